What follows belongs to an exercise in optimizing a design on an open flow for small area, a short achievable clock period and few clock cycles per item; a production flow would make more cautious choices.
In this exercise RTL edits were held to simulation tests only and were not proved equivalent to the original.
Runs are listed by start time; runs that overlapped did not see each other's results, and the first one shown may already differ from the original design.
The series may have gaps, and a smaller design here may also do less where the tests do not look.
Power and IR drop assume default switching activity.

**flow/design.v**
```verilog
module scb_bank (
    input  wire         clk,
    input  wire         rst,           
    input  wire         cmd_valid,
    output wire         cmd_ready,
    input  wire [2:0]   cmd_op,
    input  wire [7:0]   cmd_id,
    input  wire [15:0]  cmd_val,
    input  wire [253:0] cmd_bank,
    output reg          rsp_valid,
    output wire [7:0]   rsp_status,
    output wire [7:0]   rsp_detail,
    output reg  [14:0]  rsp_value,
    output reg  [4:0]   rsp_index,
    output wire [253:0] rsp_bank
);
    localparam [2:0] OP_LOAD = 3'd0, OP_STORE = 3'd1, OP_GET = 3'd2, OP_SET = 3'd3,
                     OP_INC  = 3'd4, OP_ISFULL = 3'd5, OP_TOTAL = 3'd6, OP_FINDMAX = 3'd7;
    reg [253:0] bank;
    assign rsp_bank = bank;
    reg       ready_r;
    reg       v0;
    reg [2:0] op0;
    reg [4:0] id0;
    reg       idbad0;
    reg [9:0] val0;
    reg       vbad0;
    assign cmd_ready = ready_r;
    wire acc      = cmd_valid & ready_r;
    wire load_now = acc & (cmd_op == OP_LOAD);
    always @(posedge clk) begin
        if (rst) begin
            v0      <= 1'b0;
            ready_r <= 1'b1;
        end else begin
            v0      <= acc;
            ready_r <= ~(acc & (cmd_op == OP_STORE));
        end
        op0    <= cmd_op;
        id0    <= cmd_id[4:0];
        idbad0 <= (cmd_id > 8'd24);
        val0   <= cmd_val[9:0];
        vbad0  <= |cmd_val[15:10];
    end
    reg [9:0] cur;
    integer i;
    always @(*) begin
        cur = 10'd0;
        for (i = 0; i < 25; i = i + 1)
            if (id0 == i)
                cur = cur | bank[10*i +: 10];
    end
    wire sat = &cur;
    wire inc_ok = v0 & (op0 == OP_INC) & ~idbad0 & ~sat;
    wire set_ok = v0 & (op0 == OP_SET) & ~idbad0 & ~vbad0;
    wire we     = inc_ok | set_ok;
    wire [9:0] wdata = op0[2] ? cur + 10'd1 : val0;
    reg [14:0] total;
    always @(*) begin
        total = 15'd0;
        for (i = 0; i < 25; i = i + 1)
            total = total + {5'd0, bank[10*i +: 10]};
    end
    reg [24:0] cand, hit;
    reg [9:0]  max_v;
    reg [4:0]  max_i;
    integer b;
    always @(*) begin
        cand = {25{1'b1}};
        for (b = 9; b >= 0; b = b - 1) begin
            for (i = 0; i < 25; i = i + 1)
                hit[i] = cand[i] & bank[10*i + b];
            max_v[b] = |hit;
            if (|hit)
                cand = hit;
        end
        max_i = 5'd0;
        for (i = 24; i >= 0; i = i - 1)
            if (cand[i])
                max_i = i;
    end
    always @(posedge clk) begin
        if (rst)
            bank <= 254'd0;
        else if (load_now)
            bank <= cmd_bank;
        else if (we) begin
            for (i = 0; i < 25; i = i + 1)
                if (id0 == i)
                    bank[10*i +: 10] <= wdata;
        end
    end
    wire id_op   = (op0 == OP_GET) | (op0 == OP_SET) | (op0 == OP_INC) | (op0 == OP_ISFULL);
    wire e_range = idbad0 & id_op;
    wire e_val   = ~idbad0 & (op0 == OP_SET) & vbad0;
    wire e_sat   = ~idbad0 & (op0 == OP_INC) & sat;
    reg [1:0] st;
    reg [2:0] dt;
    assign rsp_status = {6'd0, st};
    assign rsp_detail = {5'd0, dt};
    always @(posedge clk) begin
        rsp_valid <= ~rst & v0;
        st <= {e_range, e_range | e_val | e_sat};
        dt <= {e_sat, e_val, e_range | e_val};
        case (op0)
            OP_ISFULL:  rsp_value <= {14'd0, sat};
            OP_TOTAL:   rsp_value <= total;
            OP_FINDMAX: rsp_value <= {5'd0, max_v};
            default:    rsp_value <= {5'd0, cur};
        endcase
        rsp_index <= max_i;
    end
endmodule
```
**flow/constraint.sdc**
```tcl
create_clock -name core_clock -period 50.0 [get_ports {clk}]
set_input_delay 10.0000 -clock core_clock [delete_from_list [all_inputs] [get_ports {clk}]]
set_output_delay 10.0000 -clock core_clock [all_outputs]
set_load 0.01 [all_outputs]
```
**flow/config.mk**
```make
export PLATFORM = sky130hd
export DESIGN_NAME = scb_bank
export DESIGN_NICKNAME = scb_bank
export VERILOG_FILES = /design/flow/design.v
export SDC_FILE = /design/flow/constraint.sdc
export NUM_CORES = 4
export LEC_CHECK = 0
export CAP_MARGIN = 20
export CORE_MARGIN = 2
export CORE_UTILIZATION = 40
export SLEW_MARGIN = 20
```
**flow/run.sh**
```bash
#!/bin/bash
# synth_recipe.tcl (not shown) runs the flow's synth.tcl, then flattens the netlist and writes it again
# the make line also repeats each setting of config.mk as NAME=value (left out here)
make -C /OpenROAD-flow-scripts/flow DESIGN_CONFIG=/design/flow/config.mk WORK_HOME=/design/flow/orfs CLKGATE_MAP_FILE= SYNTH_SCRIPT=/design/flow/synth_recipe.tcl finish
```
==> metrics.md, run 1 <==
| Metric | Value |
|---|---|
| Net Sw Power | `roughly 0.51 mW` |
| Hold path start | `bank[252]$_SDFFE_PP0P_` |
| # hold bufs at CTS | `0` |
| Fillers | `6,107` |
| Post-Place Setup Slack | `~36,000 ps` |
| Via Count | `between 30,000 and 40,000` |
| Post-Synthesis Mean Instance Area | `just over 8 um2` |
| Grt ovf | `0` |
| Slew margin rel. | `0.156` |
| Met1 Use GR | `0.591` |
| Post-CTS sizing | `0` |
| Placer Congestion | `1.14` |
| Crit path max-delay family | `simple AND/OR/NAND/NOR gates` |
| Grt met2 use | `0.772` |
| Post-CTS Setup Inserts | `0` |
| Reg-to-reg critical path endpoint | `rsp_index[0]$_SDFF_PP0_` |
| Cell Rows | `95` |
| Fin. max-slew vios | `0` |
| # nets final | `4,343` |
| Post-DP HPWL | `136,000 um` |
| Syn-to-layout area delta | `30.8%` |
| Flop2flop setup slack | `about 35,000 ps` |
| Largest net degree at the start of global routing | `between 150 and 200` |
| Worst Reg-to-Reg Cells | `28` |
| Hold Path Class | `flip-flop to flip-flop` |
| Tmin final | `around 15,000 ps` |
| Worst Path Max Fanout | `between 60 and 70` |
| Final wirelength | `around 190,000 um` |
| Fin Setup TNS | `0 ps` |
| Deepest clock path buffer count | `3` |
| Worst-Margin Slew | `~1300 ps` |
| EDFF count, synth | `0` |
| ANT nets after route | `0` |
| Combinational share of power | `0.501` |
| Ys Warns | `1` |
| Most frequent cells in the layout | `clkdlybuf4s50_1 (563), nor2_1 (558), inv_1 (302), dfxtp_1 (302), a221oi_1 (276)` |
| Top_reg_cell synth | `dfxtp_1` |
| Drt drc | `0` |
| Sw Ratio | `0.451` |
| Mean number of vias per cell | `about 7.3` |
| Ports | `between 500 and 600` |
| Busiest layer in global routing | `met2` |
| PortBufs | `between 500 and 600` |
| Commonest non-fill, non-tap cell in the layout | `clkdlybuf4s50_1` |
| Die Ht | `about 260 um` |
| Internal power | `approximately 0.62 mW` |
| Post-Syn Area | `approximately 27,000 um2` |
| CTS tree | `built` |
| Peak supply drop | `0.0271 mV` |
| Num CTS Buffers | `36` |
| Critical-path top delay cell | `nor2_2` |
| Final setup fails | `0` |
| Final cycle utilization of the critical path | `0.291` |
| Worst endpoint data arrival time | `15,040 ps` |
| First-pass GRT wire length | `260,000 um` |
| Clk sinks | `~300` |
| Met3 usage in global routing | `0.193` |
| Initial antenna violation count | `9` |
| Post-Route Skew | `about 50 ps` |
| Wire per inst | `roughly 40 um` |
| Storage element area | `6050 um2` |
| Reg2reg start | `bank[69]$_SDFFE_PP0P_` |
| Power share of the clock group | `0.252` |
| Number of detailed-route iterations in the first pass | `13` |
| Worst min-delay path endpoint | `bank[252]$_SDFFE_PP0P_` |
| Final WS setup | `between 30,000 and 40,000 ps` |
| Leakage | `approximately 13 nW` |
| Worst setup SP type | `flip-flop` |
| Clk slew on worst S/H paths | `approximately 60 ps` |
| Power consumption | `around 1.1 mW` |
| RSZ-0062 raised after global routing | `false` |
| Pwr Density | `approximately 32 nW/um2` |
| Count of cell types in the netlist | `approximately 110` |
| Gr usage total | `0.521` |
| Initial DRC Count | `roughly 6,200` |
| Critical path type | `flip-flop to flip-flop` |
| Hold-critical path depth | `2` |
| Fmax | `~69 MHz` |
| Die area | `70,000 um2` |
| Critical Path Max Stage Delay | `around 840 ps` |
| Max_cap viols | `0` |
| Layout cell share with drive strength beyond 1 | `0.0988` |
| Vias in the first global route | `between 30,000 and 40,000` |
| Crit end category | `flip-flop` |
| Seq/Total Area, Yosys | `0.223` |
| Most frequent CP cell | `nand2_1` |
| Mapped Cells | `between 3,000 and 4,000` |
| Starting Density | `0.404` |
| Final Hold Viols | `0` |
| Asr flop ratio synth | `0` |
| Multi-input gate area | `around 19,000 um2` |
| Die width | `around 260 um` |
| Sequential share of power | `0.247` |
| Synthesis-stage register bit count | `302` |
| Worst-skew pair later-pin latency | `about 630 ps` |
| Worst EP required | `50,480 ps` |
| Htree depth | `2` |
| Status | `complete, no violations` |
| Area of the core | `approximately 67,000 um2` |
| Worst path bufs/invs | `3` |
| Root buf cell | `clkbuf_16` |
-- synth_stat cells, types with 23 or more instances --
| cell type | count | area, um2 |
|---|---|---|
| nand2_1 | 104 | 390 |
| a222oi_1 | 29 | 290 |
| a22o_1 | 43 | 377 |
| o221ai_1 | 31 | 272 |
| dfxtp_1 | 302 | 6050 |
| and3_1 | 29 | 181 |
| a21oi_1 | 93 | 465 |
| o21ai_0 | 45 | 225 |
| o21a_1 | 32 | 240 |
| nand4_1 | 86 | 538 |
| o2111ai_1 | 62 | 543 |
| a221oi_1 | 276 | 2420 |
| clkbuf_1 | 268 | 1010 |
| ha_1 | 35 | 438 |
| and2_1 | 39 | 244 |
| nand3_1 | 119 | 596 |
| o211ai_1 | 34 | 255 |
| fa_1 | 225 | 4500 |
| nor2_1 | 565 | 2120 |
| nor4_1 | 23 | 144 |
| inv_1 | 302 | 1130 |
| a22oi_1 | 125 | 938 |
| o221a_2 | 26 | 293 |
-- cells by family (layout without fill, tap and decap cells) --
group | Yosys count | in the layout | share of synthesized area
AND/OR/NAND/NOR | 1072 | 1072 | 0.186
AO/OA/AOI/OAI | 1021 | 1021 | 0.306
buffers and inverters | 629 | 1129 | 0.0932
flip-flops | 302 | 302 | 0.223
adder cells (fa/ha/maj) | 260 | 260 | 0.182
XOR/XNOR | 19 | 19 | 0.00613
multiplexers | 11 | 11 | 0.00447
other | 1 | 16 | 0.000138
-- power groups by stage --
stage	clock, mW	combinational, mW	sequential (mW)
floorplan	0	0.332	0.277
CTS	0.282	0.535	0.276
detailed placement	0	0.532	0.281
global placement	0	0.523	0.281
global route	0.292	0.589	0.277
finish	0.283	0.563	0.278
-- sequential cells by signal (all words and copies together), names as in the netlist, 2 cells and up --
| register | flops |
|---|---|
| bank | 254 |
| rsp_value | 15 |
| val0 | 10 |
| id0 | 5 |
| rsp_index | 5 |
| dt | 3 |
| op0 | 3 |
| st | 2 |
-- worst max-delay path by stage --
stage / cells after the start / slack (ps) / end / start
floorplan: 8 / 38240 / bank[24]$_SDFFE_PP0P_ / cmd_op[0]
global placement: 28 / 36550 / rsp_index[1]$_SDFF_PP0_ / bank[69]$_SDFFE_PP0P_
detailed placement: 7 / 36330 / bank[137]$_SDFFE_PP0P_ / cmd_op[0]
CTS: 28 / 36560 / rsp_index[1]$_SDFF_PP0_ / bank[69]$_SDFFE_PP0P_
global route: 28 / 35430 / rsp_index[0]$_SDFF_PP0_ / bank[69]$_SDFFE_PP0P_
finish: 28 / 35430 / rsp_index[0]$_SDFF_PP0_ / bank[69]$_SDFFE_PP0P_
-- layout make-up --
type	instances	area share
Antenna cell	5	0.000352
Clock buffer	49	0.0293
Clock inverter	15	0.00542
Inverter	303	0.0320
Multi-Input combinational cell	2394	0.531
Sequential cell	302	0.170
Tap cell	873	0.0307
Timing Repair Buffer	762	0.201
-- layer usage --
metal | vias up | wire [um]
met5 | - | 150
met4 | 12 | 21000
met3 | 1262 | 25500
met2 | 3527 | 78900
met1 | 16390 | 62200
li1 | 13257 | -
-- per-stage QoR --
step                std cells  hold WS (ps)  instance area, um2   util
floorplan                3325           429               27200      -
global placement         4633           443               34200  0.509
detailed placement       4633           453               34200  0.509
CTS                      4697           463               35400  0.528
global route             4698           491               35500  0.529
finish                   4703           471               35500  0.529
-- worst register-to-register path, delay by kind of cell (launching register included) --
| family | cells | cell delay, ps |
|---|---|---|
| AO/OA/AOI/OAI | 12 | 6190 |
| adder cells (fa/ha/maj) | 1 | 390 |
| AND/OR/NAND/NOR | 12 | 6390 |
| buffers and inverters | 3 | 950 |
| flip-flops | 1 | 500 |
Testbench counts, summed over its fixed seeds: cycles 16,527, commands 16,000.
==> run 2, diff against run 1 <==
--- a/flow/design.v
+++ b/flow/design.v
@@ -16,7 +16,8 @@
 );
     localparam [2:0] OP_LOAD = 3'd0, OP_STORE = 3'd1, OP_GET = 3'd2, OP_SET = 3'd3,
                      OP_INC  = 3'd4, OP_ISFULL = 3'd5, OP_TOTAL = 3'd6, OP_FINDMAX = 3'd7;
-    reg [253:0] bank;
+    reg  [253:0] nbank;
+    wire [253:0] bank = ~nbank;
     assign rsp_bank = bank;
     reg       ready_r;
     reg       v0;
@@ -55,12 +56,527 @@
     wire set_ok = v0 & (op0 == OP_SET) & ~idbad0 & ~vbad0;
     wire we     = inc_ok | set_ok;
     wire [9:0] wdata = op0[2] ? cur + 10'd1 : val0;
-    reg [14:0] total;
-    always @(*) begin
-        total = 15'd0;
-        for (i = 0; i < 25; i = i + 1)
-            total = total + {5'd0, bank[10*i +: 10]};
-    end
+    wire ts251, tc252, ts255, tc256, ts259, tc260, ts263, tc264, ts267, tc268, ts271, tc272;
+    wire ts275, tc276, ts279, tc280, ts283, tc284, ts287, tc288, ts291, tc292, ts295, tc296;
+    wire ts299, tc300, ts303, tc304, ts307, tc308, ts311, tc312, ts315, tc316, ts319, tc320;
+    wire ts323, tc324, ts327, tc328, ts331, tc332, ts335, tc336, ts339, tc340, ts343, tc344;
+    wire ts347, tc348, ts351, tc352, ts355, tc356, ts359, tc360, ts363, tc364, ts367, tc368;
+    wire ts371, tc372, ts375, tc376, ts379, tc380, ts383, tc384, ts387, tc388, ts391, tc392;
+    wire ts395, tc396, ts399, tc400, ts403, tc404, ts407, tc408, ts411, tc412, ts415, tc416;
+    wire ts419, tc420, ts423, tc424, ts427, tc428, ts431, tc432, ts435, tc436, ts439, tc440;
+    wire ts443, tc444, ts447, tc448, ts451, tc452, ts455, tc456, ts459, tc460, ts463, tc464;
+    wire ts467, tc468, ts471, tc472, ts475, tc476, ts479, tc480, ts483, tc484, ts487, tc488;
+    wire ts491, tc492, ts495, tc496, ts499, tc500, ts503, tc504, ts507, tc508, ts511, tc512;
+    wire ts515, tc516, ts519, tc520, ts523, tc524, ts527, tc528, ts531, tc532, ts535, tc536;
+    wire ts539, tc540, ts543, tc544, ts547, tc548, ts551, tc552, ts555, tc556, ts559, tc560;
+    wire ts563, tc564, ts567, tc568, ts571, tc572, ts575, tc576, ts579, tc580, ts583, tc584;
+    wire ts587, tc588, ts591, tc592, ts595, tc596, ts599, tc600, ts603, tc604, ts607, tc608;
+    wire ts611, tc612, ts615, tc616, ts619, tc620, ts623, tc624, ts627, tc628, ts631, tc632;
+    wire ts635, tc636, ts639, tc640, ts643, tc644, ts647, tc648, ts651, tc652, ts655, tc656;
+    wire ts659, tc660, ts663, tc664, ts667, tc668, ts671, tc672, ts675, tc676, ts679, tc680;
+    wire ts683, tc684, ts687, tc688, ts691, tc692, ts695, tc696, ts699, tc700, ts703, tc704;
+    wire ts707, tc708, ts711, tc712, ts715, tc716, ts719, tc720, ts723, tc724, ts727, tc728;
+    wire ts731, tc732, ts735, tc736, ts739, tc740, ts743, tc744, ts747, tc748, ts751, tc752;
+    wire ts755, tc756, ts759, tc760, ts763, tc764, ts767, tc768, ts771, tc772, ts775, tc776;
+    wire ts779, tc780, ts783, tc784, ts787, tc788, ts791, tc792, ts795, tc796, ts799, tc800;
+    wire ts803, tc804, ts807, tc808, ts811, tc812, ts815, tc816, ts819, tc820, ts823, tc824;
+    wire ts827, tc828, ts831, tc832, ts835, tc836, ts839, tc840, ts843, tc844, ts847, tc848;
+    wire ts851, tc852, ts855, tc856, ts859, tc860, ts863, tc864, ts867, tc868, ts871, tc872;
+    wire ts875, tc876, ts879, tc880, ts883, tc884, ts887, tc888, ts891, tc892, ts895, tc896;
+    wire ts899, tc900, ts903, tc904, ts907, tc908, ts911, tc912, ts915, tc916, ts919, tc920;
+    wire ts923, tc924, ts927, tc928, ts931, tc932, ts935, tc936, ts939, tc940, ts943, tc944;
+    wire ts947, tc948, ts951, tc952, ts955, tc956, ts959, tc960, ts963, tc964, ts967, tc968;
+    wire ts971, tc972, ts975, tc976, ts979, tc980, ts983, tc984, ts987, tc988, ts991, tc992;
+    wire ts995, tc996, ts999, tc1000, ts1003, tc1004, ts1007, tc1008, ts1011, tc1012, ts1015, tc1016;
+    wire ts1019, tc1020, ts1023, tc1024, ts1027, tc1028, ts1031, tc1032, ts1035, tc1036, ts1039, tc1040;
+    wire ts1043, tc1044, ts1047, tc1048, ts1051, tc1052, ts1055, tc1056, ts1059, tc1060, ts1063, tc1064;
+    wire ts1067, tc1068, ts1071, tc1072, ts1075, tc1076, ts1079, tc1080, ts1083, tc1084, ts1087, tc1088;
+    wire ts1091, tc1092, ts1095, tc1096, ts1099, tc1100, ts1103, tc1104, ts1107, tc1108, ts1111, tc1112;
+    wire ts1115, tc1116, ts1119, tc1120, ts1123, tc1124, ts1127, tc1128, ts1131, tc1132, ts1135, tc1136;
+    wire ts1139, tc1140, ts1143, tc1144, ts1147, tc1148, ts1151, tc1152, ts1155, tc1156, ts1159, tc1160;
+    wire ts1163, tc1164, ts1167, tc1168, ts1171, tc1172, ts1175, tc1176, ts1179, tc1180, ts1183, tc1184;
+    wire ts1187, tc1188, ts1191, tc1192, ts1195, tc1196, ts1199, tc1200, ts1203, tc1204, ts1207, tc1208;
+    assign ts251 = nbank[0] ^ nbank[10] ^ nbank[20];
+    assign tc252 = (nbank[0] & nbank[10]) | (nbank[0] & nbank[20]) | (nbank[10] & nbank[20]);
+    assign ts255 = nbank[30] ^ nbank[40] ^ nbank[50];
+    assign tc256 = (nbank[30] & nbank[40]) | (nbank[30] & nbank[50]) | (nbank[40] & nbank[50]);
+    assign ts259 = nbank[60] ^ nbank[70] ^ nbank[80];
+    assign tc260 = (nbank[60] & nbank[70]) | (nbank[60] & nbank[80]) | (nbank[70] & nbank[80]);
+    assign ts263 = nbank[90] ^ nbank[100] ^ nbank[110];
+    assign tc264 = (nbank[90] & nbank[100]) | (nbank[90] & nbank[110]) | (nbank[100] & nbank[110]);
+    assign ts267 = nbank[120] ^ nbank[130] ^ nbank[140];
+    assign tc268 = (nbank[120] & nbank[130]) | (nbank[120] & nbank[140]) | (nbank[130] & nbank[140]);
+    assign ts271 = nbank[150] ^ nbank[160] ^ nbank[170];
+    assign tc272 = (nbank[150] & nbank[160]) | (nbank[150] & nbank[170]) | (nbank[160] & nbank[170]);
+    assign ts275 = nbank[180] ^ nbank[190] ^ nbank[200];
+    assign tc276 = (nbank[180] & nbank[190]) | (nbank[180] & nbank[200]) | (nbank[190] & nbank[200]);
+    assign ts279 = nbank[210] ^ nbank[220] ^ nbank[230];
+    assign tc280 = (nbank[210] & nbank[220]) | (nbank[210] & nbank[230]) | (nbank[220] & nbank[230]);
+    assign ts283 = nbank[240] ^ ts251 ^ ts255;
+    assign tc284 = (nbank[240] & ts251) | (nbank[240] & ts255) | (ts251 & ts255);
+    assign ts287 = ts259 ^ ts263 ^ ts267;
+    assign tc288 = (ts259 & ts263) | (ts259 & ts267) | (ts263 & ts267);
+    assign ts291 = ts271 ^ ts275 ^ ts279;
+    assign tc292 = (ts271 & ts275) | (ts271 & ts279) | (ts275 & ts279);
+    assign ts295 = ts283 ^ ts287 ^ ts291;
+    assign tc296 = (ts283 & ts287) | (ts283 & ts291) | (ts287 & ts291);
+    assign ts299 = nbank[1] ^ nbank[11] ^ nbank[21];
+    assign tc300 = (nbank[1] & nbank[11]) | (nbank[1] & nbank[21]) | (nbank[11] & nbank[21]);
+    assign ts303 = nbank[31] ^ nbank[41] ^ nbank[51];
+    assign tc304 = (nbank[31] & nbank[41]) | (nbank[31] & nbank[51]) | (nbank[41] & nbank[51]);
+    assign ts307 = nbank[61] ^ nbank[71] ^ nbank[81];
+    assign tc308 = (nbank[61] & nbank[71]) | (nbank[61] & nbank[81]) | (nbank[71] & nbank[81]);
+    assign ts311 = nbank[91] ^ nbank[101] ^ nbank[111];
+    assign tc312 = (nbank[91] & nbank[101]) | (nbank[91] & nbank[111]) | (nbank[101] & nbank[111]);
+    assign ts315 = nbank[121] ^ nbank[131] ^ nbank[141];
+    assign tc316 = (nbank[121] & nbank[131]) | (nbank[121] & nbank[141]) | (nbank[131] & nbank[141]);
+    assign ts319 = nbank[151] ^ nbank[161] ^ nbank[171];
+    assign tc320 = (nbank[151] & nbank[161]) | (nbank[151] & nbank[171]) | (nbank[161] & nbank[171]);
+    assign ts323 = nbank[181] ^ nbank[191] ^ nbank[201];
+    assign tc324 = (nbank[181] & nbank[191]) | (nbank[181] & nbank[201]) | (nbank[191] & nbank[201]);
+    assign ts327 = nbank[211] ^ nbank[221] ^ nbank[231];
+    assign tc328 = (nbank[211] & nbank[221]) | (nbank[211] & nbank[231]) | (nbank[221] & nbank[231]);
+    assign ts331 = nbank[241] ^ tc252 ^ tc256;
+    assign tc332 = (nbank[241] & tc252) | (nbank[241] & tc256) | (tc252 & tc256);
+    assign ts335 = tc260 ^ tc264 ^ tc268;
+    assign tc336 = (tc260 & tc264) | (tc260 & tc268) | (tc264 & tc268);
+    assign ts339 = tc272 ^ tc276 ^ tc280;
+    assign tc340 = (tc272 & tc276) | (tc272 & tc280) | (tc276 & tc280);
+    assign ts343 = ts299 ^ ts303 ^ ts307;
+    assign tc344 = (ts299 & ts303) | (ts299 & ts307) | (ts303 & ts307);
+    assign ts347 = ts311 ^ ts315 ^ ts319;
+    assign tc348 = (ts311 & ts315) | (ts311 & ts319) | (ts315 & ts319);
+    assign ts351 = ts323 ^ ts327 ^ tc284;
+    assign tc352 = (ts323 & ts327) | (ts323 & tc284) | (ts327 & tc284);
+    assign ts355 = tc288 ^ tc292 ^ ts331;
+    assign tc356 = (tc288 & tc292) | (tc288 & ts331) | (tc292 & ts331);
+    assign ts359 = ts335 ^ ts339 ^ ts343;
+    assign tc360 = (ts335 & ts339) | (ts335 & ts343) | (ts339 & ts343);
+    assign ts363 = ts347 ^ tc296 ^ ts351;
+    assign tc364 = (ts347 & tc296) | (ts347 & ts351) | (tc296 & ts351);
+    assign ts367 = ts355 ^ ts359 ^ ts363;
+    assign tc368 = (ts355 & ts359) | (ts355 & ts363) | (ts359 & ts363);
+    assign ts371 = nbank[2] ^ nbank[12] ^ nbank[22];
+    assign tc372 = (nbank[2] & nbank[12]) | (nbank[2] & nbank[22]) | (nbank[12] & nbank[22]);
+    assign ts375 = nbank[32] ^ nbank[42] ^ nbank[52];
+    assign tc376 = (nbank[32] & nbank[42]) | (nbank[32] & nbank[52]) | (nbank[42] & nbank[52]);
+    assign ts379 = nbank[62] ^ nbank[72] ^ nbank[82];
+    assign tc380 = (nbank[62] & nbank[72]) | (nbank[62] & nbank[82]) | (nbank[72] & nbank[82]);
+    assign ts383 = nbank[92] ^ nbank[102] ^ nbank[112];
+    assign tc384 = (nbank[92] & nbank[102]) | (nbank[92] & nbank[112]) | (nbank[102] & nbank[112]);
+    assign ts387 = nbank[122] ^ nbank[132] ^ nbank[142];
+    assign tc388 = (nbank[122] & nbank[132]) | (nbank[122] & nbank[142]) | (nbank[132] & nbank[142]);
+    assign ts391 = nbank[152] ^ nbank[162] ^ nbank[172];
+    assign tc392 = (nbank[152] & nbank[162]) | (nbank[152] & nbank[172]) | (nbank[162] & nbank[172]);
+    assign ts395 = nbank[182] ^ nbank[192] ^ nbank[202];
+    assign tc396 = (nbank[182] & nbank[192]) | (nbank[182] & nbank[202]) | (nbank[192] & nbank[202]);
+    assign ts399 = nbank[212] ^ nbank[222] ^ nbank[232];
+    assign tc400 = (nbank[212] & nbank[222]) | (nbank[212] & nbank[232]) | (nbank[222] & nbank[232]);
+    assign ts403 = nbank[242] ^ tc300 ^ tc304;
+    assign tc404 = (nbank[242] & tc300) | (nbank[242] & tc304) | (tc300 & tc304);
+    assign ts407 = tc308 ^ tc312 ^ tc316;
+    assign tc408 = (tc308 & tc312) | (tc308 & tc316) | (tc312 & tc316);
+    assign ts411 = tc320 ^ tc324 ^ tc328;
+    assign tc412 = (tc320 & tc324) | (tc320 & tc328) | (tc324 & tc328);
+    assign ts415 = ts371 ^ ts375 ^ ts379;
+    assign tc416 = (ts371 & ts375) | (ts371 & ts379) | (ts375 & ts379);
+    assign ts419 = ts383 ^ ts387 ^ ts391;
+    assign tc420 = (ts383 & ts387) | (ts383 & ts391) | (ts387 & ts391);
+    assign ts423 = ts395 ^ ts399 ^ tc332;
+    assign tc424 = (ts395 & ts399) | (ts395 & tc332) | (ts399 & tc332);
+    assign ts427 = tc336 ^ tc340 ^ tc344;
+    assign tc428 = (tc336 & tc340) | (tc336 & tc344) | (tc340 & tc344);
+    assign ts431 = tc348 ^ ts403 ^ ts407;
+    assign tc432 = (tc348 & ts403) | (tc348 & ts407) | (ts403 & ts407);
+    assign ts435 = ts411 ^ ts415 ^ ts419;
+    assign tc436 = (ts411 & ts415) | (ts411 & ts419) | (ts415 & ts419);
+    assign ts439 = tc352 ^ tc356 ^ ts423;
+    assign tc440 = (tc352 & tc356) | (tc352 & ts423) | (tc356 & ts423);
+    assign ts443 = tc360 ^ ts427 ^ ts431;
+    assign tc444 = (tc360 & ts427) | (tc360 & ts431) | (ts427 & ts431);
+    assign ts447 = ts435 ^ tc364 ^ ts439;
+    assign tc448 = (ts435 & tc364) | (ts435 & ts439) | (tc364 & ts439);
+    assign ts451 = ts443 ^ tc368 ^ ts447;
+    assign tc452 = (ts443 & tc368) | (ts443 & ts447) | (tc368 & ts447);
+    assign ts455 = nbank[3] ^ nbank[13] ^ nbank[23];
+    assign tc456 = (nbank[3] & nbank[13]) | (nbank[3] & nbank[23]) | (nbank[13] & nbank[23]);
+    assign ts459 = nbank[33] ^ nbank[43] ^ nbank[53];
+    assign tc460 = (nbank[33] & nbank[43]) | (nbank[33] & nbank[53]) | (nbank[43] & nbank[53]);
+    assign ts463 = nbank[63] ^ nbank[73] ^ nbank[83];
+    assign tc464 = (nbank[63] & nbank[73]) | (nbank[63] & nbank[83]) | (nbank[73] & nbank[83]);
+    assign ts467 = nbank[93] ^ nbank[103] ^ nbank[113];
+    assign tc468 = (nbank[93] & nbank[103]) | (nbank[93] & nbank[113]) | (nbank[103] & nbank[113]);
+    assign ts471 = nbank[123] ^ nbank[133] ^ nbank[143];
+    assign tc472 = (nbank[123] & nbank[133]) | (nbank[123] & nbank[143]) | (nbank[133] & nbank[143]);
+    assign ts475 = nbank[153] ^ nbank[163] ^ nbank[173];
+    assign tc476 = (nbank[153] & nbank[163]) | (nbank[153] & nbank[173]) | (nbank[163] & nbank[173]);
+    assign ts479 = nbank[183] ^ nbank[193] ^ nbank[203];
+    assign tc480 = (nbank[183] & nbank[193]) | (nbank[183] & nbank[203]) | (nbank[193] & nbank[203]);
+    assign ts483 = nbank[213] ^ nbank[223] ^ nbank[233];
+    assign tc484 = (nbank[213] & nbank[223]) | (nbank[213] & nbank[233]) | (nbank[223] & nbank[233]);
+    assign ts487 = nbank[243] ^ tc372 ^ tc376;
+    assign tc488 = (nbank[243] & tc372) | (nbank[243] & tc376) | (tc372 & tc376);
+    assign ts491 = tc380 ^ tc384 ^ tc388;
+    assign tc492 = (tc380 & tc384) | (tc380 & tc388) | (tc384 & tc388);
+    assign ts495 = tc392 ^ tc396 ^ tc400;
+    assign tc496 = (tc392 & tc396) | (tc392 & tc400) | (tc396 & tc400);
+    assign ts499 = ts455 ^ ts459 ^ ts463;
+    assign tc500 = (ts455 & ts459) | (ts455 & ts463) | (ts459 & ts463);
+    assign ts503 = ts467 ^ ts471 ^ ts475;
+    assign tc504 = (ts467 & ts471) | (ts467 & ts475) | (ts471 & ts475);
+    assign ts507 = ts479 ^ ts483 ^ tc404;
+    assign tc508 = (ts479 & ts483) | (ts479 & tc404) | (ts483 & tc404);
+    assign ts511 = tc408 ^ tc412 ^ tc416;
+    assign tc512 = (tc408 & tc412) | (tc408 & tc416) | (tc412 & tc416);
+    assign ts515 = tc420 ^ ts487 ^ ts491;
+    assign tc516 = (tc420 & ts487) | (tc420 & ts491) | (ts487 & ts491);
+    assign ts519 = ts495 ^ ts499 ^ ts503;
+    assign tc520 = (ts495 & ts499) | (ts495 & ts503) | (ts499 & ts503);
+    assign ts523 = tc424 ^ tc428 ^ tc432;
+    assign tc524 = (tc424 & tc428) | (tc424 & tc432) | (tc428 & tc432);
+    assign ts527 = ts507 ^ tc436 ^ ts511;
+    assign tc528 = (ts507 & tc436) | (ts507 & ts511) | (tc436 & ts511);
+    assign ts531 = ts515 ^ ts519 ^ tc440;
+    assign tc532 = (ts515 & ts519) | (ts515 & tc440) | (ts519 & tc440);
+    assign ts535 = tc444 ^ ts523 ^ ts527;
+    assign tc536 = (tc444 & ts523) | (tc444 & ts527) | (ts523 & ts527);
+    assign ts539 = tc448 ^ ts531 ^ ts535;
+    assign tc540 = (tc448 & ts531) | (tc448 & ts535) | (ts531 & ts535);
+    assign ts543 = ~(tc452 ^ ts539);
+    assign tc544 = tc452 | ts539;
+    assign ts547 = nbank[4] ^ nbank[14] ^ nbank[24];
+    assign tc548 = (nbank[4] & nbank[14]) | (nbank[4] & nbank[24]) | (nbank[14] & nbank[24]);
+    assign ts551 = nbank[34] ^ nbank[44] ^ nbank[54];
+    assign tc552 = (nbank[34] & nbank[44]) | (nbank[34] & nbank[54]) | (nbank[44] & nbank[54]);
+    assign ts555 = nbank[64] ^ nbank[74] ^ nbank[84];
+    assign tc556 = (nbank[64] & nbank[74]) | (nbank[64] & nbank[84]) | (nbank[74] & nbank[84]);
+    assign ts559 = nbank[94] ^ nbank[104] ^ nbank[114];
+    assign tc560 = (nbank[94] & nbank[104]) | (nbank[94] & nbank[114]) | (nbank[104] & nbank[114]);
+    assign ts563 = nbank[124] ^ nbank[134] ^ nbank[144];
+    assign tc564 = (nbank[124] & nbank[134]) | (nbank[124] & nbank[144]) | (nbank[134] & nbank[144]);
+    assign ts567 = nbank[154] ^ nbank[164] ^ nbank[174];
+    assign tc568 = (nbank[154] & nbank[164]) | (nbank[154] & nbank[174]) | (nbank[164] & nbank[174]);
+    assign ts571 = nbank[184] ^ nbank[194] ^ nbank[204];
+    assign tc572 = (nbank[184] & nbank[194]) | (nbank[184] & nbank[204]) | (nbank[194] & nbank[204]);
+    assign ts575 = nbank[214] ^ nbank[224] ^ nbank[234];
+    assign tc576 = (nbank[214] & nbank[224]) | (nbank[214] & nbank[234]) | (nbank[224] & nbank[234]);
+    assign ts579 = nbank[244] ^ tc456 ^ tc460;
+    assign tc580 = (nbank[244] & tc456) | (nbank[244] & tc460) | (tc456 & tc460);
+    assign ts583 = tc464 ^ tc468 ^ tc472;
+    assign tc584 = (tc464 & tc468) | (tc464 & tc472) | (tc468 & tc472);
+    assign ts587 = tc476 ^ tc480 ^ tc484;
+    assign tc588 = (tc476 & tc480) | (tc476 & tc484) | (tc480 & tc484);
+    assign ts591 = ts547 ^ ts551 ^ ts555;
+    assign tc592 = (ts547 & ts551) | (ts547 & ts555) | (ts551 & ts555);
+    assign ts595 = ts559 ^ ts563 ^ ts567;
+    assign tc596 = (ts559 & ts563) | (ts559 & ts567) | (ts563 & ts567);
+    assign ts599 = ts571 ^ ts575 ^ tc488;
+    assign tc600 = (ts571 & ts575) | (ts571 & tc488) | (ts575 & tc488);
+    assign ts603 = tc492 ^ tc496 ^ tc500;
+    assign tc604 = (tc492 & tc496) | (tc492 & tc500) | (tc496 & tc500);
+    assign ts607 = tc504 ^ ts579 ^ ts583;
+    assign tc608 = (tc504 & ts579) | (tc504 & ts583) | (ts579 & ts583);
+    assign ts611 = ts587 ^ ts591 ^ ts595;
+    assign tc612 = (ts587 & ts591) | (ts587 & ts595) | (ts591 & ts595);
+    assign ts615 = tc508 ^ tc512 ^ tc516;
+    assign tc616 = (tc508 & tc512) | (tc508 & tc516) | (tc512 & tc516);
+    assign ts619 = ts599 ^ tc520 ^ ts603;
+    assign tc620 = (ts599 & tc520) | (ts599 & ts603) | (tc520 & ts603);
+    assign ts623 = ts607 ^ ts611 ^ tc524;
+    assign tc624 = (ts607 & ts611) | (ts607 & tc524) | (ts611 & tc524);
+    assign ts627 = tc528 ^ ts615 ^ ts619;
+    assign tc628 = (tc528 & ts615) | (tc528 & ts619) | (ts615 & ts619);
+    assign ts631 = tc532 ^ ts623 ^ tc536;
+    assign tc632 = (tc532 & ts623) | (tc532 & tc536) | (ts623 & tc536);
+    assign ts635 = ts627 ^ tc540 ^ ts631;
+    assign tc636 = (ts627 & tc540) | (ts627 & ts631) | (tc540 & ts631);
+    assign ts639 = ~(tc544 ^ ts635);
+    assign tc640 = tc544 | ts635;
+    assign ts643 = nbank[5] ^ nbank[15] ^ nbank[25];
+    assign tc644 = (nbank[5] & nbank[15]) | (nbank[5] & nbank[25]) | (nbank[15] & nbank[25]);
+    assign ts647 = nbank[35] ^ nbank[45] ^ nbank[55];
+    assign tc648 = (nbank[35] & nbank[45]) | (nbank[35] & nbank[55]) | (nbank[45] & nbank[55]);
+    assign ts651 = nbank[65] ^ nbank[75] ^ nbank[85];
+    assign tc652 = (nbank[65] & nbank[75]) | (nbank[65] & nbank[85]) | (nbank[75] & nbank[85]);
+    assign ts655 = nbank[95] ^ nbank[105] ^ nbank[115];
+    assign tc656 = (nbank[95] & nbank[105]) | (nbank[95] & nbank[115]) | (nbank[105] & nbank[115]);
+    assign ts659 = nbank[125] ^ nbank[135] ^ nbank[145];
+    assign tc660 = (nbank[125] & nbank[135]) | (nbank[125] & nbank[145]) | (nbank[135] & nbank[145]);
+    assign ts663 = nbank[155] ^ nbank[165] ^ nbank[175];
+    assign tc664 = (nbank[155] & nbank[165]) | (nbank[155] & nbank[175]) | (nbank[165] & nbank[175]);
+    assign ts667 = nbank[185] ^ nbank[195] ^ nbank[205];
+    assign tc668 = (nbank[185] & nbank[195]) | (nbank[185] & nbank[205]) | (nbank[195] & nbank[205]);
+    assign ts671 = nbank[215] ^ nbank[225] ^ nbank[235];
+    assign tc672 = (nbank[215] & nbank[225]) | (nbank[215] & nbank[235]) | (nbank[225] & nbank[235]);
+    assign ts675 = nbank[245] ^ tc548 ^ tc552;
+    assign tc676 = (nbank[245] & tc548) | (nbank[245] & tc552) | (tc548 & tc552);
+    assign ts679 = tc556 ^ tc560 ^ tc564;
+    assign tc680 = (tc556 & tc560) | (tc556 & tc564) | (tc560 & tc564);
+    assign ts683 = tc568 ^ tc572 ^ tc576;
+    assign tc684 = (tc568 & tc572) | (tc568 & tc576) | (tc572 & tc576);
+    assign ts687 = ts643 ^ ts647 ^ ts651;
+    assign tc688 = (ts643 & ts647) | (ts643 & ts651) | (ts647 & ts651);
+    assign ts691 = ts655 ^ ts659 ^ ts663;
+    assign tc692 = (ts655 & ts659) | (ts655 & ts663) | (ts659 & ts663);
+    assign ts695 = ts667 ^ ts671 ^ tc580;
+    assign tc696 = (ts667 & ts671) | (ts667 & tc580) | (ts671 & tc580);
+    assign ts699 = tc584 ^ tc588 ^ tc592;
+    assign tc700 = (tc584 & tc588) | (tc584 & tc592) | (tc588 & tc592);
+    assign ts703 = tc596 ^ ts675 ^ ts679;
+    assign tc704 = (tc596 & ts675) | (tc596 & ts679) | (ts675 & ts679);
+    assign ts707 = ts683 ^ ts687 ^ ts691;
+    assign tc708 = (ts683 & ts687) | (ts683 & ts691) | (ts687 & ts691);
+    assign ts711 = tc600 ^ tc604 ^ tc608;
+    assign tc712 = (tc600 & tc604) | (tc600 & tc608) | (tc604 & tc608);
+    assign ts715 = ts695 ^ tc612 ^ ts699;
+    assign tc716 = (ts695 & tc612) | (ts695 & ts699) | (tc612 & ts699);
+    assign ts719 = ts703 ^ ts707 ^ tc616;
+    assign tc720 = (ts703 & ts707) | (ts703 & tc616) | (ts707 & tc616);
+    assign ts723 = tc620 ^ ts711 ^ ts715;
+    assign tc724 = (tc620 & ts711) | (tc620 & ts715) | (ts711 & ts715);
+    assign ts727 = tc624 ^ ts719 ^ tc628;
+    assign tc728 = (tc624 & ts719) | (tc624 & tc628) | (ts719 & tc628);
+    assign ts731 = ts723 ^ tc632 ^ ts727;
+    assign tc732 = (ts723 & tc632) | (ts723 & ts727) | (tc632 & ts727);
+    assign ts735 = tc636 ^ ts731 ^ tc640;
+    assign tc736 = (tc636 & ts731) | (tc636 & tc640) | (ts731 & tc640);
+    assign ts739 = nbank[6] ^ nbank[16] ^ nbank[26];
+    assign tc740 = (nbank[6] & nbank[16]) | (nbank[6] & nbank[26]) | (nbank[16] & nbank[26]);
+    assign ts743 = nbank[36] ^ nbank[46] ^ nbank[56];
+    assign tc744 = (nbank[36] & nbank[46]) | (nbank[36] & nbank[56]) | (nbank[46] & nbank[56]);
+    assign ts747 = nbank[66] ^ nbank[76] ^ nbank[86];
+    assign tc748 = (nbank[66] & nbank[76]) | (nbank[66] & nbank[86]) | (nbank[76] & nbank[86]);
+    assign ts751 = nbank[96] ^ nbank[106] ^ nbank[116];
+    assign tc752 = (nbank[96] & nbank[106]) | (nbank[96] & nbank[116]) | (nbank[106] & nbank[116]);
+    assign ts755 = nbank[126] ^ nbank[136] ^ nbank[146];
+    assign tc756 = (nbank[126] & nbank[136]) | (nbank[126] & nbank[146]) | (nbank[136] & nbank[146]);
+    assign ts759 = nbank[156] ^ nbank[166] ^ nbank[176];
+    assign tc760 = (nbank[156] & nbank[166]) | (nbank[156] & nbank[176]) | (nbank[166] & nbank[176]);
+    assign ts763 = nbank[186] ^ nbank[196] ^ nbank[206];
+    assign tc764 = (nbank[186] & nbank[196]) | (nbank[186] & nbank[206]) | (nbank[196] & nbank[206]);
+    assign ts767 = nbank[216] ^ nbank[226] ^ nbank[236];
+    assign tc768 = (nbank[216] & nbank[226]) | (nbank[216] & nbank[236]) | (nbank[226] & nbank[236]);
+    assign ts771 = nbank[246] ^ tc644 ^ tc648;
+    assign tc772 = (nbank[246] & tc644) | (nbank[246] & tc648) | (tc644 & tc648);
+    assign ts775 = tc652 ^ tc656 ^ tc660;
+    assign tc776 = (tc652 & tc656) | (tc652 & tc660) | (tc656 & tc660);
+    assign ts779 = tc664 ^ tc668 ^ tc672;
+    assign tc780 = (tc664 & tc668) | (tc664 & tc672) | (tc668 & tc672);
+    assign ts783 = ts739 ^ ts743 ^ ts747;
+    assign tc784 = (ts739 & ts743) | (ts739 & ts747) | (ts743 & ts747);
+    assign ts787 = ts751 ^ ts755 ^ ts759;
+    assign tc788 = (ts751 & ts755) | (ts751 & ts759) | (ts755 & ts759);
+    assign ts791 = ts763 ^ ts767 ^ tc676;
+    assign tc792 = (ts763 & ts767) | (ts763 & tc676) | (ts767 & tc676);
+    assign ts795 = tc680 ^ tc684 ^ tc688;
+    assign tc796 = (tc680 & tc684) | (tc680 & tc688) | (tc684 & tc688);
+    assign ts799 = tc692 ^ ts771 ^ ts775;
+    assign tc800 = (tc692 & ts771) | (tc692 & ts775) | (ts771 & ts775);
+    assign ts803 = ts779 ^ ts783 ^ ts787;
+    assign tc804 = (ts779 & ts783) | (ts779 & ts787) | (ts783 & ts787);
+    assign ts807 = tc696 ^ tc700 ^ tc704;
+    assign tc808 = (tc696 & tc700) | (tc696 & tc704) | (tc700 & tc704);
+    assign ts811 = ts791 ^ tc708 ^ ts795;
+    assign tc812 = (ts791 & tc708) | (ts791 & ts795) | (tc708 & ts795);
+    assign ts815 = ts799 ^ ts803 ^ tc712;
+    assign tc816 = (ts799 & ts803) | (ts799 & tc712) | (ts803 & tc712);
+    assign ts819 = tc716 ^ ts807 ^ ts811;
+    assign tc820 = (tc716 & ts807) | (tc716 & ts811) | (ts807 & ts811);
+    assign ts823 = tc720 ^ ts815 ^ tc724;
+    assign tc824 = (tc720 & ts815) | (tc720 & tc724) | (ts815 & tc724);
+    assign ts827 = ts819 ^ tc728 ^ ts823;
+    assign tc828 = (ts819 & tc728) | (ts819 & ts823) | (tc728 & ts823);
+    assign ts831 = tc732 ^ ts827 ^ tc736;
+    assign tc832 = (tc732 & ts827) | (tc732 & tc736) | (ts827 & tc736);
+    assign ts835 = nbank[7] ^ nbank[17] ^ nbank[27];
+    assign tc836 = (nbank[7] & nbank[17]) | (nbank[7] & nbank[27]) | (nbank[17] & nbank[27]);
+    assign ts839 = nbank[37] ^ nbank[47] ^ nbank[57];
+    assign tc840 = (nbank[37] & nbank[47]) | (nbank[37] & nbank[57]) | (nbank[47] & nbank[57]);
+    assign ts843 = nbank[67] ^ nbank[77] ^ nbank[87];
+    assign tc844 = (nbank[67] & nbank[77]) | (nbank[67] & nbank[87]) | (nbank[77] & nbank[87]);
+    assign ts847 = nbank[97] ^ nbank[107] ^ nbank[117];
+    assign tc848 = (nbank[97] & nbank[107]) | (nbank[97] & nbank[117]) | (nbank[107] & nbank[117]);
+    assign ts851 = nbank[127] ^ nbank[137] ^ nbank[147];
+    assign tc852 = (nbank[127] & nbank[137]) | (nbank[127] & nbank[147]) | (nbank[137] & nbank[147]);
+    assign ts855 = nbank[157] ^ nbank[167] ^ nbank[177];
+    assign tc856 = (nbank[157] & nbank[167]) | (nbank[157] & nbank[177]) | (nbank[167] & nbank[177]);
+    assign ts859 = nbank[187] ^ nbank[197] ^ nbank[207];
+    assign tc860 = (nbank[187] & nbank[197]) | (nbank[187] & nbank[207]) | (nbank[197] & nbank[207]);
+    assign ts863 = nbank[217] ^ nbank[227] ^ nbank[237];
+    assign tc864 = (nbank[217] & nbank[227]) | (nbank[217] & nbank[237]) | (nbank[227] & nbank[237]);
+    assign ts867 = nbank[247] ^ tc740 ^ tc744;
+    assign tc868 = (nbank[247] & tc740) | (nbank[247] & tc744) | (tc740 & tc744);
+    assign ts871 = tc748 ^ tc752 ^ tc756;
+    assign tc872 = (tc748 & tc752) | (tc748 & tc756) | (tc752 & tc756);
+    assign ts875 = tc760 ^ tc764 ^ tc768;
+    assign tc876 = (tc760 & tc764) | (tc760 & tc768) | (tc764 & tc768);
+    assign ts879 = ts835 ^ ts839 ^ ts843;
+    assign tc880 = (ts835 & ts839) | (ts835 & ts843) | (ts839 & ts843);
+    assign ts883 = ts847 ^ ts851 ^ ts855;
+    assign tc884 = (ts847 & ts851) | (ts847 & ts855) | (ts851 & ts855);
+    assign ts887 = ts859 ^ ts863 ^ tc772;
+    assign tc888 = (ts859 & ts863) | (ts859 & tc772) | (ts863 & tc772);
+    assign ts891 = tc776 ^ tc780 ^ tc784;
+    assign tc892 = (tc776 & tc780) | (tc776 & tc784) | (tc780 & tc784);
+    assign ts895 = tc788 ^ ts867 ^ ts871;
+    assign tc896 = (tc788 & ts867) | (tc788 & ts871) | (ts867 & ts871);
+    assign ts899 = ts875 ^ ts879 ^ ts883;
+    assign tc900 = (ts875 & ts879) | (ts875 & ts883) | (ts879 & ts883);
+    assign ts903 = tc792 ^ tc796 ^ tc800;
+    assign tc904 = (tc792 & tc796) | (tc792 & tc800) | (tc796 & tc800);
+    assign ts907 = ts887 ^ tc804 ^ ts891;
+    assign tc908 = (ts887 & tc804) | (ts887 & ts891) | (tc804 & ts891);
+    assign ts911 = ts895 ^ ts899 ^ tc808;
+    assign tc912 = (ts895 & ts899) | (ts895 & tc808) | (ts899 & tc808);
+    assign ts915 = tc812 ^ ts903 ^ ts907;
+    assign tc916 = (tc812 & ts903) | (tc812 & ts907) | (ts903 & ts907);
+    assign ts919 = tc816 ^ ts911 ^ tc820;
+    assign tc920 = (tc816 & ts911) | (tc816 & tc820) | (ts911 & tc820);
+    assign ts923 = ts915 ^ tc824 ^ ts919;
+    assign tc924 = (ts915 & tc824) | (ts915 & ts919) | (tc824 & ts919);
+    assign ts927 = tc828 ^ ts923 ^ tc832;
+    assign tc928 = (tc828 & ts923) | (tc828 & tc832) | (ts923 & tc832);
+    assign ts931 = nbank[8] ^ nbank[18] ^ nbank[28];
+    assign tc932 = (nbank[8] & nbank[18]) | (nbank[8] & nbank[28]) | (nbank[18] & nbank[28]);
+    assign ts935 = nbank[38] ^ nbank[48] ^ nbank[58];
+    assign tc936 = (nbank[38] & nbank[48]) | (nbank[38] & nbank[58]) | (nbank[48] & nbank[58]);
+    assign ts939 = nbank[68] ^ nbank[78] ^ nbank[88];
+    assign tc940 = (nbank[68] & nbank[78]) | (nbank[68] & nbank[88]) | (nbank[78] & nbank[88]);
+    assign ts943 = nbank[98] ^ nbank[108] ^ nbank[118];
+    assign tc944 = (nbank[98] & nbank[108]) | (nbank[98] & nbank[118]) | (nbank[108] & nbank[118]);
+    assign ts947 = nbank[128] ^ nbank[138] ^ nbank[148];
+    assign tc948 = (nbank[128] & nbank[138]) | (nbank[128] & nbank[148]) | (nbank[138] & nbank[148]);
+    assign ts951 = nbank[158] ^ nbank[168] ^ nbank[178];
+    assign tc952 = (nbank[158] & nbank[168]) | (nbank[158] & nbank[178]) | (nbank[168] & nbank[178]);
+    assign ts955 = nbank[188] ^ nbank[198] ^ nbank[208];
+    assign tc956 = (nbank[188] & nbank[198]) | (nbank[188] & nbank[208]) | (nbank[198] & nbank[208]);
+    assign ts959 = nbank[218] ^ nbank[228] ^ nbank[238];
+    assign tc960 = (nbank[218] & nbank[228]) | (nbank[218] & nbank[238]) | (nbank[228] & nbank[238]);
+    assign ts963 = nbank[248] ^ tc836 ^ tc840;
+    assign tc964 = (nbank[248] & tc836) | (nbank[248] & tc840) | (tc836 & tc840);
+    assign ts967 = tc844 ^ tc848 ^ tc852;
+    assign tc968 = (tc844 & tc848) | (tc844 & tc852) | (tc848 & tc852);
+    assign ts971 = tc856 ^ tc860 ^ tc864;
+    assign tc972 = (tc856 & tc860) | (tc856 & tc864) | (tc860 & tc864);
+    assign ts975 = ts931 ^ ts935 ^ ts939;
+    assign tc976 = (ts931 & ts935) | (ts931 & ts939) | (ts935 & ts939);
+    assign ts979 = ts943 ^ ts947 ^ ts951;
+    assign tc980 = (ts943 & ts947) | (ts943 & ts951) | (ts947 & ts951);
+    assign ts983 = ts955 ^ ts959 ^ tc868;
+    assign tc984 = (ts955 & ts959) | (ts955 & tc868) | (ts959 & tc868);
+    assign ts987 = tc872 ^ tc876 ^ tc880;
+    assign tc988 = (tc872 & tc876) | (tc872 & tc880) | (tc876 & tc880);
+    assign ts991 = tc884 ^ ts963 ^ ts967;
+    assign tc992 = (tc884 & ts963) | (tc884 & ts967) | (ts963 & ts967);
+    assign ts995 = ts971 ^ ts975 ^ ts979;
+    assign tc996 = (ts971 & ts975) | (ts971 & ts979) | (ts975 & ts979);
+    assign ts999 = tc888 ^ tc892 ^ tc896;
+    assign tc1000 = (tc888 & tc892) | (tc888 & tc896) | (tc892 & tc896);
+    assign ts1003 = ts983 ^ tc900 ^ ts987;
+    assign tc1004 = (ts983 & tc900) | (ts983 & ts987) | (tc900 & ts987);
+    assign ts1007 = ts991 ^ ts995 ^ tc904;
+    assign tc1008 = (ts991 & ts995) | (ts991 & tc904) | (ts995 & tc904);
+    assign ts1011 = tc908 ^ ts999 ^ ts1003;
+    assign tc1012 = (tc908 & ts999) | (tc908 & ts1003) | (ts999 & ts1003);
+    assign ts1015 = tc912 ^ ts1007 ^ tc916;
+    assign tc1016 = (tc912 & ts1007) | (tc912 & tc916) | (ts1007 & tc916);
+    assign ts1019 = ts1011 ^ tc920 ^ ts1015;
+    assign tc1020 = (ts1011 & tc920) | (ts1011 & ts1015) | (tc920 & ts1015);
+    assign ts1023 = tc924 ^ ts1019 ^ tc928;
+    assign tc1024 = (tc924 & ts1019) | (tc924 & tc928) | (ts1019 & tc928);
+    assign ts1027 = nbank[9] ^ nbank[19] ^ nbank[29];
+    assign tc1028 = (nbank[9] & nbank[19]) | (nbank[9] & nbank[29]) | (nbank[19] & nbank[29]);
+    assign ts1031 = nbank[39] ^ nbank[49] ^ nbank[59];
+    assign tc1032 = (nbank[39] & nbank[49]) | (nbank[39] & nbank[59]) | (nbank[49] & nbank[59]);
+    assign ts1035 = nbank[69] ^ nbank[79] ^ nbank[89];
+    assign tc1036 = (nbank[69] & nbank[79]) | (nbank[69] & nbank[89]) | (nbank[79] & nbank[89]);
+    assign ts1039 = nbank[99] ^ nbank[109] ^ nbank[119];
+    assign tc1040 = (nbank[99] & nbank[109]) | (nbank[99] & nbank[119]) | (nbank[109] & nbank[119]);
+    assign ts1043 = nbank[129] ^ nbank[139] ^ nbank[149];
+    assign tc1044 = (nbank[129] & nbank[139]) | (nbank[129] & nbank[149]) | (nbank[139] & nbank[149]);
+    assign ts1047 = nbank[159] ^ nbank[169] ^ nbank[179];
+    assign tc1048 = (nbank[159] & nbank[169]) | (nbank[159] & nbank[179]) | (nbank[169] & nbank[179]);
+    assign ts1051 = nbank[189] ^ nbank[199] ^ nbank[209];
+    assign tc1052 = (nbank[189] & nbank[199]) | (nbank[189] & nbank[209]) | (nbank[199] & nbank[209]);
+    assign ts1055 = nbank[219] ^ nbank[229] ^ nbank[239];
+    assign tc1056 = (nbank[219] & nbank[229]) | (nbank[219] & nbank[239]) | (nbank[229] & nbank[239]);
+    assign ts1059 = nbank[249] ^ tc932 ^ tc936;
+    assign tc1060 = (nbank[249] & tc932) | (nbank[249] & tc936) | (tc932 & tc936);
+    assign ts1063 = tc940 ^ tc944 ^ tc948;
+    assign tc1064 = (tc940 & tc944) | (tc940 & tc948) | (tc944 & tc948);
+    assign ts1067 = tc952 ^ tc956 ^ tc960;
+    assign tc1068 = (tc952 & tc956) | (tc952 & tc960) | (tc956 & tc960);
+    assign ts1071 = ts1027 ^ ts1031 ^ ts1035;
+    assign tc1072 = (ts1027 & ts1031) | (ts1027 & ts1035) | (ts1031 & ts1035);
+    assign ts1075 = ts1039 ^ ts1043 ^ ts1047;
+    assign tc1076 = (ts1039 & ts1043) | (ts1039 & ts1047) | (ts1043 & ts1047);
+    assign ts1079 = ts1051 ^ ts1055 ^ tc964;
+    assign tc1080 = (ts1051 & ts1055) | (ts1051 & tc964) | (ts1055 & tc964);
+    assign ts1083 = tc968 ^ tc972 ^ tc976;
+    assign tc1084 = (tc968 & tc972) | (tc968 & tc976) | (tc972 & tc976);
+    assign ts1087 = tc980 ^ ts1059 ^ ts1063;
+    assign tc1088 = (tc980 & ts1059) | (tc980 & ts1063) | (ts1059 & ts1063);
+    assign ts1091 = ts1067 ^ ts1071 ^ ts1075;
+    assign tc1092 = (ts1067 & ts1071) | (ts1067 & ts1075) | (ts1071 & ts1075);
+    assign ts1095 = tc984 ^ tc988 ^ tc992;
+    assign tc1096 = (tc984 & tc988) | (tc984 & tc992) | (tc988 & tc992);
+    assign ts1099 = ts1079 ^ tc996 ^ ts1083;
+    assign tc1100 = (ts1079 & tc996) | (ts1079 & ts1083) | (tc996 & ts1083);
+    assign ts1103 = ts1087 ^ ts1091 ^ tc1000;
+    assign tc1104 = (ts1087 & ts1091) | (ts1087 & tc1000) | (ts1091 & tc1000);
+    assign ts1107 = tc1004 ^ ts1095 ^ ts1099;
+    assign tc1108 = (tc1004 & ts1095) | (tc1004 & ts1099) | (ts1095 & ts1099);
+    assign ts1111 = tc1008 ^ ts1103 ^ tc1012;
+    assign tc1112 = (tc1008 & ts1103) | (tc1008 & tc1012) | (ts1103 & tc1012);
+    assign ts1115 = ts1107 ^ tc1016 ^ ts1111;
+    assign tc1116 = (ts1107 & tc1016) | (ts1107 & ts1111) | (tc1016 & ts1111);
+    assign ts1119 = tc1020 ^ ts1115 ^ tc1024;
+    assign tc1120 = (tc1020 & ts1115) | (tc1020 & tc1024) | (ts1115 & tc1024);
+    assign ts1123 = tc1028 ^ tc1032 ^ tc1036;
+    assign tc1124 = (tc1028 & tc1032) | (tc1028 & tc1036) | (tc1032 & tc1036);
+    assign ts1127 = tc1040 ^ tc1044 ^ tc1048;
+    assign tc1128 = (tc1040 & tc1044) | (tc1040 & tc1048) | (tc1044 & tc1048);
+    assign ts1131 = tc1052 ^ tc1056 ^ tc1060;
+    assign tc1132 = (tc1052 & tc1056) | (tc1052 & tc1060) | (tc1056 & tc1060);
+    assign ts1135 = tc1064 ^ tc1068 ^ tc1072;
+    assign tc1136 = (tc1064 & tc1068) | (tc1064 & tc1072) | (tc1068 & tc1072);
+    assign ts1139 = tc1076 ^ ts1123 ^ ts1127;
+    assign tc1140 = (tc1076 & ts1123) | (tc1076 & ts1127) | (ts1123 & ts1127);
+    assign ts1143 = tc1080 ^ tc1084 ^ tc1088;
+    assign tc1144 = (tc1080 & tc1084) | (tc1080 & tc1088) | (tc1084 & tc1088);
+    assign ts1147 = ts1131 ^ tc1092 ^ ts1135;
+    assign tc1148 = (ts1131 & tc1092) | (ts1131 & ts1135) | (tc1092 & ts1135);
+    assign ts1151 = ts1139 ^ tc1096 ^ tc1100;
+    assign tc1152 = (ts1139 & tc1096) | (ts1139 & tc1100) | (tc1096 & tc1100);
+    assign ts1155 = ts1143 ^ ts1147 ^ tc1104;
+    assign tc1156 = (ts1143 & ts1147) | (ts1143 & tc1104) | (ts1147 & tc1104);
+    assign ts1159 = tc1108 ^ ts1151 ^ ts1155;
+    assign tc1160 = (tc1108 & ts1151) | (tc1108 & ts1155) | (ts1151 & ts1155);
+    assign ts1163 = tc1112 ^ ts1159 ^ tc1116;
+    assign tc1164 = (tc1112 & ts1159) | (tc1112 & tc1116) | (ts1159 & tc1116);
+    assign ts1167 = ~(ts1163 ^ tc1120);
+    assign tc1168 = ts1163 | tc1120;
+    assign ts1171 = tc1124 ^ tc1128 ^ tc1132;
+    assign tc1172 = (tc1124 & tc1128) | (tc1124 & tc1132) | (tc1128 & tc1132);
+    assign ts1175 = tc1136 ^ tc1140 ^ tc1144;
+    assign tc1176 = (tc1136 & tc1140) | (tc1136 & tc1144) | (tc1140 & tc1144);
+    assign ts1179 = ts1171 ^ tc1148 ^ tc1152;
+    assign tc1180 = (ts1171 & tc1148) | (ts1171 & tc1152) | (tc1148 & tc1152);
+    assign ts1183 = ts1175 ^ tc1156 ^ ts1179;
+    assign tc1184 = (ts1175 & tc1156) | (ts1175 & ts1179) | (tc1156 & ts1179);
+    assign ts1187 = tc1160 ^ ts1183 ^ tc1164;
+    assign tc1188 = (tc1160 & ts1183) | (tc1160 & tc1164) | (ts1183 & tc1164);
+    assign ts1191 = ~(ts1187 ^ tc1168);
+    assign tc1192 = ts1187 | tc1168;
+    assign ts1195 = tc1172 ^ tc1176 ^ tc1180;
+    assign tc1196 = (tc1172 & tc1176) | (tc1172 & tc1180) | (tc1176 & tc1180);
+    assign ts1199 = tc1184 ^ ts1195 ^ tc1188;
+    assign tc1200 = (tc1184 & ts1195) | (tc1184 & tc1188) | (ts1195 & tc1188);
+    assign ts1203 = ~(ts1199 ^ tc1192);
+    assign tc1204 = ts1199 | tc1192;
+    assign ts1207 = tc1196 ^ tc1200 ^ tc1204;
+    assign tc1208 = (tc1196 & tc1200) | (tc1196 & tc1204) | (tc1200 & tc1204);
+    wire [14:0] total = ~{tc1208, ts1207, ts1203, ts1191, ts1167, ts1119, ts1023, ts927, ts831, ts735, ts639, ts543, ts451, ts367, ts295};
     reg [24:0] cand, hit;
     reg [9:0]  max_v;
     reg [4:0]  max_i;
@@ -79,17 +595,25 @@
             if (cand[i])
                 max_i = i;
     end
-    always @(posedge clk) begin
-        if (rst)
-            bank <= 254'd0;
-        else if (load_now)
-            bank <= cmd_bank;
-        else if (we) begin
-            for (i = 0; i < 25; i = i + 1)
-                if (id0 == i)
-                    bank[10*i +: 10] <= wdata;
+    reg [24:0] wr, hd;
+    wire ld = load_now & ~rst;
+    always @(*) begin
+        for (i = 0; i < 25; i = i + 1) begin
+            wr[i] = ~rst & ~load_now & we & (id0 == i);
+            hd[i] = ~rst & ~load_now & ~(we & (id0 == i));
         end
     end
+    wire hs = ~rst & ~load_now;
+    reg [253:0] nbank_d;
+    always @(*) begin
+        for (i = 0; i < 25; i = i + 1)
+            nbank_d[10*i +: 10] = ~(({10{ld}} & cmd_bank[10*i +: 10]) |
+                                    ({10{wr[i]}} & wdata) |
+                                    ({10{hd[i]}} & bank[10*i +: 10]));
+        nbank_d[253:250] = ~(({4{ld}} & cmd_bank[253:250]) | ({4{hs}} & bank[253:250]));
+    end
+    always @(posedge clk)
+        nbank <= nbank_d;
     wire id_op   = (op0 == OP_GET) | (op0 == OP_SET) | (op0 == OP_INC) | (op0 == OP_ISFULL);
     wire e_range = idbad0 & id_op;
     wire e_val   = ~idbad0 & (op0 == OP_SET) & vbad0;
==> flow/flow/run.sh (new file) <==
#!/bin/bash
# Standard ORFS layout, with two changes to how it is made:
#  - ports are buffered with sky130_fd_sc_hd__buf_1 instead of the buffer
#    buffer_ports picks by itself (clkdlybuf4s50_1);
#  - repair_timing is asked to keep a setup slack margin, so the resizer works
#    on the critical paths although the 50 ns clock is met with a wide margin.
# The design, clock period and constraints are the standard flow's, unchanged.
set -euo pipefail
export BUFFER_PORTS_ARGS="-buffer_cell sky130_fd_sc_hd__buf_1"
export SETUP_SLACK_MARGIN=38
bash standard.sh > standard.log 2>&1
==> flow/standard.sh (new file) <==
#!/bin/bash
# synth_recipe.tcl (not shown) runs the flow's synth.tcl, then flattens the netlist and writes it again
# the make line also repeats each setting of config.mk as NAME=value (left out here)
make -C /OpenROAD-flow-scripts/flow DESIGN_CONFIG=/design/flow/config.mk WORK_HOME=/design/flow/orfs CLKGATE_MAP_FILE= SYNTH_SCRIPT=/design/flow/synth_recipe.tcl "${@:-finish}"
--- a/flow/config.mk
+++ b/flow/config.mk
@@ -5,6 +5,7 @@
 export SDC_FILE = /design/flow/constraint.sdc
 export NUM_CORES = 4
 export LEC_CHECK = 0
+export ABC_AREA = 1
 export CAP_MARGIN = 20
 export CORE_MARGIN = 2
 export CORE_UTILIZATION = 40
removed: flow/run.sh
==> run 2 against run 1 <==
Compared with the run above: maximum frequency rose by 22%; critical path depth decreased by 17; synthesized cell count about the same; global-route usage is 12 points lower; core utilization is 4.0 points lower; area after synthesis is 11% lower; largest cell class unchanged; highest routed layer is now met4.
==> metrics.md, run 2 <==
| Metric | Value |
|---|---|
| Pwr Density | `about 46 nW/um2` |
| Vias in the first global route | `approximately 26,000` |
| Placer Congestion | `between 1 and 1.5` |
| Starting Density | `0.402` |
| Biggest register | `nbank` |
| Area share of the largest cell type after synthesis | `0.250` |
| Initial DRC Count | `3,788` |
| Internal power | `between 0.6 and 0.7 mW` |
| Sw Ratio | `0.487` |
| Worst endpoint data arrival time | `roughly 12,000 ps` |
| Top post-synthesis cells by area | `dfxtp_1 (25%), fa_1 (19%), nand2_1 (9.9%)` |
| Largest net degree at the start of global routing | `a little under 100` |
| CTS tree | `built` |
| Post-Route Skew | `21.8 ps` |
| Grt ovf | `0` |
| Sequential share of power | `0.192` |
| ANT nets after route | `0` |
| Fin. max-slew vios | `0` |
| Initial antenna violation count | `1` |
| Layout Utilization | `0.489` |
| Top flop regs | `nbank: 254 flops, rsp_value: 15 flops, val0: 10 flops` |
| WHS | `between 400 and 500 ps` |
| Wire per inst | `27.6 um` |
| Final wirelength | `about 130,000 um` |
| Final WS setup | `~38,000 ps` |
| Die width | `~250 um` |
| Top cells by count, synth | `nand2_1 (641), inv_1 (608), nor2_1 (398)` |
| Worst setup SP type | `primary input` |
| Number of detailed-route iterations in the first pass | `8` |
| Power share of the clock group | `0.227` |
| Most frequent cells in the layout | `nand2_1 (625), inv_1 (605), buf_1 (564), nor2_1 (383), nand3_1 (350)` |
| Top-count cell post-synth | `nand2_1` |
| Antenna cells | `0` |
| Post-Place Setup Slack | `35,720 ps` |
| PortBufs | `564` |
| Gr usage total | `0.402` |
| Worst-skew pair later-pin latency | `between 500 and 600 ps` |
| Flop2flop setup slack | `about 39,000 ps` |
| Cell taking the most area after synthesis | `dfxtp_1` |
| Tmin final | `11,970 ps` |
| First-pass GRT wire length | `182,000 um` |
| # nets final | `~4,400` |
| Fmax | `roughly 84 MHz` |
| Slew margin rel. | `0.248` |
| Asr flop ratio synth | `0` |
| Hold-critical path depth | `2` |
| Ports | `~580` |
| Worst Reg-to-Reg Cells | `between 70 and 80` |
| Via Count | `about 28,000` |
| Syn-to-layout area delta | `21.7%` |
| Status | `complete, no violations` |
| Post-DP HPWL | `about 110,000 um` |
| Top_reg_cell synth | `dfxtp_1` |
| Num CTS Buffers | `38` |
| Max_cap viols | `0` |
| Power consumption | `approximately 1.3 mW` |
| Synthesis-stage register bit count | `approximately 300` |
| Mean number of vias per cell | `roughly 5.9` |
| Drt drc | `0` |
| Count of cell types in the netlist | `44` |
| Clk slew on worst S/H paths | `around 60 ps` |
| Root buf cell | `clkbuf_16` |
| Crit end category | `flip-flop` |
| Area of the core | `approximately 60,000 um2` |
| Worst EP required | `approximately 50,000 ps` |
| Clk sinks | `just over 300` |
| Leakage | `about 15 nW` |
| Seq/Total Area, Yosys | `0.250` |
| Net Sw Power | `0.654 mW` |
| Ys Warns | `1` |
| Fin Setup TNS | `0 ps` |
| Critical path type | `primary input to flip-flop` |
| Commonest non-fill, non-tap cell in the layout | `nand2_1` |
| Cell Rows | `90` |
| RSZ-0062 raised after global routing | `true` |
| Post-Syn Area | `~24,000 um2` |
| EDFF count, synth | `0` |
| Max reg flops | `around 250` |
| Combinational share of power | `0.581` |
| Die Ht | `250 um` |
| Deepest clock path buffer count | `3` |
| Worst-Margin Slew | `1130 ps` |
| Mapped Cells | `between 3,000 and 4,000` |
| Fillers | `between 6,000 and 7,000` |
| Final cycle utilization of the critical path | `0.239` |
| Final setup fails | `0` |
| Hold Path Class | `flip-flop to flip-flop` |
| Worst Path Max Fanout | `29` |
| Htree depth | `2` |
| Final Hold Viols | `0` |
| Layout cell share with drive strength beyond 1 | `0.0714` |
| Die area | `roughly 62,000 um2` |
| Post-Synthesis Mean Instance Area | `approximately 7.3 um2` |
| Peak supply drop | `around 0.033 mV` |
==> run 2: area by class of cell <==
type / instances / area (um2) / area share
timing repair buffer: 643 / 3000 / 0.102
sequential: 302 / 6060 / 0.206
clock inverter: 14 / 211 / 0.00718
clock buffer: 53 / 1130 / 0.0384
tap: 782 / 978 / 0.0332
inverter: 634 / 2380 / 0.0809
multi-input combinational: 2288 / 15700 / 0.532
==> run 2: power groups by stage <==
stage	clock network, mW	registers [mW]	logic, mW
final	0.305	0.258	0.782
after global routing	0.315	0.259	0.859
after CTS	0.306	0.258	0.712
after detailed placement	0	0.263	0.674
after global placement	0	0.263	0.670
after floorplan	0	0.263	0.511
==> run 2: routing by layer <==
layer,track usage,vias to the layer above,part of all wire
met5,0,-,0
met4,0.215,0,0.066
met3,0.0966,376,0.11
met2,0.643,1893,0.45
met1,0.503,13254,0.37
li1,-,12078,-
==> run 2: worst paths after layout <==
kind	startpoint	endpoint
max	cmd_op[1]	nbank[7]$_DFF_P_
min	ready_r$_SDFF_PP1_	v0$_SDFF_PP0_
max reg2reg	nbank[89]$_DFF_P_	rsp_index[3]$_SDFF_PP0_
min reg2reg	ready_r$_SDFF_PP1_	v0$_SDFF_PP0_
==> run 2: metrics by stage <==
stage	instance area (um2)	instances
floorplan	24200	3327
global placement	26900	4578
detailed placement	26900	4578
CTS	28800	4684
global route	29400	4716
finish	29400	4716
==> run 2: critical path, stage by stage <==
cell and delay [ps]:
buf_1 110, or4_1 580, nand2_1 150, buf_12 210, inv_4 160, nand2_2 120
buf_8 260, nor2_1 220, inv_2 200, nor2_1 60, a221oi_1 290
==> run 2: what timing repair did <==
item                                    in CTS  in global routing
gates resized for setup                     44                 79
cloned                                      14                  9
hold buffers                                 0                  0
pin swaps                                   18                 31
setup buffers                               25                 23
endpoints found under the setup margin     213                134
==> run 2: kinds of logic (layout without fill, tap and decap cells) <==
logic type | after synthesis | in the layout | synth area share
flops | 302 | 302 | 0.250
simple gates | 1481 | 1503 | 0.264
buf+inv | 759 | 1344 | 0.128
fa+ha+maj | 245 | 245 | 0.200
other cells | 1 | 11 | 0.000155
xor+xnor | 4 | 4 | 0.00145
compound gates | 525 | 525 | 0.157
Testbench counts for the RTL of run 2, summed over its fixed seeds: cycles 16,527, commands 16,000.
==> run 3, diff against run 2 <==
--- a/flow/flow/run.sh
+++ b/flow/flow/run.sh
@@ -7,5 +7,5 @@
 # The design, clock period and constraints are the standard flow's, unchanged.
 set -euo pipefail
 export BUFFER_PORTS_ARGS="-buffer_cell sky130_fd_sc_hd__buf_1"
-export SETUP_SLACK_MARGIN=38
+export SETUP_SLACK_MARGIN=38.5
 bash standard.sh > standard.log 2>&1
--- a/flow/config.mk
+++ b/flow/config.mk
@@ -9,4 +9,6 @@
 export CAP_MARGIN = 20
 export CORE_MARGIN = 2
 export CORE_UTILIZATION = 40
+export CTS_BUF_LIST = sky130_fd_sc_hd__clkbuf_2 sky130_fd_sc_hd__clkbuf_4
+export CTS_CLUSTER_SIZE = 40
 export SLEW_MARGIN = 20
==> run 3 against run 2 <==
Compared with the run above: setup slack improved by 380 ps; non-clock buffer count is 174 higher; power grew 0.94%; global-route usage is 1.6 points higher; critical path depth down 4; clock skew is 73 ps higher.
==> metrics.md, run 3 <==
| Metric | Value |
|---|---|
| Status | `complete, no violations` |
| Pwr Density | `41.2 nW/um2` |
| Crit end category | `flip-flop` |
| Final cycle utilization of the critical path | `0.232` |
| Area of the core | `approximately 60,000 um2` |
| Fin area | `32,900 um2` |
| Starting Density | `0.402` |
| Layout cell share with drive strength beyond 1 | `0.315` |
| Die Ht | `between 200 and 250 um` |
| Most frequent cells in the layout | `nand2_1 (615), inv_1 (374), nor2_1 (351), buf_1 (319), nand3_1 (290)` |
| Cell Rows | `90` |
| Worst endpoint data arrival time | `roughly 12,000 ps` |
| Post-Synthesis Mean Instance Area | `about 7.3 um2` |
| Worst setup SP type | `primary input` |
| Ys Warns | `1` |
| Worst Reg-to-Reg Cells | `76` |
| Flop2flop setup slack | `38,730 ps` |
| CTS tree | `built` |
| Cell taking the most area after synthesis | `dfxtp_1` |
| Htree depth | `3` |
| Wire per inst | `between 20 and 30 um` |
| Ports | `576` |
| Worst path cell trace | `buf_1 -> inv_1 -> nand2_8 -> inv_4 -> nand2_8 -> nor2_2 -> a221oi_1` |
| Placer Congestion | `between 1 and 1.5` |
| Initial antenna violation count | `3` |
| Fin Setup TNS | `0 ps` |
| Max reg flops | `254` |
| Reg-to-reg critical path endpoint | `rsp_index[3]$_SDFF_PP0_` |
| Mapped Cells | `3,317` |
| Most frequent CP cell | `nand2_8` |
| Fmax | `between 80 and 90 MHz` |
| Worst min-delay path endpoint | `dt[1]$_DFF_P_` |
| Leakage | `between 15 and 20 nW` |
| Worst EP required | `around 51,000 ps` |
| Worst-skew pair later-pin latency | `approximately 930 ps` |
| Vias in the first global route | `between 20,000 and 30,000` |
| Layout Utilization | `0.548` |
| Count of cell types in the netlist | `between 40 and 50` |
| PortBufs | `approximately 560` |
| Power consumption | `around 1.4 mW` |
| Via Count | `between 20,000 and 30,000` |
| Num CTS Buffers | `89` |
| Fin. max-slew vios | `0` |
| Die area | `approximately 62,000 um2` |
| Final wirelength | `138,000 um` |
| Critical Path Max Stage Delay | `about 650 ps` |
| Grt ovf | `0` |
| Fillers | `just over 6,000` |
| Root buf cell | `clkbuf_4` |
| Worst Path Max Fanout | `25` |
| Top-count cell post-synth | `nand2_1` |
| Post-DP HPWL | `106,000 um` |
| Top flop regs | `nbank: 254 flops, rsp_value: 15 flops, val0: 10 flops` |
| Slew margin rel. | `0.101` |
| Hold path start | `vbad0$_DFF_P_` |
| Critical path type | `primary input to flip-flop` |
| Dpl cell area | `26,900 um2` |
| Reg2reg start | `nbank[9]$_DFF_P_` |
| Peak supply drop | `between 0.02 and 0.03 mV` |
| Final setup fails | `0` |
| Initial DRC Count | `3,842` |
| Critical-path top delay cell | `nor2_2` |
| Final Hold Viols | `0` |
| Hold-critical path depth | `2` |
| Gr usage total | `0.419` |
| Biggest register | `nbank` |
| # nets final | `approximately 4,700` |
| Die width | `roughly 250 um` |
| Hold Path Class | `flip-flop to flip-flop` |
| Mean number of vias per cell | `between 5 and 6` |
| CP Depth | `7` |
| Worst-Margin Slew | `1330 ps` |
| Post-Route Skew | `95.2 ps` |
| First-pass GRT wire length | `around 190,000 um` |
| Largest net degree at the start of global routing | `77` |
| RSZ-0062 raised after global routing | `true` |
| Max_cap viols | `0` |
| Drt drc | `0` |
| Asr flop ratio synth | `0` |
| CP startpoint | `rst` |
| Clk sinks | `302` |
| Commonest non-fill, non-tap cell in the layout | `nand2_1` |
| Crit path max-delay family | `simple AND/OR/NAND/NOR gates` |
| Syn-to-layout area delta | `36.2%` |
| EDFF count, synth | `0` |
| Seq/Total Area, Yosys | `0.250` |
| Top cells by count, synth | `nand2_1 (641), inv_1 (608), nor2_1 (398)` |
| Post-Syn Area | `between 20,000 and 25,000 um2` |
| Top_reg_cell synth | `dfxtp_1` |
| Tmin final | `between 10,000 and 15,000 ps` |
| Clk slew on worst S/H paths | `about 60 ps` |
| Top post-synthesis cells by area | `dfxtp_1 (25%), fa_1 (19%), nand2_1 (9.9%)` |
| Worst path bufs/invs | `3` |
| ANT nets after route | `0` |
| Number of detailed-route iterations in the first pass | `9` |
| Synthesis-stage register bit count | `about 300` |
| Deepest clock path buffer count | `3` |
| Area share of the largest cell type after synthesis | `0.250` |
[run 3: logic make-up (layout without fill, tap and decap cells)]
| kind of cell | count (synthesis) | count (layout) | share of synthesized area |
|---|---|---|---|
| AOI/OAI and AO/OA | 525 | 525 | 0.157 |
| xor gates and xnor gates | 4 | 4 | 0.00145 |
| adders and majority gates | 245 | 245 | 0.200 |
| buffers and inverters | 759 | 1603 | 0.128 |
| DFF | 302 | 302 | 0.250 |
| other | 1 | 16 | 0.000155 |
| and+or+nand+nor | 1481 | 1522 | 0.264 |
[run 3: tightest hold or removal path, stage by stage, from the launching register on]
cell and delay [ps]:
dfxtp_1 330, inv_1 60, nor2_1 40
[run 3: layout make-up]
cell class                      count  area [um2]  area share
Multi-Input combinational cell   2307       16400       0.498
Sequential cell                   302        6630       0.201
Timing Repair Buffer              817        5230       0.159
Inverter                          634        2640      0.0800
Tap cell                          782         978      0.0297
Clock buffer                      119         893      0.0271
Clock inverter                     33         151     0.00459
Antenna cell                        5        12.5    0.000380
[run 3: what timing repair did]
item                                    in CTS  in global routing
resized for setup                         1024                270
cloned                                      25                 19
endpoints found under the hold margin        0                  0
endpoints found under the setup margin     511                100
hold buffers                                 0                  0
pin swaps                                   29                 61
setup buffers                              150                 74
[run 3: power breakdown]
group | internal, mW | total (mW) | leakage (nW) | switching [mW]
sequential | 0.246 | 0.253 | 2.41 | 0.00756
combinational | 0.299 | 0.871 | 13.1 | 0.572
clock | 0.111 | 0.233 | 0.625 | 0.122
[run 3: worst max-delay path by stage]
stage | endpoint | slack [ps]
2_1_floorplan | nbank[76]$_DFF_P_ | 38500
3_3_place_gp | rsp_index[0]$_SDFF_PP0_ | 35440
3_5_place_dp | rsp_index[0]$_SDFF_PP0_ | 35330
4_1_cts | rsp_index[0]$_SDFF_PP0_ | 38350
5_1_grt | rsp_index[0]$_SDFF_PP0_ | 38170
6_report | nbank[44]$_DFF_P_ | 38400
[run 3: layer usage]
layer  track usage  wire, um
met1         0.511     49400
met2         0.669     61800
met3        0.0994     15100
met4         0.258     11200
met5             0         0
[run 3: metrics by stage]
step / hold WS (ps) / instances / setup WS, ps
3_3_place_gp: 465 / 4574 / 35440
3_5_place_dp: 460 / 4574 / 35330
5_1_grt: 499 / 4999 / 38170
4_1_cts: 474 / 4901 / 38350
6_report: 472 / 4999 / 38400
2_1_floorplan: 425 / 3327 / 38500
==> run 4, diff against run 3 <==
--- a/flow/config.mk
+++ b/flow/config.mk
@@ -9,6 +9,5 @@
 export CAP_MARGIN = 20
 export CORE_MARGIN = 2
 export CORE_UTILIZATION = 40
-export CTS_BUF_LIST = sky130_fd_sc_hd__clkbuf_2 sky130_fd_sc_hd__clkbuf_4
-export CTS_CLUSTER_SIZE = 40
+export CTS_BUF_LIST = sky130_fd_sc_hd__clkbuf_4
 export SLEW_MARGIN = 20
==> run 4 against run 3 <==
Compared with the run above: non-clock buffer count did not move; die area is the same; global-route usage did not move; setup slack lost 31 ps; clock skew up 11 ps; combinational power hardly changed; first-iteration DRC count grew 2.1%; wire length shrank 0.11%; count of clock-buffer cells in the layout unchanged; sequential share of layout area did not move; synthesized cell count did not move.
==> metrics.md, run 4 <==
| Metric | Value |
|---|---|
| Worst endpoint data arrival time | `approximately 12,000 ps` |
| Critical path type | `primary input to flip-flop` |
| Final cycle utilization of the critical path | `0.233` |
| Wire per inst | `between 20 and 30 um` |
| Max_cap viols | `0` |
| Pwr Density | `slightly above 40 nW/um2` |
| CTS tree | `built` |
| Die width | `~250 um` |
| Commonest non-fill, non-tap cell in the layout | `nand2_1` |
| Most frequent cells in the layout | `nand2_1 (615), inv_1 (374), nor2_1 (351), buf_1 (319), nand3_1 (290)` |
| # hold bufs at CTS | `0` |
| # nets final | `4,680` |
| Fin Setup TNS | `0 ps` |
| Top_reg_cell synth | `dfxtp_1` |
| Placer Congestion | `between 1 and 1.5` |
| Cell Rows | `90` |
| Leakage | `~16 nW` |
| Number of detailed-route iterations in the first pass | `7` |
| Layout cell share with drive strength beyond 1 | `0.315` |
| ANT nets after route | `0` |
| Clk slew on worst S/H paths | `70 ps` |
| Final wirelength | `approximately 140,000 um` |
| Top post-synthesis cells by area | `dfxtp_1 (25%), fa_1 (19%), nand2_1 (9.9%)` |
| Crit end category | `flip-flop` |
| Worst-Margin Slew | `between 1000 and 1500 ps` |
| Max reg flops | `~250` |
| Status | `complete, no violations` |
| Fin. max-slew vios | `0` |
| Top flop regs | `nbank: 254 flops, rsp_value: 15 flops, val0: 10 flops` |
| RSZ-0062 raised after global routing | `true` |
| Fmax | `86.0 MHz` |
| Gr usage total | `0.419` |
| Top cells by count, synth | `nand2_1 (641), inv_1 (608), nor2_1 (398)` |
| Mean number of vias per cell | `slightly below 6` |
| Deepest clock path buffer count | `3` |
| First-pass GRT wire length | `around 190,000 um` |
| Asr flop ratio synth | `0` |
| Clk sinks | `between 300 and 400` |
| Post-Syn Area | `24,200 um2` |
| PortBufs | `around 560` |
| Num CTS Buffers | `89` |
| Die area | `between 60,000 and 70,000 um2` |
| Area of the core | `60,100 um2` |
| Worst EP required | `between 50,000 and 60,000 ps` |
| CP startpoint | `rst` |
| Syn-to-layout area delta | `36.2%` |
| Root buf cell | `clkbuf_4` |
| Post-Route Skew | `between 100 and 150 ps` |
| Peak supply drop | `around 0.028 mV` |
| Count of cell types in the netlist | `44` |
| Largest net degree at the start of global routing | `between 70 and 80` |
| Htree depth | `3` |
| Initial DRC Count | `between 3,000 and 4,000` |
| Worst Path Max Fanout | `25` |
| Hold path start | `vbad0$_DFF_P_` |
| Initial antenna violation count | `3` |
| Area share of the largest cell type after synthesis | `0.250` |
| Biggest register | `nbank` |
| Cell taking the most area after synthesis | `dfxtp_1` |
| Post-Synthesis Mean Instance Area | `about 7.3 um2` |
| Slew margin rel. | `0.0915` |
| Mapped Cells | `roughly 3,300` |
| Ports | `roughly 580` |
| Tmin final | `roughly 12,000 ps` |
| Final Hold Viols | `0` |
| Top-count cell post-synth | `nand2_1` |
| Via Count | `29,393` |
| Ys Warns | `1` |
| Worst-skew pair later-pin latency | `roughly 950 ps` |
| Fin area | `around 33,000 um2` |
| Vias in the first global route | `27,703` |
| Post-DP HPWL | `approximately 110,000 um` |
| Worst setup SP type | `primary input` |
| Reg2reg start | `nbank[9]$_DFF_P_` |
| Starting Density | `0.402` |
| Dpl cell area | `around 27,000 um2` |
| Final setup fails | `0` |
| Synthesis-stage register bit count | `approximately 300` |
| Hold Path Class | `flip-flop to flip-flop` |
| Seq/Total Area, Yosys | `0.250` |
| Grt ovf | `0` |
| Die Ht | `approximately 250 um` |
| Drt drc | `0` |
| EDFF count, synth | `0` |
run 4: metal layers:
layer / vias up / wire, um / track usage
li1: 12694 / - / -
met1: 13970 / 49500 / 0.511
met2: 2181 / 61600 / 0.669
met3: 548 / 14900 / 0.0994
met4: 0 / 11500 / 0.258
met5: - / 0 / 0
run 4: kinds of logic (layout without fill, tap and decap cells):
family	after synthesis	in the layout	share of synthesized area
and+or+nand+nor	1481	1522	0.264
buffers and inverters	759	1603	0.128
AOI/OAI and AO/OA	525	525	0.157
DFF	302	302	0.250
adders and majority gates	245	245	0.200
xor gates and xnor gates	4	4	0.00145
other	1	16	0.000155
run 4: through the flow:
step	hold slack [ps]	power, mW	worst slack, ps	std cells	util
after global routing	499	1.45	38170	4999	0.548
after global placement	465	0.934	35440	4574	0.447
final	472	1.36	38370	4999	0.548
after CTS	474	1.22	38350	4901	0.515
after floorplan	425	0.774	38500	3327	-
after detailed placement	460	0.934	35330	4574	0.447
run 4: final timing paths:
| path | end | slack, ps | cells after the start |
|---|---|---|---|
| max | nbank[40]$_DFF_P_ | 38370 | 7 |
| min | dt[1]$_DFF_P_ | 470 | 2 |
| max reg2reg | rsp_index[0]$_SDFF_PP0_ | 38730 | 92 |
| min reg2reg | dt[1]$_DFF_P_ | 470 | 2 |
run 4: what timing repair did:
| item | CTS | global route |
|---|---|---|
| setup buffers | 150 | 74 |
| pin swaps | 29 | 61 |
| setup endpoints to repair | 511 | 100 |
| cloned | 25 | 19 |
| gates resized for setup | 1024 | 270 |
run 4: cell type report:
class / instances / area [um2]
fillers: 6045 / 27200
multi-input cells: 2307 / 16400
flip-flops and latches: 302 / 6630
repair buffers: 817 / 5230
inverters: 634 / 2640
well taps: 782 / 978
clock buffers: 119 / 893
clock inverters: 33 / 151
diodes: 5 / 12.5
run 4: report_power, final:
part / switching [mW] / internal [mW]
registers: 0.00758 / 0.246
logic: 0.572 / 0.299
clock network: 0.123 / 0.111
total: 0.702 / 0.655
run 4: worst max-delay path, cell delays in order:
cell and delay, ps:
buf_1 180, inv_1 420, nand2_8 220, inv_4 350
nand2_8 240, nor2_2 680, a221oi_1 160
==> run 5, diff against run 4 <==
--- a/flow/flow/run.sh
+++ b/flow/flow/run.sh
@@ -7,5 +7,5 @@
 # The design, clock period and constraints are the standard flow's, unchanged.
 set -euo pipefail
 export BUFFER_PORTS_ARGS="-buffer_cell sky130_fd_sc_hd__buf_1"
-export SETUP_SLACK_MARGIN=38.5
+export SETUP_SLACK_MARGIN=37.5
 bash standard.sh > standard.log 2>&1
==> run 5 against run 4 <==
Compared with the run above: power down 5.4%; sequential power rose by 2%; register-to-register slack got worse by 650 ps; die area stayed put; first-iteration DRC count down 0.33%; via count fell by 5.0%; wire length fell by 5.3%; non-clock buffer count is 175 lower.
==> metrics.md, run 5 <==
| Metric | Value |
|---|---|
| Status | `complete, no violations` |
| Post-Synthesis Mean Instance Area | `about 7.3 um2` |
| Biggest register | `nbank` |
| Worst path bufs/invs | `4` |
| Deepest clock path buffer count | `3` |
| Crit path max-delay family | `buffers and inverters` |
| Synthesis-stage register bit count | `between 300 and 400` |
| Num CTS Buffers | `89` |
| PortBufs | `between 500 and 600` |
| Ports | `~580` |
| Top cells by count, synth | `nand2_1 (641), inv_1 (608), nor2_1 (398)` |
| Worst-skew pair later-pin latency | `920 ps` |
| Worst endpoint data arrival time | `between 10,000 and 15,000 ps` |
| Fmax | `between 80 and 90 MHz` |
| Clk sinks | `302` |
| Tmin final | `roughly 12,000 ps` |
| Ys Warns | `1` |
| Syn-to-layout area delta | `19.7%` |
| Final setup fails | `0` |
| Placer Congestion | `approximately 1.0` |
| Top flop regs | `nbank: 254 flops, rsp_value: 15 flops, val0: 10 flops` |
| Leakage | `14.6 nW` |
| Top post-synthesis cells by area | `dfxtp_1 (25%), fa_1 (19%), nand2_1 (9.9%)` |
| Area of the core | `roughly 60,000 um2` |
| Clk slew on worst S/H paths | `70 ps` |
| Vias in the first global route | `roughly 26,000` |
| RSZ-0062 raised after global routing | `false` |
| Layout cell share with drive strength beyond 1 | `0.0817` |
| CTS tree | `built` |
| Worst path cell trace | `buf_1 -> or4_1 -> nor2_4 -> buf_4 -> buf_6 -> buf_8 -> a221oi_1` |
| Top-count cell post-synth | `nand2_1` |
| Cell taking the most area after synthesis | `dfxtp_1` |
| Gr usage total | `0.403` |
| Multi-input gate area | `roughly 16,000 um2` |
| Post-Place Setup Slack | `between 30,000 and 40,000 ps` |
| Number of detailed-route iterations in the first pass | `8` |
| Most frequent cells in the layout | `nand2_1 (632), inv_1 (608), buf_1 (564), nor2_1 (391), nand3_1 (350)` |
| Mapped Cells | `~3,300` |
| Fin. max-slew vios | `0` |
| Final WS setup | `~38,000 ps` |
| Final wirelength | `130,000 um` |
| First-pass GRT wire length | `roughly 180,000 um` |
| Largest net degree at the start of global routing | `between 90 and 100` |
| Peak supply drop | `around 0.026 mV` |
| Worst EP required | `50,710 ps` |
| # nets final | `between 4,000 and 5,000` |
| Root buf cell | `clkbuf_4` |
| Fin Setup TNS | `0 ps` |
| Pwr Density | `44.3 nW/um2` |
| Starting Density | `0.402` |
| Critical Path Max Stage Delay | `around 650 ps` |
| Final cycle utilization of the critical path | `0.245` |
| Mean number of vias per cell | `5.80` |
| Htree depth | `3` |
| Post-Route Skew | `between 60 and 70 ps` |
| # hold bufs at CTS | `0` |
| Commonest non-fill, non-tap cell in the layout | `nand2_1` |
| Die width | `around 250 um` |
| Worst-Margin Slew | `1170 ps` |
| Post-Syn Area | `between 20,000 and 25,000 um2` |
| Via Count | `~28,000` |
| Final Hold Viols | `0` |
| EDFF count, synth | `0` |
| Die Ht | `around 250 um` |
| Die area | `roughly 62,000 um2` |
| Asr flop ratio synth | `0` |
| Max_cap viols | `0` |
| Crit end category | `flip-flop` |
| Top_reg_cell synth | `dfxtp_1` |
| Count of cell types in the netlist | `44` |
| Critical path type | `primary input to flip-flop` |
| Max reg flops | `254` |
| Hold Path Class | `flip-flop to flip-flop` |
| Post-DP HPWL | `approximately 110,000 um` |
| Critical-path top delay cell | `buf_6` |
| Power consumption | `between 1 and 1.5 mW` |
| Initial DRC Count | `3,908` |
| Seq/Total Area, Yosys | `0.250` |
| Slew margin rel. | `0.216` |
| Worst Path Max Fanout | `97` |
| Cell Rows | `90` |
| Drt drc | `0` |
| Worst setup SP type | `primary input` |
| Initial antenna violation count | `2` |
| ANT nets after route | `0` |
| Grt ovf | `0` |
| Fillers | `6,393` |
| Wire per inst | `roughly 27 um` |
| Storage element area | `between 6000 and 7000 um2` |
| Area share of the largest cell type after synthesis | `0.250` |
-- run 5: logic make-up (layout without fill, tap and decap cells) --
logic type	after synthesis	after routing	share of synthesized area
buffers and inverters	759	1442	0.128
AND/OR/NAND/NOR	1481	1499	0.264
adder cells (fa/ha/maj)	245	245	0.200
XOR/XNOR	4	4	0.00145
flip-flops	302	302	0.250
other	1	14	0.000155
AO/OA/AOI/OAI	525	525	0.157
-- run 5: timing repair --
item | CTS | global route
endpoints found under the setup margin | 103 | 103
gates cloned | 13 | 5
pin swaps | 13 | 24
resized for setup | 14 | 54
setup buffers | 17 | 31
-- run 5: worst paths after layout --
check / start / to / slack (ps) / cells past startpoint
hold reg to reg: ready_r$_SDFF_PP1_ / v0$_SDFF_PP0_ / 480 / 2
setup reg to reg: nbank[179]$_DFF_P_ / rsp_index[0]$_SDFF_PP0_ / 38080 / 89
hold / removal: ready_r$_SDFF_PP1_ / v0$_SDFF_PP0_ / 480 / 2
setup / recovery: cmd_op[1] / nbank[231]$_DFF_P_ / 37750 / 7
-- run 5: final cells by class --
| type | instances | area share |
|---|---|---|
| inverter | 634 | 0.0822 |
| antenna | 3 | 0.000259 |
| sequential | 302 | 0.209 |
| timing repair buffer | 642 | 0.0965 |
| multi-input combinational | 2284 | 0.537 |
| clock buffer | 128 | 0.0332 |
| tap | 782 | 0.0338 |
| clock inverter | 38 | 0.00838 |
-- run 5: routing by layer --
metal / GRT usage / part of all wire / routed length [um] / up-vias
met2: 0.645 / 0.45 / 59200 / 1945
met1: 0.504 / 0.38 / 48800 / 13336
met3: 0.0966 / 0.11 / 13900 / 394
met5: 0 / 0 / 0 / -
li1: - / - / - / 12235
met4: 0.211 / 0.063 / 8240 / 0
-- run 5: per-stage QoR --
stage,area (um2),hold WS (ps),util,instances
2_1_floorplan,24200,425,-,3327
3_3_place_gp,26900,460,0.448,4578
3_5_place_dp,26900,466,0.448,4578
4_1_cts,28400,485,0.473,4774
5_1_grt,29000,516,0.482,4813
6_report,29000,481,0.482,4813
-- run 5: report_power, final --
group	switching [mW]	total [mW]	leakage, nW	internal (mW)
clock	0.125	0.259	0.709	0.134
combinational	0.520	0.766	11.4	0.246
sequential	0.00759	0.258	2.46	0.251
total	0.653	1.28	14.6	0.631
-- run 5: worst min-delay path, delay by kind of cell (launching register included) --
| kind | cells | cell delay (ps) |
|---|---|---|
| flops | 1 | 310 |
| simple gates | 2 | 120 |
==> run 6, diff against run 5 <==
--- a/flow/flow/run.sh
+++ b/flow/flow/run.sh
@@ -7,5 +7,5 @@
 # The design, clock period and constraints are the standard flow's, unchanged.
 set -euo pipefail
 export BUFFER_PORTS_ARGS="-buffer_cell sky130_fd_sc_hd__buf_1"
-export SETUP_SLACK_MARGIN=37.5
+export SETUP_SLACK_MARGIN=37
 bash standard.sh > standard.log 2>&1
==> run 6 against run 5 <==
Compared with the run above: area after synthesis unchanged; first-iteration DRC count decreased by 2.3%; setup slack got worse by 350 ps; sequential cell count unchanged.
==> metrics.md, run 6 <==
| Metric | Value |
|---|---|
| Status | `complete, no violations` |
| Final Hold Viols | `0` |
| Final wirelength | `approximately 130,000 um` |
| Crit path max-delay family | `buffers and inverters` |
| Hold path start | `ready_r$_SDFF_PP1_` |
| Area of the core | `roughly 60,000 um2` |
| Worst min-delay path endpoint | `v0$_SDFF_PP0_` |
| Vias in the first global route | `around 26,000` |
| Mapped Cells | `between 3,000 and 4,000` |
| Worst setup SP type | `primary input` |
| Count of cell types in the netlist | `44` |
| Die width | `approximately 250 um` |
| Clk sinks | `roughly 300` |
| EDFF count, synth | `0` |
| Worst-skew pair later-pin latency | `920 ps` |
| Hold Path Class | `flip-flop to flip-flop` |
| Worst Path Max Fanout | `97` |
| Busiest layer in global routing | `met2` |
| Syn-to-layout area delta | `18.5%` |
| Ports | `approximately 580` |
| Top flop regs | `nbank: 254 flops, rsp_value: 15 flops, val0: 10 flops` |
| Num CTS Buffers | `89` |
| Via Count | `between 20,000 and 30,000` |
| Initial DRC Count | `3,818` |
| Reg2reg start | `nbank[129]$_DFF_P_` |
| Biggest register | `nbank` |
| Grt met2 use | `0.643` |
| Top-count cell post-synth | `nand2_1` |
| ANT nets after route | `0` |
| Seq/Total Area, Yosys | `0.250` |
| Area share of the largest cell type after synthesis | `0.250` |
| Fin. max-slew vios | `0` |
| Post-Syn Area | `24,200 um2` |
| Deepest clock path buffer count | `3` |
| Max_cap viols | `0` |
| Ys Warns | `1` |
| Worst path bufs/invs | `4` |
| Most frequent CP cell | `buf_4` |
| Mean number of vias per cell | `5.76` |
| RSZ-0062 raised after global routing | `true` |
| Die Ht | `about 250 um` |
| Flop2flop setup slack | `roughly 38,000 ps` |
| Layout Utilization | `0.477` |
| Final setup fails | `0` |
| Placer Congestion | `about 1.0` |
| Critical path type | `primary input to flip-flop` |
| Worst EP required | `50,750 ps` |
| Slew margin rel. | `0.192` |
| Grt ovf | `0` |
| Commonest non-fill, non-tap cell in the layout | `nand2_1` |
| Largest net degree at the start of global routing | `98` |
| First-pass GRT wire length | `about 180,000 um` |
| Fmax | `a little under 80 MHz` |
| Die area | `62,500 um2` |
| Starting Density | `0.402` |
| # hold bufs at CTS | `0` |
| Synthesis-stage register bit count | `302` |
| Initial antenna violation count | `4` |
| Number of detailed-route iterations in the first pass | `6` |
| Fin Setup TNS | `0 ps` |
| Wire per inst | `approximately 27 um` |
| Met1 Use GR | `0.502` |
| Asr flop ratio synth | `0` |
| Post-Route Skew | `between 60 and 70 ps` |
| Htree depth | `3` |
| Clk slew on worst S/H paths | `around 70 ps` |
| Critical-path top delay cell | `buf_4` |
| Pwr Density | `between 40 and 50 nW/um2` |
| Fillers | `around 6,400` |
| Leakage | `about 14 nW` |
| Most frequent cells in the layout | `nand2_1 (637), inv_1 (608), buf_1 (564), nor2_1 (393), nand3_1 (350)` |
| Peak supply drop | `0.0264 mV` |
| Top_reg_cell synth | `dfxtp_1` |
| Tmin final | `between 10,000 and 15,000 ps` |
| Worst path cell trace | `buf_1 -> or4_1 -> nor2_4 -> buf_4 -> buf_4 -> buf_6 -> a221oi_1` |
| Layout cell share with drive strength beyond 1 | `0.0727` |
| Reg-to-reg critical path endpoint | `rsp_index[0]$_SDFF_PP0_` |
| Hold-critical path depth | `2` |
| Post-Synthesis Mean Instance Area | `about 7.3 um2` |
| Drt drc | `0` |
| PortBufs | `around 560` |
| # nets final | `4,459` |
| Met3 usage in global routing | `0.0988` |
| Critical Path Max Stage Delay | `just under 900 ps` |
| Worst Reg-to-Reg Cells | `just under 90` |
| Crit end category | `flip-flop` |
| Cell Rows | `90` |
| Cell taking the most area after synthesis | `dfxtp_1` |
| Worst endpoint data arrival time | `13,350 ps` |
| Worst-Margin Slew | `between 1000 and 1500 ps` |
| Post-DP HPWL | `between 100,000 and 150,000 um` |
| Top post-synthesis cells by area | `dfxtp_1 (25%), fa_1 (19%), nand2_1 (9.9%)` |
| Final cycle utilization of the critical path | `0.252` |
| CTS tree | `built` |
| Gr usage total | `0.401` |
| Top cells by count, synth | `nand2_1 (641), inv_1 (608), nor2_1 (398)` |
| Root buf cell | `clkbuf_4` |
| Max reg flops | `254` |
==> run 6: cell type report <==
type	instances	area [um2]	area share
sequential	302	6050	0.211
multi-input combinational	2281	15400	0.538
tap	782	978	0.0341
timing repair buffer	622	2620	0.0915
clock buffer	128	961	0.0335
clock inverter	38	243	0.00847
antenna	5	12.5	0.000436
inverter	634	2380	0.0830
==> run 6: worst max path at each step <==
stage	end	cells past startpoint	start
final	nbank[209]$_DFF_P_	7	cmd_op[1]
after global routing	rsp_index[0]$_SDFF_PP0_	94	nbank[69]$_DFF_P_
after CTS	rsp_index[0]$_SDFF_PP0_	92	nbank[189]$_DFF_P_
after detailed placement	rsp_index[0]$_SDFF_PP0_	85	nbank[199]$_DFF_P_
after global placement	rsp_index[0]$_SDFF_PP0_	85	nbank[199]$_DFF_P_
after floorplan	nbank[120]$_DFF_P_	8	cmd_op[0]
==> run 6: kinds of logic after synthesis <==
| kind of cell | share of synthesized area |
|---|---|
| DFF | 0.250 |
| buffers and inverters | 0.128 |
| AOI/OAI and AO/OA | 0.157 |
| other | 0.000155 |
| and+or+nand+nor | 0.264 |
| adders and majority gates | 0.200 |
| xor gates and xnor gates | 0.00145 |
==> run 6: where the power goes <==
group / internal, mW / leakage (nW) / switching (mW)
logic: 0.231 / 11.3 / 0.504
clock network: 0.134 / 0.709 / 0.125
registers: 0.251 / 2.46 / 0.00758
total: 0.616 / 14.5 / 0.636
==> run 6: tightest hold or removal path: stages, from the launching register on <==
cell and delay [ps]:
dfxtp_1 320, nand2_1 70, nor2_1 50
==> run 6: what timing repair did <==
item | 4_1_cts | 5_1_grt
setup buffers | 9 | 19
gates cloned | 9 | 6
gates resized for setup | 9 | 32
pin swaps | 10 | 14
endpoints found under the hold margin | 0 | 0
setup endpoints to repair | 6 | 61
==> run 6: stage by stage <==
step / instances / total power, mW / cell area (um2) / worst slack [ps] / hold WS, ps
finish: 4792 / 1.25 / 28700 / 37400 / 480
global route: 4791 / 1.35 / 28700 / 36920 / 516
CTS: 4762 / 1.21 / 28300 / 37060 / 485
detailed placement: 4578 / 0.937 / 26900 / 35720 / 466
global placement: 4578 / 0.934 / 26900 / 35710 / 460
floorplan: 3327 / 0.774 / 24200 / 38200 / 425
==> run 6: metal layers <==
layer	routed length [um]	part of all wire
met2	58700	0.45
met5	0	0
met1	48500	0.38
met4	7840	0.061
met3	14000	0.11
==> run 7, diff against run 6 <==
--- a/flow/flow/run.sh
+++ b/flow/flow/run.sh
@@ -7,5 +7,5 @@
 # The design, clock period and constraints are the standard flow's, unchanged.
 set -euo pipefail
 export BUFFER_PORTS_ARGS="-buffer_cell sky130_fd_sc_hd__buf_1"
-export SETUP_SLACK_MARGIN=37
+export SETUP_SLACK_MARGIN=38
 bash standard.sh > standard.log 2>&1
--- a/flow/config.mk
+++ b/flow/config.mk
@@ -8,6 +8,6 @@
 export ABC_AREA = 1
 export CAP_MARGIN = 20
 export CORE_MARGIN = 2
-export CORE_UTILIZATION = 40
+export CORE_UTILIZATION = 75
 export CTS_BUF_LIST = sky130_fd_sc_hd__clkbuf_4
 export SLEW_MARGIN = 20
==> run 7 against run 6 <==
Compared with the run above: the flow now stops in 5_1_grt; synthesized cell count unchanged; area after synthesis unchanged.
==> metrics.md, run 7 <==
| Metric | Value |
|---|---|
| Post-DP HPWL | `90,300 um` |
| Gr usage total | `0.773` |
| Largest net degree at the start of global routing | `approximately 260` |
| Starting Density | `0.765` |
| PortBufs | `roughly 560` |
| Synthesis-stage register bit count | `roughly 300` |
| Post-Syn Area | `~24,000 um2` |
| Deepest clock path buffer count | `3` |
| Htree depth | `3` |
| Seq/Total Area, Yosys | `0.250` |
| Status | `did not finish` |
| Top post-synthesis cells by area | `dfxtp_1 (25%), fa_1 (19%), nand2_1 (9.9%)` |
| Cell taking the most area after synthesis | `dfxtp_1` |
| First-pass GRT wire length | `between 150,000 and 200,000 um` |
| # hold bufs at CTS | `0` |
| Cell Rows | `65` |
| EDFF count, synth | `0` |
| Die Ht | `between 150 and 200 um` |
| Die width | `184 um` |
| Dpl cell area | `roughly 26,000 um2` |
| Asr flop ratio synth | `0` |
| Num CTS Buffers | `80` |
| Ports | `between 500 and 600` |
| Grt ovf | `roughly 200` |
| Failing step | `5_1_grt` |
| Root buf cell | `clkbuf_4` |
| Mapped Cells | `between 3,000 and 4,000` |
| Area share of the largest cell type after synthesis | `0.250` |
| Top_reg_cell synth | `dfxtp_1` |
| Post-Synthesis Mean Instance Area | `roughly 7.3 um2` |
| Placer Congestion | `1.35` |
| Clk sinks | `~300` |
| Vias in the first global route | `32,987` |
| Ys Warns | `1` |
| Count of cell types in the netlist | `44` |
| Top cells by count, synth | `nand2_1 (641), inv_1 (608), nor2_1 (398)` |
| Error | `[ERROR GRT-0116] Global routing finished with congestion. Check the congestion regions in the DRC Viewer.` |
| Top-count cell post-synth | `nand2_1` |
| Post-Place Setup Slack | `approximately 36,000 ps` |
-- run 7: worst min-delay path by stage --
stage / from / to / slack, ps / depth (start not counted)
2_1_floorplan: v0$_SDFF_PP0_ / rsp_valid$_DFF_P_ / 420 / 2
3_3_place_gp: ready_r$_SDFF_PP1_ / v0$_SDFF_PP0_ / 460 / 2
3_5_place_dp: nbank[253]$_DFF_P_ / nbank[253]$_DFF_P_ / 460 / 2
4_1_cts: ready_r$_SDFF_PP1_ / v0$_SDFF_PP0_ / 480 / 2
-- run 7: what timing repair did --
| item | CTS |
|---|---|
| pin swaps | 16 |
| gates cloned | 14 |
| gates resized for setup | 22 |
| endpoints found under the setup margin | 19 |
| endpoints found under the hold margin | 0 |
| setup buffers | 22 |
-- run 7: logic make-up after synthesis --
| kind of cell | count (synthesis) | share of synthesized area |
|---|---|---|
| AO/OA/AOI/OAI | 525 | 0.157 |
| XOR/XNOR | 4 | 0.00145 |
| adder cells (fa/ha/maj) | 245 | 0.200 |
| buffers and inverters | 759 | 0.128 |
| flip-flops | 302 | 0.250 |
| other | 1 | 0.000155 |
| AND/OR/NAND/NOR | 1481 | 0.264 |
-- run 7: layer usage --
layer / GRT usage / GRT overflow
met5: 0.175 / 0
met4: 0.787 / 100
met3: 0.598 / 0
met2: 0.953 / 99
met1: 0.779 / 0
-- run 7: metrics by stage --
step                instances  hold slack (ps)
CTS                      4358              476
detailed placement       4184              457
global placement         4183              458
floorplan                3327              425
-- run 7: power by group through the flow --
| stage | combinational, mW | sequential, mW | clock [mW] |
|---|---|---|---|
| CTS | 0.692 | 0.258 | 0.240 |
| floorplan | 0.511 | 0.263 | 0 |
| detailed placement | 0.660 | 0.263 | 0 |
| global placement | 0.628 | 0.263 | 0 |
==> run 8, diff against run 7 <==
--- a/flow/flow/run.sh
+++ b/flow/flow/run.sh
@@ -7,5 +7,5 @@
 # The design, clock period and constraints are the standard flow's, unchanged.
 set -euo pipefail
 export BUFFER_PORTS_ARGS="-buffer_cell sky130_fd_sc_hd__buf_1"
-export SETUP_SLACK_MARGIN=38
+export SETUP_SLACK_MARGIN=39
 bash standard.sh > standard.log 2>&1
--- a/flow/config.mk
+++ b/flow/config.mk
@@ -8,6 +8,7 @@
 export ABC_AREA = 1
 export CAP_MARGIN = 20
 export CORE_MARGIN = 2
-export CORE_UTILIZATION = 75
+export CORE_UTILIZATION = 40
 export CTS_BUF_LIST = sky130_fd_sc_hd__clkbuf_4
 export SLEW_MARGIN = 20
+export TNS_END_PERCENT = 10
==> run 8 against run 7 <==
Compared with the run above: the run now finishes clean; synthesized cell count is the same; area after synthesis is the same.
==> metrics.md, run 8 <==
| Metric | Value |
|---|---|
| Final Hold Viols | `0` |
| Layout Utilization | `0.559` |
| Starting Density | `0.402` |
| Busiest layer in global routing | `met2` |
| # hold bufs at CTS | `0` |
| Top cells by count, synth | `nand2_1 (641), inv_1 (608), nor2_1 (398)` |
| Mapped Cells | `between 3,000 and 4,000` |
| Biggest register | `nbank` |
| Hold Path Class | `flip-flop to flip-flop` |
| Fmax | `86.4 MHz` |
| Ports | `576` |
| Ys Warns | `1` |
| Most frequent cells in the layout | `nand2_1 (592), inv_1 (381), nor2_1 (348), buf_1 (347), a221oi_1 (260)` |
| # nets final | `4,680` |
| Fin. max-slew vios | `0` |
| Placer Congestion | `between 1 and 1.5` |
| Leakage | `approximately 16 nW` |
| Fin area | `33,600 um2` |
| Fillers | `5,896` |
| ANT nets after route | `0` |
| Area share of the largest cell type after synthesis | `0.250` |
| Num CTS Buffers | `between 80 and 90` |
| Seq/Total Area, Yosys | `0.250` |
| Die width | `~250 um` |
| First-pass GRT wire length | `~190,000 um` |
| Final cycle utilization of the critical path | `0.231` |
| Area of the core | `around 60,000 um2` |
| Final WS setup | `around 38,000 ps` |
| Top flop regs | `nbank: 254 flops, rsp_value: 15 flops, val0: 10 flops` |
| Drt drc | `0` |
| Initial antenna violation count | `4` |
| Fin Setup TNS | `0 ps` |
| Count of cell types in the netlist | `44` |
| Layout cell share with drive strength beyond 1 | `0.332` |
| Asr flop ratio synth | `0` |
| Clk sinks | `302` |
| Syn-to-layout area delta | `38.9%` |
| Deepest clock path buffer count | `3` |
| Final setup fails | `0` |
| Max reg flops | `about 250` |
| Clk slew on worst S/H paths | `roughly 70 ps` |
| Crit end category | `flip-flop` |
| Final wirelength | `~140,000 um` |
| Vias in the first global route | `27,359` |
| Cell taking the most area after synthesis | `dfxtp_1` |
| Post-Synthesis Mean Instance Area | `~7.3 um2` |
| Post-Route Skew | `between 90 and 100 ps` |
| Number of detailed-route iterations in the first pass | `9` |
| Post-Place Setup Slack | `approximately 36,000 ps` |
| Worst path bufs/invs | `4` |
| Critical path type | `primary input to flip-flop` |
| Cell Rows | `90` |
| Die Ht | `250 um` |
| WHS | `around 470 ps` |
| Tmin final | `about 12,000 ps` |
| Worst-Margin Slew | `approximately 1200 ps` |
| Top_reg_cell synth | `dfxtp_1` |
| Mean number of vias per cell | `5.93` |
| Crit path max-delay family | `buffers and inverters` |
| Dpl cell area | `approximately 27,000 um2` |
| PortBufs | `approximately 560` |
| Htree depth | `3` |
| Largest net degree at the start of global routing | `47` |
| Slew margin rel. | `0.190` |
| Top-count cell post-synth | `nand2_1` |
| Peak supply drop | `between 0.02 and 0.03 mV` |
| Critical-path top delay cell | `a21oi_1` |
| Worst path cell trace | `buf_1 -> inv_1 -> nand2_8 -> buf_4 -> a21oi_1 -> inv_1 -> nor2_1 -> a221oi_1` |
| Most frequent CP cell | `inv_1` |
| Initial DRC Count | `roughly 3,800` |
| Post-Syn Area | `between 20,000 and 25,000 um2` |
| Pwr Density | `between 40 and 50 nW/um2` |
| Power consumption | `around 1.4 mW` |
| Grt met2 use | `0.665` |
| Die area | `62,500 um2` |
| Worst-skew pair later-pin latency | `920 ps` |
| CTS tree | `built` |
| Met1 Use GR | `0.499` |
| Met3 usage in global routing | `0.107` |
| Wire per inst | `about 27 um` |
| Gr usage total | `0.414` |
| Worst EP required | `about 50,000 ps` |
| Status | `complete, no violations` |
| Root buf cell | `clkbuf_4` |
| Worst Path Max Fanout | `6` |
| EDFF count, synth | `0` |
| Grt ovf | `0` |
| Max_cap viols | `0` |
| Synthesis-stage register bit count | `just over 300` |
| Worst endpoint data arrival time | `roughly 12,000 ps` |
| Post-DP HPWL | `105,000 um` |
| Top post-synthesis cells by area | `dfxtp_1 (25%), fa_1 (19%), nand2_1 (9.9%)` |
| RSZ-0062 raised after global routing | `true` |
| Placed Cells | `between 4,000 and 5,000` |
| Commonest non-fill, non-tap cell in the layout | `nand2_1` |
| Via Count | `approximately 30,000` |
| Worst setup SP type | `primary input` |
| Finished Layout Cells | `around 5,000` |
| Critical Path Max Stage Delay | `740 ps` |
==> run 8: cell counts after synthesis <==
Identical to the previous run, type by type.
==> run 8: layout make-up <==
class                   count  area, um2  area share
multi-input cells        2302      17000       0.506
inverters                 634       2580      0.0767
well taps                 782        978      0.0291
flip-flops and latches    302       6560       0.195
repair buffers            823       5330       0.158
diodes                      7       17.5    0.000521
clock buffers             124        931      0.0277
clock inverters            37        218     0.00648
==> run 8: kinds of logic (layout without fill, tap and decap cells) <==
kind of cell | Yosys count | count (layout) | synth area share
adder cells (fa/ha/maj) | 245 | 245 | 0.200
XOR/XNOR | 4 | 4 | 0.00145
AND/OR/NAND/NOR | 1481 | 1517 | 0.264
other | 1 | 18 | 0.000155
AO/OA/AOI/OAI | 525 | 525 | 0.157
flip-flops | 302 | 302 | 0.250
buffers and inverters | 759 | 1618 | 0.128
==> run 8: timing repair <==
| action | in CTS | in global routing |
|---|---|---|
| setup buffers | 83 | 139 |
| cloned | 26 | 19 |
| gates resized for setup | 835 | 493 |
| endpoints found under the hold margin | 0 | 0 |
| pin swaps | 29 | 93 |
| endpoints found under the setup margin | 543 | 524 |
==> run 8: layer usage <==
layer,up-vias,share of wire,routed length [um]
met1,14115,0.36,49200
met3,600,0.11,15100
met2,2293,0.45,62100
li1,12726,-,-
met5,-,0,0
met4,0,0.082,11300
==> run 8: tightest hold or removal path: stages (launching register included) <==
cell     delay, ps
dfxtp_1        330
inv_1           70
nor2_1          40
==> run 8: power breakdown <==
group / switching [mW] / internal (mW)
clock network: 0.125 / 0.126
registers: 0.00808 / 0.247
logic: 0.607 / 0.327
==> run 8: final timing paths <==
check / startpoint / to / slack [ps] / cells after the start
worst min register to register: vbad0$_DFF_P_ / dt[1]$_DFF_P_ / 470 / 2
worst max-delay path: rst / nbank[62]$_DFF_P_ / 38430 / 8
worst max register to register: nbank[139]$_DFF_P_ / rsp_index[0]$_SDFF_PP0_ / 38860 / 96
worst min-delay path: vbad0$_DFF_P_ / dt[1]$_DFF_P_ / 470 / 2
==> run 9, diff against run 8 <==
--- a/flow/flow/run.sh
+++ b/flow/flow/run.sh
@@ -7,5 +7,5 @@
 # The design, clock period and constraints are the standard flow's, unchanged.
 set -euo pipefail
 export BUFFER_PORTS_ARGS="-buffer_cell sky130_fd_sc_hd__buf_1"
-export SETUP_SLACK_MARGIN=39
+export SETUP_SLACK_MARGIN=38.5
 bash standard.sh > standard.log 2>&1
==> run 9 against run 8 <==
Compared with the run above: still clean on timing, DRC and antenna; power decreased by 13%; non-clock buffer count down 167; die area is the same; design area down 13%.
==> metrics.md, run 9 <==
| Metric | Value |
|---|---|
| Status | `complete, no violations` |
| Syn-to-layout area delta | `21.2%` |
| RSZ-0062 raised after global routing | `true` |
| Area of the core | `between 60,000 and 70,000 um2` |
| Deepest clock path buffer count | `3` |
| Final Hold Viols | `0` |
| Peak supply drop | `~0.024 mV` |
| Vias in the first global route | `around 27,000` |
| Most frequent cells in the layout | `nand2_1 (627), inv_1 (566), buf_1 (537), nor2_1 (384), nand3_1 (349)` |
| # nets final | `between 4,000 and 5,000` |
| Post-DP HPWL | `110,000 um` |
| DR WL met2 | `60,500 um` |
| Critical path type | `primary input to flip-flop` |
| Placer Congestion | `approximately 1.1` |
| Finished Layout Cells | `4,822` |
| Final setup fails | `0` |
| EDFF count, synth | `0` |
| Crit path max-delay family | `simple AND/OR/NAND/NOR gates` |
| Gr usage total | `0.419` |
| ANT nets after route | `0` |
| Area share of the largest cell type after synthesis | `0.250` |
| Wire per inst | `27.9 um` |
| Via Count | `~28,000` |
| Initial antenna violation count | `3` |
| Hold Path Class | `flip-flop to flip-flop` |
| Final cycle utilization of the critical path | `0.234` |
| PortBufs | `564` |
| Fmax | `about 85 MHz` |
| Cell taking the most area after synthesis | `dfxtp_1` |
| Fin area | `slightly below 30,000 um2` |
| Drt drc | `0` |
| Worst path bufs/invs | `2` |
| Tmin final | `about 12,000 ps` |
| Synthesis-stage register bit count | `between 300 and 400` |
| Max reg flops | `254` |
| Ports | `576` |
| Die Ht | `about 250 um` |
| WHS | `between 400 and 500 ps` |
| Critical Path Max Stage Delay | `between 700 and 800 ps` |
| Fin. max-slew vios | `0` |
| Worst setup SP type | `primary input` |
| Die area | `approximately 62,000 um2` |
| Commonest non-fill, non-tap cell in the layout | `nand2_1` |
| Worst-skew pair later-pin latency | `roughly 900 ps` |
| Mapped Cells | `around 3,300` |
| WL met3 | `between 10,000 and 15,000 um` |
| First-pass GRT wire length | `roughly 190,000 um` |
| Placed Cells | `between 4,000 and 5,000` |
| Number of detailed-route iterations in the first pass | `6` |
| Die width | `250 um` |
| Top sig layer | `met4` |
| Post-Route Skew | `around 62 ps` |
| Critical-path top delay cell | `buf_4` |
| CTS tree | `built` |
| Clk slew on worst S/H paths | `approximately 80 ps` |
| Layout cell share with drive strength beyond 1 | `0.123` |
| Asr flop ratio synth | `0` |
| Count of cell types in the netlist | `44` |
| Max_cap viols | `0` |
| Top_reg_cell synth | `dfxtp_1` |
| Largest net degree at the start of global routing | `~80` |
| # hold bufs at CTS | `0` |
| Ys Warns | `1` |
| Top flop regs | `nbank: 254 flops, rsp_value: 15 flops, val0: 10 flops` |
| Metal-1 WL | `a little over 50,000 um` |
| Root buf cell | `clkbuf_4` |
| Worst endpoint data arrival time | `12,400 ps` |
| Clk sinks | `302` |
| Worst-Margin Slew | `between 1000 and 1500 ps` |
| Crit end category | `flip-flop` |
| Mean number of vias per cell | `~5.8` |
| Fin Setup TNS | `0 ps` |
| Worst path cell trace | `buf_1 -> or4_1 -> nor2_4 -> buf_4 -> a221oi_1` |
| Grt ovf | `0` |
| Biggest register | `nbank` |
| Post-Syn Area | `24,200 um2` |
| Top post-synthesis cells by area | `dfxtp_1 (25%), fa_1 (19%), nand2_1 (9.9%)` |
| Post-Synthesis Mean Instance Area | `7.29 um2` |
| Seq/Total Area, Yosys | `0.250` |
| Num CTS Buffers | `just under 90` |
| Starting Density | `0.402` |
| Final wirelength | `135,000 um` |
| Slew margin rel. | `0.180` |
| Htree depth | `3` |
| Initial DRC Count | `3,613` |
| Worst Path Max Fanout | `81` |
| Top-count cell post-synth | `nand2_1` |
| Dpl cell area | `around 27,000 um2` |
| Worst EP required | `~51,000 ps` |
| Cell Rows | `90` |
| Pwr Density | `approximately 42 nW/um2` |
| Top cells by count, synth | `nand2_1 (641), inv_1 (608), nor2_1 (398)` |
| Leakage | `approximately 15 nW` |
run 9: changes by cell type in the layout (fill, tap and decap cells not counted), moves of 112 or more:
cell     delta
inv_1     +185
buf_4     -148
dfxtp_1   +131
nand3_1   +114
buf_2     -112
nand3_2   -113
inv_2     -116
buf_1     +190
run 9: metrics by stage:
stage	worst slack, ps	power (mW)	utilization
final	38280	1.25	0.488
after global routing	38150	1.35	0.488
after detailed placement	36200	0.924	0.447
after global placement	36270	0.926	0.447
after CTS	38330	1.19	0.476
after floorplan	38490	0.774	-
run 9: cell families after synthesis:
logic type	after synthesis	share of synthesized area
other cells	1	0.000155
compound gates	525	0.157
simple gates	1481	0.264
fa+ha+maj	245	0.200
flops	302	0.250
xor+xnor	4	0.00145
buf+inv	759	0.128
run 9: area by class of cell:
| type | count | area, um2 |
|---|---|---|
| well taps | 782 | 978 |
| multi-input cells | 2297 | 15700 |
| inverters | 634 | 2390 |
| fillers | 6458 | 30800 |
| repair buffers | 656 | 3040 |
| diodes | 4 | 10.0 |
| clock inverters | 27 | 119 |
| flip-flops and latches | 302 | 6150 |
| clock buffers | 120 | 901 |
run 9: layer usage:
metal  vias to the layer above  global-route usage
met4                         0               0.262
li1                      12254                   -
met5                         -                   0
met3                       402              0.0902
met1                     13371               0.517
met2                      1866               0.667
run 9: power breakdown:
part	internal (mW)	switching, mW
logic	0.253	0.502
clock network	0.111	0.121
registers	0.251	0.00791
run 9: path summary, 6_finish.rpt:
check | start | to | slack [ps] | cells after the start
max | cmd_op[0] | nbank[135]$_DFF_P_ | 38280 | 5
min | vbad0$_DFF_P_ | dt[1]$_DFF_P_ | 450 | 2
max reg2reg | nbank[239]$_DFF_P_ | rsp_index[0]$_SDFF_PP0_ | 39060 | 88
min reg2reg | vbad0$_DFF_P_ | dt[1]$_DFF_P_ | 450 | 2
run 9: repair_timing:
| item | CTS | global route |
|---|---|---|
| setup buffers | 23 | 38 |
| gates resized for setup | 178 | 66 |
| endpoints found under the setup margin | 445 | 421 |
| pin swaps | 16 | 39 |
| cloned | 19 | 12 |
run 9: worst register-to-register path: cells and delay by family (launching register included):
| kind | cells | cell delay, ps |
|---|---|---|
| buffers and inverters | 7 | 840 |
| AO/OA/AOI/OAI | 3 | 400 |
| AND/OR/NAND/NOR | 78 | 9150 |
| flip-flops | 1 | 490 |
==> run 10, diff against run 9 <==
--- a/flow/config.mk
+++ b/flow/config.mk
@@ -10,5 +10,5 @@
 export CORE_MARGIN = 2
 export CORE_UTILIZATION = 40
 export CTS_BUF_LIST = sky130_fd_sc_hd__clkbuf_4
-export SLEW_MARGIN = 20
+export SLEW_MARGIN = 60
 export TNS_END_PERCENT = 10
==> run 10 against run 9 <==
Compared with the run above: still clean; register-to-register slack better by 50 ps; power down 0.11%; via count down 0.77%; cell count about the same; non-clock buffer count up 2; sequential share of layout area down 0.22 points; core utilization up 0.72 points; count of clock-buffer cells in the layout up 3; area after synthesis unchanged; design area up 1.5%; sequential cell count unchanged; highest routed layer unchanged.
==> metrics.md, run 10 <==
| Metric | Value |
|---|---|
| RSZ-0062 raised after global routing | `true` |
| Mapped Cells | `3,317` |
| Vias in the first global route | `26,307` |
| Leakage | `~15 nW` |
| Seq/Total Area, Yosys | `0.250` |
| CTS tree | `built` |
| Layout cell share with drive strength beyond 1 | `0.137` |
| Die Ht | `~250 um` |
| Most frequent cells in the layout | `nand2_1 (628), inv_1 (566), buf_1 (526), nor2_1 (366), nand3_1 (346)` |
| Post-Synthesis Mean Instance Area | `approximately 7.3 um2` |
| Fmax | `about 85 MHz` |
| Ys Warns | `1` |
| Max_cap viols | `0` |
| Finished Layout Cells | `4,824` |
| ANT nets after route | `0` |
| Mean number of vias per cell | `approximately 5.7` |
| Post-Route Skew | `around 95 ps` |
| Ports | `approximately 580` |
| Worst Path Max Fanout | `5` |
| Post-Syn Area | `24,200 um2` |
| Count of cell types in the netlist | `44` |
| Wire per inst | `27.7 um` |
| Peak supply drop | `~0.027 mV` |
| # nets final | `~4,500` |
| Gr usage total | `0.414` |
| Asr flop ratio synth | `0` |
| Via Count | `around 28,000` |
| Die area | `about 62,000 um2` |
| # hold bufs at CTS | `0` |
| Placer Congestion | `1.05` |
| Area of the core | `between 60,000 and 70,000 um2` |
| Clk sinks | `302` |
| Worst-Margin Slew | `679 ps` |
| PortBufs | `564` |
| Htree depth | `3` |
| Worst setup SP type | `flip-flop` |
| Worst EP required | `40,000 ps` |
| Tmin final | `11,700 ps` |
| Synthesis-stage register bit count | `around 300` |
| Syn-to-layout area delta | `23.0%` |
| Top cells by count, synth | `nand2_1 (641), inv_1 (608), nor2_1 (398)` |
| Number of detailed-route iterations in the first pass | `8` |
| Final Hold Viols | `0` |
| Final wirelength | `about 130,000 um` |
| Starting Density | `0.402` |
| First-pass GRT wire length | `approximately 190,000 um` |
| Fin Setup TNS | `0 ps` |
| Initial antenna violation count | `3` |
| Cell taking the most area after synthesis | `dfxtp_1` |
| Top flop regs | `nbank: 254 flops, rsp_value: 15 flops, val0: 10 flops` |
| Post-DP HPWL | `between 100,000 and 150,000 um` |
| Biggest register | `nbank` |
| Die width | `250 um` |
| Area share of the largest cell type after synthesis | `0.250` |
| Hold Path Class | `flip-flop to flip-flop` |
| Num CTS Buffers | `between 80 and 90` |
| Final setup fails | `0` |
| Pwr Density | `between 40 and 50 nW/um2` |
| Cell Rows | `90` |
| Critical path type | `flip-flop to output port` |
| Commonest non-fill, non-tap cell in the layout | `nand2_1` |
| Fin. max-slew vios | `0` |
| Status | `complete, no violations` |
| Crit end category | `output port` |
| EDFF count, synth | `0` |
| Worst-skew pair later-pin latency | `910 ps` |
| Placed Cells | `4,587` |
| Grt ovf | `0` |
| Root buf cell | `clkbuf_4` |
| Final cycle utilization of the critical path | `0.234` |
| Top-count cell post-synth | `nand2_1` |
| Fillers | `between 6,000 and 7,000` |
| WHS | `between 400 and 500 ps` |
| Worst endpoint data arrival time | `1700 ps` |
| Drt drc | `0` |
| Largest net degree at the start of global routing | `between 80 and 90` |
| Initial DRC Count | `around 3,700` |
| Max reg flops | `254` |
| Top post-synthesis cells by area | `dfxtp_1 (25%), fa_1 (19%), nand2_1 (9.9%)` |
| Clk slew on worst S/H paths | `~70 ps` |
| Deepest clock path buffer count | `3` |
| Slew margin rel. | `0.546` |
| Top_reg_cell synth | `dfxtp_1` |
-- run 10: kinds of logic (layout without fill, tap and decap cells) --
group / count (synthesis) / after routing / share of synthesized area
adders and majority gates: 245 / 245 / 0.200
and+or+nand+nor: 1481 / 1509 / 0.264
xor gates and xnor gates: 4 / 4 / 0.00145
buffers and inverters: 759 / 1441 / 0.128
AOI/OAI and AO/OA: 525 / 525 / 0.157
other: 1 / 16 / 0.000155
DFF: 302 / 302 / 0.250
-- run 10: power by group --
| group | switching (mW) | leakage, nW | internal [mW] | total [mW] |
|---|---|---|---|---|
| logic | 0.497 | 11.7 | 0.245 | 0.741 |
| registers | 0.00799 | 2.44 | 0.250 | 0.258 |
| clock network | 0.121 | 0.655 | 0.124 | 0.245 |
| total | 0.626 | 14.8 | 0.618 | 1.24 |
-- run 10: cell type report --
class,count,area [um2],area share
sequential,302,6170,0.207
antenna,5,12.5,0.000421
multi-input combinational,2294,16000,0.536
clock buffer,123,923,0.0310
tap,782,978,0.0329
inverter,634,2450,0.0823
timing repair buffer,658,3090,0.104
clock inverter,26,178,0.00597
-- run 10: metrics by stage --
| step | instance area [um2] | setup WS [ps] | utilization | power (mW) |
|---|---|---|---|---|
| 6_report | 29800 | 38300 | 0.495 | 1.24 |
| 4_1_cts | 28800 | 38290 | 0.479 | 1.19 |
| 3_3_place_gp | 26900 | 36270 | 0.447 | 0.926 |
| 3_5_place_dp | 27200 | 36630 | 0.452 | 0.923 |
| 5_1_grt | 29700 | 38230 | 0.495 | 1.34 |
| 2_1_floorplan | 24300 | 38490 | - | 0.774 |
-- run 10: critical path: stages (launching register included) --
cell,delay (ps)
dfxtp_1,300
inv_1,310
buf_1,200
-- run 10: final timing paths --
check / start / end / slack, ps / cells past startpoint
max: nbank[88]$_DFF_P_ / rsp_bank[88] / 38300 / 2
max reg2reg: nbank[19]$_DFF_P_ / rsp_index[0]$_SDFF_PP0_ / 39110 / 90
min: nbank[251]$_DFF_P_ / nbank[251]$_DFF_P_ / 480 / 2
min reg2reg: nbank[251]$_DFF_P_ / nbank[251]$_DFF_P_ / 480 / 2
-- run 10: what timing repair did --
item	CTS	global route
gates cloned	16	12
gates resized for setup	108	196
pin swaps	15	39
setup endpoints to repair	430	285
setup buffers	22	33
-- run 10: routing by layer --
metal	vias up	track usage	share of wire
met4	0	0.263	0.073
met5	-	0	0
li1	12274	-	-
met1	13099	0.505	0.37
met2	1923	0.662	0.45
met3	381	0.0942	0.10
==> run 11, diff against run 10 <==
==> flow/config.mk (replaced) <==
export PLATFORM = sky130hd
export DESIGN_NAME = scb_bank
export DESIGN_NICKNAME = scb_bank
export VERILOG_FILES = /design/flow/design.v
export SDC_FILE = /design/flow/constraint.sdc
export NUM_CORES = 4
export LEC_CHECK = 0
export CAP_MARGIN = 40
export CORE_MARGIN = 2
export CORE_UTILIZATION = 40
export CTS_BUF_LIST = sky130_fd_sc_hd__clkbuf_4
export SLEW_MARGIN = 40
export TNS_END_PERCENT = 10
==> run 11 against run 10 <==
Compared with the run above: die area is 13% higher; worst hold slack got worse by 11 ps; setup slack worse by 250 ps; sequential cell count unchanged; design area rose by 16%; register-to-register slack got worse by 530 ps; count of clock-buffer cells in the layout fell by 1; maximum frequency fell by 2.1%; critical endpoint is now rsp_bank[35].
==> metrics.md, run 11 <==
| Metric | Value |
|---|---|
| Biggest register | `nbank` |
| Hold Path Class | `flip-flop to flip-flop` |
| Worst Reg-to-Reg Cells | `32` |
| Dpl cell area | `between 30,000 and 40,000 um2` |
| Vias in the first global route | `approximately 36,000` |
| Critical-path top delay cell | `dfxtp_2` |
| Reg2reg start | `nbank[139]$_DFF_P_` |
| Critical path type | `flip-flop to output port` |
| Top_reg_cell synth | `dfxtp_1` |
| Max reg flops | `254` |
| Layout Utilization | `0.513` |
| Mean number of vias per cell | `around 7.5` |
| Final Hold Viols | `0` |
| Fin Setup TNS | `0 ps` |
| Worst Path Max Fanout | `2` |
| Post-Syn Area | `approximately 27,000 um2` |
| Flop2flop setup slack | `just under 40,000 ps` |
| Post-Synthesis Mean Instance Area | `around 8 um2` |
| Drt drc | `0` |
| Final WS setup | `~38,000 ps` |
| Status | `complete, no violations` |
| Syn-to-layout area delta | `26.5%` |
| Placer Congestion | `between 1 and 1.5` |
| Largest net degree at the start of global routing | `123` |
| Commonest non-fill, non-tap cell in the layout | `buf_1` |
| Layout cell share with drive strength beyond 1 | `0.197` |
| # nets final | `between 4,000 and 5,000` |
| Pwr Density | `approximately 28 nW/um2` |
| Starting Density | `0.405` |
| Die Ht | `265 um` |
| Wire per inst | `43.1 um` |
| Worst EP required | `~40,000 ps` |
| Most frequent CP cell | `buf_6` |
| Placed Cells | `just under 5,000` |
| Setup crit end | `rsp_bank[35]` |
| Clk sinks | `around 300` |
| Cell Rows | `95` |
| Mapped Cells | `3,487` |
| Slew margin rel. | `0.328` |
| Final setup fails | `0` |
| Net Sw Power | `between 0.4 and 0.5 mW` |
| Top post-synthesis cells by area | `dfxtp_1 (22%), fa_1 (17%), o22ai_1 (10%)` |
| Power share of the clock group | `0.264` |
| Finished Layout Cells | `just over 5,000` |
| Area share of the largest cell type after synthesis | `0.221` |
| Worst path cell trace | `buf_6 -> clkinvlp_4 -> buf_6` |
| Worst setup SP type | `flip-flop` |
| Ys Warns | `1` |
| Post-Route Skew | `between 80 and 90 ps` |
| CTS tree | `built` |
| Top-count cell post-synth | `inv_1` |
| Seq/Total Area, Yosys | `0.221` |
| Leakage | `13.9 nW` |
| Peak supply drop | `0.0186 mV` |
| Initial DRC Count | `around 7,700` |
| Ports | `576` |
| First-pass GRT wire length | `~290,000 um` |
| Power consumption | `approximately 0.97 mW` |
| Top flop regs | `nbank: 254 flops, rsp_value: 15 flops, val0: 10 flops` |
| Asr flop ratio synth | `0` |
| Final cycle utilization of the critical path | `0.239` |
| Htree depth | `3` |
| Post-DP HPWL | `162,000 um` |
| Initial antenna violation count | `17` |
| CP startpoint | `nbank[35]$_DFF_P_` |
| Grt ovf | `0` |
| Fin. max-slew vios | `0` |
| Critical Path Max Stage Delay | `between 300 and 400 ps` |
| Deepest clock path buffer count | `3` |
| Clk slew on worst S/H paths | `about 90 ps` |
| Root buf cell | `clkbuf_4` |
| Combinational share of power | `0.468` |
| Gr usage total | `0.605` |
| Sw Ratio | `0.476` |
| ANT nets after route | `0` |
| Top cells by count, synth | `inv_1 (479), o22ai_1 (455), a21oi_1 (346)` |
| Fin area | `approximately 35,000 um2` |
| Worst endpoint data arrival time | `~2000 ps` |
| Reg-to-reg critical path endpoint | `rsp_index[2]$_SDFF_PP0_` |
| Most frequent cells in the layout | `buf_1 (535), o22ai_1 (455), inv_1 (393), a21oi_1 (345), buf_4 (336)` |
| Die width | `about 270 um` |
| Synthesis-stage register bit count | `around 300` |
| PortBufs | `around 560` |
| Final wirelength | `roughly 220,000 um` |
| Die area | `roughly 70,000 um2` |
| Max_cap viols | `0` |
| Via Count | `around 39,000` |
| Worst-Margin Slew | `1010 ps` |
| EDFF count, synth | `0` |
| Internal power | `around 0.5 mW` |
| Count of cell types in the netlist | `113` |
| Cell taking the most area after synthesis | `dfxtp_1` |
| Crit end category | `output port` |
| Number of detailed-route iterations in the first pass | `12` |
| Fmax | `83.7 MHz` |
| WHS | `around 470 ps` |
| Num CTS Buffers | `between 80 and 90` |
| Tmin final | `around 12,000 ps` |
| Post-Place Setup Slack | `between 30,000 and 40,000 ps` |
| RSZ-0062 raised after global routing | `true` |
| Sequential share of power | `0.268` |
| Hold path start | `nbank[250]$_DFF_P_` |
| Area of the core | `just under 70,000 um2` |
| Worst-skew pair later-pin latency | `around 950 ps` |
[run 11: changes by cell type in the layout (fill, tap and decap cells not counted), moves of 122 or more]
cell / before / now
buf_4: 80 / 336
a221oi_1: 265 / 26
nand3_1: 346 / 37
a21oi_1: 69 / 345
nor3_1: 6 / 128
o22ai_1: 53 / 455
nor2_1: 366 / 163
inv_1: 566 / 393
nand2_1: 628 / 109
[run 11: kinds of logic after synthesis]
logic type,Yosys count,share of synthesized area
other,1,0.000137
adders and majority gates,245,0.177
buffers and inverters,808,0.118
and+or+nand+nor,742,0.147
xor gates and xnor gates,9,0.00289
muxes,11,0.00408
AOI/OAI and AO/OA,1369,0.330
DFF,302,0.221
[run 11: power by group through the flow]
stage          Clock, mW  Combinational, mW  Sequential (mW)
2_1_floorplan          0              0.242            0.263
3_3_place_gp           0              0.405            0.267
3_5_place_dp           0              0.404            0.267
4_1_cts            0.255              0.414            0.258
5_1_grt            0.267              0.456            0.259
6_report           0.255              0.453            0.259
[run 11: critical path: cells and delay by family, from the launching register on]
kind	cells	cell delay [ps]
DFF	1	340
buffers and inverters	3	660
[run 11: cell type report]
cell class / instances / area, um2
antenna: 16 / 40.0
multi-input combinational: 2387 / 18300
inverter: 483 / 2120
timing repair buffer: 950 / 5530
clock buffer: 122 / 916
clock inverter: 34 / 229
tap: 873 / 1090
sequential: 302 / 6310
fill: 6697 / 32800
[run 11: per-layer routing]
layer	GRT usage	up-vias	routed length, um
met5	0.0769	-	981
met4	0.430	40	21300
met3	0.409	1513	42200
met2	0.769	4535	80700
met1	0.704	18423	77700
li1	-	14352	-
[run 11: worst min path at each step]
| stage | endpoint | slack, ps | cells after the start |
|---|---|---|---|
| after CTS | rsp_valid$_DFF_P_ | 470 | 1 |
| after global placement | nbank[250]$_DFF_P_ | 450 | 2 |
| after detailed placement | rsp_valid$_DFF_P_ | 460 | 1 |
| after floorplan | dt[1]$_DFF_P_ | 430 | 1 |
| after global routing | nbank[250]$_DFF_P_ | 490 | 2 |
| final | nbank[250]$_DFF_P_ | 470 | 2 |
[run 11: what timing repair did]
item                                   CTS  global route
setup endpoints to repair              315           227
cloned                                   0             2
endpoints found under the hold margin    0             0
setup buffers                          114            39
resized for setup                      298            89
hold buffers                             0             0
pin swaps                                0             1
==> run 12, diff against run 11 <==
--- a/flow/flow/run.sh
+++ b/flow/flow/run.sh
@@ -7,5 +7,5 @@
 # The design, clock period and constraints are the standard flow's, unchanged.
 set -euo pipefail
 export BUFFER_PORTS_ARGS="-buffer_cell sky130_fd_sc_hd__buf_1"
-export SETUP_SLACK_MARGIN=38.5
+export SETUP_SLACK_MARGIN=38.8
 bash standard.sh > standard.log 2>&1
--- a/flow/config.mk
+++ b/flow/config.mk
@@ -5,6 +5,7 @@
 export SDC_FILE = /design/flow/constraint.sdc
 export NUM_CORES = 4
 export LEC_CHECK = 0
+export ABC_AREA = 1
 export CAP_MARGIN = 40
 export CORE_MARGIN = 2
 export CORE_UTILIZATION = 40
==> run 12 against run 11 <==
Compared with the run above: sequential cell count unchanged; power increased by 41%; core utilization is 2.7 points higher; die area shrank 11%; clock power is 7% lower; critical path depth down 1; first-iteration DRC count shrank 48%; maximum frequency is 3.6% higher; synthesized cell count shrank 4.9%; clock skew down 16 ps; critical endpoint is now rsp_bank[141].
==> metrics.md, run 12 <==
| Metric | Value |
|---|---|
| Sw Ratio | `0.517` |
| Most frequent cells in the layout | `nand2_1 (582), inv_1 (379), nor2_1 (364), buf_1 (338), nand3_1 (309)` |
| Sequential share of power | `0.187` |
| Final setup fails | `0` |
| Main combinational cell family by area after synthesis | `simple AND/OR/NAND/NOR gates` |
| Via Count | `29,089` |
| Post-Place Setup Slack | `approximately 36,000 ps` |
| Worst endpoint data arrival time | `approximately 1500 ps` |
| Cell Rows | `90` |
| Fmax | `just under 90 MHz` |
| Top_reg_cell synth | `dfxtp_1` |
| Root buf cell | `clkbuf_4` |
| Final WS setup | `slightly below 40,000 ps` |
| Leakage | `~16 nW` |
| Post-Syn Area | `~24,000 um2` |
| Mean number of vias per cell | `roughly 5.9` |
| # hold bufs at CTS | `0` |
| Clk slew on worst S/H paths | `~70 ps` |
| Layout cell share with drive strength beyond 1 | `0.307` |
| Top post-synthesis cells by area | `dfxtp_1 (25%), fa_1 (19%), nand2_1 (9.9%)` |
| Post-synthesis compound-gate area fraction | `0.157` |
| Initial antenna violation count | `4` |
| Syn-to-layout area delta | `34.2%` |
| # nets final | `4,636` |
| Post-Synthesis Mean Instance Area | `7.29 um2` |
| Mux cell area share after synthesis | `0` |
| Ports | `roughly 580` |
| Crit end category | `output port` |
| Clk sinks | `just over 300` |
| PortBufs | `about 560` |
| Mapped Cells | `between 3,000 and 4,000` |
| Grt ovf | `0` |
| Critical path type | `flip-flop to output port` |
| Initial DRC Count | `about 4,000` |
| Biggest register | `nbank` |
| ANT nets after route | `0` |
| Final cycle utilization of the critical path | `0.231` |
| Net Sw Power | `0.705 mW` |
| Combinational share of power | `0.639` |
| Seq/Total Area, Yosys | `0.250` |
| Final wirelength | `roughly 130,000 um` |
| Worst setup SP type | `flip-flop` |
| Multi-input gate area | `approximately 16,000 um2` |
| Critical Path Max Stage Delay | `350 ps` |
| Drt drc | `0` |
| Slew margin rel. | `0.382` |
| Count of cell types in the netlist | `44` |
| Starting Density | `0.402` |
| CTS tree | `built` |
| Htree depth | `3` |
| Fillers | `about 6,000` |
| Area share of the largest cell type after synthesis | `0.250` |
| Placed Cells | `about 4,600` |
| EDFF count, synth | `0` |
| Max reg flops | `254` |
| Largest net degree at the start of global routing | `93` |
| Post-DP HPWL | `105,000 um` |
| Die width | `about 250 um` |
| Asr flop ratio synth | `0` |
| Number of detailed-route iterations in the first pass | `14` |
| Commonest non-fill, non-tap cell in the layout | `nand2_1` |
| Hold Path Class | `flip-flop to flip-flop` |
| Worst EP required | `approximately 40,000 ps` |
| Critical-path top delay cell | `dfxtp_2` |
| Post-synthesis simple-gate area fraction | `0.264` |
| Status | `complete, no violations` |
| Deepest clock path buffer count | `3` |
| Die Ht | `around 250 um` |
| First-pass GRT wire length | `roughly 190,000 um` |
| Top flop regs | `nbank: 254 flops, rsp_value: 15 flops, val0: 10 flops` |
| Xor and xnor fraction of the mapped netlist area | `0.00145` |
| Vias in the first global route | `about 27,000` |
| Peak supply drop | `roughly 0.028 mV` |
| Die area | `about 62,000 um2` |
| Pwr Density | `42.0 nW/um2` |
| Post-Route Skew | `just under 70 ps` |
| Cell taking the most area after synthesis | `dfxtp_1` |
| Power share of the clock group | `0.175` |
| Worst-skew pair later-pin latency | `~910 ps` |
| Top-count cell post-synth | `nand2_1` |
| Placer Congestion | `approximately 1.0` |
| Worst path cell trace | `inv_1 -> buf_2` |
| Worst-Margin Slew | `between 900 and 1000 ps` |
| Ys Warns | `1` |
| Final Hold Viols | `0` |
| Finished Layout Cells | `between 4,000 and 5,000` |
| Area of the core | `between 60,000 and 70,000 um2` |
| Wire per inst | `about 27 um` |
| Worst Path Max Fanout | `4` |
| Tmin final | `~12,000 ps` |
| Synthesis-stage register bit count | `around 300` |
| Adder-Cell Fraction of Synth Area | `0.200` |
| RSZ-0062 raised after global routing | `true` |
| Fin Setup TNS | `0 ps` |
| Num CTS Buffers | `slightly below 90` |
| Top cells by count, synth | `nand2_1 (641), inv_1 (608), nor2_1 (398)` |
| Storage element area | `6590 um2` |
| Gr usage total | `0.410` |
| Internal power | `approximately 0.66 mW` |
| Max_cap viols | `0` |
| Fin. max-slew vios | `0` |
==> run 12: cell types whose count changed after synthesis, sizes merged, moves of 45 or more <==
cell,delta
or3,-45
nor2,+250
nand2,+545
a221oi,+240
o22ai,-402
clkbuf,-173
nor4,-75
inv,+139
o21ai,-51
a21oi,-256
nand3,+313
a2111oi,-55
nor3,-123
==> run 12: cell families after synthesis <==
logic type	Yosys count
xor gates and xnor gates	4
other	1
and+or+nand+nor	1481
DFF	302
buffers and inverters	759
adders and majority gates	245
AOI/OAI and AO/OA	525
==> run 12: area by class of cell <==
class	count	share of cell area
Multi-Input combinational cell	2297	0.504
Sequential cell	302	0.203
Timing Repair Buffer	784	0.150
Inverter	634	0.0798
Tap cell	782	0.0301
Clock buffer	116	0.0268
Clock inverter	34	0.00586
Antenna cell	6	0.000462
==> run 12: worst paths after layout <==
| kind | start | end | slack [ps] | cells after the start |
|---|---|---|---|---|
| worst min register to register | vbad0$_DFF_P_ | dt[1]$_DFF_P_ | 480 | 2 |
| worst min-delay path | vbad0$_DFF_P_ | dt[1]$_DFF_P_ | 480 | 2 |
| worst max register to register | nbank[129]$_DFF_P_ | rsp_index[0]$_SDFF_PP0_ | 38880 | 93 |
| worst max-delay path | nbank[141]$_DFF_P_ | rsp_bank[141] | 38470 | 2 |
==> run 12: layer usage <==
layer,wire [um],global-route usage,vias up
li1,-,-,12591
met3,14200,0.101,550
met2,60500,0.656,2138
met5,86,0,-
met4,10800,0.239,4
met1,49000,0.504,13806
==> run 12: power groups by stage <==
| stage | combinational, mW | clock [mW] | sequential (mW) |
|---|---|---|---|
| final | 0.871 | 0.238 | 0.255 |
| after global routing | 0.937 | 0.253 | 0.255 |
| after CTS | 0.735 | 0.239 | 0.255 |
| after detailed placement | 0.675 | 0 | 0.264 |
| after global placement | 0.675 | 0 | 0.264 |
| after floorplan | 0.513 | 0 | 0.263 |
==> run 12: repair_timing <==
action                                  4_1_cts  5_1_grt
endpoints found under the setup margin      542      478
gates resized for setup                     855      348
gates cloned                                 19       19
setup buffers                                73      112
pin swaps                                    26       60
==> run 12: worst max-delay path: cells and delay by family, from the launching register on <==
kind / cells / cell delay, ps
DFF: 1 / 350
buffers and inverters: 2 / 300
==> run 12: through the flow <==
step	hold slack [ps]	utilization	instance area (um2)	total power [mW]
after floorplan	425	-	24400	0.775
final	476	0.540	32500	1.36
after CTS	478	0.501	30200	1.23
after global routing	485	0.540	32500	1.45
after global placement	466	0.448	26900	0.938
after detailed placement	468	0.448	27000	0.938
==> run 13, diff against run 12 <==
--- a/flow/flow/run.sh
+++ b/flow/flow/run.sh
@@ -7,5 +7,5 @@
 # The design, clock period and constraints are the standard flow's, unchanged.
 set -euo pipefail
 export BUFFER_PORTS_ARGS="-buffer_cell sky130_fd_sc_hd__buf_1"
-export SETUP_SLACK_MARGIN=38.8
+export SETUP_SLACK_MARGIN=38.5
 bash standard.sh > standard.log 2>&1
==> run 13 against run 12 <==
Compared with the run above: first-iteration DRC count down 7.7%; design area down 8.8%; critical path type unchanged; maximum frequency down 0.76%; largest cell class unchanged; area after synthesis unchanged.
==> metrics.md, run 13 <==
| Metric | Value |
|---|---|
| Cell taking the most area after synthesis | `dfxtp_1` |
| Worst-Margin Slew | `~950 ps` |
| Clk sinks | `302` |
| Root buf cell | `clkbuf_4` |
| Clk slew on worst S/H paths | `about 60 ps` |
| Layout cell share with drive strength beyond 1 | `0.151` |
| Worst Path Max Fanout | `4` |
| Final wirelength | `135,000 um` |
| Grt ovf | `0` |
| Worst endpoint data arrival time | `1620 ps` |
| Area share of the largest cell type after synthesis | `0.250` |
| Initial DRC Count | `about 3,700` |
| Num CTS Buffers | `88` |
| RSZ-0062 raised after global routing | `true` |
| Sequential share of power | `0.206` |
| Die width | `250 um` |
| Die area | `62,500 um2` |
| Worst setup SP type | `flip-flop` |
| Starting Density | `0.402` |
| Htree depth | `3` |
| Mean number of vias per cell | `between 5 and 6` |
| Max reg flops | `between 200 and 300` |
| Largest net degree at the start of global routing | `82` |
| Placer Congestion | `~1.1` |
| Most frequent cells in the layout | `nand2_1 (628), inv_1 (535), buf_1 (513), nor2_1 (375), nand3_1 (342)` |
| Top flop regs | `nbank: 254 flops, rsp_value: 15 flops, val0: 10 flops` |
| Biggest register | `nbank` |
| Max_cap viols | `0` |
| Top post-synthesis cells by area | `dfxtp_1 (25%), fa_1 (19%), nand2_1 (9.9%)` |
| Via Count | `approximately 28,000` |
| ANT nets after route | `0` |
| Mapped Cells | `around 3,300` |
| Deepest clock path buffer count | `3` |
| Critical Path Max Stage Delay | `between 300 and 400 ps` |
| Initial antenna violation count | `2` |
| Worst path cell trace | `inv_1 -> buf_1` |
| Sw Ratio | `0.506` |
| Ports | `between 500 and 600` |
| Seq/Total Area, Yosys | `0.250` |
| Fin Setup TNS | `0 ps` |
| Hold Path Class | `flip-flop to flip-flop` |
| Placed Cells | `4,581` |
| Post-DP HPWL | `roughly 110,000 um` |
| Number of detailed-route iterations in the first pass | `8` |
| Gr usage total | `0.418` |
| Critical path type | `flip-flop to output port` |
| Internal power | `between 0.6 and 0.7 mW` |
| Post-Synthesis Mean Instance Area | `7.29 um2` |
| # nets final | `4,510` |
| Worst EP required | `approximately 40,000 ps` |
| Die Ht | `around 250 um` |
| Worst-skew pair later-pin latency | `roughly 880 ps` |
| Ys Warns | `1` |
| WHS | `between 400 and 500 ps` |
| Commonest non-fill, non-tap cell in the layout | `nand2_1` |
| Power consumption | `between 1 and 1.5 mW` |
| Fin area | `29,600 um2` |
| Dpl cell area | `around 27,000 um2` |
| Fin. max-slew vios | `0` |
| Net Sw Power | `0.633 mW` |
| Combinational share of power | `0.606` |
| Synthesis-stage register bit count | `between 300 and 400` |
| Drt drc | `0` |
| Top cells by count, synth | `nand2_1 (641), inv_1 (608), nor2_1 (398)` |
| Cell Rows | `90` |
| Fmax | `86.0 MHz` |
| Fillers | `about 6,400` |
| Peak supply drop | `0.0256 mV` |
| Leakage | `roughly 15 nW` |
| Asr flop ratio synth | `0` |
| Post-Syn Area | `~24,000 um2` |
| Power share of the clock group | `0.188` |
| PortBufs | `564` |
| Syn-to-layout area delta | `22.5%` |
| Vias in the first global route | `~26,000` |
| Wire per inst | `between 20 and 30 um` |
| Slew margin rel. | `0.369` |
| # hold bufs at CTS | `0` |
| Top_reg_cell synth | `dfxtp_1` |
| Critical-path top delay cell | `dfxtp_1` |
| Post-Route Skew | `between 50 and 60 ps` |
| Count of cell types in the netlist | `44` |
| Pwr Density | `between 40 and 50 nW/um2` |
| Area of the core | `between 60,000 and 70,000 um2` |
| Crit end category | `output port` |
| Final Hold Viols | `0` |
| EDFF count, synth | `0` |
| Finished Layout Cells | `around 4,800` |
| CTS tree | `built` |
| Final setup fails | `0` |
| Status | `complete, no violations` |
| First-pass GRT wire length | `187,000 um` |
| Final cycle utilization of the critical path | `0.232` |
| Tmin final | `11,620 ps` |
| Top-count cell post-synth | `nand2_1` |
-- run 13: per-layer routing --
layer,GRT usage,share of wire,vias to the layer above
li1,-,-,12292
met1,0.513,0.37,13280
met2,0.670,0.45,1791
met3,0.0880,0.097,422
met4,0.262,0.076,0
met5,0,0,-
-- run 13: power groups by stage --
stage	combinational [mW]	clock [mW]	sequential [mW]
after floorplan	0.512	0	0.263
after global placement	0.663	0	0.264
after detailed placement	0.661	0	0.264
after CTS	0.695	0.237	0.258
after global routing	0.843	0.250	0.259
final	0.758	0.235	0.258
-- run 13: layout make-up --
class                      count  area [um2]  share of cell area
antenna                        2        5.00            0.000169
clock buffer                 126         946              0.0319
clock inverter                28         116             0.00393
inverter                     634        2420              0.0817
multi-input combinational   2295       15900               0.535
sequential                   302        6210               0.210
tap                          782         978              0.0330
timing repair buffer         660        3090               0.104
-- run 13: kinds of logic after synthesis --
| logic type | share of synthesized area |
|---|---|
| adder cells (fa/ha/maj) | 0.200 |
| AND/OR/NAND/NOR | 0.264 |
| AO/OA/AOI/OAI | 0.157 |
| buffers and inverters | 0.128 |
| other | 0.000155 |
| flip-flops | 0.250 |
| XOR/XNOR | 0.00145 |
-- run 13: critical path: cells and delay by family (launching register included) --
family | cells | cell delay [ps]
buf+inv | 2 | 470
flops | 1 | 310
-- run 13: path summary, 6_finish.rpt --
check                           from                 endpoint  slack [ps]  depth (start not counted)
hold / removal    nbank[251]$_DFF_P_       nbank[251]$_DFF_P_         490                          2
hold reg to reg   nbank[251]$_DFF_P_       nbank[251]$_DFF_P_         490                          2
setup / recovery   nbank[61]$_DFF_P_             rsp_bank[61]       38380                          2
setup reg to reg  nbank[189]$_DFF_P_  rsp_index[0]$_SDFF_PP0_       39140                         93
-- run 13: repair_timing --
| action | in CTS | in global routing |
|---|---|---|
| endpoints found under the setup margin | 494 | 324 |
| gates resized for setup | 202 | 187 |
| pin swaps | 16 | 41 |
| setup buffers | 28 | 33 |
| gates cloned | 17 | 13 |
-- run 13: through the flow --
step,utilization,setup WS (ps)
floorplan,-,38490
detailed placement,0.449,36550
global placement,0.447,36270
finish,0.493,38380
CTS,0.478,38370
global route,0.493,38340
==> run 14, diff against run 13 <==
--- a/flow/config.mk
+++ b/flow/config.mk
@@ -8,7 +8,7 @@
 export ABC_AREA = 1
 export CAP_MARGIN = 40
 export CORE_MARGIN = 2
-export CORE_UTILIZATION = 40
+export CORE_UTILIZATION = 50
 export CTS_BUF_LIST = sky130_fd_sc_hd__clkbuf_4
 export SLEW_MARGIN = 40
 export TNS_END_PERCENT = 10
==> run 14 against run 13 <==
Compared with the run above: still clean; first-iteration DRC count increased by 50%; maximum frequency decreased by 2.8%; critical path depth increased by 90; via count increased by 11%; clock power increased by 5%; non-clock buffer count increased by 45; largest power group unchanged.
==> metrics.md, run 14 <==
| Metric | Value |
|---|---|
| Initial antenna violation count | `8` |
| Worst endpoint data arrival time | `~13,000 ps` |
| Wire per inst | `roughly 30 um` |
| Syn-to-layout area delta | `27.4%` |
| Grt ovf | `0` |
| Net Sw Power | `0.772 mW` |
| Met1 Use GR | `0.594` |
| Starting Density | `0.507` |
| RSZ-0062 raised after global routing | `true` |
| Count of cell types in the netlist | `44` |
| Met3 usage in global routing | `0.170` |
| Hold Path Class | `flip-flop to flip-flop` |
| # nets final | `4,553` |
| Fmax | `between 80 and 90 MHz` |
| ANT nets after route | `0` |
| Final Hold Viols | `0` |
| Ys Warns | `1` |
| Grt met2 use | `0.793` |
| Status | `complete, no violations` |
| Flop2flop setup slack | `roughly 38,000 ps` |
| Slew margin rel. | `0.362` |
| First-pass GRT wire length | `roughly 190,000 um` |
| Crit end category | `flip-flop` |
| Drt drc | `0` |
| Critical path type | `flip-flop to flip-flop` |
| Post-DP HPWL | `between 100,000 and 150,000 um` |
| Placer Congestion | `approximately 1.1` |
| Busiest layer in global routing | `met2` |
| Mean number of vias per cell | `~6.5` |
| Leakage | `15.3 nW` |
| PortBufs | `564` |
| Htree depth | `3` |
| EDFF count, synth | `0` |
| Final setup fails | `0` |
| Finished Layout Cells | `between 4,000 and 5,000` |
| Worst-Margin Slew | `about 950 ps` |
| Worst Path Max Fanout | `22` |
| Dpl cell area | `roughly 27,000 um2` |
| Number of detailed-route iterations in the first pass | `10` |
| Final wirelength | `~140,000 um` |
| Power consumption | `1.47 mW` |
| Cell taking the most area after synthesis | `dfxtp_1` |
| Via Count | `approximately 31,000` |
| Critical-path top delay cell | `dfxtp_4` |
| Seq/Total Area, Yosys | `0.250` |
| Fin. max-slew vios | `0` |
| Sw Ratio | `0.526` |
| # hold bufs at CTS | `0` |
| Max reg flops | `254` |
| Area share of the largest cell type after synthesis | `0.250` |
| Gr usage total | `0.524` |
| Initial DRC Count | `between 5,000 and 6,000` |
| Num CTS Buffers | `84` |
| Top-count cell post-synth | `nand2_1` |
| Vias in the first global route | `slightly below 30,000` |
| Asr flop ratio synth | `0` |
| CTS tree | `built` |
| Root buf cell | `clkbuf_4` |
| Synthesis-stage register bit count | `~300` |
| Clk slew on worst S/H paths | `70 ps` |
| Worst EP required | `~50,000 ps` |
| Top flop regs | `nbank: 254 flops, rsp_value: 15 flops, val0: 10 flops` |
| Layout Utilization | `0.645` |
| Deepest clock path buffer count | `3` |
| Most frequent cells in the layout | `nand2_1 (595), inv_1 (575), buf_1 (532), nor2_1 (352), nand3_1 (271)` |
| Sequential share of power | `0.176` |
| Post-Syn Area | `approximately 24,000 um2` |
| Die area | `50,200 um2` |
| Top cells by count, synth | `nand2_1 (641), inv_1 (608), nor2_1 (398)` |
| Max_cap viols | `0` |
| Internal power | `~0.70 mW` |
| Final WS setup | `38,040 ps` |
| Top_reg_cell synth | `dfxtp_1` |
| Fin Setup TNS | `0 ps` |
| WHS | `475 ps` |
| Die width | `~220 um` |
| Pwr Density | `47.6 nW/um2` |
| Combinational share of power | `0.656` |
| Worst setup SP type | `flip-flop` |
| Top post-synthesis cells by area | `dfxtp_1 (25%), fa_1 (19%), nand2_1 (9.9%)` |
| Ports | `~580` |
| Worst-skew pair later-pin latency | `between 900 and 1000 ps` |
| Biggest register | `nbank` |
| Critical Path Max Stage Delay | `430 ps` |
| Power share of the clock group | `0.168` |
| Clk sinks | `302` |
| Die Ht | `~220 um` |
| Final cycle utilization of the critical path | `0.239` |
| Most frequent CP cell | `nand2_1` |
| Fin area | `roughly 31,000 um2` |
| Largest net degree at the start of global routing | `94` |
| Post-Place Setup Slack | `between 30,000 and 40,000 ps` |
| Peak supply drop | `between 0.03 and 0.04 mV` |
| Layout cell share with drive strength beyond 1 | `0.166` |
| Tmin final | `approximately 12,000 ps` |
| Post-Route Skew | `slightly below 100 ps` |
| Post-Synthesis Mean Instance Area | `7.29 um2` |
| Placed Cells | `approximately 4,400` |
| Cell Rows | `80` |
| Area of the core | `47,700 um2` |
| Commonest non-fill, non-tap cell in the layout | `nand2_1` |
| Mapped Cells | `approximately 3,300` |
-- run 14: what timing repair did --
| action | in CTS | in global routing |
|---|---|---|
| pin swaps | 29 | 69 |
| gates resized for setup | 115 | 355 |
| cloned | 19 | 15 |
| endpoints found under the hold margin | 0 | 0 |
| setup buffers | 45 | 59 |
| endpoints found under the setup margin | 502 | 380 |
-- run 14: worst paths after layout --
path | to | cells after the start | start
setup / recovery | rsp_index[0]$_SDFF_PP0_ | 92 | nbank[69]$_DFF_P_
hold / removal | st[1]$_DFF_P_ | 2 | idbad0$_DFF_P_
setup reg to reg | rsp_index[0]$_SDFF_PP0_ | 92 | nbank[69]$_DFF_P_
hold reg to reg | st[1]$_DFF_P_ | 2 | idbad0$_DFF_P_
-- run 14: power groups by stage --
stage               Sequential (mW)  Clock (mW)  Combinational, mW
floorplan                     0.263           0              0.512
global placement              0.263           0              0.691
detailed placement            0.264           0              0.697
CTS                           0.258       0.244              0.769
global route                  0.258       0.258               1.02
finish                        0.258       0.247              0.963
-- run 14: cell families (layout without fill, tap and decap cells) --
group,count (synthesis),after routing,synth area share
compound gates,525,525,0.157
xor+xnor,4,4,0.00145
flops,302,302,0.250
fa+ha+maj,245,245,0.200
simple gates,1481,1512,0.264
other cells,1,19,0.000155
buf+inv,759,1486,0.128
-- run 14: layout make-up --
cell class | count | area, um2
clock buffer | 118 | 886
clock inverter | 29 | 200
tap | 615 | 769
multi-input combinational | 2297 | 16600
antenna | 8 | 20.0
fill | 4209 | 16900
inverter | 634 | 2430
timing repair buffer | 705 | 3760
sequential | 302 | 6180
-- run 14: critical path, delay by kind of cell, from the launching register on --
| kind | cells | cell delay, ps |
|---|---|---|
| buf+inv | 13 | 1970 |
| fa+ha+maj | 1 | 180 |
| flops | 1 | 430 |
| compound gates | 2 | 250 |
| simple gates | 76 | 9070 |
-- run 14: per-layer routing --
metal / vias to the layer above / part of all wire
met5: - / 0.00047
met3: 1054 / 0.14
met4: 6 / 0.12
met1: 14088 / 0.32
met2: 3219 / 0.42
li1: 12385 / -

## port drivers added, routing unchanged
The results above use ideal ports. As a check the final layouts listed here were re-extracted and re-timed, cells and wires unchanged. Step 1 assumes that a clkbuf_16 drives the clock port and a buf_2 every other input. Step 2 times the ports against the registers' clock, not the clock port: input delays grow and output delays shrink by t, the midpoint of the rising clock arrivals with the driver on. a / b / c = ideal ports / drivers / drivers and shift; a / b = the first two.
run	t (ns)	setup slack, ns	clock arrival spread, ns
run 1	0.676	35.434 / 35.434 / 35.434	0.050 / 0.049
run 2	0.632	38.026 / 38.070 / 37.438	0.021 / 0.022
run 3	0.952	38.405 / 38.437 / 37.496	0.095 / 0.095
run 4	0.962	38.374 / 38.417 / 37.455	0.106 / 0.106
run 5	0.951	37.746 / 37.788 / 36.838	0.061 / 0.061
run 6	0.951	37.398 / 37.436 / 36.486	0.065 / 0.065
run 8	0.936	38.431 / 38.398 / 37.535	0.098 / 0.098
run 9	0.936	38.275 / 38.260 / 37.384	0.063 / 0.063
run 10	0.925	38.299 / 38.236 / 37.474	0.095 / 0.095
run 11	0.976	38.052 / 37.981 / 37.552	0.085 / 0.085
run 12	0.943	38.467 / 38.403 / 37.694	0.069 / 0.069
run 13	0.912	38.379 / 38.314 / 37.549	0.056 / 0.056
run 14	0.954	38.044 / 38.044 / 37.500	0.097 / 0.097
After both steps setup and hold are still met in every run listed. For run 4, which loses most, drivers alone change the setup slack by +0.043 ns; drivers and shift together by -0.919 ns.
